Background: an optimization exercise with open tools, aiming at small area, a short achievable clock period and few clock cycles. Do not read the settings as production practice. In this exercise RTL edits were held to simulation tests only and were not proved equivalent to the original. Runs are listed by start time; runs that overlapped did not see each other's results, and the first one shown may already differ from the original design. The series may have gaps, and a smaller design here may also do less where the tests do not look. Power figures rest on the tool's default switching activity, not on a simulated workload.

File: flow/design.v
module sce_spu (
    input  wire         clk,
    input  wire         rst,
    input  wire         req_valid,
    output wire         req_ready,
    input  wire [127:0] req_word,
    input  wire         pay_valid,
    output wire         pay_ready,
    input  wire [7:0]   pay_data,
    output wire         tx_valid,
    input  wire         tx_ready,
    output wire [7:0]   tx_data,
    output wire         wr_req,
    output wire [17:0]  wr_len,
    output wire         rd_req,
    output wire [17:0]  rd_len,
    input  wire         tp_valid,
    input  wire [1:0]   tp_err,
    input  wire [31:0]  tp_info,
    input  wire         rx_valid,
    input  wire [7:0]   rx_data,
    output wire         slp_req,
    output wire [31:0]  slp_ms,
    input  wire         wake,
    output reg          res_valid,
    output reg  [1:0]   res_kind,
    output reg  [3:0]   res_code,
    output reg          dat_valid,
    output reg  [7:0]   dat_data,
    output wire [15:0]  status,
    output wire [24:0]  pincfg,
    output wire [31:0]  sckhz,
    output wire [17:0]  cbuf_len,
    output wire [17:0]  resp_owed,
    output wire [32:0]  elapsed,
    output wire [2:0]   fault_code,
    output wire [32:0]  fault_info0,
    output wire [32:0]  fault_info1,
    output wire [2:0]   cfault_code,
    output wire [32:0]  cfault_info0,
    output wire [32:0]  cfault_info1
);
    localparam [7:0] OPC_SET_LOW = 8'h80;
    localparam [7:0] OPC_OUT     = 8'h11;
    localparam [7:0] OPC_OUT_IN  = 8'h31;
    localparam [7:0] OPC_WAIT    = 8'h8F;
    localparam [7:0] DUMMY_BYTE  = 8'hFF;
    localparam [7:0] FILL_BYTE   = 8'hFF;
    localparam [18:0] CBUF_CAP   = 19'd131072;
    localparam [4:0] OP_CFG_PINS    = 5'h00;
    localparam [4:0] OP_CFG_CLOCK   = 5'h01;
    localparam [4:0] OP_CS_SELECT   = 5'h02;
    localparam [4:0] OP_CS_DESELECT = 5'h03;
    localparam [4:0] OP_DATA_OUT    = 5'h04;
    localparam [4:0] OP_DATA_OUT_IN = 5'h05;
    localparam [4:0] OP_WAIT_MASK   = 5'h06;
    localparam [4:0] OP_BYTES       = 5'h07;
    localparam [4:0] OP_FLUSH       = 5'h08;
    localparam [4:0] OP_IDENTIFY    = 5'h09;
    localparam [4:0] OP_POWER_UP    = 5'h0A;
    localparam [4:0] OP_POWER_DOWN  = 5'h0B;
    localparam [4:0] OP_WRITE_EN    = 5'h0C;
    localparam [4:0] OP_BULK_ERASE  = 5'h0D;
    localparam [4:0] OP_SECTOR_ERASE= 5'h0E;
    localparam [4:0] OP_PROGRAM_PAGE= 5'h0F;
    localparam [4:0] OP_READ        = 5'h10;
    localparam [4:0] OP_WAIT_READY  = 5'h11;
    localparam [3:0] R_ILLEGAL   = 4'd1;
    localparam [3:0] R_FAULTED   = 4'd2;
    localparam [3:0] R_NOTCONF   = 4'd3;
    localparam [3:0] R_BADCONFIG = 4'd4;
    localparam [3:0] R_BADLENGTH = 4'd5;
    localparam [3:0] R_PAGECROSS = 4'd6;
    localparam [3:0] R_ADDRRANGE = 4'd7;
    localparam [3:0] R_OVERFLOW  = 4'd8;
    localparam [3:0] R_ZEROPOLL  = 4'd9;
    localparam [2:0] F_SHORTWRITE = 3'd1;
    localparam [2:0] F_DISCONN    = 3'd2;
    localparam [2:0] F_DRIVER     = 3'd3;
    localparam [2:0] F_TIMEOUT    = 3'd4;
    localparam [1:0] K_OK      = 2'd0;
    localparam [1:0] K_REFUSED = 2'd1;
    localparam [1:0] K_FAULT   = 2'd2;
    localparam [2:0] S_IDLE  = 3'd0;
    localparam [2:0] S_CHECK = 3'd1;
    localparam [2:0] S_PACE  = 3'd2;
    localparam [2:0] S_EMIT  = 3'd3;
    localparam [2:0] S_FLUSH = 3'd4;
    localparam [2:0] S_WR    = 3'd5;
    localparam [2:0] S_RD    = 3'd6;
    localparam [2:0] S_SLEEP = 3'd7;
    reg [2:0] state;
    reg [4:0]  r_op;
    reg        r_pace;
    reg [1:0]  r_rsv0;
    reg [23:0] r_addr;
    reg [16:0] r_n;
    reg [14:0] r_rsv1;
    reg [31:0] r_a;
    reg [31:0] r_b;
    reg [7:0]  dir_mask, val_sel, val_desel;
    reg        pins_valid;
    reg [31:0] sck_hz;
    reg [17:0] cb_len;
    reg [17:0] r_owed;
    reg [7:0]  status_byte;
    reg        status_valid;
    reg [1:0]  spu_state;
    reg [31:0] poll_ms, budget_ms;
    reg [32:0] elapsed_ms;
    reg [2:0]  flt_code;
    reg [32:0] flt_info0, flt_info1;
    reg [2:0]  cflt_code;
    reg [32:0] cflt_info0, cflt_info1;
    reg [1:0]  seg;
    reg [16:0] bi;
    reg [17:0] base;
    reg [17:0] rcnt;
    reg [6:0]  pc_cnt;
    reg [63:0] pc_mcand;
    reg [31:0] pc_mplier;
    reg [63:0] pc_acc;
    reg [23:0] pc_rem;
    reg [15:0] pace_cm1;
    assign req_ready = (state == S_IDLE);
    reg use_addr, use_n, use_a, use_b;
    always @(*) begin
        use_addr = 1'b0; use_n = 1'b0; use_a = 1'b0; use_b = 1'b0;
        case (r_op)
            OP_CFG_PINS, OP_CFG_CLOCK: use_a = 1'b1;
            OP_DATA_OUT, OP_DATA_OUT_IN, OP_WAIT_MASK, OP_BYTES: use_n = 1'b1;
            OP_SECTOR_ERASE: use_addr = 1'b1;
            OP_PROGRAM_PAGE: begin use_addr = 1'b1; use_n = 1'b1; use_a = r_pace; end
            OP_READ: begin use_addr = 1'b1; use_n = 1'b1; end
            OP_WAIT_READY: begin use_a = 1'b1; use_b = 1'b1; end
            default: ;
        endcase
    end
    wire illegal =
        (r_op > OP_WAIT_READY) ||
        (r_rsv0 != 2'b00) || (r_rsv1 != 15'd0) ||
        (r_pace && r_op != OP_PROGRAM_PAGE) ||
        (!use_addr && r_addr != 24'd0) ||
        (!use_n && r_n != 17'd0) ||
        (!use_a && r_a != 32'd0) ||
        (!use_b && r_b != 32'd0) ||
        (r_op == OP_CFG_PINS && r_a[31:24] != 8'd0);
    wire needs_pins = (r_op == OP_CS_SELECT) || (r_op == OP_CS_DESELECT) ||
                      (r_op >= OP_IDENTIFY && r_op <= OP_WAIT_READY);
    wire [7:0] cfg_x = r_a[15:8] ^ r_a[23:16];
    wire cfg_onehot = (cfg_x != 8'd0) && ((cfg_x & (cfg_x - 8'd1)) == 8'd0);
    wire cfg_bad = !cfg_onehot || ((cfg_x & r_a[7:0]) == 8'd0);
    wire n_bad_xfer = (r_n == 17'd0) || (r_n > 17'd65536);
    wire n_bad_page = (r_n == 17'd0) || (r_n > 17'd256);
    wire n_bad_read = (r_n == 17'd0) || (r_n > 17'd65532);
    wire page_cross = ({1'b0, r_addr[7:0]} + r_n[8:0]) > 9'd256;
    wire addr_range = ({1'b0, r_addr} + {8'd0, r_n}) > 25'h1000000;
    reg [16:0] enc_len;
    reg [16:0] rsp_len;
    always @(*) begin
        enc_len = 17'd0;
        rsp_len = 17'd0;
        case (r_op)
            OP_CS_SELECT, OP_CS_DESELECT, OP_DATA_OUT, OP_WAIT_MASK: enc_len = 17'd3;
            OP_DATA_OUT_IN: begin enc_len = 17'd3; rsp_len = r_n; end
            OP_BYTES: enc_len = r_n;
            OP_IDENTIFY: begin enc_len = 17'd13; rsp_len = 17'd4; end
            OP_POWER_UP, OP_POWER_DOWN, OP_WRITE_EN, OP_BULK_ERASE: enc_len = 17'd10;
            OP_SECTOR_ERASE: enc_len = 17'd13;
            OP_PROGRAM_PAGE: enc_len = r_n + (r_pace ? 17'd26 : 17'd23);
            OP_READ: begin enc_len = r_n + 17'd13; rsp_len = r_n + 17'd4; end
            OP_WAIT_READY: begin enc_len = 17'd11; rsp_len = 17'd2; end
            default: ;
        endcase
    end
    wire overflow = ({1'b0, cb_len} + {2'b00, enc_len} > CBUF_CAP) ||
                    ({1'b0, r_owed} + {2'b00, rsp_len} > CBUF_CAP);
    reg [3:0] refuse;
    always @(*) begin
        refuse = 4'd0;
        if (illegal)
            refuse = R_ILLEGAL;
        else if (flt_code != 3'd0 && r_op != OP_POWER_DOWN)
            refuse = R_FAULTED;
        else if (needs_pins && !pins_valid)
            refuse = R_NOTCONF;
        else begin
            case (r_op)
                OP_CFG_PINS:  if (cfg_bad) refuse = R_BADCONFIG;
                OP_CFG_CLOCK: if (r_a == 32'd0) refuse = R_BADCONFIG;
                OP_DATA_OUT, OP_DATA_OUT_IN, OP_WAIT_MASK, OP_BYTES:
                    if (n_bad_xfer) refuse = R_BADLENGTH;
                OP_PROGRAM_PAGE:
                    if (n_bad_page) refuse = R_BADLENGTH;
                    else if (page_cross) refuse = R_PAGECROSS;
                    else if (r_pace && sck_hz == 32'd0) refuse = R_NOTCONF;
                OP_READ:
                    if (n_bad_read) refuse = R_BADLENGTH;
                    else if (addr_range) refuse = R_ADDRRANGE;
                OP_WAIT_READY:
                    if (r_a == 32'd0) refuse = R_ZEROPOLL;
                default: ;
            endcase
            if (refuse == 4'd0 && overflow)
                refuse = R_OVERFLOW;
        end
    end
    wire is_prim = (r_op >= OP_CS_SELECT && r_op <= OP_WAIT_MASK);
    wire [16:0] nm1 = r_n - 17'd1;
    reg        t_in;
    reg [16:0] t_m;
    always @(*) begin
        t_in = 1'b0;
        t_m  = 17'd1;
        case (r_op)
            OP_IDENTIFY:     begin t_in = 1'b1; t_m = 17'd4; end
            OP_SECTOR_ERASE: t_m = 17'd4;
            OP_PROGRAM_PAGE: t_m = (seg == 2'd0) ? 17'd1 : (r_n + 17'd4);
            OP_READ:         begin t_in = 1'b1; t_m = r_n + 17'd4; end
            OP_WAIT_READY:   begin t_in = 1'b1; t_m = 17'd2; end
            default: ;
        endcase
    end
    wire [16:0] t_mm1 = t_m - 17'd1;
    wire [16:0] pj = bi - 17'd6;
    reg [7:0] t_pay;
    reg       t_from_pay;
    always @(*) begin
        t_pay = 8'h00;
        t_from_pay = 1'b0;
        case (r_op)
            OP_IDENTIFY:   t_pay = (pj == 17'd0) ? 8'h9F : DUMMY_BYTE;
            OP_POWER_UP:   t_pay = 8'hAB;
            OP_POWER_DOWN: t_pay = 8'hB9;
            OP_WRITE_EN:   t_pay = 8'h06;
            OP_BULK_ERASE: t_pay = 8'hC7;
            OP_SECTOR_ERASE, OP_PROGRAM_PAGE, OP_READ: begin
                if (r_op == OP_PROGRAM_PAGE && seg == 2'd0)
                    t_pay = 8'h06;
                else begin
                    case (pj)
                        17'd0: t_pay = (r_op == OP_SECTOR_ERASE) ? 8'hD8 :
                                       (r_op == OP_PROGRAM_PAGE) ? 8'h02 : 8'h03;
                        17'd1: t_pay = r_addr[23:16];
                        17'd2: t_pay = r_addr[15:8];
                        17'd3: t_pay = r_addr[7:0];
                        default: begin
                            t_pay = FILL_BYTE;
                            t_from_pay = (r_op == OP_PROGRAM_PAGE);
                        end
                    endcase
                end
            end
            OP_WAIT_READY: t_pay = (pj == 17'd0) ? 8'h05 : DUMMY_BYTE;
            default: ;
        endcase
    end
    reg [7:0]  gen_byte;
    reg        gen_from_pay;
    reg [16:0] seg_len;
    reg        seg_final;
    always @(*) begin
        gen_byte = 8'h00;
        gen_from_pay = 1'b0;
        seg_len = 17'd3;
        seg_final = 1'b1;
        if (is_prim) begin
            seg_len = 17'd3;
            case (bi[1:0])
                2'd0: case (r_op)
                          OP_CS_SELECT, OP_CS_DESELECT: gen_byte = OPC_SET_LOW;
                          OP_DATA_OUT:    gen_byte = OPC_OUT;
                          OP_DATA_OUT_IN: gen_byte = OPC_OUT_IN;
                          default:        gen_byte = OPC_WAIT;
                      endcase
                2'd1: case (r_op)
                          OP_CS_SELECT:   gen_byte = val_sel;
                          OP_CS_DESELECT: gen_byte = val_desel;
                          default:        gen_byte = nm1[7:0];
                      endcase
                default: case (r_op)
                          OP_CS_SELECT, OP_CS_DESELECT: gen_byte = dir_mask;
                          default:        gen_byte = nm1[15:8];
                      endcase
            endcase
        end else if (r_op == OP_BYTES) begin
            seg_len = r_n;
            gen_from_pay = 1'b1;
        end else if (r_op == OP_PROGRAM_PAGE && seg == 2'd2) begin
            seg_len = 17'd3;
            case (bi[1:0])
                2'd0:    gen_byte = OPC_WAIT;
                2'd1:    gen_byte = pace_cm1[7:0];
                default: gen_byte = pace_cm1[15:8];
            endcase
        end else begin
            seg_len = t_m + 17'd9;
            seg_final = !(r_op == OP_PROGRAM_PAGE && (seg == 2'd0 || r_pace));
            if (bi < 17'd3) begin
                case (bi[1:0])
                    2'd0:    gen_byte = OPC_SET_LOW;
                    2'd1:    gen_byte = val_sel;
                    default: gen_byte = dir_mask;
                endcase
            end else if (bi < 17'd6) begin
                case (bi[2:0])
                    3'd3:    gen_byte = t_in ? OPC_OUT_IN : OPC_OUT;
                    3'd4:    gen_byte = t_mm1[7:0];
                    default: gen_byte = t_mm1[15:8];
                endcase
            end else if (pj < t_m) begin
                gen_byte = t_pay;
                gen_from_pay = t_from_pay;
            end else begin
                case (bi - 17'd6 - t_m)
                    17'd0:   gen_byte = OPC_SET_LOW;
                    17'd1:   gen_byte = val_desel;
                    default: gen_byte = dir_mask;
                endcase
            end
        end
    end
    wire emitting = (state == S_EMIT);
    assign tx_valid  = emitting && (!gen_from_pay || pay_valid);
    assign tx_data   = gen_from_pay ? pay_data : gen_byte;
    assign pay_ready = emitting && gen_from_pay && tx_ready;
    wire   tx_fire   = tx_valid && tx_ready;
    wire   seg_last  = (bi == seg_len - 17'd1);
    wire immediate = (r_op >= OP_FLUSH) && (r_op != OP_PROGRAM_PAGE);
    assign wr_req  = (state == S_WR);
    assign wr_len  = cb_len;
    assign rd_req  = (state == S_RD);
    assign rd_len  = r_owed;
    assign slp_req = (state == S_SLEEP);
    assign slp_ms  = poll_ms;
    wire [17:0] slice_i = rcnt - base;
    wire        rd_last = (rcnt == r_owed - 18'd1);
    wire [32:0] elapsed_next = elapsed_ms + {1'b0, poll_ms};
    assign status       = {status_byte, spu_state, status_valid, (sck_hz != 32'd0),
                           pins_valid, (cflt_code != 3'd0), (flt_code != 3'd0),
                           (state != S_IDLE)};
    assign pincfg       = {pins_valid, val_desel, val_sel, dir_mask};
    assign sckhz        = sck_hz;
    assign cbuf_len     = cb_len;
    assign resp_owed    = r_owed;
    assign elapsed      = elapsed_ms;
    assign fault_code   = flt_code;
    assign fault_info0  = flt_info0;
    assign fault_info1  = flt_info1;
    assign cfault_code  = cflt_code;
    assign cfault_info0 = cflt_info0;
    assign cfault_info1 = cflt_info1;
    task enter_fault(input [2:0] kind, input [32:0] i0, input [32:0] i1);
        begin
            if (flt_code == 3'd0) begin
                flt_code  <= kind;
                flt_info0 <= i0;
                flt_info1 <= i1;
            end else if (cflt_code == 3'd0) begin
                cflt_code  <= kind;
                cflt_info0 <= i0;
                cflt_info1 <= i1;
            end
            cb_len    <= 18'd0;
            r_owed    <= 18'd0;
            spu_state <= 2'd0;
            res_valid <= 1'b1;
            res_kind  <= K_FAULT;
            res_code  <= {1'b0, kind};
            state     <= S_IDLE;
        end
    endtask
    task finish_ok;
        begin
            res_valid <= 1'b1;
            res_kind  <= K_OK;
            res_code  <= 4'd0;
            state     <= S_IDLE;
        end
    endtask
    always @(posedge clk) begin
        if (rst) begin
            state        <= S_IDLE;
            r_op         <= 5'd0;
            r_pace       <= 1'b0;
            r_rsv0       <= 2'd0;
            r_addr       <= 24'd0;
            r_n          <= 17'd0;
            r_rsv1       <= 15'd0;
            r_a          <= 32'd0;
            r_b          <= 32'd0;
            dir_mask     <= 8'd0;
            val_sel      <= 8'd0;
            val_desel    <= 8'd0;
            pins_valid   <= 1'b0;
            sck_hz       <= 32'd0;
            cb_len       <= 18'd0;
            r_owed       <= 18'd0;
            status_byte  <= 8'd0;
            status_valid <= 1'b0;
            spu_state    <= 2'd0;
            poll_ms      <= 32'd0;
            budget_ms    <= 32'd0;
            elapsed_ms   <= 33'd0;
            flt_code     <= 3'd0;
            flt_info0    <= 33'd0;
            flt_info1    <= 33'd0;
            cflt_code    <= 3'd0;
            cflt_info0   <= 33'd0;
            cflt_info1   <= 33'd0;
            seg          <= 2'd0;
            bi           <= 17'd0;
            base         <= 18'd0;
            rcnt         <= 18'd0;
            pc_cnt       <= 7'd0;
            pc_mcand     <= 64'd0;
            pc_mplier    <= 32'd0;
            pc_acc       <= 64'd0;
            pc_rem       <= 24'd0;
            pace_cm1     <= 16'd0;
            res_valid    <= 1'b0;
            res_kind     <= K_OK;
            res_code     <= 4'd0;
            dat_valid    <= 1'b0;
            dat_data     <= 8'd0;
        end else begin
            res_valid <= 1'b0;
            dat_valid <= 1'b0;
            case (state)
                S_IDLE: begin
                    if (req_valid) begin
                        r_op   <= req_word[4:0];
                        r_pace <= req_word[5];
                        r_rsv0 <= req_word[7:6];
                        r_addr <= req_word[31:8];
                        r_n    <= req_word[48:32];
                        r_rsv1 <= req_word[63:49];
                        r_a    <= req_word[95:64];
                        r_b    <= req_word[127:96];
                        state  <= S_CHECK;
                    end
                end
                S_CHECK: begin
                    seg  <= 2'd0;
                    bi   <= 17'd0;
                    base <= r_owed;
                    if (refuse != 4'd0) begin
                        res_valid <= 1'b1;
                        res_kind  <= K_REFUSED;
                        res_code  <= refuse;
                        state     <= S_IDLE;
                    end else begin
                        r_owed <= r_owed + {1'b0, rsp_len};
                        case (r_op)
                            OP_CFG_PINS: begin
                                dir_mask   <= r_a[7:0];
                                val_sel    <= r_a[15:8];
                                val_desel  <= r_a[23:16];
                                pins_valid <= 1'b1;
                                finish_ok;
                            end
                            OP_CFG_CLOCK: begin
                                sck_hz <= r_a;
                                finish_ok;
                            end
                            OP_FLUSH: state <= S_FLUSH;
                            OP_WAIT_READY: begin
                                poll_ms    <= r_a;
                                budget_ms  <= r_b;
                                elapsed_ms <= 33'd0;
                                spu_state  <= 2'd1;
                                state      <= S_EMIT;
                            end
                            OP_PROGRAM_PAGE: begin
                                if (r_pace) begin
                                    pc_cnt    <= 7'd0;
                                    pc_mcand  <= {32'd0, r_a};
                                    pc_mplier <= sck_hz;
                                    pc_acc    <= 64'd0;
                                    pc_rem    <= 24'd0;
                                    state     <= S_PACE;
                                end else
                                    state <= S_EMIT;
                            end
                            default: state <= S_EMIT;
                        endcase
                    end
                end
                S_PACE: begin
                    pc_cnt <= pc_cnt + 7'd1;
                    if (pc_cnt < 7'd32) begin
                        if (pc_mplier[0])
                            pc_acc <= pc_acc + pc_mcand;
                        pc_mcand  <= pc_mcand << 1;
                        pc_mplier <= pc_mplier >> 1;
                    end else if (pc_cnt < 7'd96) begin : div_step
                        reg [24:0] trial;
                        trial = {pc_rem, pc_acc[63]} - 25'd8000000;
                        if (!trial[24]) begin
                            pc_rem <= trial[23:0];
                            pc_acc <= {pc_acc[62:0], 1'b1};
                        end else begin
                            pc_rem <= {pc_rem[22:0], pc_acc[63]};
                            pc_acc <= {pc_acc[62:0], 1'b0};
                        end
                    end else begin
                        if (pc_acc == 64'd0)
                            pace_cm1 <= 16'd0;
                        else if (pc_acc > 64'd65536)
                            pace_cm1 <= 16'hFFFF;
                        else
                            pace_cm1 <= pc_acc[15:0] - 16'd1;
                        state <= S_EMIT;
                    end
                end
                S_EMIT: begin
                    if (tx_fire) begin
                        cb_len <= cb_len + 18'd1;
                        if (seg_last) begin
                            bi <= 17'd0;
                            if (!seg_final)
                                seg <= seg + 2'd1;
                            else if (immediate)
                                state <= S_FLUSH;
                            else
                                finish_ok;
                        end else
                            bi <= bi + 17'd1;
                    end
                end
                S_FLUSH: begin
                    if (cb_len == 18'd0)
                        finish_ok;
                    else
                        state <= S_WR;
                end
                S_WR: begin
                    if (tp_valid) begin
                        case (tp_err)
                            2'd1: enter_fault(F_SHORTWRITE, {1'b0, tp_info}, {15'd0, cb_len});
                            2'd2: enter_fault(F_DISCONN, 33'd0, 33'd0);
                            2'd3: enter_fault(F_DRIVER, 33'd0, {1'b0, tp_info});
                            default: begin
                                if (r_owed != 18'd0) begin
                                    rcnt  <= 18'd0;
                                    state <= S_RD;
                                    if (r_op == OP_WAIT_READY)
                                        spu_state <= 2'd2;
                                end else begin
                                    cb_len <= 18'd0;
                                    finish_ok;
                                end
                            end
                        endcase
                    end
                end
                S_RD: begin
                    if (tp_valid && tp_err != 2'd0) begin
                        if (tp_err == 2'd3)
                            enter_fault(F_DRIVER, 33'd1, {1'b0, tp_info});
                        else
                            enter_fault(F_DISCONN, 33'd1, 33'd0);
                    end else if (rx_valid) begin
                        rcnt <= rcnt + 18'd1;
                        if (r_op == OP_IDENTIFY && rcnt >= base &&
                            slice_i >= 18'd1 && slice_i <= 18'd3) begin
                            dat_valid <= 1'b1;
                            dat_data  <= rx_data;
                        end
                        if (r_op == OP_READ && rcnt >= base && slice_i >= 18'd4) begin
                            dat_valid <= 1'b1;
                            dat_data  <= rx_data;
                        end
                        if (r_op == OP_WAIT_READY && rcnt >= base && slice_i == 18'd1) begin
                            status_byte  <= rx_data;
                            status_valid <= 1'b1;
                        end
                        if (rd_last) begin
                            cb_len <= 18'd0;
                            r_owed <= 18'd0;
                            if (r_op == OP_WAIT_READY && rx_data[0]) begin
                                spu_state <= 2'd3;
                                state     <= S_SLEEP;
                            end else begin
                                spu_state <= 2'd0;
                                finish_ok;
                            end
                        end
                    end
                end
                S_SLEEP: begin
                    if (wake) begin
                        elapsed_ms <= elapsed_next;
                        if (elapsed_next > {1'b0, budget_ms})
                            enter_fault(F_TIMEOUT, elapsed_next, {1'b0, budget_ms});
                        else begin
                            base      <= 18'd0;
                            r_owed    <= 18'd2;
                            seg       <= 2'd0;
                            bi        <= 17'd0;
                            spu_state <= 2'd1;
                            state     <= S_EMIT;
                        end
                    end
                end
                default: state <= S_IDLE;
            endcase
        end
    end
endmodule
File: flow/constraint.sdc
create_clock -name core_clock -period 11.0 [get_ports {clk}]
set_input_delay 2.2000 -clock core_clock [delete_from_list [all_inputs] [get_ports {clk}]]
set_output_delay 2.2000 -clock core_clock [all_outputs]
set_load 0.01 [all_outputs]
File: flow/config.mk
export PLATFORM = sky130hd
export DESIGN_NAME = sce_spu
export DESIGN_NICKNAME = sce_spu
export VERILOG_FILES = /design/flow/design.v
export SDC_FILE = /design/flow/constraint.sdc
export NUM_CORES = 4
export LEC_CHECK = 0
export CAP_MARGIN = 20
export CORE_MARGIN = 2
export CORE_UTILIZATION = 40
export PLACE_DENSITY = 0.6
export SLEW_MARGIN = 20
File: flow/run.sh
#!/bin/bash
# synth_recipe.tcl (not shown) runs the flow's synth.tcl, then flattens the netlist and writes it again
# the make line also repeats each setting of config.mk as NAME=value (left out here)
make -C /OpenROAD-flow-scripts/flow DESIGN_CONFIG=/design/flow/config.mk WORK_HOME=/design/flow/orfs CLKGATE_MAP_FILE= SYNTH_SCRIPT=/design/flow/synth_recipe.tcl finish
==> run_results.csv, run 1 <==
group,metric,value,unit
status,status,"no timing/DRC/antenna violations",
final_layout,drive_above_1_share,5.697,%
critical_path,worstSetupStartpoint,"r_op[4]",
logic_synthesis,synthTopCellsByCount,"nor2_1 (793), nand2_1 (788), dfxtp_1 (748)",
logic_synthesis,synth.yosys.seq_area_share,30.54,%
logic_synthesis,syn_avg_cell_area,7.632,sq um
global_routing,busiest_layer,"met2",
timing,worstMarginPinSlew,1.247,ns
run,cap_violations,0,
timing,fmax,95.09,MHz
clocking,cts_sinks,748,
critical_path,r2r_start,"r_op[4]",
global_routing,grt_max_degree,207,
drt,drt_iter0_drc,5330,
drt,viasPerCell,6.014,
logic_synthesis,yosys.cell_types.count,115,
timing,finalSetupViolCount,0,
clocking,postCtsSetupBuffers,0,
critical_path,endpoint_kind,"primary output",
critical_path,reg2reg_depth,34,
timing,finalHoldViolations,0,
critical_path,reg2reg_to,"sck_hz[12]",
clocking,cts_hold_buf,0,
logic_synthesis,syn_inst,6424,
clocking,cts_buffer_depth,3,
clocking,clkLatencyLatePin,0.73,ns
placement,pre_cts_ws,1.332,ns
global_routing,met3_usage,5.676,%
global_routing,grt_util_met2,47.22,%
clocking,cts_root_buf,"clkbuf_16",
placement,dp_hpwl,154700,um
drt,drcViolationCount,0,
logic_synthesis,async_reset_ff_share,0,%
timing,period_minus_slack,10.52,ns
clocking,cts_buffers,89,
final_layout,fin_nets,7143,
final_layout,fillers,12000,
critical_path,r2r_slack,1.70,ns
logic_synthesis,synth_area_leaders,"dfxtp_1 (31%), ha_1 (6.3%), nor2_1 (6.1%)",
timing,maxSlewViolCount,0,
global_routing,grt_antenna_before_repair,12,
drt,dr.pass1.iters,7,
placement,routabilityCongestion,1.023,
power_and_ir_drop,p_leak,21.53,nW
global_routing,groute.layer.met1.usage,42.76,%
drt,ant_nets,0,
critical_path,cp_data_required_time,8.80,ns
logic_synthesis,synth_edf_count,0,
timing,fin_crit_sh,95.60,%
logic_synthesis,synth_top_area_share,30.54,%
global_routing,grt_first_pass_wirelength,303800,um
critical_path,crit_fanout,26,
clocking,clk_pin_slew,0.06,ns
drt,routed_wl,206500,um
logic_synthesis,yosysTopAreaCell,"dfxtp_1",
clocking,cts_tree,"built",
die,initial_core_util,40.28,%
clocking,htreeDepth,3,
logic_synthesis,synth.most_common_cell,"nor2_1",
drt,via_count,50580,
timing,rsz0062_at_grt,"false",
critical_path,critPathLaunchType,"flop",
logic_synthesis,ys_ff_latch,748,
die,dieArea,125400,sq um
die,die_w,354.1,um
drt,routedWlPerCell,24.55,um
power_and_ir_drop,ir_drop,0.1293,mV
critical_path,crit_type,"reg -> out",
final_layout,syn_to_final_growth,19.69,%
logic_synthesis,yosysWarnings,1,
timing,fin_ws,0.4837,ns
min_path,min_path_type,"reg -> reg",
die,die-height,354.1,um
global_routing,grt_use_total,31.45,%
placement,port_buffers,563,
power_and_ir_drop,power_density,121.4,nW/um^2
timing,tns,0,ns
critical_path,critPathCapture,"tx_data[3]",
global_routing,grt_overflow,0,
logic_synthesis,synth_area,49030,sq um
die,core_area,121700,sq um
clocking,cts_resized,0,
power_and_ir_drop,total_power,7.124,mW
logic_synthesis,yosys_most_used_dff,"dfxtp_1",
timing,slew_headroom,15.78,%
global_routing,grt_pass1_vias,46210,
die,num_rows,128,
timing,skew,0.05237,ns
critical_path,cp.arrival,8.32,ns
die,io_pins,564,
==> final cells by class <==
type | count | area [sq um] | area share, %
multi-input cells | 4995 | 31370 | 53.46
flip-flops and latches | 748 | 14970 | 25.52
repair buffers | 661 | 6425 | 10.95
clock buffers | 120 | 2534 | 4.318
well taps | 1625 | 2033 | 3.465
inverters | 208 | 780.7 | 1.330
clock inverters | 44 | 540.5 | 0.9211
diodes | 10 | 25.02 | 0.04264
==> layer usage <==
layer / vias up / wire, um / part of all wire [%]
li1: 23730 / - / -
met1: 24060 / 88240 / 43
met2: 2287 / 88200 / 43
met3: 497 / 17730 / 8.6
met4: 6 / 12310 / 6.0
met5: - / 35 / 0.017
==> registers in the layout (all words and copies together), names as in the netlist, 24 cells and up <==
signal      cells
elapsed_ms     33
flt_info1      33
pc_mcand       64
pc_mplier      32
pc_rem         24
poll_ms        32
budget_ms      32
cflt_info0     33
r_addr         24
pc_acc         64
flt_info0      33
r_a            32
r_b            32
sck_hz         32
cflt_info1     33
==> worst max-delay path: stages, from the launching register on <==
cell and delay, ns:
dfxtp_1 0.83, or2b_2 0.43, nor2_8 0.41, ha_1 0.28
a21o_2 0.15, o21ai_0 0.26, fa_1 0.52, a21o_1 0.18
a21oi_1 0.29, o21bai_1 0.10, a31oi_1 0.28, o21bai_1 0.15
a2111o_1 0.47, a311o_1 0.34, a221o_1 0.32, a2111oi_2 0.78
mux2i_1 0.16, mux2i_1 0.16, a2111oi_0 0.13, nor3_1 0.66
clkdlybuf4s50_1 0.68
==> cells by family after synthesis <==
logic type      after synthesis  synth area share, %
simple gates               2395                22.52
compound gates             1847                25.04
flops                       748                30.54
buf+inv                     681                5.844
xor+xnor                    293                5.234
fa+ha+maj                   255                6.625
mux                         205                4.200
==> worst min path at each step <==
stage	slack [ns]	end	start	cells after the start
floorplan	0.43	r_rsv1[6]	r_rsv1[6]	2
global placement	0.44	r_rsv1[5]	r_rsv1[5]	2
detailed placement	0.45	r_rsv1[5]	r_rsv1[5]	2
CTS	0.46	r_rsv1[5]	r_rsv1[5]	2
global route	0.48	r_rsv1[3]	r_rsv1[3]	2
finish	0.45	r_rsv1[3]	r_rsv1[3]	2
==> placed cells by master, fill, tap and decap left out, types with 20 or more instances in the layout <==
master and count:
a31oi_1 50, nand2_1 786, o2111ai_1 21, o211ai_1 34, a21o_1 116, xnor2_1 199
or3_1 44, a22o_1 23, o21ai_0 267, a211oi_1 180, and3_1 43, buf_4 94
nor4_1 93, a311oi_1 79, a221oi_1 22, mux2i_1 198, xor2_1 93, inv_1 203
o21a_1 32, a22oi_1 172, a2111oi_0 20, clkinv_2 20, o21bai_1 30, o22ai_1 23
dfxtp_1 748, or2_2 22, and2_1 51, clkdlybuf4s50_1 562, clkbuf_16 89, nand2b_1 53
nor3_1 108, nor2b_1 43, nand4_1 79, a21oi_1 569, ha_1 246, nand3_1 138
o31ai_1 25, nor2_1 787
==> power by group <==
group	internal (mW)	switching, mW	leakage, nW	total [mW]
clock	1.80	1.33	1.51	3.13
combinational	0.377	0.706	14.0	1.08
sequential	2.78	0.125	6.05	2.91
==> stage by stage <==
step / instances / utilization [%] / hold slack [ns] / area [sq um]
floorplan: 6424 / - / 0.4308 / 49030
global placement: 8236 / 45.63 / 0.4413 / 55540
detailed placement: 8236 / 45.64 / 0.4483 / 55550
CTS: 8400 / 48.16 / 0.4553 / 58620
global route: 8405 / 48.20 / 0.4763 / 58670
finish: 8411 / 48.21 / 0.4547 / 58680
Testbench counts, summed over its fixed seeds: cycles 70,133.
==> run 2, diff against run 1 <==
==> flow/design.v (replaced) <==
module sce_spu (
    input  wire         clk,
    input  wire         rst,
    input  wire         req_valid,
    output wire         req_ready,
    input  wire [127:0] req_word,
    input  wire         pay_valid,
    output wire         pay_ready,
    input  wire [7:0]   pay_data,
    output wire         tx_valid,
    input  wire         tx_ready,
    output wire [7:0]   tx_data,
    output wire         wr_req,
    output wire [17:0]  wr_len,
    output wire         rd_req,
    output wire [17:0]  rd_len,
    input  wire         tp_valid,
    input  wire [1:0]   tp_err,
    input  wire [31:0]  tp_info,
    input  wire         rx_valid,
    input  wire [7:0]   rx_data,
    output wire         slp_req,
    output wire [31:0]  slp_ms,
    input  wire         wake,
    output reg          res_valid,
    output reg  [1:0]   res_kind,
    output reg  [3:0]   res_code,
    output reg          dat_valid,
    output reg  [7:0]   dat_data,
    output wire [15:0]  status,
    output wire [24:0]  pincfg,
    output wire [31:0]  sckhz,
    output wire [17:0]  cbuf_len,
    output wire [17:0]  resp_owed,
    output wire [32:0]  elapsed,
    output wire [2:0]   fault_code,
    output wire [32:0]  fault_info0,
    output wire [32:0]  fault_info1,
    output wire [2:0]   cfault_code,
    output wire [32:0]  cfault_info0,
    output wire [32:0]  cfault_info1
);
    localparam [7:0] OPC_SET_LOW = 8'h80;
    localparam [7:0] OPC_OUT     = 8'h11;
    localparam [7:0] OPC_OUT_IN  = 8'h31;
    localparam [7:0] OPC_WAIT    = 8'h8F;
    localparam [7:0] DUMMY_BYTE  = 8'hFF;
    localparam [4:0] OP_CFG_PINS    = 5'h00;
    localparam [4:0] OP_CFG_CLOCK   = 5'h01;
    localparam [4:0] OP_CS_SELECT   = 5'h02;
    localparam [4:0] OP_CS_DESELECT = 5'h03;
    localparam [4:0] OP_DATA_OUT    = 5'h04;
    localparam [4:0] OP_DATA_OUT_IN = 5'h05;
    localparam [4:0] OP_WAIT_MASK   = 5'h06;
    localparam [4:0] OP_BYTES       = 5'h07;
    localparam [4:0] OP_FLUSH       = 5'h08;
    localparam [4:0] OP_IDENTIFY    = 5'h09;
    localparam [4:0] OP_POWER_UP    = 5'h0A;
    localparam [4:0] OP_POWER_DOWN  = 5'h0B;
    localparam [4:0] OP_WRITE_EN    = 5'h0C;
    localparam [4:0] OP_BULK_ERASE  = 5'h0D;
    localparam [4:0] OP_SECTOR_ERASE= 5'h0E;
    localparam [4:0] OP_PROGRAM_PAGE= 5'h0F;
    localparam [4:0] OP_READ        = 5'h10;
    localparam [4:0] OP_WAIT_READY  = 5'h11;
    localparam [3:0] R_ILLEGAL   = 4'd1;
    localparam [3:0] R_FAULTED   = 4'd2;
    localparam [3:0] R_NOTCONF   = 4'd3;
    localparam [3:0] R_BADCONFIG = 4'd4;
    localparam [3:0] R_BADLENGTH = 4'd5;
    localparam [3:0] R_PAGECROSS = 4'd6;
    localparam [3:0] R_ADDRRANGE = 4'd7;
    localparam [3:0] R_OVERFLOW  = 4'd8;
    localparam [3:0] R_ZEROPOLL  = 4'd9;
    localparam [2:0] F_SHORTWRITE = 3'd1;
    localparam [2:0] F_DISCONN    = 3'd2;
    localparam [2:0] F_DRIVER     = 3'd3;
    localparam [2:0] F_TIMEOUT    = 3'd4;
    localparam [1:0] K_OK      = 2'd0;
    localparam [1:0] K_REFUSED = 2'd1;
    localparam [1:0] K_FAULT   = 2'd2;
    localparam [2:0] S_IDLE  = 3'd0;
    localparam [2:0] S_EMIT  = 3'd1;
    localparam [2:0] S_WR    = 3'd2;
    localparam [2:0] S_RD    = 3'd3;
    localparam [2:0] S_SLEEP = 3'd4;
    localparam [4:0] P_SL0 = 5'd0,  P_SL1 = 5'd1,  P_SL2 = 5'd2;
    localparam [4:0] P_T0  = 5'd3,  P_T1  = 5'd4,  P_T2  = 5'd5;
    localparam [4:0] P_CMD = 5'd6;
    localparam [4:0] P_A2  = 5'd7,  P_A1  = 5'd8,  P_A0  = 5'd9;
    localparam [4:0] P_BODY= 5'd10;
    localparam [4:0] P_DS0 = 5'd11, P_DS1 = 5'd12, P_DS2 = 5'd13;
    localparam [4:0] P_W0  = 5'd14, P_W1  = 5'd15, P_W2  = 5'd16;
    reg [2:0] state;
    reg [4:0]  r_op;
    reg        r_pace;
    reg [23:0] r_addr;
    reg [16:0] r_n;
    reg [7:0]  dir_mask, val_sel, val_desel;
    reg        pins_valid;
    reg [31:0] sck_hz;
    reg [17:0] cb_len;
    reg [17:0] r_owed;
    reg [7:0]  status_byte;
    reg        status_valid;
    reg [32:0] elapsed_ms;
    reg [2:0]  flt_code;
    reg [32:0] flt_info0, flt_info1;
    reg [2:0]  cflt_code;
    reg [32:0] cflt_info0, cflt_info1;
    reg [4:0]  ph;
    reg        seg;
    reg [17:0] cnt;
    reg [63:0] pw;
    reg [5:0]  pc_cnt;
    reg        pc_sat;
    wire [31:0] poll_ms   = pw[31:0];
    wire [31:0] budget_ms = pw[63:32];
    assign req_ready = (state == S_IDLE);
    wire [4:0]  q_op   = req_word[4:0];
    wire        q_pace = req_word[5];
    wire [1:0]  q_rsv0 = req_word[7:6];
    wire [23:0] q_addr = req_word[31:8];
    wire [16:0] q_n    = req_word[48:32];
    wire [14:0] q_rsv1 = req_word[63:49];
    wire [31:0] q_a    = req_word[95:64];
    wire [31:0] q_b    = req_word[127:96];
    reg use_addr, use_n, use_a, use_b;
    always @(*) begin
        use_addr = 1'b0; use_n = 1'b0; use_a = 1'b0; use_b = 1'b0;
        case (q_op)
            OP_CFG_PINS, OP_CFG_CLOCK: use_a = 1'b1;
            OP_DATA_OUT, OP_DATA_OUT_IN, OP_WAIT_MASK, OP_BYTES: use_n = 1'b1;
            OP_SECTOR_ERASE: use_addr = 1'b1;
            OP_PROGRAM_PAGE: begin use_addr = 1'b1; use_n = 1'b1; use_a = q_pace; end
            OP_READ: begin use_addr = 1'b1; use_n = 1'b1; end
            OP_WAIT_READY: begin use_a = 1'b1; use_b = 1'b1; end
            default: ;
        endcase
    end
    wire illegal =
        (q_op > OP_WAIT_READY) ||
        (q_rsv0 != 2'b00) || (q_rsv1 != 15'd0) ||
        (q_pace && q_op != OP_PROGRAM_PAGE) ||
        (!use_addr && q_addr != 24'd0) ||
        (!use_n && q_n != 17'd0) ||
        (!use_a && q_a != 32'd0) ||
        (!use_b && q_b != 32'd0) ||
        (q_op == OP_CFG_PINS && q_a[31:24] != 8'd0);
    wire needs_pins = (q_op == OP_CS_SELECT) || (q_op == OP_CS_DESELECT) ||
                      (q_op >= OP_IDENTIFY && q_op <= OP_WAIT_READY);
    wire [7:0] cfg_x = q_a[15:8] ^ q_a[23:16];
    wire cfg_onehot = (cfg_x != 8'd0) && ((cfg_x & (cfg_x - 8'd1)) == 8'd0);
    wire cfg_bad = !cfg_onehot || ((cfg_x & q_a[7:0]) == 8'd0);
    wire n_zero     = (q_n == 17'd0);
    wire n_bad_xfer = n_zero || (q_n[16] && q_n[15:0] != 16'd0);
    wire n_bad_page = n_zero || (q_n > 17'd256);
    wire n_bad_read = n_zero || (q_n > 17'd65532);
    wire page_cross = ({1'b0, q_addr[7:0]} + q_n[8:0]) > 9'd256;
    wire addr_range = ({1'b0, q_addr} + {8'd0, q_n}) > 25'h1000000;
    reg        enc_n, rsp_n;
    reg [4:0]  enc_k;
    reg [2:0]  rsp_k;
    always @(*) begin
        enc_n = 1'b0; enc_k = 5'd0;
        rsp_n = 1'b0; rsp_k = 3'd0;
        case (q_op)
            OP_CS_SELECT, OP_CS_DESELECT, OP_DATA_OUT, OP_WAIT_MASK: enc_k = 5'd3;
            OP_DATA_OUT_IN: begin enc_k = 5'd3; rsp_n = 1'b1; end
            OP_BYTES: enc_n = 1'b1;
            OP_IDENTIFY: begin enc_k = 5'd13; rsp_k = 3'd4; end
            OP_POWER_UP, OP_POWER_DOWN, OP_WRITE_EN, OP_BULK_ERASE: enc_k = 5'd10;
            OP_SECTOR_ERASE: enc_k = 5'd13;
            OP_PROGRAM_PAGE: begin enc_n = 1'b1; enc_k = q_pace ? 5'd26 : 5'd23; end
            OP_READ: begin enc_n = 1'b1; enc_k = 5'd13; rsp_n = 1'b1; rsp_k = 3'd4; end
            OP_WAIT_READY: begin enc_k = 5'd11; rsp_k = 3'd2; end
            default: ;
        endcase
    end
    wire [16:0] enc_len = (enc_n ? q_n : 17'd0) + {12'd0, enc_k};
    wire [16:0] rsp_len = (rsp_n ? q_n : 17'd0) + {14'd0, rsp_k};
    wire [18:0] cb_sum  = {1'b0, cb_len} + {2'b00, enc_len};
    wire [18:0] ow_sum  = {1'b0, r_owed} + {2'b00, rsp_len};
    wire overflow = (cb_sum > 19'd131072) || (ow_sum > 19'd131072);
    reg [3:0] refuse;
    always @(*) begin
        refuse = 4'd0;
        if (illegal)
            refuse = R_ILLEGAL;
        else if (flt_code != 3'd0 && q_op != OP_POWER_DOWN)
            refuse = R_FAULTED;
        else if (needs_pins && !pins_valid)
            refuse = R_NOTCONF;
        else begin
            case (q_op)
                OP_CFG_PINS:  if (cfg_bad) refuse = R_BADCONFIG;
                OP_CFG_CLOCK: if (q_a == 32'd0) refuse = R_BADCONFIG;
                OP_DATA_OUT, OP_DATA_OUT_IN, OP_WAIT_MASK, OP_BYTES:
                    if (n_bad_xfer) refuse = R_BADLENGTH;
                OP_PROGRAM_PAGE:
                    if (n_bad_page) refuse = R_BADLENGTH;
                    else if (page_cross) refuse = R_PAGECROSS;
                    else if (q_pace && sck_hz == 32'd0) refuse = R_NOTCONF;
                OP_READ:
                    if (n_bad_read) refuse = R_BADLENGTH;
                    else if (addr_range) refuse = R_ADDRRANGE;
                OP_WAIT_READY:
                    if (q_a == 32'd0) refuse = R_ZEROPOLL;
                default: ;
            endcase
            if (refuse == 4'd0 && overflow)
                refuse = R_OVERFLOW;
        end
    end
    reg [4:0] q_ph0;
    always @(*) begin
        case (q_op)
            OP_CS_DESELECT: q_ph0 = P_DS0;
            OP_DATA_OUT, OP_DATA_OUT_IN, OP_WAIT_MASK: q_ph0 = P_T0;
            OP_BYTES: q_ph0 = P_BODY;
            default: q_ph0 = P_SL0;
        endcase
    end
    wire op_pp    = (r_op == OP_PROGRAM_PAGE);
    wire pp_main  = op_pp && seg;
    wire op_bytes = (r_op == OP_BYTES);
    wire t_in     = (r_op == OP_IDENTIFY) || (r_op == OP_READ) || (r_op == OP_WAIT_READY);
    wire is_prim  = (r_op == OP_DATA_OUT) || (r_op == OP_DATA_OUT_IN) || (r_op == OP_WAIT_MASK);
    wire has_addr = (r_op == OP_SECTOR_ERASE) || (r_op == OP_READ) || pp_main;
    wire body_n   = (r_op == OP_READ) || pp_main;
    wire from_pay = op_bytes || op_pp;
    wire pc_done  = (pc_cnt == 6'd0);
    wire [15:0] pc_q   = pw[24:9];
    wire [15:0] pc_cm1 = pc_sat ? 16'hFFFF : (pc_q == 16'd0) ? 16'd0 : pc_q - 16'd1;
    reg [15:0] t_mm1;
    always @(*) begin
        if (is_prim)
            t_mm1 = r_n[15:0] - 16'd1;
        else if (body_n)
            t_mm1 = r_n[15:0] + 16'd3;
        else if (r_op == OP_IDENTIFY || r_op == OP_SECTOR_ERASE)
            t_mm1 = 16'd3;
        else if (r_op == OP_WAIT_READY)
            t_mm1 = 16'd1;
        else
            t_mm1 = 16'd0;
    end
    reg [7:0] cmd_byte;
    always @(*) begin
        case (r_op)
            OP_IDENTIFY:     cmd_byte = 8'h9F;
            OP_POWER_UP:     cmd_byte = 8'hAB;
            OP_POWER_DOWN:   cmd_byte = 8'hB9;
            OP_WRITE_EN:     cmd_byte = 8'h06;
            OP_BULK_ERASE:   cmd_byte = 8'hC7;
            OP_SECTOR_ERASE: cmd_byte = 8'hD8;
            OP_PROGRAM_PAGE: cmd_byte = seg ? 8'h02 : 8'h06;
            OP_READ:         cmd_byte = 8'h03;
            default:         cmd_byte = 8'h05;
        endcase
    end
    reg [7:0] gen_byte;
    reg       gen_pay;
    reg       gen_wait;
    always @(*) begin
        gen_byte = 8'h00;
        gen_pay  = 1'b0;
        gen_wait = 1'b0;
        case (ph)
            P_SL0, P_DS0: gen_byte = OPC_SET_LOW;
            P_SL1:        gen_byte = val_sel;
            P_DS1:        gen_byte = val_desel;
            P_SL2, P_DS2: gen_byte = dir_mask;
            P_T0: begin
                if (r_op == OP_DATA_OUT)
                    gen_byte = OPC_OUT;
                else if (r_op == OP_WAIT_MASK)
                    gen_byte = OPC_WAIT;
                else if (r_op == OP_DATA_OUT_IN || t_in)
                    gen_byte = OPC_OUT_IN;
                else
                    gen_byte = OPC_OUT;
            end
            P_T1:  gen_byte = t_mm1[7:0];
            P_T2:  gen_byte = t_mm1[15:8];
            P_CMD: gen_byte = cmd_byte;
            P_A2:  gen_byte = r_addr[23:16];
            P_A1:  gen_byte = r_addr[15:8];
            P_A0:  gen_byte = r_addr[7:0];
            P_BODY: begin
                gen_byte = DUMMY_BYTE;
                gen_pay  = from_pay;
            end
            P_W0: begin
                gen_byte = OPC_WAIT;
                gen_wait = !pc_done;
            end
            P_W1:  gen_byte = pc_cm1[7:0];
            default: gen_byte = pc_cm1[15:8];
        endcase
    end
    wire emitting = (state == S_EMIT);
    assign tx_valid  = emitting && (gen_pay ? pay_valid : !gen_wait);
    assign tx_data   = gen_pay ? pay_data : gen_byte;
    assign pay_ready = emitting && gen_pay && tx_ready;
    wire   tx_fire   = tx_valid && tx_ready;
    wire cnt_last = (cnt == 18'd1);
    reg [4:0] ph_nx;
    reg       enc_end;
    reg       seg_nx;
    reg       load_cnt;
    always @(*) begin
        ph_nx    = ph + 5'd1;
        enc_end  = 1'b0;
        seg_nx   = seg;
        load_cnt = 1'b0;
        case (ph)
            P_SL2: enc_end = (r_op == OP_CS_SELECT);
            P_T2:  enc_end = is_prim;
            P_CMD: begin
                if (has_addr)
                    ph_nx = P_A2;
                else if (r_op == OP_IDENTIFY || r_op == OP_WAIT_READY) begin
                    ph_nx = P_BODY;
                    load_cnt = 1'b1;
                end else
                    ph_nx = P_DS0;
            end
            P_A0: begin
                if (body_n) begin
                    ph_nx = P_BODY;
                    load_cnt = 1'b1;
                end else
                    ph_nx = P_DS0;
            end
            P_BODY: begin
                ph_nx   = cnt_last ? P_DS0 : P_BODY;
                enc_end = cnt_last && op_bytes;
            end
            P_DS2: begin
                if (op_pp && !seg) begin
                    ph_nx  = P_SL0;
                    seg_nx = 1'b1;
                end else if (op_pp && r_pace)
                    ph_nx = P_W0;
                else
                    enc_end = 1'b1;
            end
            P_W2: enc_end = 1'b1;
            default: ;
        endcase
    end
    wire [17:0] body_len = body_n ? {1'b0, r_n} :
                           (r_op == OP_IDENTIFY) ? 18'd3 : 18'd1;
    wire immediate = (r_op >= OP_FLUSH) && (r_op != OP_PROGRAM_PAGE);
    assign wr_req  = (state == S_WR);
    assign wr_len  = cb_len;
    assign rd_req  = (state == S_RD);
    assign rd_len  = r_owed;
    assign slp_req = (state == S_SLEEP);
    assign slp_ms  = poll_ms;
    wire [32:0] elapsed_next = elapsed_ms + {1'b0, poll_ms};
    wire rd_dat = ((r_op == OP_IDENTIFY) && (cnt[17:2] == 16'd0) && (cnt[1:0] != 2'd0)) ||
                  ((r_op == OP_READ) && (cnt <= {1'b0, r_n}));
    wire is_wr = (r_op == OP_WAIT_READY);
    wire [1:0] spu_state = (state == S_SLEEP) ? 2'd3 :
                           (state == S_RD && is_wr) ? 2'd2 :
                           ((state == S_EMIT || state == S_WR) && is_wr) ? 2'd1 : 2'd0;
    assign status       = {status_byte, spu_state, status_valid, (sck_hz != 32'd0),
                           pins_valid, (cflt_code != 3'd0), (flt_code != 3'd0),
                           (state != S_IDLE)};
    assign pincfg       = {pins_valid, val_desel, val_sel, dir_mask};
    assign sckhz        = sck_hz;
    assign cbuf_len     = cb_len;
    assign resp_owed    = r_owed;
    assign elapsed      = elapsed_ms;
    assign fault_code   = flt_code;
    assign fault_info0  = flt_info0;
    assign fault_info1  = flt_info1;
    assign cfault_code  = cflt_code;
    assign cfault_info0 = cflt_info0;
    assign cfault_info1 = cflt_info1;
    task enter_fault(input [2:0] kind, input [32:0] i0, input [32:0] i1);
        begin
            if (flt_code == 3'd0) begin
                flt_code  <= kind;
                flt_info0 <= i0;
                flt_info1 <= i1;
            end else if (cflt_code == 3'd0) begin
                cflt_code  <= kind;
                cflt_info0 <= i0;
                cflt_info1 <= i1;
            end
            cb_len    <= 18'd0;
            r_owed    <= 18'd0;
            res_valid <= 1'b1;
            res_kind  <= K_FAULT;
            res_code  <= {1'b0, kind};
            state     <= S_IDLE;
        end
    endtask
    task finish_ok;
        begin
            res_valid <= 1'b1;
            res_kind  <= K_OK;
            res_code  <= 4'd0;
            state     <= S_IDLE;
        end
    endtask
    wire [32:0] pc_sum  = {1'b0, pw[63:32]} + (pw[0] ? {1'b0, sck_hz} : 33'd0);
    wire [14:0] pc_t    = {pw[38:25], pw[24]};
    wire        pc_ge   = (pc_t >= 15'd15625);
    wire [14:0] pc_tm   = pc_t - 15'd15625;
    wire [13:0] pc_r    = pc_ge ? pc_tm[13:0] : pc_t[13:0];
    always @(posedge clk) begin
        if (pc_cnt != 6'd0) begin
            pc_cnt <= (pc_cnt == 6'd48) ? 6'd0 : pc_cnt + 6'd1;
            if (pc_cnt <= 6'd32)
                pw <= {pc_sum, pw[31:1]};
            else begin
                if (pc_cnt == 6'd33)
                    pc_sat <= (pw[63:39] != 25'd0) || (pw[38:25] >= 14'd15625);
                pw[38:9] <= {pc_r, pw[23:9], pc_ge};
            end
        end
        if (state == S_IDLE && req_valid) begin
            pw     <= req_word[127:64];
            pc_cnt <= (q_op == OP_PROGRAM_PAGE && q_pace) ? 6'd1 : 6'd0;
        end
        if (rst)
            pc_cnt <= 6'd0;
    end
    always @(posedge clk) begin
        if (rst) begin
            state        <= S_IDLE;
            dir_mask     <= 8'd0;
            val_sel      <= 8'd0;
            val_desel    <= 8'd0;
            pins_valid   <= 1'b0;
            sck_hz       <= 32'd0;
            cb_len       <= 18'd0;
            r_owed       <= 18'd0;
            status_byte  <= 8'd0;
            status_valid <= 1'b0;
            elapsed_ms   <= 33'd0;
            flt_code     <= 3'd0;
            flt_info0    <= 33'd0;
            flt_info1    <= 33'd0;
            cflt_code    <= 3'd0;
            cflt_info0   <= 33'd0;
            cflt_info1   <= 33'd0;
            res_valid    <= 1'b0;
            res_kind     <= K_OK;
            res_code     <= 4'd0;
            dat_valid    <= 1'b0;
            dat_data     <= 8'd0;
        end else begin
            res_valid <= 1'b0;
            dat_valid <= 1'b0;
            case (state)
                S_IDLE: begin
                    if (req_valid) begin
                        r_op   <= q_op;
                        r_pace <= q_pace;
                        r_addr <= q_addr;
                        r_n    <= q_n;
                        ph     <= q_ph0;
                        seg    <= 1'b0;
                        cnt    <= {1'b0, q_n};
                        if (refuse != 4'd0) begin
                            res_valid <= 1'b1;
                            res_kind  <= K_REFUSED;
                            res_code  <= refuse;
                        end else begin
                            r_owed <= ow_sum[17:0];
                            case (q_op)
                                OP_CFG_PINS: begin
                                    dir_mask   <= q_a[7:0];
                                    val_sel    <= q_a[15:8];
                                    val_desel  <= q_a[23:16];
                                    pins_valid <= 1'b1;
                                    finish_ok;
                                end
                                OP_CFG_CLOCK: begin
                                    sck_hz <= q_a;
                                    finish_ok;
                                end
                                OP_FLUSH: begin
                                    if (cb_len == 18'd0)
                                        finish_ok;
                                    else
                                        state <= S_WR;
                                end
                                OP_WAIT_READY: begin
                                    elapsed_ms <= 33'd0;
                                    state      <= S_EMIT;
                                end
                                default: state <= S_EMIT;
                            endcase
                        end
                    end
                end
                S_EMIT: begin
                    if (tx_fire) begin
                        cb_len <= cb_len + 18'd1;
                        ph     <= ph_nx;
                        seg    <= seg_nx;
                        if (load_cnt)
                            cnt <= body_len;
                        else if (ph == P_BODY)
                            cnt <= cnt - 18'd1;
                        if (enc_end) begin
                            if (immediate)
                                state <= S_WR;
                            else
                                finish_ok;
                        end
                    end
                end
                S_WR: begin
                    cnt <= r_owed;
                    if (tp_valid) begin
                        case (tp_err)
                            2'd1: enter_fault(F_SHORTWRITE, {1'b0, tp_info}, {15'd0, cb_len});
                            2'd2: enter_fault(F_DISCONN, 33'd0, 33'd0);
                            2'd3: enter_fault(F_DRIVER, 33'd0, {1'b0, tp_info});
                            default: begin
                                if (r_owed != 18'd0)
                                    state <= S_RD;
                                else begin
                                    cb_len <= 18'd0;
                                    finish_ok;
                                end
                            end
                        endcase
                    end
                end
                S_RD: begin
                    if (tp_valid && tp_err != 2'd0) begin
                        if (tp_err == 2'd3)
                            enter_fault(F_DRIVER, 33'd1, {1'b0, tp_info});
                        else
                            enter_fault(F_DISCONN, 33'd1, 33'd0);
                    end else if (rx_valid) begin
                        cnt <= cnt - 18'd1;
                        if (rd_dat) begin
                            dat_valid <= 1'b1;
                            dat_data  <= rx_data;
                        end
                        if (is_wr && cnt_last) begin
                            status_byte  <= rx_data;
                            status_valid <= 1'b1;
                        end
                        if (cnt_last) begin
                            cb_len <= 18'd0;
                            r_owed <= 18'd0;
                            if (is_wr && rx_data[0])
                                state <= S_SLEEP;
                            else
                                finish_ok;
                        end
                    end
                end
                S_SLEEP: begin
                    ph  <= P_SL0;
                    if (wake) begin
                        elapsed_ms <= elapsed_next;
                        if (elapsed_next > {1'b0, budget_ms})
                            enter_fault(F_TIMEOUT, elapsed_next, {1'b0, budget_ms});
                        else begin
                            r_owed <= 18'd2;
                            state  <= S_EMIT;
                        end
                    end
                end
                default: state <= S_IDLE;
            endcase
        end
    end
endmodule
==> run 2 against run 1 <==
- still clean
- non-clock buffer count shrank 24
- core utilization grew 2.5 points
- maximum frequency grew 13%
- clock skew shrank 0.024 ns
- design area shrank 32%
- first-iteration DRC count shrank 30%
- global-route usage grew 2.6 points
- critical path type is now in -> reg
- largest power group unchanged
==> run_results.csv, run 2 <==
group,metric,value,unit
final_layout,final_cell_mix,"clkdlybuf4s50_1 (562), nor2_1 (494), nand2_1 (391)",
timing,period_minus_slack,9.284,ns
critical_path,max_stage_delay,0.80,ns
critical_path,worstSetupStartpoint,"req_word[3]",
logic_synthesis,syn_inst,4084,
final_layout,fin_area,39970,sq um
final_layout,drive_above_1_share,4.758,%
die,initial_core_util,40.36,%
power_and_ir_drop,power_density,107.3,nW/um^2
logic_synthesis,async_reset_ff_share,0,%
logic_synthesis,synth_edf_count,136,
final_layout,largest_register_ffs,64,
logic_synthesis,synth_area_leaders,"dfxtp_1 (19%), edfxtp_1 (13%), ha_1 (7.6%)",
timing,maxSlewViolCount,0,
placement,routabilityCongestion,0.9915,
global_routing,grt_use_total,34.02,%
global_routing,grt_first_pass_wirelength,210400,um
timing,slew_headroom,25.63,%
drt,via_count,34130,
min_path,min_path_type,"reg -> reg",
clocking,cts_hold_buf,0,
critical_path,crit_path_top_delay_cell,"clkdlybuf4s50_1",
global_routing,grt_util_met2,55.33,%
logic_synthesis,synth_area,31830,sq um
drt,ant_nets,0,
critical_path,crit_type,"in -> reg",
power_and_ir_drop,ir_drop,0.1186,mV
final_layout,largest-register,"pw",
critical_path,cp.arrival,9.77,ns
final_layout,mostFrequentLayoutCell,"clkdlybuf4s50_1",
logic_synthesis,yosys.cell_types.count,97,
die,core_area,78870,sq um
run,cap_violations,0,
logic_synthesis,yosysWarnings,1,
critical_path,endpoint_kind,"flop",
placement,place_area,38160,sq um
clocking,htreeDepth,2,
global_routing,grt_max_degree,89,
timing,worstMarginPinSlew,1.114,ns
drt,dr.pass1.iters,7,
global_routing,grt_antenna_before_repair,3,
drt,drt_iter0_drc,3729,
final_layout,syn_to_final_growth,25.57,%
min_path,hold_start,"cflt_info1[32]",
die,io_pins,564,
clocking,cts_buffers,51,
global_routing,grt_pass1_vias,31630,
drt,routedWlPerCell,26.04,um
critical_path,reg2reg_depth,24,
die,die-height,286.1,um
clocking,cts_resized,0,
die,dieArea,81840,sq um
die,die_w,286.1,um
clocking,clk_pin_slew,0.06,ns
timing,finalSetupViolCount,0,
drt,viasPerCell,6.104,
clocking,cts_sinks,434,
critical_path,critPathCapture,"elapsed_ms[32]",
power_and_ir_drop,p_leak,15.00,nW
drt,routed_wl,145600,um
global_routing,groute.layer.met1.usage,43.50,%
global_routing,grt_overflow,0,
placement,port_buffers,563,
timing,rsz0062_at_grt,"false",
clocking,cts_root_buf,"clkbuf_16",
logic_synthesis,synthTopCellsByCount,"nor2_1 (498), nand2_1 (394), a21oi_1 (334)",
timing,tns,0,ns
logic_synthesis,ys_ff_latch,434,
global_routing,busiest_layer,"met2",
timing,skew,0.02814,ns
critical_path,critPathLaunchType,"input pin",
global_routing,met3_usage,5.048,%
logic_synthesis,yosys_most_used_dff,"dfxtp_1",
timing,fin_crit_sh,84.40,%
logic_synthesis,synth_top_area_share,18.74,%
logic_synthesis,syn_avg_cell_area,7.794,sq um
critical_path,crit_top_cell,"nor2_1",
clocking,cts_tree,"built",
logic_synthesis,yosysTopAreaCell,"dfxtp_1",
clocking,postCtsSetupBuffers,0,
drt,drcViolationCount,0,
critical_path,crit_fanout,33,
clocking,clkLatencyLatePin,0.62,ns
timing,finalHoldViolations,0,
critical_path,cp_data_required_time,11.49,ns
die,num_rows,103,
status,status,"no timing/DRC/antenna violations",
placement,dp_hpwl,111700,um
timing,fmax,107.7,MHz
logic_synthesis,synth.most_common_cell,"nor2_1",
critical_path,reg2reg_to,"cflt_code[2]",
logic_synthesis,synth.yosys.seq_area_share,31.57,%
clocking,cts_buffer_depth,3,
critical_path,r2r_start,"pw[11]",
final_layout,fin_nets,4883,
critical_path,r2r_slack,3.51,ns
run 2: cell count changes after synthesis, sizes merged, moves of 136 or more:
cell,delta
nand2,-394
a21oi,-239
mux2i,-151
edfxtp,+136
dfxtp,-450
clkbuf,-183
a22oi,-140
nor2,-309
run 2: logic make-up after synthesis:
logic type                 share of synthesized area [%]
muxes                                              1.686
xor gates and xnor gates                           4.981
DFF                                                31.57
AOI/OAI and AO/OA                                  23.52
and+or+nand+nor                                    24.56
buffers and inverters                              5.657
adders and majority gates                          8.027
run 2: cell type report:
type                       count  area, sq um
timing repair buffer         637         6196
fill                        7808        38900
sequential                   434        10050
tap                         1050         1314
inverter                     149        560.5
clock inverter                18        257.7
antenna                        1        2.502
multi-input combinational   3224        20050
clock buffer                  78         1536
run 2: worst min-delay path by stage:
stage / cells after the start / end
after floorplan: 2 / status_valid
after global placement: 2 / cflt_info1[32]
after detailed placement: 2 / cflt_info1[32]
after CTS: 2 / cflt_info0[32]
after global routing: 1 / flt_info1[14]
final: 2 / cflt_info1[32]
run 2: power by group:
group / total, mW / switching (mW) / leakage [nW] / internal [mW]
combinational: 0.675 / 0.414 / 10.4 / 0.261
sequential: 1.76 / 0.0712 / 3.71 / 1.69
clock: 1.85 / 0.749 / 0.884 / 1.10
run 2: per-layer routing:
layer  vias to the layer above  share of wire, %
li1                      15770                 -
met1                     16140                39
met2                      1857                46
met3                       357               8.8
met4                         2               6.0
met5                         -            0.0089
run 2: metrics by stage:
stage / worst slack, ns / util [%] / hold WS (ns) / power [mW] / std cells
2_1_floorplan: 2.675 / - / 0.4416 / 2.125 / 4084
3_3_place_gp: 1.354 / 48.38 / 0.4371 / 2.452 / 5493
3_5_place_dp: 1.187 / 48.38 / 0.4439 / 2.452 / 5493
4_1_cts: 1.855 / 50.66 / 0.4572 / 4.289 / 5589
5_1_grt: 1.183 / 50.67 / 0.4737 / 4.410 / 5591
6_report: 1.716 / 50.67 / 0.4542 / 4.289 / 5591
run 2: critical path, delay by kind of cell:
family	cells	cell delay [ns]
AOI/OAI and AO/OA	5	1.44
and+or+nand+nor	16	3.40
xor gates and xnor gates	1	0.13
buffers and inverters	4	1.46
adders and majority gates	3	1.08
Testbench counts for the RTL of run 2, summed over its fixed seeds: cycles 57,141.
==> run 3, diff against run 2 <==
--- a/flow/design.v
+++ b/flow/design.v
@@ -84,6 +84,7 @@
     localparam [2:0] S_WR    = 3'd2;
     localparam [2:0] S_RD    = 3'd3;
     localparam [2:0] S_SLEEP = 3'd4;
+    localparam [2:0] S_CHK   = 3'd5;
     localparam [4:0] P_SL0 = 5'd0,  P_SL1 = 5'd1,  P_SL2 = 5'd2;
     localparam [4:0] P_T0  = 5'd3,  P_T1  = 5'd4,  P_T2  = 5'd5;
     localparam [4:0] P_CMD = 5'd6;
@@ -92,6 +93,7 @@
     localparam [4:0] P_DS0 = 5'd11, P_DS1 = 5'd12, P_DS2 = 5'd13;
     localparam [4:0] P_W0  = 5'd14, P_W1  = 5'd15, P_W2  = 5'd16;
     reg [2:0] state;
+    reg [3:0] rf_code;       
     reg [4:0]  r_op;
     reg        r_pace;
     reg [23:0] r_addr;
@@ -157,31 +159,42 @@
     wire n_bad_page = n_zero || (q_n > 17'd256);
     wire n_bad_read = n_zero || (q_n > 17'd65532);
     wire page_cross = ({1'b0, q_addr[7:0]} + q_n[8:0]) > 9'd256;
-    wire addr_range = ({1'b0, q_addr} + {8'd0, q_n}) > 25'h1000000;
-    reg        enc_n, rsp_n;
-    reg [4:0]  enc_k;
-    reg [2:0]  rsp_k;
+    wire addr_range = (q_addr[23:16] == 8'hFF) &&
+                      (({1'b0, q_addr[15:0]} + q_n[15:0]) > 17'h10000);
+    wire [18:0] cb_room = 19'd131072 - {1'b0, cb_len};
+    wire [18:0] ow_room = 19'd131072 - {1'b0, r_owed};
+    wire [18:0] cb_room13 = cb_room - 19'd13;
+    wire [18:0] cb_room23 = cb_room - 19'd23;
+    wire [18:0] cb_room26 = cb_room - 19'd26;
+    wire [18:0] ow_room4  = ow_room - 19'd4;
+    function automatic n_over(input [16:0] n, input [18:0] room);
+        n_over = room[18] || ({2'b00, n} > room);
+    endfunction
+    reg overflow;
     always @(*) begin
-        enc_n = 1'b0; enc_k = 5'd0;
-        rsp_n = 1'b0; rsp_k = 3'd0;
         case (q_op)
-            OP_CS_SELECT, OP_CS_DESELECT, OP_DATA_OUT, OP_WAIT_MASK: enc_k = 5'd3;
-            OP_DATA_OUT_IN: begin enc_k = 5'd3; rsp_n = 1'b1; end
-            OP_BYTES: enc_n = 1'b1;
-            OP_IDENTIFY: begin enc_k = 5'd13; rsp_k = 3'd4; end
-            OP_POWER_UP, OP_POWER_DOWN, OP_WRITE_EN, OP_BULK_ERASE: enc_k = 5'd10;
-            OP_SECTOR_ERASE: enc_k = 5'd13;
-            OP_PROGRAM_PAGE: begin enc_n = 1'b1; enc_k = q_pace ? 5'd26 : 5'd23; end
-            OP_READ: begin enc_n = 1'b1; enc_k = 5'd13; rsp_n = 1'b1; rsp_k = 3'd4; end
-            OP_WAIT_READY: begin enc_k = 5'd11; rsp_k = 3'd2; end
-            default: ;
+            OP_CS_SELECT, OP_CS_DESELECT, OP_DATA_OUT, OP_WAIT_MASK:
+                overflow = (cb_len > 18'd131069);
+            OP_DATA_OUT_IN:
+                overflow = (cb_len > 18'd131069) || n_over(q_n, ow_room);
+            OP_BYTES:
+                overflow = n_over(q_n, cb_room);
+            OP_IDENTIFY:
+                overflow = (cb_len > 18'd131059) || (r_owed > 18'd131068);
+            OP_POWER_UP, OP_POWER_DOWN, OP_WRITE_EN, OP_BULK_ERASE:
+                overflow = (cb_len > 18'd131062);
+            OP_SECTOR_ERASE:
+                overflow = (cb_len > 18'd131059);
+            OP_PROGRAM_PAGE:
+                overflow = n_over(q_n, q_pace ? cb_room26 : cb_room23);
+            OP_READ:
+                overflow = n_over(q_n, cb_room13) || n_over(q_n, ow_room4);
+            OP_WAIT_READY:
+                overflow = (cb_len > 18'd131061) || (r_owed > 18'd131070);
+            default:
+                overflow = 1'b0;
         endcase
     end
-    wire [16:0] enc_len = (enc_n ? q_n : 17'd0) + {12'd0, enc_k};
-    wire [16:0] rsp_len = (rsp_n ? q_n : 17'd0) + {14'd0, rsp_k};
-    wire [18:0] cb_sum  = {1'b0, cb_len} + {2'b00, enc_len};
-    wire [18:0] ow_sum  = {1'b0, r_owed} + {2'b00, rsp_len};
-    wire overflow = (cb_sum > 19'd131072) || (ow_sum > 19'd131072);
     reg [3:0] refuse;
     always @(*) begin
         refuse = 4'd0;
@@ -231,20 +244,22 @@
     wire from_pay = op_bytes || op_pp;
     wire pc_done  = (pc_cnt == 6'd0);
     wire [15:0] pc_q   = pw[24:9];
-    wire [15:0] pc_cm1 = pc_sat ? 16'hFFFF : (pc_q == 16'd0) ? 16'd0 : pc_q - 16'd1;
-    reg [15:0] t_mm1;
+    wire [15:0] pc_cm1 = pc_q;
+    reg [15:0] t_mm1_c, t_mm1;
     always @(*) begin
         if (is_prim)
-            t_mm1 = r_n[15:0] - 16'd1;
+            t_mm1_c = r_n[15:0] - 16'd1;
         else if (body_n)
-            t_mm1 = r_n[15:0] + 16'd3;
+            t_mm1_c = r_n[15:0] + 16'd3;
         else if (r_op == OP_IDENTIFY || r_op == OP_SECTOR_ERASE)
-            t_mm1 = 16'd3;
+            t_mm1_c = 16'd3;
         else if (r_op == OP_WAIT_READY)
-            t_mm1 = 16'd1;
+            t_mm1_c = 16'd1;
         else
-            t_mm1 = 16'd0;
+            t_mm1_c = 16'd0;
     end
+    always @(posedge clk)
+        t_mm1 <= t_mm1_c;
     reg [7:0] cmd_byte;
     always @(*) begin
         case (r_op)
@@ -299,7 +314,9 @@
             default: gen_byte = pc_cm1[15:8];
         endcase
     end
-    wire emitting = (state == S_EMIT);
+    wire op_emits = (r_op != OP_CFG_PINS) && (r_op != OP_CFG_CLOCK) && (r_op != OP_FLUSH);
+    wire chk_ok   = (state == S_CHK) && (rf_code == 4'd0);
+    wire emitting = (state == S_EMIT) || (chk_ok && op_emits);
     assign tx_valid  = emitting && (gen_pay ? pay_valid : !gen_wait);
     assign tx_data   = gen_pay ? pay_data : gen_byte;
     assign pay_ready = emitting && gen_pay && tx_ready;
@@ -353,6 +370,16 @@
     wire [17:0] body_len = body_n ? {1'b0, r_n} :
                            (r_op == OP_IDENTIFY) ? 18'd3 : 18'd1;
     wire immediate = (r_op >= OP_FLUSH) && (r_op != OP_PROGRAM_PAGE);
+    reg [16:0] rsp_len;
+    always @(*) begin
+        case (r_op)
+            OP_DATA_OUT_IN: rsp_len = r_n;
+            OP_IDENTIFY:    rsp_len = 17'd4;
+            OP_READ:        rsp_len = r_n + 17'd4;
+            OP_WAIT_READY:  rsp_len = 17'd2;
+            default:        rsp_len = 17'd0;
+        endcase
+    end
     assign wr_req  = (state == S_WR);
     assign wr_len  = cb_len;
     assign rd_req  = (state == S_RD);
@@ -360,6 +387,9 @@
     assign slp_req = (state == S_SLEEP);
     assign slp_ms  = poll_ms;
     wire [32:0] elapsed_next = elapsed_ms + {1'b0, poll_ms};
+    reg tmo;
+    always @(posedge clk)
+        tmo <= (elapsed_next > {1'b0, budget_ms});
     wire rd_dat = ((r_op == OP_IDENTIFY) && (cnt[17:2] == 16'd0) && (cnt[1:0] != 2'd0)) ||
                   ((r_op == OP_READ) && (cnt <= {1'b0, r_n}));
     wire is_wr = (r_op == OP_WAIT_READY);
@@ -414,9 +444,11 @@
     wire [13:0] pc_r    = pc_ge ? pc_tm[13:0] : pc_t[13:0];
     always @(posedge clk) begin
         if (pc_cnt != 6'd0) begin
-            pc_cnt <= (pc_cnt == 6'd48) ? 6'd0 : pc_cnt + 6'd1;
+            pc_cnt <= (pc_cnt == 6'd49) ? 6'd0 : pc_cnt + 6'd1;
             if (pc_cnt <= 6'd32)
                 pw <= {pc_sum, pw[31:1]};
+            else if (pc_cnt == 6'd49)
+                pw[24:9] <= pc_sat ? 16'hFFFF : (pc_q == 16'd0) ? 16'd0 : pc_q - 16'd1;
             else begin
                 if (pc_cnt == 6'd33)
                     pc_sat <= (pw[63:39] != 25'd0) || (pw[38:25] >= 14'd15625);
@@ -460,63 +492,52 @@
             case (state)
                 S_IDLE: begin
                     if (req_valid) begin
-                        r_op   <= q_op;
-                        r_pace <= q_pace;
-                        r_addr <= q_addr;
-                        r_n    <= q_n;
-                        ph     <= q_ph0;
-                        seg    <= 1'b0;
-                        cnt    <= {1'b0, q_n};
-                        if (refuse != 4'd0) begin
-                            res_valid <= 1'b1;
-                            res_kind  <= K_REFUSED;
-                            res_code  <= refuse;
-                        end else begin
-                            r_owed <= ow_sum[17:0];
-                            case (q_op)
-                                OP_CFG_PINS: begin
-                                    dir_mask   <= q_a[7:0];
-                                    val_sel    <= q_a[15:8];
-                                    val_desel  <= q_a[23:16];
-                                    pins_valid <= 1'b1;
-                                    finish_ok;
-                                end
-                                OP_CFG_CLOCK: begin
-                                    sck_hz <= q_a;
-                                    finish_ok;
-                                end
-                                OP_FLUSH: begin
-                                    if (cb_len == 18'd0)
-                                        finish_ok;
-                                    else
-                                        state <= S_WR;
-                                end
-                                OP_WAIT_READY: begin
-                                    elapsed_ms <= 33'd0;
-                                    state      <= S_EMIT;
-                                end
-                                default: state <= S_EMIT;
-                            endcase
-                        end
+                        r_op    <= q_op;
+                        r_pace  <= q_pace;
+                        r_addr  <= q_addr;
+                        r_n     <= q_n;
+                        ph      <= q_ph0;
+                        seg     <= 1'b0;
+                        cnt     <= {1'b0, q_n};
+                        rf_code <= refuse;
+                        state   <= S_CHK;
                     end
                 end
-                S_EMIT: begin
-                    if (tx_fire) begin
-                        cb_len <= cb_len + 18'd1;
-                        ph     <= ph_nx;
-                        seg    <= seg_nx;
-                        if (load_cnt)
-                            cnt <= body_len;
-                        else if (ph == P_BODY)
-                            cnt <= cnt - 18'd1;
-                        if (enc_end) begin
-                            if (immediate)
-                                state <= S_WR;
-                            else
+                S_CHK: begin
+                    if (rf_code != 4'd0) begin
+                        res_valid <= 1'b1;
+                        res_kind  <= K_REFUSED;
+                        res_code  <= rf_code;
+                        state     <= S_IDLE;
+                    end else begin
+                        case (r_op)
+                            OP_CFG_PINS: begin
+                                dir_mask   <= pw[7:0];
+                                val_sel    <= pw[15:8];
+                                val_desel  <= pw[23:16];
+                                pins_valid <= 1'b1;
                                 finish_ok;
-                        end
+                            end
+                            OP_CFG_CLOCK: begin
+                                sck_hz <= pw[31:0];
+                                finish_ok;
+                            end
+                            OP_FLUSH: begin
+                                if (cb_len == 18'd0)
+                                    finish_ok;
+                                else
+                                    state <= S_WR;
+                            end
+                            default: begin
+                                r_owed <= r_owed + {1'b0, rsp_len};
+                                if (r_op == OP_WAIT_READY)
+                                    elapsed_ms <= 33'd0;
+                                state <= S_EMIT;
+                            end
+                        endcase
                     end
                 end
+                S_EMIT: ;
                 S_WR: begin
                     cnt <= r_owed;
                     if (tp_valid) begin
@@ -565,7 +586,7 @@
                     ph  <= P_SL0;
                     if (wake) begin
                         elapsed_ms <= elapsed_next;
-                        if (elapsed_next > {1'b0, budget_ms})
+                        if (tmo)
                             enter_fault(F_TIMEOUT, elapsed_next, {1'b0, budget_ms});
                         else begin
                             r_owed <= 18'd2;
@@ -575,6 +596,21 @@
                 end
                 default: state <= S_IDLE;
             endcase
+            if (emitting && tx_fire) begin
+                cb_len <= cb_len + 18'd1;
+                ph     <= ph_nx;
+                seg    <= seg_nx;
+                if (load_cnt)
+                    cnt <= body_len;
+                else if (ph == P_BODY)
+                    cnt <= cnt - 18'd1;
+                if (enc_end) begin
+                    if (immediate)
+                        state <= S_WR;
+                    else
+                        finish_ok;
+                end
+            end
         end
     end
 endmodule
==> run 3 against run 2 <==
- design area increased by 6.9%
- synthesized cell count increased by 9.1%
- global-route usage decreased by 0.41 points
- area after synthesis increased by 8.4%
- total power increased by 41%
- count of clock-buffer cells in the layout increased by 2
==> run_results.csv, run 3 <==
group,metric,value,unit
power_and_ir_drop,p_leak,16.25,nW
critical_path,crit_type,"in -> reg",
timing,fmax,151.3,MHz
final_layout,fillers,8513,
clocking,postCtsSetupBuffers,0,
drt,routed_wl,155500,um
run,cap_violations,0,
logic_synthesis,async_reset_ff_share,0,%
logic_synthesis,synth_top_area_share,18.28,%
critical_path,reg2reg_to,"rf_code[3]",
min_path,hold_depth,2,
clocking,clkLatencyLatePin,0.66,ns
final_layout,register_area,10510,sq um
final_layout,drive_above_1_share,5.151,%
drt,ant_nets,0,
die,io_pins,564,
clocking,cts_buffer_depth,3,
global_routing,grt_pass1_vias,34420,
min_path,hold_start,"status_valid",
global_routing,grt_antenna_before_repair,6,
final_layout,fin_util,50.12,%
logic_synthesis,synth_area,34490,sq um
clocking,clk_pin_slew,0.06,ns
drt,routedWlPerCell,25.84,um
critical_path,critPathLaunchType,"input pin",
drt,via_count,36900,
critical_path,endpoint_kind,"flop",
drt,drcViolationCount,0,
die,die-height,297.6,um
critical_path,cp_data_required_time,11.50,ns
timing,period_minus_slack,6.608,ns
timing,skew,0.05526,ns
min_path,hold-path-endpoint,"status_valid",
global_routing,grt_overflow,0,
timing,rsz0062_at_grt,"false",
logic_synthesis,synth.yosys.seq_area_share,30.47,%
timing,tns,0,ns
die,dieArea,88580,sq um
logic_synthesis,yosysWarnings,1,
critical_path,r2r_slack,5.00,ns
final_layout,syn_to_final_growth,23.93,%
timing,fin_crit_sh,60.08,%
logic_synthesis,yosys.cell_types.count,96,
logic_synthesis,yosysTopAreaCell,"dfxtp_1",
logic_synthesis,synth_edf_count,140,
critical_path,crit_fanout,10,
logic_synthesis,ys_ff_latch,455,
clocking,cts_buffers,55,
logic_synthesis,synth_area_leaders,"dfxtp_1 (18%), edfxtp_1 (12%), ha_1 (8.9%)",
final_layout,diodes,0,
global_routing,grt_max_degree,86,
timing,worstMarginPinSlew,1.127,ns
timing,slew_headroom,24.89,%
critical_path,cp.arrival,7.11,ns
critical_path,reg2reg_depth,19,
clocking,cts_root_buf,"clkbuf_16",
die,core_area,85280,sq um
final_layout,largest_register_ffs,64,
clocking,cts_tree,"built",
logic_synthesis,synthTopCellsByCount,"a21oi_1 (519), nand2_1 (494), nor2_1 (440)",
drt,drt_iter0_drc,3924,
timing,finalSetupViolCount,0,
die,num_rows,107,
logic_synthesis,yosys_most_used_dff,"dfxtp_1",
final_layout,largest-register,"pw",
clocking,cts_hold_buf,0,
logic_synthesis,syn_inst,4457,
status,status,"no timing/DRC/antenna violations",
logic_synthesis,syn_avg_cell_area,7.738,sq um
clocking,cts_resized,0,
global_routing,grt_use_total,33.61,%
placement,port_buffers,563,
drt,viasPerCell,6.132,
power_and_ir_drop,ir_drop,0.1482,mV
drt,dr.pass1.iters,6,
placement,dp_hpwl,117700,um
die,initial_core_util,40.44,%
power_and_ir_drop,power_density,141.6,nW/um^2
clocking,cts_sinks,455,
critical_path,r2r_start,"cb_len[1]",
die,die_w,297.6,um
final_layout,fin_nets,5263,
placement,routabilityCongestion,0.9648,
final_layout,multi_input_area,22160,sq um
clocking,htreeDepth,2,
timing,maxSlewViolCount,0,
min_path,min_path_type,"reg -> reg",
timing,finalHoldViolations,0,
logic_synthesis,synth.most_common_cell,"a21oi_1",
final_layout,final_cell_mix,"clkdlybuf4s50_1 (562), a21oi_1 (519), nand2_1 (492)",
global_routing,grt_first_pass_wirelength,228500,um
final_layout,mostFrequentLayoutCell,"clkdlybuf4s50_1",
timing,holdWs,0.4688,ns
[run 3: cell count changes after synthesis, moves of 25 or more]
cell	before	now
a21oi_1	334	519
nand2_1	394	494
clkbuf_1	188	259
nand3_1	175	110
nor2_1	498	440
ha_1	193	245
a31oi_1	35	81
a22oi_1	32	65
o2bb2ai_1	34	1
a211oi_1	90	61
buf_2	32	6
mux2i_1	48	23
[run 3: metrics by stage]
step	instances	cell area, sq um	setup slack (ns)	power [mW]
final	6017	42740	4.392	6.053
after global routing	6017	42740	4.214	6.314
after CTS	6017	42740	4.485	6.044
after detailed placement	5915	40860	3.838	4.158
after global placement	5915	40850	3.857	4.151
after floorplan	4457	34490	5.430	3.284
[run 3: report_power, final]
group	switching [mW]	internal (mW)
clock network	0.812	1.08
registers	0.273	1.89
logic	1.19	0.809
[run 3: cell families after synthesis]
family / share of synthesized area (%)
flops: 30.47
fa+ha+maj: 9.353
mux: 0.7981
xor+xnor: 5.576
compound gates: 25.18
simple gates: 23.01
buf+inv: 5.609
[run 3: area by class of cell]
class                      instances  share of cell area (%)
sequential                       455                   24.59
clock buffer                      80                   3.967
tap                             1144                   3.349
clock inverter                    22                  0.4332
multi-input combinational       3528                   51.84
timing repair buffer             637                   14.50
inverter                         151                   1.329
[run 3: worst max-delay path by stage]
stage	startpoint	to	slack (ns)	depth (start not counted)
after detailed placement	req_word[35]	rf_code[3]	3.84	12
after global placement	req_word[35]	rf_code[3]	3.86	12
after global routing	req_word[35]	rf_code[3]	4.21	12
after floorplan	rst	r_addr[0]	5.43	5
after CTS	req_word[35]	rf_code[3]	4.49	12
final	req_word[35]	rf_code[3]	4.39	12
[run 3: routing by layer]
layer,global-route usage (%),routed length (um),vias up
met2,55.21,71700,1882
li1,-,-,17060
met5,0,58,-
met1,43.05,62580,17570
met4,16.99,8846,10
met3,4.660,12290,372
[run 3: worst max-delay path, cell delays in order]
cell,delay [ns]
clkdlybuf4s50_1,0.84
ha_1,0.59
o21ai_0,0.10
o21ai_0,0.55
a311o_1,0.25
o311ai_0,0.15
a2111oi_0,0.42
nand4b_1,0.16
a2111oi_0,0.84
o31ai_1,0.26
or4_1,0.55
a21oi_1,0.17
Testbench counts for the RTL of run 3, summed over its fixed seeds: cycles 57,189.
==> run 4, diff against run 3 <==
--- a/flow/design.v
+++ b/flow/design.v
@@ -161,24 +161,17 @@
     wire page_cross = ({1'b0, q_addr[7:0]} + q_n[8:0]) > 9'd256;
     wire addr_range = (q_addr[23:16] == 8'hFF) &&
                       (({1'b0, q_addr[15:0]} + q_n[15:0]) > 17'h10000);
-    wire [18:0] cb_room = 19'd131072 - {1'b0, cb_len};
-    wire [18:0] ow_room = 19'd131072 - {1'b0, r_owed};
-    wire [18:0] cb_room13 = cb_room - 19'd13;
-    wire [18:0] cb_room23 = cb_room - 19'd23;
-    wire [18:0] cb_room26 = cb_room - 19'd26;
-    wire [18:0] ow_room4  = ow_room - 19'd4;
-    function automatic n_over(input [16:0] n, input [18:0] room);
-        n_over = room[18] || ({2'b00, n} > room);
-    endfunction
+    wire [18:0] cb_n = {1'b0, cb_len} + {2'b00, q_n};
+    wire [18:0] ow_n = {1'b0, r_owed} + {2'b00, q_n};
     reg overflow;
     always @(*) begin
         case (q_op)
             OP_CS_SELECT, OP_CS_DESELECT, OP_DATA_OUT, OP_WAIT_MASK:
                 overflow = (cb_len > 18'd131069);
             OP_DATA_OUT_IN:
-                overflow = (cb_len > 18'd131069) || n_over(q_n, ow_room);
+                overflow = (cb_len > 18'd131069) || (ow_n > 19'd131072);
             OP_BYTES:
-                overflow = n_over(q_n, cb_room);
+                overflow = (cb_n > 19'd131072);
             OP_IDENTIFY:
                 overflow = (cb_len > 18'd131059) || (r_owed > 18'd131068);
             OP_POWER_UP, OP_POWER_DOWN, OP_WRITE_EN, OP_BULK_ERASE:
@@ -186,9 +179,9 @@
             OP_SECTOR_ERASE:
                 overflow = (cb_len > 18'd131059);
             OP_PROGRAM_PAGE:
-                overflow = n_over(q_n, q_pace ? cb_room26 : cb_room23);
+                overflow = q_pace ? (cb_n > 19'd131046) : (cb_n > 19'd131049);
             OP_READ:
-                overflow = n_over(q_n, cb_room13) || n_over(q_n, ow_room4);
+                overflow = (cb_n > 19'd131059) || (ow_n > 19'd131068);
             OP_WAIT_READY:
                 overflow = (cb_len > 18'd131061) || (r_owed > 18'd131070);
             default:
@@ -410,22 +403,49 @@
     assign cfault_code  = cflt_code;
     assign cfault_info0 = cflt_info0;
     assign cfault_info1 = cflt_info1;
-    task enter_fault(input [2:0] kind, input [32:0] i0, input [32:0] i1);
-        begin
+    wire tp_bad  = tp_valid && (tp_err != 2'd0);
+    wire f_wr    = (state == S_WR) && tp_bad;
+    wire f_rd    = (state == S_RD) && tp_bad;
+    wire f_slp   = (state == S_SLEEP) && wake && tmo;
+    wire f_ev    = f_wr || f_rd || f_slp;
+    wire f_short = f_wr && (tp_err == 2'd1);
+    wire f_drv   = (f_wr || f_rd) && (tp_err == 2'd3);
+    wire [2:0]  f_kind = f_slp ? F_TIMEOUT :
+                         f_drv ? F_DRIVER :
+                         f_short ? F_SHORTWRITE : F_DISCONN;
+    wire [32:0] f_i0 = ({33{f_short}} & {1'b0, tp_info}) |
+                       {32'd0, f_rd} |
+                       ({33{f_slp}} & elapsed_next);
+    wire [32:0] f_i1 = ({33{f_short}} & {15'd0, cb_len}) |
+                       ({33{f_drv}} & {1'b0, tp_info}) |
+                       ({33{f_slp}} & {1'b0, budget_ms});
+    always @(posedge clk) begin
+        if (rst) begin
+            flt_code   <= 3'd0;
+            flt_info0  <= 33'd0;
+            flt_info1  <= 33'd0;
+            cflt_code  <= 3'd0;
+            cflt_info0 <= 33'd0;
+            cflt_info1 <= 33'd0;
+        end else if (f_ev) begin
             if (flt_code == 3'd0) begin
-                flt_code  <= kind;
-                flt_info0 <= i0;
-                flt_info1 <= i1;
+                flt_code  <= f_kind;
+                flt_info0 <= f_i0;
+                flt_info1 <= f_i1;
             end else if (cflt_code == 3'd0) begin
-                cflt_code  <= kind;
-                cflt_info0 <= i0;
-                cflt_info1 <= i1;
+                cflt_code  <= f_kind;
+                cflt_info0 <= f_i0;
+                cflt_info1 <= f_i1;
             end
+        end
+    end
+    task enter_fault;
+        begin
             cb_len    <= 18'd0;
             r_owed    <= 18'd0;
             res_valid <= 1'b1;
             res_kind  <= K_FAULT;
-            res_code  <= {1'b0, kind};
+            res_code  <= {1'b0, f_kind};
             state     <= S_IDLE;
         end
     endtask
@@ -475,12 +495,6 @@
             status_byte  <= 8'd0;
             status_valid <= 1'b0;
             elapsed_ms   <= 33'd0;
-            flt_code     <= 3'd0;
-            flt_info0    <= 33'd0;
-            flt_info1    <= 33'd0;
-            cflt_code    <= 3'd0;
-            cflt_info0   <= 33'd0;
-            cflt_info1   <= 33'd0;
             res_valid    <= 1'b0;
             res_kind     <= K_OK;
             res_code     <= 4'd0;
@@ -540,29 +554,21 @@
                 S_EMIT: ;
                 S_WR: begin
                     cnt <= r_owed;
-                    if (tp_valid) begin
-                        case (tp_err)
-                            2'd1: enter_fault(F_SHORTWRITE, {1'b0, tp_info}, {15'd0, cb_len});
-                            2'd2: enter_fault(F_DISCONN, 33'd0, 33'd0);
-                            2'd3: enter_fault(F_DRIVER, 33'd0, {1'b0, tp_info});
-                            default: begin
-                                if (r_owed != 18'd0)
-                                    state <= S_RD;
-                                else begin
-                                    cb_len <= 18'd0;
-                                    finish_ok;
-                                end
-                            end
-                        endcase
+                    if (tp_bad)
+                        enter_fault;
+                    else if (tp_valid) begin
+                        if (r_owed != 18'd0)
+                            state <= S_RD;
+                        else begin
+                            cb_len <= 18'd0;
+                            finish_ok;
+                        end
                     end
                 end
                 S_RD: begin
-                    if (tp_valid && tp_err != 2'd0) begin
-                        if (tp_err == 2'd3)
-                            enter_fault(F_DRIVER, 33'd1, {1'b0, tp_info});
-                        else
-                            enter_fault(F_DISCONN, 33'd1, 33'd0);
-                    end else if (rx_valid) begin
+                    if (tp_bad)
+                        enter_fault;
+                    else if (rx_valid) begin
                         cnt <= cnt - 18'd1;
                         if (rd_dat) begin
                             dat_valid <= 1'b1;
@@ -587,7 +593,7 @@
                     if (wake) begin
                         elapsed_ms <= elapsed_next;
                         if (tmo)
-                            enter_fault(F_TIMEOUT, elapsed_next, {1'b0, budget_ms});
+                            enter_fault;
                         else begin
                             r_owed <= 18'd2;
                             state  <= S_EMIT;
==> flow/flow/run.sh (new file) <==
#!/bin/bash
# Layout: the standard flow (standard.sh, unchanged synthesis and steps),
# with plain sky130_fd_sc_hd__buf_1 cells as the port buffers instead of the
# default delay buffers. make's full output goes to standard.log; each ORFS
# step keeps its own log under orfs/logs/.
set -euo pipefail
cd "$(dirname "$0")/.."
export BUFFER_PORTS_ARGS="-buffer_cell sky130_fd_sc_hd__buf_1"
bash standard.sh > standard.log 2>&1
==> flow/standard.sh (new file) <==
#!/bin/bash
# synth_recipe.tcl (not shown) runs the flow's synth.tcl, then flattens the netlist and writes it again
# the make line also repeats each setting of config.mk as NAME=value (left out here)
make -C /OpenROAD-flow-scripts/flow DESIGN_CONFIG=/design/flow/config.mk WORK_HOME=/design/flow/orfs CLKGATE_MAP_FILE= SYNTH_SCRIPT=/design/flow/synth_recipe.tcl "${@:-finish}"
--- a/flow/config.mk
+++ b/flow/config.mk
@@ -7,6 +7,6 @@
 export LEC_CHECK = 0
 export CAP_MARGIN = 20
 export CORE_MARGIN = 2
-export CORE_UTILIZATION = 40
-export PLACE_DENSITY = 0.6
+export CORE_UTILIZATION = 70
+export PLACE_DENSITY = 0.75
 export SLEW_MARGIN = 20
removed: flow/run.sh
==> run 4 against run 3 <==
- still clean on timing, DRC and antenna
- critical path depth down 2
- non-clock buffer count down 18
- sequential power down 8%
- sequential cell count down 2
- critical endpoint is now tx_data[7]
- largest power group unchanged
==> run_results.csv, run 4 <==
group,metric,value,unit
status,status,"no timing/DRC/antenna violations",
logic_synthesis,synthTopCellsByCount,"nor2_1 (479), nand2_1 (363), a21oi_1 (313), dfxtp_1 (313), ha_1 (203)",
final_layout,fillers,3065,
critical_path,cp.arrival,4.03,ns
clocking,clkLatencyLatePin,0.65,ns
final_layout,register_area,10470,sq um
global_routing,grt_overflow,0,
critical_path,cp_data_required_time,8.80,ns
critical_path,r2r_start,"pw[0]",
timing,fin_crit_sh,56.63,%
die,num_rows,76,
final_layout,drive_above_1_share,4.753,%
timing,tns,0,ns
placement,routabilityCongestion,1.093,
logic_synthesis,yosysTopAreaCell,"dfxtp_1",
critical_path,crit_path_top_delay_cell,"a2111oi_0",
final_layout,fin_area,34870,sq um
critical_path,crit_top_cell,"ha_1",
critical_path,r2r_slack,5.38,ns
final_layout,mostFrequentLayoutCell,"buf_1",
power_and_ir_drop,p_leak,13.20,nW
clocking,cts_hold_buf,0,
critical_path,cp_num_cells,10,
final_layout,fin_nets,4626,
drt,routed_wl,122900,um
drt,dr.pass1.iters,11,
timing,skew,0.04988,ns
die,initial_core_util,71.22,%
die,die_w,213.8,um
clocking,cts_root_buf,"clkbuf_16",
timing,worstMarginPinSlew,1.180,ns
logic_synthesis,synth.yosys.seq_area_share,33.98,%
logic_synthesis,synth.most_common_cell,"nor2_1",
logic_synthesis,synth_top_area_share,20.34,%
clocking,cts_tree,"built",
critical_path,crit_chain,"ha_1 > and3_1 > ha_1 > o21bai_1 > o21ai_0 > a41o_1 > a31o_2 > a2111oi_0 > nor2_1 > buf_1",
critical_path,worstSetupStartpoint,"ph[0]",
critical_path,crit_fanout,10,
critical_path,endpoint_kind,"primary output",
logic_synthesis,yosys_most_used_dff,"dfxtp_1",
timing,maxSlewViolCount,0,
die,io_pins,564,
timing,finalHoldViolations,0,
logic_synthesis,syn_avg_cell_area,8.060,sq um
final_layout,largest-register,"pw",
clocking,cts_buffer_depth,3,
timing,period_minus_slack,6.229,ns
clocking,cts_resized,0,
clocking,cts_buffers,49,
final_layout,syn_to_final_growth,13.15,%
critical_path,cp_top_family,"compound AO/OA/AOI/OAI gates",
drt,drcViolationCount,0,
die,dieArea,45710,sq um
logic_synthesis,synth_area_leaders,"dfxtp_1 (20%), edfxtp_1 (14%), ha_1 (8.2%)",
run,cap_violations,0,
clocking,htreeDepth,2,
global_routing,grt_pass1_vias,30760,
placement,port_buffers,561,
power_and_ir_drop,power_density,138.4,nW/um^2
clocking,cts_sinks,453,
critical_path,crit_buf_inv,1,
global_routing,grt_max_degree,105,
logic_synthesis,synth_area,30810,sq um
critical_path,crit_type,"reg -> out",
global_routing,grt_use_total,51.75,%
critical_path,critPathLaunchType,"flop",
final_layout,final_cell_mix,"buf_1 (560), nor2_1 (474), nand2_1 (362)",
logic_synthesis,yosysWarnings,1,
timing,finalSetupViolCount,0,
logic_synthesis,synth_edf_count,140,
logic_synthesis,yosys.cell_types.count,94,
timing,rsz0062_at_grt,"false",
critical_path,critPathCapture,"tx_data[7]",
final_layout,largest_register_ffs,64,
logic_synthesis,syn_inst,3823,
drt,drt_iter0_drc,5769,
critical_path,reg2reg_depth,20,
drt,routedWlPerCell,25.22,um
power_and_ir_drop,ir_drop,0.1503,mV
clocking,postCtsSetupBuffers,0,
drt,via_count,34200,
timing,slew_headroom,21.36,%
drt,ant_nets,0,
timing,fmax,160.5,MHz
placement,place_area,32990,sq um
critical_path,max_stage_delay,0.48,ns
min_path,min_path_type,"reg -> reg",
logic_synthesis,async_reset_ff_share,0,%
clocking,clk_pin_slew,0.07,ns
global_routing,grt_first_pass_wirelength,180000,um
placement,dp_hpwl,89760,um
die,die-height,213.8,um
drt,viasPerCell,7.021,
critical_path,reg2reg_to,"tmo",
final_layout,multi_input_area,18750,sq um
global_routing,grt_antenna_before_repair,18,
die,core_area,43270,sq um
logic_synthesis,ys_ff_latch,453,
run 4: changes by cell type after synthesis, sizes merged, moves of 24 or more:
cell,before,now
a31oi,81,42
and3,60,27
clkbuf,259,199
nand3,110,86
nand2,494,363
nor2,440,481
xnor2,121,90
a222oi,10,47
nor3,120,94
a22oi,65,110
ha,245,203
a21oi,520,314
o21ai,266,227
a211oi,61,137
run 4: how the worst min path moves through the flow:
stage	startpoint	end	slack [ns]	cells after the start
after floorplan	status_valid	status_valid	0.43	2
after global placement	status_valid	status_valid	0.43	2
after detailed placement	status_valid	status_valid	0.46	2
after CTS	status_valid	status_valid	0.47	2
after global routing	status_valid	status_valid	0.48	2
final	status_valid	status_valid	0.47	2
run 4: power by group:
group	switching, mW	internal (mW)	total (mW)
logic	0.635	0.339	0.974
registers	0.170	1.83	2.00
clock network	0.778	1.08	1.85
total	1.58	3.24	4.83
run 4: through the flow:
stage / hold WS, ns / instances / setup slack, ns / power, mW / utilization, %
final: 0.4666 / 4872 / 4.771 / 4.825 / 80.58
after global routing: 0.4773 / 4861 / 4.681 / 4.944 / 80.52
after CTS: 0.4657 / 4856 / 4.873 / 4.750 / 80.47
after detailed placement: 0.4628 / 4765 / 4.854 / 2.939 / 76.24
after global placement: 0.4329 / 4765 / 4.912 / 2.920 / 76.24
after floorplan: 0.4259 / 3824 / 5.596 / 2.571 / -
run 4: cell type report:
type                       instances  area share (%)
multi-input combinational       2975           53.77
clock buffer                      71           4.475
timing repair buffer             619           7.299
clock inverter                    20          0.7787
inverter                         133           1.432
tap                              585           2.099
antenna                           16          0.1148
sequential                       453           30.03
run 4: worst register-to-register path, stage by stage (launching register included):
cell	delay, ns
edfxtp_1	1.14
ha_1	0.34
fa_1	0.22
a21o_1	0.16
a31oi_1	0.10
o21a_1	0.25
o22ai_1	0.35
a21oi_1	0.18
a31oi_1	0.34
a31oi_1	0.21
o2bb2ai_1	0.18
xnor2_1	0.36
ha_1	0.32
a21oi_1	0.13
nor2b_1	0.05
o21ai_0	0.15
nand2b_1	0.09
a2111oi_0	0.37
o21ai_0	0.18
a21oi_1	0.14
o21ai_0	0.17
run 4: logic make-up after synthesis:
family / synth area share [%]
buf+inv: 5.388
compound gates: 25.03
flops: 33.98
mux: 0.8527
other cells: 0.01217
fa+ha+maj: 8.665
simple gates: 21.21
xor+xnor: 4.861
run 4: routing by layer:
metal,up-vias,track usage (%),routed length [um]
li1,14930,-,-
met1,15480,61.65,40890
met2,2920,76.60,51400
met3,863,15.29,17160
met4,14,44.32,13320
met5,-,0.5388,108
Testbench counts for the RTL of run 4, summed over its fixed seeds: cycles 57,189.
==> run 5, diff against run 4 <==
--- a/flow/design.v
+++ b/flow/design.v
@@ -238,7 +238,7 @@
     wire pc_done  = (pc_cnt == 6'd0);
     wire [15:0] pc_q   = pw[24:9];
     wire [15:0] pc_cm1 = pc_q;
-    reg [15:0] t_mm1_c, t_mm1;
+    reg [15:0] t_mm1_c;
     always @(*) begin
         if (is_prim)
             t_mm1_c = r_n[15:0] - 16'd1;
@@ -251,8 +251,6 @@
         else
             t_mm1_c = 16'd0;
     end
-    always @(posedge clk)
-        t_mm1 <= t_mm1_c;
     reg [7:0] cmd_byte;
     always @(*) begin
         case (r_op)
@@ -267,52 +265,14 @@
             default:         cmd_byte = 8'h05;
         endcase
     end
-    reg [7:0] gen_byte;
-    reg       gen_pay;
-    reg       gen_wait;
-    always @(*) begin
-        gen_byte = 8'h00;
-        gen_pay  = 1'b0;
-        gen_wait = 1'b0;
-        case (ph)
-            P_SL0, P_DS0: gen_byte = OPC_SET_LOW;
-            P_SL1:        gen_byte = val_sel;
-            P_DS1:        gen_byte = val_desel;
-            P_SL2, P_DS2: gen_byte = dir_mask;
-            P_T0: begin
-                if (r_op == OP_DATA_OUT)
-                    gen_byte = OPC_OUT;
-                else if (r_op == OP_WAIT_MASK)
-                    gen_byte = OPC_WAIT;
-                else if (r_op == OP_DATA_OUT_IN || t_in)
-                    gen_byte = OPC_OUT_IN;
-                else
-                    gen_byte = OPC_OUT;
-            end
-            P_T1:  gen_byte = t_mm1[7:0];
-            P_T2:  gen_byte = t_mm1[15:8];
-            P_CMD: gen_byte = cmd_byte;
-            P_A2:  gen_byte = r_addr[23:16];
-            P_A1:  gen_byte = r_addr[15:8];
-            P_A0:  gen_byte = r_addr[7:0];
-            P_BODY: begin
-                gen_byte = DUMMY_BYTE;
-                gen_pay  = from_pay;
-            end
-            P_W0: begin
-                gen_byte = OPC_WAIT;
-                gen_wait = !pc_done;
-            end
-            P_W1:  gen_byte = pc_cm1[7:0];
-            default: gen_byte = pc_cm1[15:8];
-        endcase
-    end
     wire op_emits = (r_op != OP_CFG_PINS) && (r_op != OP_CFG_CLOCK) && (r_op != OP_FLUSH);
     wire chk_ok   = (state == S_CHK) && (rf_code == 4'd0);
     wire emitting = (state == S_EMIT) || (chk_ok && op_emits);
-    assign tx_valid  = emitting && (gen_pay ? pay_valid : !gen_wait);
-    assign tx_data   = gen_pay ? pay_data : gen_byte;
-    assign pay_ready = emitting && gen_pay && tx_ready;
+    reg [7:0] nb;
+    reg       in_pay, in_w0;
+    assign tx_valid  = emitting && (in_pay ? pay_valid : !(in_w0 && !pc_done));
+    assign tx_data   = in_pay ? pay_data : nb;
+    assign pay_ready = emitting && in_pay && tx_ready;
     wire   tx_fire   = tx_valid && tx_ready;
     wire cnt_last = (cnt == 18'd1);
     reg [4:0] ph_nx;
@@ -360,6 +320,44 @@
             default: ;
         endcase
     end
+    reg [7:0] nb_nx;
+    always @(*) begin
+        case (ph_nx)
+            P_SL0, P_DS0: nb_nx = OPC_SET_LOW;
+            P_SL1:        nb_nx = val_sel;
+            P_DS1:        nb_nx = val_desel;
+            P_SL2, P_DS2: nb_nx = dir_mask;
+            P_T0:         nb_nx = t_in ? OPC_OUT_IN : OPC_OUT;
+            P_T1:         nb_nx = t_mm1_c[7:0];
+            P_T2:         nb_nx = t_mm1_c[15:8];
+            P_CMD:        nb_nx = cmd_byte;
+            P_A2:         nb_nx = r_addr[23:16];
+            P_A1:         nb_nx = r_addr[15:8];
+            P_A0:         nb_nx = r_addr[7:0];
+            P_BODY:       nb_nx = DUMMY_BYTE;
+            P_W0:         nb_nx = OPC_WAIT;
+            P_W1:         nb_nx = pc_cm1[7:0];
+            default:      nb_nx = pc_cm1[15:8];
+        endcase
+    end
+    wire [7:0] q_nb = (q_op == OP_DATA_OUT)    ? OPC_OUT :
+                      (q_op == OP_DATA_OUT_IN) ? OPC_OUT_IN :
+                      (q_op == OP_WAIT_MASK)   ? OPC_WAIT : OPC_SET_LOW;
+    always @(posedge clk) begin
+        if (state == S_IDLE && req_valid) begin
+            nb     <= q_nb;
+            in_pay <= (q_op == OP_BYTES);
+            in_w0  <= 1'b0;
+        end else if (emitting && tx_fire) begin
+            nb     <= nb_nx;
+            in_pay <= (ph_nx == P_BODY) && from_pay;
+            in_w0  <= (ph_nx == P_W0);
+        end else if (state == S_SLEEP) begin
+            nb     <= OPC_SET_LOW;
+            in_pay <= 1'b0;
+            in_w0  <= 1'b0;
+        end
+    end
     wire [17:0] body_len = body_n ? {1'b0, r_n} :
                            (r_op == OP_IDENTIFY) ? 18'd3 : 18'd1;
     wire immediate = (r_op >= OP_FLUSH) && (r_op != OP_PROGRAM_PAGE);
==> run 5 against run 4 <==
- still clean
- cell count grew 1.5%
- global-route usage grew 5.1 points
- sequential share of layout area shrank 0.40 points
- critical path depth shrank 6
- synthesized cell count grew 2.2%
- register-to-register slack gained 0.29 ns
- count of clock-buffer cells in the layout shrank 10
- total power grew 11%
- combinational power grew 56%
- critical path type unchanged
- largest cell class unchanged
==> run_results.csv, run 5 <==
group,metric,value,unit
logic_synthesis,synth_area,31540,sq um
clocking,cts_buffers,48,
critical_path,reg2reg_depth,19,
critical_path,crit_path_top_delay_cell,"o32ai_1",
die,die_w,216.3,um
power_and_ir_drop,power_density,151.6,nW/um^2
final_layout,largest-register,"pw",
final_layout,fillers,2992,
die,initial_core_util,71.18,%
clocking,clkLatencyLatePin,0.65,ns
min_path,min_path_type,"reg -> reg",
power_and_ir_drop,p_leak,13.08,nW
critical_path,reg2reg_to,"tmo",
critical_path,cp.arrival,3.34,ns
logic_synthesis,synth.most_common_cell,"nor2_1",
timing,holdWs,0.4639,ns
logic_synthesis,yosys_most_used_dff,"dfxtp_1",
timing,worstMarginPinSlew,1.212,ns
clocking,cts_root_buf,"clkbuf_16",
critical_path,critPathLaunchType,"flop",
logic_synthesis,synthTopCellsByCount,"nor2_1 (442), nand2_1 (410), a21oi_1 (307)",
logic_synthesis,synth_edf_count,149,
clocking,cts_resized,0,
critical_path,cp_data_required_time,8.80,ns
clocking,clk_pin_slew,0.07,ns
final_layout,fin_nets,4701,
clocking,cts_hold_buf,0,
final_layout,fin_util,79.50,%
critical_path,cp_top_family,"simple AND/OR/NAND/NOR gates",
global_routing,grt_first_pass_wirelength,203000,um
critical_path,crit_type,"reg -> out",
logic_synthesis,ys_ff_latch,447,
timing,maxSlewViolCount,0,
logic_synthesis,syn_inst,3906,
drt,via_count,36440,
critical_path,crit_fanout,24,
critical_path,max_stage_delay,0.88,ns
global_routing,grt_antenna_before_repair,8,
placement,routabilityCongestion,1.091,
logic_synthesis,yosys.cell_types.count,108,
global_routing,grt_pass1_vias,33530,
final_layout,mostFrequentLayoutCell,"buf_1",
drt,ant_nets,0,
timing,tns,0,ns
clocking,postCtsSetupBuffers,0,
clocking,htreeDepth,2,
final_layout,register_area,10440,sq um
final_layout,multi_input_area,19510,sq um
power_and_ir_drop,ir_drop,0.1557,mV
die,die-height,216.3,um
placement,dp_hpwl,97990,um
logic_synthesis,synth.yosys.seq_area_share,33.10,%
critical_path,worstSetupStartpoint,"r_op[2]",
drt,routedWlPerCell,28.00,um
logic_synthesis,synth_mux_area_share,1.317,%
logic_synthesis,synth_compound_area_share,25.31,%
drt,drt_iter0_drc,7167,
final_layout,drive_above_1_share,4.647,%
die,io_pins,564,
run,cap_violations,0,
final_layout,largest_register_ffs,64,
timing,fin_crit_sh,50.40,%
logic_synthesis,synth_area_leaders,"dfxtp_1 (19%), edfxtp_1 (14%), ha_1 (8.0%)",
die,num_rows,77,
timing,skew,0.03139,ns
critical_path,endpoint_kind,"primary output",
placement,port_buffers,561,
timing,fmax,180.4,MHz
logic_synthesis,async_reset_ff_share,0,%
min_path,hold-path-endpoint,"dat_data[6]",
logic_synthesis,synth_top_area_share,18.91,%
logic_synthesis,synth_xor_xnor_area_share,4.276,%
die,dieArea,46780,sq um
global_routing,grt_max_degree,98,
status,status,"no timing/DRC/antenna violations",
global_routing,grt_overflow,0,
min_path,hold_start,"dat_data[6]",
drt,drcViolationCount,0,
logic_synthesis,yosysTopAreaCell,"dfxtp_1",
die,core_area,44320,sq um
drt,dr.pass1.iters,12,
logic_synthesis,synth_comb_area_leader,"compound AO/OA/AOI/OAI gates",
logic_synthesis,synthAdderAreaFrac,8.425,%
final_layout,final_cell_mix,"buf_1 (560), nor2_1 (440), nand2_1 (408)",
global_routing,grt_use_total,56.84,%
timing,finalSetupViolCount,0,
logic_synthesis,synth_simple_gate_area_share,22.30,%
min_path,hold_depth,2,
timing,rsz0062_at_grt,"false",
critical_path,r2r_slack,5.67,ns
critical_path,crit_buf_inv,1,
drt,viasPerCell,7.369,
clocking,cts_sinks,447,
logic_synthesis,yosysWarnings,1,
clocking,cts_tree,"built",
timing,slew_headroom,18.60,%
timing,period_minus_slack,5.544,ns
critical_path,r2r_start,"pw[1]",
timing,finalHoldViolations,0,
logic_synthesis,syn_avg_cell_area,8.076,sq um
critical_path,crit_chain,"nor3b_2 > nand2_1 > o32ai_1 > buf_1",
drt,routed_wl,138500,um
clocking,cts_buffer_depth,3,
final_layout,syn_to_final_growth,11.69,%
run 5: cell count changes in the layout (fill, tap and decap cells not counted), sizes merged, moves of 11 or more:
cell    delta
o21ai     -12
xor2      -12
nor4      +11
a22oi     -19
nor3      +28
nor4b     +11
nand2     +48
dfxtp     -15
buf       -12
clkinv    +14
nor2      -38
run 5: how the worst max path moves through the flow:
| stage | endpoint | slack, ns | cells after the start |
|---|---|---|---|
| after floorplan | r_addr[0] | 5.58 | 4 |
| after global placement | rf_code[3] | 5.12 | 13 |
| after detailed placement | rf_code[3] | 5.05 | 13 |
| after CTS | rf_code[3] | 5.67 | 13 |
| after global routing | rf_code[3] | 5.16 | 13 |
| final | status[6] | 5.46 | 4 |
run 5: per-layer routing:
metal	track usage, %	vias to the layer above	share of wire, %
li1	-	15320	-
met1	66.11	16320	31
met2	82.14	3646	41
met3	18.61	1152	16
met4	53.97	14	12
met5	0	-	0.069
run 5: area by class of cell:
type | instances | share of cell area [%]
tap | 592 | 2.102
timing repair buffer | 607 | 6.968
multi-input combinational | 3066 | 55.38
clock buffer | 61 | 3.718
clock inverter | 29 | 0.6996
inverter | 137 | 1.460
sequential | 447 | 29.63
antenna | 6 | 0.04262
run 5: cell families after synthesis:
kind of cell	Yosys count
adders and majority gates	209
DFF	447
other	1
muxes	40
buffers and inverters	394
xor gates and xnor gates	154
AOI/OAI and AO/OA	1186
and+or+nand+nor	1475
run 5: tightest hold or removal path: cells and delay by family (launching register included):
family	cells	cell delay, ns
flip-flops	1	0.31
AND/OR/NAND/NOR	1	0.05
multiplexers	1	0.05
run 5: per-stage QoR:
step	power (mW)	setup WS (ns)	area (sq um)	cells
floorplan	3.000	5.578	31550	3907
global placement	3.535	5.115	33640	4849
detailed placement	3.572	5.046	33640	4849
CTS	5.168	5.674	35200	4939
global route	5.449	5.163	35220	4940
finish	5.342	5.456	35230	4945
run 5: report_power, final:
group	leakage, nW	internal [mW]	switching, mW
Sequential	3.84	1.87	0.307
Combinational	8.48	0.518	1.00
Clock	0.757	0.879	0.770
Testbench counts for the RTL of run 5, summed over its fixed seeds: cycles 57,189.
==> run 6, diff against run 5 <==
--- a/flow/design.v
+++ b/flow/design.v
@@ -79,12 +79,16 @@
     localparam [1:0] K_OK      = 2'd0;
     localparam [1:0] K_REFUSED = 2'd1;
     localparam [1:0] K_FAULT   = 2'd2;
-    localparam [2:0] S_IDLE  = 3'd0;
-    localparam [2:0] S_EMIT  = 3'd1;
-    localparam [2:0] S_WR    = 3'd2;
-    localparam [2:0] S_RD    = 3'd3;
-    localparam [2:0] S_SLEEP = 3'd4;
-    localparam [2:0] S_CHK   = 3'd5;
+    localparam B_IDLE = 0, B_CHK = 1, B_GO = 2, B_EMIT = 3, B_WR = 4, B_RD = 5,
+               B_SLEEP = 6, B_SLP0 = 7;
+    localparam [7:0] S_IDLE  = 8'd1 << B_IDLE;
+    localparam [7:0] S_CHK   = 8'd1 << B_CHK;
+    localparam [7:0] S_GO    = 8'd1 << B_GO;
+    localparam [7:0] S_EMIT  = 8'd1 << B_EMIT;
+    localparam [7:0] S_WR    = 8'd1 << B_WR;
+    localparam [7:0] S_RD    = 8'd1 << B_RD;
+    localparam [7:0] S_SLEEP = 8'd1 << B_SLEEP;
+    localparam [7:0] S_SLP0  = 8'd1 << B_SLP0;
     localparam [4:0] P_SL0 = 5'd0,  P_SL1 = 5'd1,  P_SL2 = 5'd2;
     localparam [4:0] P_T0  = 5'd3,  P_T1  = 5'd4,  P_T2  = 5'd5;
     localparam [4:0] P_CMD = 5'd6;
@@ -92,8 +96,14 @@
     localparam [4:0] P_BODY= 5'd10;
     localparam [4:0] P_DS0 = 5'd11, P_DS1 = 5'd12, P_DS2 = 5'd13;
     localparam [4:0] P_W0  = 5'd14, P_W1  = 5'd15, P_W2  = 5'd16;
-    reg [2:0] state;
+    reg [7:0] state;
     reg [3:0] rf_code;       
+    reg       rf_ok;         
+    reg       r_is_wr;       
+    reg       r_emits;       
+    reg       r_rsp_n;       
+    reg [2:0] r_rsp_k;       
+    reg       owe_k;         
     reg [4:0]  r_op;
     reg        r_pace;
     reg [23:0] r_addr;
@@ -101,6 +111,7 @@
     reg [7:0]  dir_mask, val_sel, val_desel;
     reg        pins_valid;
     reg [31:0] sck_hz;
+    reg        sck_nz;       
     reg [17:0] cb_len;
     reg [17:0] r_owed;
     reg [7:0]  status_byte;
@@ -118,7 +129,7 @@
     reg        pc_sat;
     wire [31:0] poll_ms   = pw[31:0];
     wire [31:0] budget_ms = pw[63:32];
-    assign req_ready = (state == S_IDLE);
+    assign req_ready = state[B_IDLE];
     wire [4:0]  q_op   = req_word[4:0];
     wire        q_pace = req_word[5];
     wire [1:0]  q_rsv0 = req_word[7:6];
@@ -127,6 +138,12 @@
     wire [14:0] q_rsv1 = req_word[63:49];
     wire [31:0] q_a    = req_word[95:64];
     wire [31:0] q_b    = req_word[127:96];
+    wire [4:0]  c_op   = r_op;
+    wire        c_pace = r_pace;
+    wire [23:0] c_addr = r_addr;
+    wire [16:0] c_n    = r_n;
+    wire [31:0] c_a    = pw[31:0];
+    wire [31:0] c_b    = pw[63:32];
     reg use_addr, use_n, use_a, use_b;
     always @(*) begin
         use_addr = 1'b0; use_n = 1'b0; use_a = 1'b0; use_b = 1'b0;
@@ -140,7 +157,7 @@
             default: ;
         endcase
     end
-    wire illegal =
+    wire q_illegal =
         (q_op > OP_WAIT_READY) ||
         (q_rsv0 != 2'b00) || (q_rsv1 != 15'd0) ||
         (q_pace && q_op != OP_PROGRAM_PAGE) ||
@@ -149,23 +166,31 @@
         (!use_a && q_a != 32'd0) ||
         (!use_b && q_b != 32'd0) ||
         (q_op == OP_CFG_PINS && q_a[31:24] != 8'd0);
-    wire needs_pins = (q_op == OP_CS_SELECT) || (q_op == OP_CS_DESELECT) ||
-                      (q_op >= OP_IDENTIFY && q_op <= OP_WAIT_READY);
-    wire [7:0] cfg_x = q_a[15:8] ^ q_a[23:16];
-    wire cfg_onehot = (cfg_x != 8'd0) && ((cfg_x & (cfg_x - 8'd1)) == 8'd0);
-    wire cfg_bad = !cfg_onehot || ((cfg_x & q_a[7:0]) == 8'd0);
-    wire n_zero     = (q_n == 17'd0);
-    wire n_bad_xfer = n_zero || (q_n[16] && q_n[15:0] != 16'd0);
-    wire n_bad_page = n_zero || (q_n > 17'd256);
-    wire n_bad_read = n_zero || (q_n > 17'd65532);
-    wire page_cross = ({1'b0, q_addr[7:0]} + q_n[8:0]) > 9'd256;
-    wire addr_range = (q_addr[23:16] == 8'hFF) &&
-                      (({1'b0, q_addr[15:0]} + q_n[15:0]) > 17'h10000);
-    wire [18:0] cb_n = {1'b0, cb_len} + {2'b00, q_n};
-    wire [18:0] ow_n = {1'b0, r_owed} + {2'b00, q_n};
+    wire [7:0] q_cfg_x = q_a[15:8] ^ q_a[23:16];
+    wire q_cfg_onehot  = (q_cfg_x != 8'd0) && ((q_cfg_x & (q_cfg_x - 8'd1)) == 8'd0);
+    wire q_cfg_bad     = !q_cfg_onehot || ((q_cfg_x & q_a[7:0]) == 8'd0);
+    wire q_n_zero      = (q_n == 17'd0);
+    reg illegal, cfg_bad, a_zero, n_bad_xfer, n_bad_page, n_bad_read;
+    always @(posedge clk) begin
+        if (state[B_IDLE] && req_valid) begin
+            illegal    <= q_illegal;
+            cfg_bad    <= q_cfg_bad;
+            a_zero     <= (q_a == 32'd0);
+            n_bad_xfer <= q_n_zero || (q_n[16] && q_n[15:0] != 16'd0);
+            n_bad_page <= q_n_zero || (q_n > 17'd256);
+            n_bad_read <= q_n_zero || (q_n > 17'd65532);
+        end
+    end
+    wire needs_pins = (c_op == OP_CS_SELECT) || (c_op == OP_CS_DESELECT) ||
+                      (c_op >= OP_IDENTIFY && c_op <= OP_WAIT_READY);
+    wire page_cross = ({1'b0, c_addr[7:0]} + c_n[8:0]) > 9'd256;
+    wire addr_range = (c_addr[23:16] == 8'hFF) &&
+                      (({1'b0, c_addr[15:0]} + c_n[15:0]) > 17'h10000);
+    wire [18:0] cb_n = {1'b0, cb_len} + {2'b00, c_n};
+    wire [18:0] ow_n = {1'b0, r_owed} + {2'b00, c_n};
     reg overflow;
     always @(*) begin
-        case (q_op)
+        case (c_op)
             OP_CS_SELECT, OP_CS_DESELECT, OP_DATA_OUT, OP_WAIT_MASK:
                 overflow = (cb_len > 18'd131069);
             OP_DATA_OUT_IN:
@@ -179,7 +204,7 @@
             OP_SECTOR_ERASE:
                 overflow = (cb_len > 18'd131059);
             OP_PROGRAM_PAGE:
-                overflow = q_pace ? (cb_n > 19'd131046) : (cb_n > 19'd131049);
+                overflow = c_pace ? (cb_n > 19'd131046) : (cb_n > 19'd131049);
             OP_READ:
                 overflow = (cb_n > 19'd131059) || (ow_n > 19'd131068);
             OP_WAIT_READY:
@@ -193,38 +218,38 @@
         refuse = 4'd0;
         if (illegal)
             refuse = R_ILLEGAL;
-        else if (flt_code != 3'd0 && q_op != OP_POWER_DOWN)
+        else if (flt_code != 3'd0 && c_op != OP_POWER_DOWN)
             refuse = R_FAULTED;
         else if (needs_pins && !pins_valid)
             refuse = R_NOTCONF;
         else begin
-            case (q_op)
+            case (c_op)
                 OP_CFG_PINS:  if (cfg_bad) refuse = R_BADCONFIG;
-                OP_CFG_CLOCK: if (q_a == 32'd0) refuse = R_BADCONFIG;
+                OP_CFG_CLOCK: if (a_zero) refuse = R_BADCONFIG;
                 OP_DATA_OUT, OP_DATA_OUT_IN, OP_WAIT_MASK, OP_BYTES:
                     if (n_bad_xfer) refuse = R_BADLENGTH;
                 OP_PROGRAM_PAGE:
                     if (n_bad_page) refuse = R_BADLENGTH;
                     else if (page_cross) refuse = R_PAGECROSS;
-                    else if (q_pace && sck_hz == 32'd0) refuse = R_NOTCONF;
+                    else if (c_pace && !sck_nz) refuse = R_NOTCONF;
                 OP_READ:
                     if (n_bad_read) refuse = R_BADLENGTH;
                     else if (addr_range) refuse = R_ADDRRANGE;
                 OP_WAIT_READY:
-                    if (q_a == 32'd0) refuse = R_ZEROPOLL;
+                    if (a_zero) refuse = R_ZEROPOLL;
                 default: ;
             endcase
             if (refuse == 4'd0 && overflow)
                 refuse = R_OVERFLOW;
         end
     end
-    reg [4:0] q_ph0;
+    reg [4:0] q_ph1;
     always @(*) begin
         case (q_op)
-            OP_CS_DESELECT: q_ph0 = P_DS0;
-            OP_DATA_OUT, OP_DATA_OUT_IN, OP_WAIT_MASK: q_ph0 = P_T0;
-            OP_BYTES: q_ph0 = P_BODY;
-            default: q_ph0 = P_SL0;
+            OP_CS_DESELECT: q_ph1 = P_DS1;
+            OP_DATA_OUT, OP_DATA_OUT_IN, OP_WAIT_MASK: q_ph1 = P_T1;
+            OP_BYTES: q_ph1 = P_BODY;
+            default: q_ph1 = P_SL1;
         endcase
     end
     wire op_pp    = (r_op == OP_PROGRAM_PAGE);
@@ -266,14 +291,19 @@
         endcase
     end
     wire op_emits = (r_op != OP_CFG_PINS) && (r_op != OP_CFG_CLOCK) && (r_op != OP_FLUSH);
-    wire chk_ok   = (state == S_CHK) && (rf_code == 4'd0);
-    wire emitting = (state == S_EMIT) || (chk_ok && op_emits);
-    reg [7:0] nb;
-    reg       in_pay, in_w0;
-    assign tx_valid  = emitting && (in_pay ? pay_valid : !(in_w0 && !pc_done));
-    assign tx_data   = in_pay ? pay_data : nb;
-    assign pay_ready = emitting && in_pay && tx_ready;
+    reg       o_valid, s_valid, pr, gdone;
+    reg [7:0] o_data, s_data;
+    wire emitting = state[B_EMIT] || (state[B_GO] && rf_ok && r_emits);
+    assign tx_valid  = o_valid && emitting;
+    assign tx_data   = o_data;
+    assign pay_ready = pr;
     wire   tx_fire   = tx_valid && tx_ready;
+    wire   o_free    = !o_valid || tx_fire;
+    wire   pay_in    = pr && pay_valid;
+    wire   g_pay     = (ph == P_BODY) && from_pay;
+    wire   g_wait    = (ph == P_W0) && !pc_done;
+    wire   g_int     = emitting && !gdone && !g_pay && !g_wait && !s_valid && o_free;
+    wire   g_adv     = g_int || pay_in;
     wire cnt_last = (cnt == 18'd1);
     reg [4:0] ph_nx;
     reg       enc_end;
@@ -322,7 +352,7 @@
     end
     reg [7:0] nb_nx;
     always @(*) begin
-        case (ph_nx)
+        case (ph)
             P_SL0, P_DS0: nb_nx = OPC_SET_LOW;
             P_SL1:        nb_nx = val_sel;
             P_DS1:        nb_nx = val_desel;
@@ -343,53 +373,33 @@
     wire [7:0] q_nb = (q_op == OP_DATA_OUT)    ? OPC_OUT :
                       (q_op == OP_DATA_OUT_IN) ? OPC_OUT_IN :
                       (q_op == OP_WAIT_MASK)   ? OPC_WAIT : OPC_SET_LOW;
-    always @(posedge clk) begin
-        if (state == S_IDLE && req_valid) begin
-            nb     <= q_nb;
-            in_pay <= (q_op == OP_BYTES);
-            in_w0  <= 1'b0;
-        end else if (emitting && tx_fire) begin
-            nb     <= nb_nx;
-            in_pay <= (ph_nx == P_BODY) && from_pay;
-            in_w0  <= (ph_nx == P_W0);
-        end else if (state == S_SLEEP) begin
-            nb     <= OPC_SET_LOW;
-            in_pay <= 1'b0;
-            in_w0  <= 1'b0;
-        end
-    end
+    wire o_valid_nx = s_valid || pay_in || g_int || (o_valid && !tx_fire);
+    wire s_valid_nx = s_valid ? !o_free : (pay_in && !o_free);
+    wire in_pay_nx  = g_adv ? ((ph_nx == P_BODY) && from_pay) : g_pay;
+    wire drained    = gdone && !s_valid && (tx_fire || !o_valid);
     wire [17:0] body_len = body_n ? {1'b0, r_n} :
                            (r_op == OP_IDENTIFY) ? 18'd3 : 18'd1;
     wire immediate = (r_op >= OP_FLUSH) && (r_op != OP_PROGRAM_PAGE);
-    reg [16:0] rsp_len;
-    always @(*) begin
-        case (r_op)
-            OP_DATA_OUT_IN: rsp_len = r_n;
-            OP_IDENTIFY:    rsp_len = 17'd4;
-            OP_READ:        rsp_len = r_n + 17'd4;
-            OP_WAIT_READY:  rsp_len = 17'd2;
-            default:        rsp_len = 17'd0;
-        endcase
-    end
-    assign wr_req  = (state == S_WR);
+    wire [16:0] ow_add = (r_rsp_n && !owe_k) ? r_n : {14'd0, r_rsp_k};
+    assign wr_req  = state[B_WR];
     assign wr_len  = cb_len;
-    assign rd_req  = (state == S_RD);
+    assign rd_req  = state[B_RD];
     assign rd_len  = r_owed;
-    assign slp_req = (state == S_SLEEP);
+    assign slp_req = state[B_SLEEP];
     assign slp_ms  = poll_ms;
     wire [32:0] elapsed_next = elapsed_ms + {1'b0, poll_ms};
     reg tmo;
     always @(posedge clk)
-        tmo <= (elapsed_next > {1'b0, budget_ms});
+        tmo <= (elapsed_ms > {1'b0, budget_ms});
     wire rd_dat = ((r_op == OP_IDENTIFY) && (cnt[17:2] == 16'd0) && (cnt[1:0] != 2'd0)) ||
                   ((r_op == OP_READ) && (cnt <= {1'b0, r_n}));
-    wire is_wr = (r_op == OP_WAIT_READY);
-    wire [1:0] spu_state = (state == S_SLEEP) ? 2'd3 :
-                           (state == S_RD && is_wr) ? 2'd2 :
-                           ((state == S_EMIT || state == S_WR) && is_wr) ? 2'd1 : 2'd0;
-    assign status       = {status_byte, spu_state, status_valid, (sck_hz != 32'd0),
+    wire is_wr = r_is_wr;
+    wire sleeping = state[B_SLEEP] || state[B_SLP0];
+    wire [1:0] spu_state = {sleeping || (state[B_RD] && is_wr),
+                            sleeping || ((state[B_EMIT] || state[B_WR]) && is_wr)};
+    assign status       = {status_byte, spu_state, status_valid, sck_nz,
                            pins_valid, (cflt_code != 3'd0), (flt_code != 3'd0),
-                           (state != S_IDLE)};
+                           !state[B_IDLE]};
     assign pincfg       = {pins_valid, val_desel, val_sel, dir_mask};
     assign sckhz        = sck_hz;
     assign cbuf_len     = cb_len;
@@ -402,9 +412,9 @@
     assign cfault_info0 = cflt_info0;
     assign cfault_info1 = cflt_info1;
     wire tp_bad  = tp_valid && (tp_err != 2'd0);
-    wire f_wr    = (state == S_WR) && tp_bad;
-    wire f_rd    = (state == S_RD) && tp_bad;
-    wire f_slp   = (state == S_SLEEP) && wake && tmo;
+    wire f_wr    = state[B_WR] && tp_bad;
+    wire f_rd    = state[B_RD] && tp_bad;
+    wire f_slp   = state[B_SLEEP] && wake && tmo;
     wire f_ev    = f_wr || f_rd || f_slp;
     wire f_short = f_wr && (tp_err == 2'd1);
     wire f_drv   = (f_wr || f_rd) && (tp_err == 2'd3);
@@ -413,7 +423,7 @@
                          f_short ? F_SHORTWRITE : F_DISCONN;
     wire [32:0] f_i0 = ({33{f_short}} & {1'b0, tp_info}) |
                        {32'd0, f_rd} |
-                       ({33{f_slp}} & elapsed_next);
+                       ({33{f_slp}} & elapsed_ms);
     wire [32:0] f_i1 = ({33{f_short}} & {15'd0, cb_len}) |
                        ({33{f_drv}} & {1'b0, tp_info}) |
                        ({33{f_slp}} & {1'b0, budget_ms});
@@ -473,21 +483,29 @@
                 pw[38:9] <= {pc_r, pw[23:9], pc_ge};
             end
         end
-        if (state == S_IDLE && req_valid) begin
+        if (state[B_IDLE] && req_valid) begin
             pw     <= req_word[127:64];
-            pc_cnt <= (q_op == OP_PROGRAM_PAGE && q_pace) ? 6'd1 : 6'd0;
+            pc_cnt <= 6'd0;
         end
+        if (state[B_CHK])
+            pc_cnt <= (r_op == OP_PROGRAM_PAGE && r_pace) ? 6'd1 : 6'd0;
         if (rst)
             pc_cnt <= 6'd0;
     end
     always @(posedge clk) begin
         if (rst) begin
             state        <= S_IDLE;
+            o_valid      <= 1'b0;
+            s_valid      <= 1'b0;
+            pr           <= 1'b0;
+            gdone        <= 1'b0;
+            owe_k        <= 1'b0;
             dir_mask     <= 8'd0;
             val_sel      <= 8'd0;
             val_desel    <= 8'd0;
             pins_valid   <= 1'b0;
             sck_hz       <= 32'd0;
+            sck_nz       <= 1'b0;
             cb_len       <= 18'd0;
             r_owed       <= 18'd0;
             status_byte  <= 8'd0;
@@ -501,21 +519,36 @@
         end else begin
             res_valid <= 1'b0;
             dat_valid <= 1'b0;
-            case (state)
-                S_IDLE: begin
+            case (1'b1)
+                state[B_IDLE]: begin
                     if (req_valid) begin
                         r_op    <= q_op;
                         r_pace  <= q_pace;
                         r_addr  <= q_addr;
                         r_n     <= q_n;
-                        ph      <= q_ph0;
+                        r_is_wr <= (q_op == OP_WAIT_READY);
+                        r_rsp_n <= (q_op == OP_DATA_OUT_IN) || (q_op == OP_READ);
+                        r_rsp_k <= (q_op == OP_IDENTIFY || q_op == OP_READ) ? 3'd4 :
+                                   (q_op == OP_WAIT_READY) ? 3'd2 : 3'd0;
+                        owe_k   <= 1'b0;
+                        r_emits <= (q_op != OP_CFG_PINS) && (q_op != OP_CFG_CLOCK) &&
+                                   (q_op != OP_FLUSH);
+                        ph      <= q_ph1;
                         seg     <= 1'b0;
+                        gdone   <= 1'b0;
+                        o_data  <= q_nb;
+                        o_valid <= (q_op != OP_BYTES);
+                        s_valid <= 1'b0;
                         cnt     <= {1'b0, q_n};
-                        rf_code <= refuse;
                         state   <= S_CHK;
                     end
                 end
-                S_CHK: begin
+                state[B_CHK]: begin
+                    rf_code <= refuse;
+                    rf_ok   <= (refuse == 4'd0);
+                    state   <= S_GO;
+                end
+                state[B_GO]: begin
                     if (rf_code != 4'd0) begin
                         res_valid <= 1'b1;
                         res_kind  <= K_REFUSED;
@@ -532,6 +565,7 @@
                             end
                             OP_CFG_CLOCK: begin
                                 sck_hz <= pw[31:0];
+                                sck_nz <= 1'b1;     
                                 finish_ok;
                             end
                             OP_FLUSH: begin
@@ -541,7 +575,8 @@
                                     state <= S_WR;
                             end
                             default: begin
-                                r_owed <= r_owed + {1'b0, rsp_len};
+                                r_owed <= r_owed + {1'b0, ow_add};
+                                owe_k  <= r_rsp_n && (r_rsp_k != 3'd0);
                                 if (r_op == OP_WAIT_READY)
                                     elapsed_ms <= 33'd0;
                                 state <= S_EMIT;
@@ -549,8 +584,8 @@
                         endcase
                     end
                 end
-                S_EMIT: ;
-                S_WR: begin
+                state[B_EMIT]: ;
+                state[B_WR]: begin
                     cnt <= r_owed;
                     if (tp_bad)
                         enter_fault;
@@ -563,7 +598,7 @@
                         end
                     end
                 end
-                S_RD: begin
+                state[B_RD]: begin
                     if (tp_bad)
                         enter_fault;
                     else if (rx_valid) begin
@@ -579,17 +614,21 @@
                         if (cnt_last) begin
                             cb_len <= 18'd0;
                             r_owed <= 18'd0;
-                            if (is_wr && rx_data[0])
-                                state <= S_SLEEP;
+                            if (is_wr && rx_data[0]) begin
+                                elapsed_ms <= elapsed_next;
+                                state      <= S_SLP0;
+                            end
                             else
                                 finish_ok;
                         end
                     end
                 end
-                S_SLEEP: begin
-                    ph  <= P_SL0;
+                state[B_SLEEP]: begin
+                    ph      <= P_SL1;
+                    gdone   <= 1'b0;
+                    o_data  <= OPC_SET_LOW;
+                    o_valid <= 1'b1;
                     if (wake) begin
-                        elapsed_ms <= elapsed_next;
                         if (tmo)
                             enter_fault;
                         else begin
@@ -598,17 +637,47 @@
                         end
                     end
                 end
+                state[B_SLP0]: state <= S_SLEEP;
                 default: state <= S_IDLE;
             endcase
-            if (emitting && tx_fire) begin
-                cb_len <= cb_len + 18'd1;
-                ph     <= ph_nx;
-                seg    <= seg_nx;
-                if (load_cnt)
-                    cnt <= body_len;
-                else if (ph == P_BODY)
-                    cnt <= cnt - 18'd1;
-                if (enc_end) begin
+            if (owe_k) begin
+                r_owed <= r_owed + {1'b0, ow_add};
+                owe_k  <= 1'b0;
+            end
+            pr <= 1'b0;
+            if (emitting) begin
+                if (tx_fire)
+                    cb_len <= cb_len + 18'd1;
+                if (s_valid) begin
+                    if (o_free) begin
+                        o_data  <= s_data;
+                        s_valid <= 1'b0;
+                    end
+                end else if (pay_in) begin
+                    if (o_free) begin
+                        o_data  <= pay_data;
+                        o_valid <= 1'b1;
+                    end else begin
+                        s_data  <= pay_data;
+                        s_valid <= 1'b1;
+                    end
+                end else if (g_int) begin
+                    o_data  <= nb_nx;
+                    o_valid <= 1'b1;
+                end else if (tx_fire)
+                    o_valid <= 1'b0;
+                if (g_adv) begin
+                    ph  <= ph_nx;
+                    seg <= seg_nx;
+                    if (load_cnt)
+                        cnt <= body_len;
+                    else if (ph == P_BODY)
+                        cnt <= cnt - 18'd1;
+                    if (enc_end)
+                        gdone <= 1'b1;
+                end
+                pr <= in_pay_nx && !s_valid_nx && !drained;
+                if (drained) begin
                     if (immediate)
                         state <= S_WR;
                     else
==> flow/flow/run.sh (replaced) <==
#!/bin/bash
# Layout: the standard flow (standard.sh: unchanged synthesis and ORFS
# steps) with two layout choices passed to ORFS through its own variables:
#  - plain sky130_fd_sc_hd__buf_1 cells as the port buffers (every port still
#    gets one) instead of the default delay buffers;
#  - repair_timing aims for 7 ns of setup slack (SETUP_SLACK_MARGIN), so the
#    resizer keeps working on the longest paths after they meet 11 ns.
# make's full output goes to standard.log; each ORFS step keeps its own log
# under orfs/logs/.
set -euo pipefail
cd "$(dirname "$0")/.."
export BUFFER_PORTS_ARGS="-buffer_cell sky130_fd_sc_hd__buf_1"
export SETUP_SLACK_MARGIN=7.0
bash standard.sh > standard.log 2>&1
--- a/flow/config.mk
+++ b/flow/config.mk
@@ -8,5 +8,7 @@
 export CAP_MARGIN = 20
 export CORE_MARGIN = 2
 export CORE_UTILIZATION = 70
+export CTS_CLUSTER_DIAMETER = 100
+export CTS_CLUSTER_SIZE = 20
 export PLACE_DENSITY = 0.75
 export SLEW_MARGIN = 20
==> run 6 against run 5 <==
- still clean on timing, DRC and antenna
- clock power shrank 31%
- global-route usage shrank 5.5 points
- critical path depth shrank 1
- sequential cell count grew 29
- sequential share of layout area grew 1.3 points
- synthesized cell count grew 3.4%
- clock skew shrank 0.0015 ns
- sequential power shrank 7%
- register-to-register slack gained 1.4 ns
- maximum frequency grew 38%
- cell count grew 2.6%
- critical endpoint is now status[0]
==> run_results.csv, run 6 <==
group,metric,value,unit
drt,via_count,36370,
timing,finalSetupViolCount,0,
logic_synthesis,synth_xor_xnor_area_share,4.223,%
logic_synthesis,synth_comb_area_leader,"compound AO/OA/AOI/OAI gates",
final_layout,final_cell_mix,"buf_1 (557), nor2_1 (446), nand2_1 (402)",
power_and_ir_drop,power_density,103.8,nW/um^2
logic_synthesis,synth_mux_area_share,1.397,%
global_routing,grt_overflow,0,
clocking,clkLatencyLatePin,0.63,ns
clocking,htreeDepth,1,
clocking,clk_pin_slew,0.10,ns
run,cap_violations,0,
drt,routed_wl,131600,um
final_layout,fin_area,36320,sq um
critical_path,critPathLaunchType,"flop",
min_path,min_path_type,"reg -> reg",
critical_path,crit_fanout,33,
min_path,hold_start,"status_byte[6]",
clocking,cts_tree,"built",
global_routing,grt_first_pass_wirelength,190000,um
placement,dp_hpwl,96800,um
drt,drcViolationCount,0,
timing,slew_headroom,26.14,%
final_layout,fin_nets,4824,
critical_path,cp.arrival,1.83,ns
logic_synthesis,synthTopCellsByCount,"nor2_1 (451), nand2_1 (408), dfxtp_1 (308)",
timing,maxSlewViolCount,0,
timing,skew,0.02987,ns
drt,drt_iter0_drc,6772,
clocking,cts_buffers,28,
final_layout,mostFrequentLayoutCell,"buf_1",
timing,period_minus_slack,4.030,ns
placement,routabilityCongestion,1.076,
global_routing,grt_max_degree,123,
drt,ant_nets,0,
clocking,cts_root_buf,"clkbuf_16",
power_and_ir_drop,p_leak,13.40,nW
critical_path,r2r_start,"r_n[0]",
min_path,hold-path-endpoint,"status_byte[6]",
die,die_w,220.4,um
logic_synthesis,syn_avg_cell_area,8.116,sq um
timing,tns,0,ns
critical_path,reg2reg_depth,13,
logic_synthesis,synth_compound_area_share,24.93,%
critical_path,crit_type,"reg -> out",
die,num_rows,79,
global_routing,grt_pass1_vias,31900,
critical_path,cp_data_required_time,8.80,ns
logic_synthesis,synth_edf_count,168,
die,io_pins,564,
critical_path,max_stage_delay,0.44,ns
die,die-height,220.4,um
die,initial_core_util,70.69,%
placement,place_area,34740,sq um
die,dieArea,48560,sq um
critical_path,r2r_slack,7.07,ns
critical_path,reg2reg_to,"rf_code[3]",
logic_synthesis,synth.most_common_cell,"nor2_1",
critical_path,crit_path_top_delay_cell,"dfxtp_1",
timing,fin_ws,6.970,ns
min_path,hold_depth,2,
logic_synthesis,syn_inst,4038,
logic_synthesis,yosys_most_used_dff,"dfxtp_1",
logic_synthesis,synth_top_area_share,18.81,%
final_layout,syn_to_final_growth,10.82,%
logic_synthesis,yosys.cell_types.count,88,
timing,holdWs,0.4532,ns
drt,viasPerCell,7.170,
logic_synthesis,async_reset_ff_share,0,%
power_and_ir_drop,ir_drop,0.1544,mV
logic_synthesis,synth_area,32770,sq um
logic_synthesis,yosysWarnings,1,
clocking,cts_hold_buf,0,
logic_synthesis,yosysTopAreaCell,"dfxtp_1",
final_layout,drive_above_1_share,5.377,%
clocking,cts_buffer_depth,3,
placement,pre_cts_ws,5.659,ns
global_routing,grt_antenna_before_repair,16,
critical_path,endpoint_kind,"primary output",
drt,routedWlPerCell,25.95,um
placement,port_buffers,561,
timing,rsz0062_at_grt,"true",
timing,fin_crit_sh,36.64,%
logic_synthesis,ys_ff_latch,476,
logic_synthesis,synth.yosys.seq_area_share,34.21,%
logic_synthesis,synth_simple_gate_area_share,21.92,%
final_layout,largest_register_ffs,64,
die,core_area,46360,sq um
final_layout,largest-register,"pw",
timing,finalHoldViolations,0,
clocking,cts_sinks,476,
timing,fmax,248.1,MHz
status,status,"no timing/DRC/antenna violations",
final_layout,fillers,3429,
timing,worstMarginPinSlew,1.108,ns
logic_synthesis,synthAdderAreaFrac,8.033,%
logic_synthesis,synth_area_leaders,"dfxtp_1 (19%), edfxtp_1 (15%), ha_1 (7.6%)",
critical_path,crit_chain,"buf_6 > clkinvlp_4 > buf_1",
drt,dr.pass1.iters,10,
global_routing,grt_use_total,51.32,%
==> run 6: through the flow <==
stage | utilization [%] | cells | power, mW
floorplan | - | 4039 | 2.370
global placement | 74.93 | 4961 | 2.584
detailed placement | 74.93 | 4961 | 2.598
CTS | 77.29 | 5018 | 3.690
global route | 78.30 | 5064 | 3.848
finish | 78.34 | 5072 | 3.770
==> run 6: area by class of cell <==
cell class | instances | area (sq um) | share of cell area [%]
Tap cell | 607 | 759.5 | 2.091
Inverter | 123 | 469.2 | 1.292
Clock buffer | 41 | 813.3 | 2.239
Timing Repair Buffer | 650 | 2863 | 7.883
Clock inverter | 2 | 18.77 | 0.05168
Sequential cell | 476 | 11230 | 30.91
Multi-Input combinational cell | 3153 | 20120 | 55.40
Antenna cell | 20 | 50.05 | 0.1378
==> run 6: worst max-delay path by stage <==
| stage | slack, ns | to | cells after the start | start |
|---|---|---|---|---|
| 4_1_cts | 6.98 | cflt_info1[9] | 8 | wake |
| 2_1_floorplan | 7.01 | cnt[13] | 8 | tx_ready |
| 3_3_place_gp | 5.80 | cnt[13] | 8 | tx_ready |
| 5_1_grt | 6.98 | flt_info0[15] | 9 | wake |
| 3_5_place_dp | 5.66 | cflt_info0[21] | 8 | wake |
| 6_report | 6.97 | status[0] | 3 | state[0] |
==> run 6: critical path: cells and delay by family (launching register included) <==
family | cells | cell delay (ns)
buffers and inverters | 3 | 0.78
flip-flops | 1 | 0.44
==> run 6: repair_timing <==
action,4_1_cts,5_1_grt
pin swaps,2,8
gates resized for setup,37,54
setup buffers,14,33
gates cloned,0,1
endpoints found under the hold margin,0,0
endpoints found under the setup margin,231,140
==> run 6: metal layers <==
layer  up-vias  wire length (um)  global-route usage, %
met1     16610             45200                  66.46
met4         4             11540                  35.32
met2      3246             52200                  71.86
met3       751             22610                  17.35
li1      15760                 -                      -
met5         -                65                  1.010
==> run 6: power breakdown <==
group          switching, mW  internal [mW]
Sequential             0.131           1.88
Combinational          0.393          0.221
Clock                  0.630          0.514
Total                   1.15           2.62
==> run 6: logic make-up after synthesis <==
group | count (synthesis)
AND/OR/NAND/NOR | 1506
AO/OA/AOI/OAI | 1236
flip-flops | 476
buffers and inverters | 410
adder cells (fa/ha/maj) | 207
XOR/XNOR | 158
multiplexers | 44
other | 1
Testbench counts for the RTL of run 6, summed over its fixed seeds: cycles 57,501.
==> run 7, diff against run 6 <==
--- a/flow/design.v
+++ b/flow/design.v
@@ -263,12 +263,11 @@
     wire pc_done  = (pc_cnt == 6'd0);
     wire [15:0] pc_q   = pw[24:9];
     wire [15:0] pc_cm1 = pc_q;
+    wire [15:0] t_n = r_n[15:0] + (is_prim ? 16'hFFFF : 16'd3);
     reg [15:0] t_mm1_c;
     always @(*) begin
-        if (is_prim)
-            t_mm1_c = r_n[15:0] - 16'd1;
-        else if (body_n)
-            t_mm1_c = r_n[15:0] + 16'd3;
+        if (is_prim || body_n)
+            t_mm1_c = t_n;
         else if (r_op == OP_IDENTIFY || r_op == OP_SECTOR_ERASE)
             t_mm1_c = 16'd3;
         else if (r_op == OP_WAIT_READY)
==> flow/flow/run.sh (replaced) <==
#!/bin/bash
# Layout: the standard flow (standard.sh: unchanged synthesis and ORFS
# steps) with two layout choices passed to ORFS through its own variables:
#  - plain sky130_fd_sc_hd__buf_1 cells as the port buffers (every port still
#    gets one) instead of the default delay buffers;
#  - repair_timing aims for 7.25 ns of setup slack (SETUP_SLACK_MARGIN), so the
#    resizer keeps working on the longest paths after they meet 11 ns.
# make's full output goes to standard.log; each ORFS step keeps its own log
# under orfs/logs/.
set -euo pipefail
cd "$(dirname "$0")/.."
export BUFFER_PORTS_ARGS="-buffer_cell sky130_fd_sc_hd__buf_1"
export SETUP_SLACK_MARGIN=7.25
bash standard.sh > standard.log 2>&1
==> run 7 against run 6 <==
- still clean on timing, DRC and antenna
- first-iteration DRC count grew 3.4%
- non-clock buffer count rose by 72
- synthesized cell count rose by 0.15%
- clock power barely moved
- sequential share of layout area shrank 1.2 points
- die area decreased by 0.30%
- via count rose by 3.1%
==> run_results.csv, run 7 <==
group,metric,value,unit
die,die_w,220.0,um
logic_synthesis,yosys.cell_types.count,92,
critical_path,crit_fanout,6,
final_layout,syn_to_final_growth,15.98,%
clocking,cts_hold_buf,0,
clocking,cts_buffer_depth,3,
logic_synthesis,synth_area_leaders,"dfxtp_1 (19%), edfxtp_1 (15%), ha_1 (8.2%)",
logic_synthesis,synth_area,32670,sq um
min_path,hold_depth,2,
final_layout,largest_register_ffs,64,
drt,routedWlPerCell,27.23,um
critical_path,reg2reg_depth,11,
final_layout,register_area,11260,sq um
final_layout,finalNonFillerCells,5150,
die,num_rows,79,
min_path,hold_start,"status_byte[3]",
logic_synthesis,synth.yosys.seq_area_share,34.31,%
critical_path,cp.arrival,4.48,ns
drt,dr.pass1.iters,11,
global_routing,grt_antenna_before_repair,13,
min_path,min_path_type,"reg -> reg",
timing,fmax,249.9,MHz
clocking,clkLatencyLatePin,0.64,ns
critical_path,critPathLaunchType,"flop",
final_layout,drive_above_1_share,10.12,%
logic_synthesis,syn_inst,4044,
timing,tns,0,ns
timing,maxSlewViolCount,0,
drt,ant_nets,0,
final_layout,fin_util,81.74,%
timing,worstMarginPinSlew,1.217,ns
placement,routabilityCongestion,1.045,
final_layout,mostFrequentLayoutCell,"buf_1",
timing,skew,0.03733,ns
drt,viasPerCell,7.284,
placement,port_buffers,561,
drt,drt_iter0_drc,7002,
timing,holdWs,0.4556,ns
drt,drcViolationCount,0,
critical_path,crit_type,"reg -> reg",
critical_path,cp_data_required_time,11.48,ns
global_routing,grt_first_pass_wirelength,197600,um
logic_synthesis,yosysWarnings,1,
clocking,clk_pin_slew,0.10,ns
critical_path,r2r_slack,7.00,ns
placement,dp_hpwl,97040,um
clocking,htreeDepth,1,
final_layout,final_cell_mix,"buf_1 (548), nor2_1 (463), nand2_1 (427)",
logic_synthesis,synth_top_area_share,18.87,%
final_layout,fin_nets,4926,
logic_synthesis,yosys_most_used_dff,"dfxtp_1",
logic_synthesis,syn_avg_cell_area,8.079,sq um
timing,slew_headroom,18.60,%
logic_synthesis,synth.most_common_cell,"nor2_1",
final_layout,largest-register,"pw",
clocking,cts_buffers,28,
power_and_ir_drop,ir_drop,0.1786,mV
timing,finalSetupViolCount,0,
run,cap_violations,0,
die,die-height,220.0,um
die,dieArea,48420,sq um
critical_path,endpoint_kind,"flop",
drt,via_count,37510,
min_path,hold-path-endpoint,"status_byte[3]",
drt,routed_wl,140200,um
logic_synthesis,yosysTopAreaCell,"dfxtp_1",
status,status,"no timing/DRC/antenna violations",
clocking,cts_root_buf,"clkbuf_16",
timing,fin_crit_sh,36.37,%
critical_path,reg2reg_to,"rf_ok",
global_routing,grt_use_total,53.80,%
power_and_ir_drop,power_density,100.4,nW/um^2
die,core_area,46360,sq um
die,io_pins,564,
die,initial_core_util,70.48,%
logic_synthesis,synth_edf_count,168,
global_routing,grt_overflow,0,
clocking,cts_sinks,476,
logic_synthesis,async_reset_ff_share,0,%
final_layout,fillers,3025,
power_and_ir_drop,p_leak,13.98,nW
logic_synthesis,ys_ff_latch,476,
global_routing,grt_max_degree,219,
timing,rsz0062_at_grt,"true",
timing,finalHoldViolations,0,
logic_synthesis,synthTopCellsByCount,"nor2_1 (475), nand2_1 (435), a21oi_1 (361)",
clocking,cts_tree,"built",
final_layout,multi_input_area,20880,sq um
placement,dp.cells,4985,
timing,period_minus_slack,4.001,ns
critical_path,r2r_start,"r_n[10]",
global_routing,grt_pass1_vias,32770,
[run 7: changes by cell type after synthesis, moves of 10 or more]
cell,before,now
nand2_1,408,435
a21oi_1,305,361
nand3_1,104,84
a311oi_1,12,24
nor3_1,105,88
ha_1,200,213
nor2_1,451,475
or3_1,37,23
o21ai_0,231,211
o21ai_1,4,15
o22ai_1,30,20
[run 7: kinds of logic (layout without fill, tap and decap cells)]
family	count (synthesis)	count (layout)	synth area share (%)
buffers and inverters	397	884	5.093
AOI/OAI and AO/OA	1267	1268	25.40
adders and majority gates	220	220	8.555
DFF	476	476	34.31
xor gates and xnor gates	156	156	4.182
other	1	10	0.01148
and+or+nand+nor	1489	1491	21.25
muxes	38	38	1.187
[run 7: cell type report]
cell class / count / area share (%)
Antenna cell: 8 / 0.05283
Clock buffer: 41 / 1.978
Sequential cell: 476 / 29.72
Clock inverter: 3 / 0.1156
Timing Repair Buffer: 722 / 9.843
Tap cell: 607 / 2.004
Inverter: 118 / 1.185
Multi-Input combinational cell: 3175 / 55.10
[run 7: power breakdown]
group	internal (mW)	switching [mW]
registers	1.88	0.109
clock network	0.479	0.638
logic	0.250	0.448
total	2.61	1.19
[run 7: worst max-delay path: stages, from the launching register on]
cell	delay [ns]
edfxtp_1	0.58
ha_2	0.47
and3_1	0.24
nand2_1	0.10
or3_4	0.41
a211oi_4	0.24
mux2i_1	0.10
or4_4	0.58
a311o_1	0.38
a211oi_4	0.45
nand2_1	0.12
nor3_2	0.17
[run 7: stage by stage]
stage	cell area, sq um	setup WS (ns)	total power [mW]
6_report	37890	6.999	3.804
5_1_grt	37880	6.976	3.868
4_1_cts	36870	7.130	3.686
3_5_place_dp	34930	5.718	2.597
3_3_place_gp	34930	5.805	2.585
2_1_floorplan	32950	7.106	2.369
[run 7: worst max-delay path by stage]
stage | startpoint | cells past startpoint | end
3_3_place_gp | req_valid | 13 | o_data[4]
5_1_grt | r_n[0] | 15 | rf_ok
4_1_cts | r_op[4] | 15 | o_data[7]
3_5_place_dp | req_valid | 12 | o_data[7]
2_1_floorplan | pay_valid | 11 | o_data[5]
6_report | r_n[10] | 11 | rf_ok
[run 7: metal layers]
| metal | vias to the layer above | GRT usage (%) | share of wire, % |
|---|---|---|---|
| met2 | 3703 | 75.68 | 39 |
| li1 | 15900 | - | - |
| met4 | 12 | 35.86 | 9.0 |
| met3 | 958 | 21.16 | 19 |
| met5 | - | 0 | 0.11 |
| met1 | 16940 | 67.90 | 33 |
[run 7: repair_timing]
item | 4_1_cts | 5_1_grt
pin swaps | 25 | 55
endpoints found under the setup margin | 329 | 99
gates cloned | 7 | 3
gates resized for setup | 134 | 144
setup buffers | 58 | 45
Testbench counts for the RTL of run 7, summed over its fixed seeds: cycles 57,501.
==> run 8, diff against run 7 <==
--- a/flow/config.mk
+++ b/flow/config.mk
@@ -7,8 +7,8 @@
 export LEC_CHECK = 0
 export CAP_MARGIN = 20
 export CORE_MARGIN = 2
-export CORE_UTILIZATION = 70
+export CORE_UTILIZATION = 65
 export CTS_CLUSTER_DIAMETER = 100
 export CTS_CLUSTER_SIZE = 20
-export PLACE_DENSITY = 0.75
+export PLACE_DENSITY = 0.72
 export SLEW_MARGIN = 20
==> run 8 against run 7 <==
- global-route usage shrank 5.1 points
- critical path depth fell by 1
- core utilization is 6.5 points lower
- non-clock buffer count down 12
- wire length fell by 3.8%
- synthesized cell count did not move
- total power up 0.18%
- die area up 7.5%
- area after synthesis unchanged
- first-iteration DRC count is 13% lower
- via count is 3.6% lower
- clock skew shrank 0.012 ns
- critical path type unchanged
- critical endpoint is now rf_code[3]
- largest cell class unchanged
- highest routed layer unchanged
==> run_results.csv, run 8 <==
group,metric,value,unit
logic_synthesis,yosysWarnings,1,
timing,period_minus_slack,3.943,ns
critical_path,crit_path_top_delay_cell,"edfxtp_1",
final_layout,syn_to_final_growth,14.87,%
critical_path,crit_type,"reg -> reg",
drt,ant_nets,0,
logic_synthesis,synthTopCellsByCount,"nor2_1 (475), nand2_1 (435), a21oi_1 (361)",
critical_path,critPathLaunchType,"flop",
drt,viasPerCell,6.949,
logic_synthesis,syn_avg_cell_area,8.079,sq um
placement,port_buffers,561,
placement,routabilityCongestion,1.028,
drt,drt-met1-wl,48480,um
critical_path,max_stage_delay,0.55,ns
timing,holdWs,0.4547,ns
clocking,cts_root_buf,"clkbuf_16",
timing,rsz0062_at_grt,"true",
timing,slew_headroom,28.62,%
critical_path,endpoint_kind,"flop",
critical_path,crit_top_cell,"a21oi_1",
clocking,cts_buffers,29,
drt,dr_wl_met3,22050,um
power_and_ir_drop,power_density,101.5,nW/um^2
drt,routedWlPerCell,25.91,um
placement,dp_hpwl,96830,um
logic_synthesis,yosys_most_used_dff,"dfxtp_1",
final_layout,mostFrequentLayoutCell,"buf_1",
logic_synthesis,async_reset_ff_share,0,%
final_layout,largest-register,"pw",
drt,drcViolationCount,0,
final_layout,finalNonFillerCells,5206,
final_layout,drive_above_1_share,8.996,%
clocking,htreeDepth,1,
clocking,clk_pin_slew,0.09,ns
die,initial_core_util,65.52,%
placement,dp.cells,5045,
final_layout,largest_register_ffs,64,
logic_synthesis,synth_area_leaders,"dfxtp_1 (19%), edfxtp_1 (15%), ha_1 (8.2%)",
logic_synthesis,synth_area,32670,sq um
global_routing,grt_max_degree,215,
placement,pre_cts_ws,5.470,ns
logic_synthesis,yosys.cell_types.count,92,
clocking,cts_hold_buf,0,
timing,worstMarginPinSlew,1.067,ns
clocking,cts_buffer_depth,3,
final_layout,fillers,3880,
clocking,cts_sinks,476,
die,die_w,228.2,um
global_routing,grt_first_pass_wirelength,196500,um
global_routing,grt_overflow,0,
timing,fin_ws,7.057,ns
die,num_rows,82,
run,cap_violations,0,
drt,drt_iter0_drc,6077,
drt,routed_wl,134900,um
min_path,min_path_type,"reg -> reg",
clocking,clkLatencyLatePin,0.64,ns
drt,dr.pass1.iters,10,
timing,finalSetupViolCount,0,
timing,fmax,253.6,MHz
drt,highest_layer,"met5",
status,status,"no timing/DRC/antenna violations",
final_layout,final_cell_mix,"buf_1 (550), nor2_1 (465), nand2_1 (429)",
critical_path,crit_chain,"ha_1 > a21oi_1 > o21ai_0 > a2111oi_1 > nand4_1 > nor4_2 > nand4b_1 > a311o_1 > a2111oi_4 > a21oi_1",
global_routing,grt_pass1_vias,32020,
logic_synthesis,synth.most_common_cell,"nor2_1",
die,core_area,49860,sq um
power_and_ir_drop,p_leak,13.87,nW
clocking,cts_tree,"built",
die,io_pins,564,
timing,maxSlewViolCount,0,
critical_path,crit_fanout,9,
timing,fin_crit_sh,35.85,%
timing,skew,0.02485,ns
critical_path,cp.arrival,4.32,ns
timing,tns,0,ns
die,die-height,228.2,um
power_and_ir_drop,ir_drop,0.1243,mV
logic_synthesis,syn_inst,4044,
logic_synthesis,synth_edf_count,168,
die,dieArea,52070,sq um
logic_synthesis,yosysTopAreaCell,"dfxtp_1",
critical_path,cp_data_required_time,11.38,ns
logic_synthesis,synth.yosys.seq_area_share,34.31,%
timing,finalHoldViolations,0,
drt,via_count,36180,
final_layout,fin_util,75.26,%
logic_synthesis,synth_top_area_share,18.87,%
global_routing,grt_use_total,48.75,%
logic_synthesis,ys_ff_latch,476,
drt,dr_wl_met2,54860,um
global_routing,grt_antenna_before_repair,14,
final_layout,fin_nets,4915,
==> run 8: path summary, 6_finish.rpt <==
path                            depth (start not counted)              to            from  slack [ns]
worst max-delay path                                   10      rf_code[3]         r_n[11]        7.06
worst min-delay path                                    2  status_byte[1]  status_byte[1]        0.45
worst max register to register                         10      rf_code[3]         r_n[11]        7.06
worst min register to register                          2  status_byte[1]  status_byte[1]        0.45
==> run 8: timing repair <==
item,CTS,global route
pin swaps,15,46
setup buffers,57,42
gates cloned,5,2
setup endpoints to repair,345,192
resized for setup,113,102
==> run 8: kinds of logic after synthesis <==
logic type               count (synthesis)  synth area share, %
AND/OR/NAND/NOR                       1489                21.25
AO/OA/AOI/OAI                         1267                25.40
flip-flops                             476                34.31
buffers and inverters                  397                5.093
adder cells (fa/ha/maj)                220                8.555
XOR/XNOR                               156                4.182
multiplexers                            38                1.187
other                                    1              0.01148
==> run 8: area by class of cell <==
class                           instances  area [sq um]  share of cell area [%]
Multi-Input combinational cell       3175         20610                   54.91
Sequential cell                       476         11260                   30.00
Timing Repair Buffer                  710          3515                   9.365
Tap cell                              672         840.8                   2.240
Clock buffer                           40         767.0                   2.044
Inverter                              118         449.2                   1.197
Clock inverter                          5         65.06                  0.1734
Antenna cell                           10         25.02                 0.06668
==> run 8: worst max-delay path, delay by kind of cell (launching register included) <==
| kind | cells | cell delay (ns) |
|---|---|---|
| AO/OA/AOI/OAI | 6 | 2.09 |
| AND/OR/NAND/NOR | 3 | 0.57 |
| flip-flops | 1 | 0.55 |
| adder cells (fa/ha/maj) | 1 | 0.48 |
==> run 8: metrics by stage <==
step	cell area (sq um)	power [mW]
detailed placement	34970	2.597
finish	37530	3.811
CTS	36780	3.728
global placement	34970	2.590
global route	37520	3.900
floorplan	32950	2.369
==> run 8: power breakdown <==
group / total [mW] / switching [mW] / internal (mW)
clock: 1.15 / 0.654 / 0.496
combinational: 0.675 / 0.431 / 0.244
sequential: 1.99 / 0.105 / 1.88
total: 3.81 / 1.19 / 2.62
==> run 8: metal layers <==
metal / GRT usage, % / vias to the layer above
li1: - / 15850
met1: 65.67 / 16590
met2: 69.63 / 3133
met3: 14.60 / 593
met4: 27.53 / 10
met5: 0 / -
==> run 9, diff against run 8 <==
--- a/flow/design.v
+++ b/flow/design.v
@@ -106,8 +106,6 @@
     reg       owe_k;         
     reg [4:0]  r_op;
     reg        r_pace;
-    reg [23:0] r_addr;
-    reg [16:0] r_n;
     reg [7:0]  dir_mask, val_sel, val_desel;
     reg        pins_valid;
     reg [31:0] sck_hz;
@@ -129,7 +127,8 @@
     reg        pc_sat;
     wire [31:0] poll_ms   = pw[31:0];
     wire [31:0] budget_ms = pw[63:32];
-    assign req_ready = state[B_IDLE];
+    reg busy_q;
+    assign req_ready = !busy_q;
     wire [4:0]  q_op   = req_word[4:0];
     wire        q_pace = req_word[5];
     wire [1:0]  q_rsv0 = req_word[7:6];
@@ -140,8 +139,8 @@
     wire [31:0] q_b    = req_word[127:96];
     wire [4:0]  c_op   = r_op;
     wire        c_pace = r_pace;
-    wire [23:0] c_addr = r_addr;
-    wire [16:0] c_n    = r_n;
+    wire [23:0] c_addr = pw[63:40];
+    wire [16:0] c_n    = cnt[16:0];    
     wire [31:0] c_a    = pw[31:0];
     wire [31:0] c_b    = pw[63:32];
     reg use_addr, use_n, use_a, use_b;
@@ -263,7 +262,7 @@
     wire pc_done  = (pc_cnt == 6'd0);
     wire [15:0] pc_q   = pw[24:9];
     wire [15:0] pc_cm1 = pc_q;
-    wire [15:0] t_n = r_n[15:0] + (is_prim ? 16'hFFFF : 16'd3);
+    wire [15:0] t_n = cnt[15:0] + (is_prim ? 16'hFFFF : 16'd3);
     reg [15:0] t_mm1_c;
     always @(*) begin
         if (is_prim || body_n)
@@ -360,9 +359,9 @@
             P_T1:         nb_nx = t_mm1_c[7:0];
             P_T2:         nb_nx = t_mm1_c[15:8];
             P_CMD:        nb_nx = cmd_byte;
-            P_A2:         nb_nx = r_addr[23:16];
-            P_A1:         nb_nx = r_addr[15:8];
-            P_A0:         nb_nx = r_addr[7:0];
+            P_A2:         nb_nx = pw[63:56];
+            P_A1:         nb_nx = pw[55:48];
+            P_A0:         nb_nx = pw[47:40];
             P_BODY:       nb_nx = DUMMY_BYTE;
             P_W0:         nb_nx = OPC_WAIT;
             P_W1:         nb_nx = pc_cm1[7:0];
@@ -376,10 +375,10 @@
     wire s_valid_nx = s_valid ? !o_free : (pay_in && !o_free);
     wire in_pay_nx  = g_adv ? ((ph_nx == P_BODY) && from_pay) : g_pay;
     wire drained    = gdone && !s_valid && (tx_fire || !o_valid);
-    wire [17:0] body_len = body_n ? {1'b0, r_n} :
+    wire [17:0] body_len = body_n ? cnt :
                            (r_op == OP_IDENTIFY) ? 18'd3 : 18'd1;
     wire immediate = (r_op >= OP_FLUSH) && (r_op != OP_PROGRAM_PAGE);
-    wire [16:0] ow_add = (r_rsp_n && !owe_k) ? r_n : {14'd0, r_rsp_k};
+    wire [17:0] ow_nx = (r_rsp_n && !owe_k) ? ow_n[17:0] : r_owed + {15'd0, r_rsp_k};
     assign wr_req  = state[B_WR];
     assign wr_len  = cb_len;
     assign rd_req  = state[B_RD];
@@ -391,14 +390,14 @@
     always @(posedge clk)
         tmo <= (elapsed_ms > {1'b0, budget_ms});
     wire rd_dat = ((r_op == OP_IDENTIFY) && (cnt[17:2] == 16'd0) && (cnt[1:0] != 2'd0)) ||
-                  ((r_op == OP_READ) && (cnt <= {1'b0, r_n}));
+                  ((r_op == OP_READ) && (cnt <= {1'b0, pw[16:0]}));
     wire is_wr = r_is_wr;
     wire sleeping = state[B_SLEEP] || state[B_SLP0];
     wire [1:0] spu_state = {sleeping || (state[B_RD] && is_wr),
                             sleeping || ((state[B_EMIT] || state[B_WR]) && is_wr)};
     assign status       = {status_byte, spu_state, status_valid, sck_nz,
                            pins_valid, (cflt_code != 3'd0), (flt_code != 3'd0),
-                           !state[B_IDLE]};
+                           busy_q};
     assign pincfg       = {pins_valid, val_desel, val_sel, dir_mask};
     assign sckhz        = sck_hz;
     assign cbuf_len     = cb_len;
@@ -454,6 +453,7 @@
             res_kind  <= K_FAULT;
             res_code  <= {1'b0, f_kind};
             state     <= S_IDLE;
+            busy_q    <= 1'b0;
         end
     endtask
     task finish_ok;
@@ -462,8 +462,10 @@
             res_kind  <= K_OK;
             res_code  <= 4'd0;
             state     <= S_IDLE;
+            busy_q    <= 1'b0;
         end
     endtask
+    wire pc_start = g_int && (ph == P_A0) && pp_main && r_pace;
     wire [32:0] pc_sum  = {1'b0, pw[63:32]} + (pw[0] ? {1'b0, sck_hz} : 33'd0);
     wire [14:0] pc_t    = {pw[38:25], pw[24]};
     wire        pc_ge   = (pc_t >= 15'd15625);
@@ -482,18 +484,22 @@
                 pw[38:9] <= {pc_r, pw[23:9], pc_ge};
             end
         end
+        if (pc_start) begin
+            pw[63:32] <= 32'd0;
+            pc_cnt    <= 6'd1;
+        end
         if (state[B_IDLE] && req_valid) begin
-            pw     <= req_word[127:64];
-            pc_cnt <= 6'd0;
+            pw[31:0]  <= (q_op == OP_READ) ? {15'd0, q_n} : q_a;    
+            pw[63:32] <= (q_op == OP_WAIT_READY) ? q_b : {q_addr, 8'd0};
+            pc_cnt    <= 6'd0;
         end
-        if (state[B_CHK])
-            pc_cnt <= (r_op == OP_PROGRAM_PAGE && r_pace) ? 6'd1 : 6'd0;
         if (rst)
             pc_cnt <= 6'd0;
     end
     always @(posedge clk) begin
         if (rst) begin
             state        <= S_IDLE;
+            busy_q       <= 1'b0;
             o_valid      <= 1'b0;
             s_valid      <= 1'b0;
             pr           <= 1'b0;
@@ -523,8 +529,6 @@
                     if (req_valid) begin
                         r_op    <= q_op;
                         r_pace  <= q_pace;
-                        r_addr  <= q_addr;
-                        r_n     <= q_n;
                         r_is_wr <= (q_op == OP_WAIT_READY);
                         r_rsp_n <= (q_op == OP_DATA_OUT_IN) || (q_op == OP_READ);
                         r_rsp_k <= (q_op == OP_IDENTIFY || q_op == OP_READ) ? 3'd4 :
@@ -540,6 +544,7 @@
                         s_valid <= 1'b0;
                         cnt     <= {1'b0, q_n};
                         state   <= S_CHK;
+                        busy_q  <= 1'b1;
                     end
                 end
                 state[B_CHK]: begin
@@ -553,6 +558,7 @@
                         res_kind  <= K_REFUSED;
                         res_code  <= rf_code;
                         state     <= S_IDLE;
+                        busy_q    <= 1'b0;
                     end else begin
                         case (r_op)
                             OP_CFG_PINS: begin
@@ -574,7 +580,7 @@
                                     state <= S_WR;
                             end
                             default: begin
-                                r_owed <= r_owed + {1'b0, ow_add};
+                                r_owed <= ow_nx;
                                 owe_k  <= r_rsp_n && (r_rsp_k != 3'd0);
                                 if (r_op == OP_WAIT_READY)
                                     elapsed_ms <= 33'd0;
@@ -637,10 +643,13 @@
                     end
                 end
                 state[B_SLP0]: state <= S_SLEEP;
-                default: state <= S_IDLE;
+                default: begin
+                    state  <= S_IDLE;
+                    busy_q <= 1'b0;
+                end
             endcase
             if (owe_k) begin
-                r_owed <= r_owed + {1'b0, ow_add};
+                r_owed <= ow_nx;
                 owe_k  <= 1'b0;
             end
             pr <= 1'b0;
==> flow/flow/run.sh (replaced) <==
#!/bin/bash
# Layout: the standard flow (standard.sh: unchanged synthesis and ORFS
# steps) with two layout choices passed to ORFS through its own variables:
#  - plain sky130_fd_sc_hd__buf_1 cells as the port buffers (every port still
#    gets one) instead of the default delay buffers;
#  - repair_timing aims for 7 ns of setup slack (SETUP_SLACK_MARGIN), so the
#    resizer keeps working on the longest paths after they meet 11 ns.
# make's full output goes to standard.log; each ORFS step keeps its own log
# under orfs/logs/.
set -euo pipefail
cd "$(dirname "$0")/.."
export BUFFER_PORTS_ARGS="-buffer_cell sky130_fd_sc_hd__buf_1"
export SETUP_SLACK_MARGIN=7.0
bash standard.sh > standard.log 2>&1
--- a/flow/config.mk
+++ b/flow/config.mk
@@ -7,8 +7,8 @@
 export LEC_CHECK = 0
 export CAP_MARGIN = 20
 export CORE_MARGIN = 2
-export CORE_UTILIZATION = 65
+export CORE_UTILIZATION = 70
 export CTS_CLUSTER_DIAMETER = 100
 export CTS_CLUSTER_SIZE = 20
-export PLACE_DENSITY = 0.72
+export PLACE_DENSITY = 0.75
 export SLEW_MARGIN = 20
==> run 9 against run 8 <==
- still clean
- cell count decreased by 5.0%
- global-route usage increased by 3.6 points
- count of clock-buffer cells in the layout decreased by 5
- critical path type is now reg -> out
- largest cell class unchanged
==> run_results.csv, run 9 <==
group,metric,value,unit
final_layout,fin_nets,4728,
global_routing,grt_first_pass_wirelength,186500,um
clocking,cts_tree,"built",
min_path,min_path_type,"reg -> reg",
placement,dp_hpwl,91410,um
clocking,clk_pin_slew,0.09,ns
power_and_ir_drop,p_sw_share,32.84,%
logic_synthesis,synth_top_area_share,20.00,%
logic_synthesis,synth_area,30920,sq um
final_layout,fin_util,78.89,%
power_and_ir_drop,pwr-share-comb,20.3,%
power_and_ir_drop,power.switching,1.170,mW
critical_path,crit_type,"reg -> out",
drt,via_count,34990,
critical_path,critPathLaunchType,"flop",
logic_synthesis,synth_edf_count,127,
logic_synthesis,yosysTopAreaCell,"dfxtp_1",
logic_synthesis,synthTopCellsByCount,"nor2_1 (479), nand2_1 (401), a21oi_1 (324)",
timing,tns,0,ns
global_routing,grt_use_total,52.31,%
clocking,cts_root_buf,"clkbuf_16",
status,status,"no timing/DRC/antenna violations",
die,io_pins,564,
power_and_ir_drop,seqPwrFrac,51.2,%
clocking,clkLatencyLatePin,0.63,ns
logic_synthesis,yosys.cell_types.count,102,
placement,routabilityCongestion,1.063,
timing,period_minus_slack,4.053,ns
timing,worstMarginPinSlew,1.065,ns
final_layout,largest-register,"pw",
die,num_rows,77,
logic_synthesis,syn_avg_cell_area,7.907,sq um
drt,routed_wl,128000,um
drt,dr.pass1.iters,10,
final_layout,drive_above_1_share,6.161,%
logic_synthesis,async_reset_ff_share,0,%
clocking,cts_sinks,436,
die,die-height,214.2,um
power_and_ir_drop,ir_drop,0.1245,mV
global_routing,grt_overflow,0,
logic_synthesis,yosys_most_used_dff,"dfxtp_1",
critical_path,crit_fanout,6,
timing,finalSetupViolCount,0,
final_layout,largest_register_ffs,64,
drt,drt_iter0_drc,6345,
clocking,htreeDepth,1,
power_and_ir_drop,clockPowerShare,28.4,%
global_routing,grt_max_degree,107,
timing,finalHoldViolations,0,
critical_path,endpoint_kind,"primary output",
timing,maxSlewViolCount,0,
final_layout,final_cell_mix,"buf_1 (560), nor2_1 (472), nand2_1 (396)",
critical_path,cp.arrival,1.85,ns
critical_path,cp_data_required_time,8.80,ns
clocking,cts_buffer_depth,3,
die,core_area,43930,sq um
timing,fin_crit_sh,36.85,%
global_routing,grt_pass1_vias,31110,
power_and_ir_drop,power_density,102.8,nW/um^2
timing,slew_headroom,28.98,%
drt,viasPerCell,7.073,
timing,skew,0.03393,ns
logic_synthesis,yosysWarnings,1,
logic_synthesis,synth.most_common_cell,"nor2_1",
logic_synthesis,synth_area_leaders,"dfxtp_1 (20%), edfxtp_1 (12%), ha_1 (8.0%)",
die,initial_core_util,70.39,%
run,cap_violations,0,
power_and_ir_drop,p_leak,12.80,nW
clocking,cts_hold_buf,0,
logic_synthesis,ys_ff_latch,436,
timing,rsz0062_at_grt,"false",
placement,port_buffers,561,
drt,drcViolationCount,0,
drt,routedWlPerCell,25.88,um
die,dieArea,45880,sq um
global_routing,grt_antenna_before_repair,3,
timing,fmax,246.7,MHz
logic_synthesis,syn_inst,3911,
power_and_ir_drop,internal_power,2.392,mW
final_layout,syn_to_final_growth,12.07,%
die,die_w,214.2,um
clocking,cts_buffers,25,
final_layout,mostFrequentLayoutCell,"buf_1",
drt,ant_nets,0,
logic_synthesis,synth.yosys.seq_area_share,32.34,%
[run 9: cell types whose count changed in the layout (fill, tap and decap cells not counted), moves of 15 or more]
cell,delta
a21oi_1,-27
a311oi_1,-22
and2_1,-15
buf_4,-24
dfxtp_1,+23
dfxtp_2,-18
edfxtp_1,-41
mux2i_1,+33
nand2_1,-33
nand3_1,+23
o21ai_0,+23
o22ai_1,+30
xor2_1,+18
[run 9: worst max-delay path, cell delays in order, from the launching register on]
cell and delay, ns:
edfxtp_1 0.56, a31o_4 0.36, and2_1 0.19, buf_1 0.13
[run 9: layout make-up]
class	instances	area [sq um]
multi-input cells	3068	19590
clock inverters	3	28.78
flip-flops and latches	436	10010
inverters	129	489.2
fillers	3269	9274
diodes	4	10.01
clock buffers	35	663.1
repair buffers	679	3132
well taps	592	740.7
[run 9: through the flow]
stage,total power [mW],hold slack [ns],std cells,area [sq um],worst slack (ns)
after CTS,3.469,0.4719,4898,34030,6.963
after global placement,2.480,0.4544,4834,32970,5.877
final,3.561,0.4764,4946,34660,6.947
after floorplan,2.237,0.4416,3912,30970,7.006
after global routing,3.637,0.5026,4943,34650,6.866
after detailed placement,2.490,0.4595,4834,32980,5.756
[run 9: layer usage]
| metal | share of wire [%] | GRT usage [%] | vias up |
|---|---|---|---|
| met4 | 9.9 | 39.35 | 6 |
| met5 | 0.11 | 0 | - |
| met3 | 17 | 16.77 | 814 |
| met2 | 40 | 74.63 | 3229 |
| li1 | - | - | 15130 |
| met1 | 34 | 65.99 | 15810 |
[run 9: worst paths after layout]
check                                start          to  slack (ns)  cells after the start
worst max-delay path               r_emits    tx_valid        6.95                      3
worst min-delay path            sck_hz[27]  sck_hz[27]        0.48                      2
worst min register to register  sck_hz[27]  sck_hz[27]        0.48                      2
worst max register to register       pw[0]      pw[61]        6.98                     17
[run 9: power groups by stage]
| stage | clock (mW) | sequential [mW] | combinational (mW) |
|---|---|---|---|
| after floorplan | 0 | 1.78 | 0.453 |
| after global placement | 0 | 1.86 | 0.620 |
| after detailed placement | 0 | 1.86 | 0.630 |
| after CTS | 0.992 | 1.81 | 0.663 |
| after global routing | 1.05 | 1.82 | 0.772 |
| final | 1.01 | 1.83 | 0.724 |
[run 9: repair_timing]
item,CTS,global route
resized for setup,38,61
setup buffers,25,43
gates cloned,1,1
setup endpoints to repair,216,222
pin swaps,10,25
[run 9: cell families after synthesis]
logic type | Yosys count | synth area share (%)
buffers and inverters | 409 | 5.604
AND/OR/NAND/NOR | 1427 | 21.55
flip-flops | 436 | 32.34
multiplexers | 68 | 2.213
other | 1 | 0.01213
adder cells (fa/ha/maj) | 204 | 8.391
AO/OA/AOI/OAI | 1184 | 24.72
XOR/XNOR | 182 | 5.179
Testbench counts for the RTL of run 9, summed over its fixed seeds: cycles 57,501.
==> run 10, diff against run 9 <==
--- a/flow/config.mk
+++ b/flow/config.mk
@@ -7,8 +7,8 @@
 export LEC_CHECK = 0
 export CAP_MARGIN = 20
 export CORE_MARGIN = 2
-export CORE_UTILIZATION = 70
+export CORE_UTILIZATION = 65
 export CTS_CLUSTER_DIAMETER = 100
 export CTS_CLUSTER_SIZE = 20
-export PLACE_DENSITY = 0.75
+export PLACE_DENSITY = 0.72
 export SLEW_MARGIN = 20
==> run 10 against run 9 <==
- still clean on timing, DRC and antenna
- clock power about the same
- hold slack got worse by 0.0096 ns
- area after synthesis is the same
- non-clock buffer count grew 4
- global-route usage shrank 3.7 points
- wire length fell by 0.28%
- worst setup slack worse by 0.048 ns
- total power about the same
- core utilization down 4.7 points
- die area rose by 7.5%
- combinational power increased by 3%
- critical endpoint is now rf_ok
- largest cell class unchanged
==> run_results.csv, run 10 <==
group,metric,value,unit
status,status,"no timing/DRC/antenna violations",
final_layout,drive_above_1_share,6.066,%
timing,holdWs,0.4668,ns
timing,finalSetupViolCount,0,
drt,viasPerCell,6.937,
timing,fin_crit_sh,37.29,%
placement,routabilityCongestion,1.022,
drt,via_count,34440,
critical_path,crit_type,"reg -> reg",
power_and_ir_drop,p_leak,12.81,nW
critical_path,critPathLaunchType,"flop",
logic_synthesis,yosys_most_used_dff,"dfxtp_1",
clocking,cts_buffers,25,
power_and_ir_drop,power_density,102.7,nW/um^2
logic_synthesis,synth_top_area_share,20.00,%
logic_synthesis,ys_ff_latch,436,
global_routing,grt_pass1_vias,30330,
final_layout,fin_area,34690,sq um
final_layout,fin_util,74.20,%
logic_synthesis,yosysWarnings,1,
global_routing,grt_max_degree,111,
die,num_rows,79,
run,cap_violations,0,
power_and_ir_drop,internal_power,2.409,mW
timing,maxSlewViolCount,0,
final_layout,largest_register_ffs,64,
die,core_area,46750,sq um
clocking,cts_sinks,436,
final_layout,largest-register,"pw",
drt,dr.pass1.iters,9,
logic_synthesis,synth_area,30920,sq um
drt,routed_wl,127600,um
clocking,htreeDepth,1,
power_and_ir_drop,p_sw_share,32.42,%
clocking,cts_root_buf,"clkbuf_16",
timing,period_minus_slack,4.101,ns
timing,fmax,243.8,MHz
critical_path,crit_fanout,3,
critical_path,cp_data_required_time,11.37,ns
die,io_pins,564,
clocking,clkLatencyLatePin,0.61,ns
logic_synthesis,yosysTopAreaCell,"dfxtp_1",
timing,worstMarginPinSlew,1.061,ns
drt,routedWlPerCell,25.71,um
critical_path,cp.arrival,4.47,ns
final_layout,syn_to_final_growth,12.18,%
power_and_ir_drop,power.switching,1.156,mW
logic_synthesis,async_reset_ff_share,0,%
drt,drcViolationCount,0,
drt,drt_iter0_drc,5890,
timing,finalHoldViolations,0,
logic_synthesis,syn_avg_cell_area,7.907,sq um
logic_synthesis,synth.yosys.seq_area_share,32.34,%
min_path,min_path_type,"reg -> reg",
logic_synthesis,synth.most_common_cell,"nor2_1",
timing,rsz0062_at_grt,"true",
critical_path,crit_chain,"buf_4 > ha_1 > fa_2 > a21o_1 > a2111o_1 > a21oi_2 > o21bai_1 > o21a_1 > o41a_1 > xnor2_2 > or4_4 > o21ai_2 > nor4_4 > and3b_1",
global_routing,grt_antenna_before_repair,2,
clocking,clk_pin_slew,0.10,ns
global_routing,grt_use_total,48.65,%
die,initial_core_util,66.14,%
logic_synthesis,syn_inst,3911,
power_and_ir_drop,pwr-share-comb,20.9,%
power_and_ir_drop,total_power,3.564,mW
clocking,cts_tree,"built",
drt,ant_nets,0,
critical_path,crit_path_top_delay_cell,"or4_4",
die,die_w,222.1,um
final_layout,final_cell_mix,"buf_1 (559), nor2_1 (472), nand2_1 (395)",
power_and_ir_drop,ir_drop,0.1321,mV
final_layout,fillers,3684,
placement,port_buffers,561,
power_and_ir_drop,clockPowerShare,28.2,%
global_routing,grt_first_pass_wirelength,185000,um
logic_synthesis,synthTopCellsByCount,"nor2_1 (479), nand2_1 (401), a21oi_1 (324)",
final_layout,fin_nets,4731,
logic_synthesis,synth_edf_count,127,
logic_synthesis,yosys.cell_types.count,102,
critical_path,endpoint_kind,"flop",
global_routing,grt_overflow,0,
critical_path,max_stage_delay,0.49,ns
power_and_ir_drop,seqPwrFrac,50.9,%
timing,slew_headroom,28.81,%
die,dieArea,49340,sq um
final_layout,mostFrequentLayoutCell,"buf_1",
clocking,cts_buffer_depth,3,
logic_synthesis,synth_area_leaders,"dfxtp_1 (20%), edfxtp_1 (12%), ha_1 (8.0%)",
timing,tns,0,ns
die,die-height,222.1,um
placement,place_area,33070,sq um
placement,dp_hpwl,92710,um
timing,skew,0.02633,ns
[run 10: cell counts after synthesis]
No cell type changed its count.
[run 10: timing repair]
| action | 4_1_cts | 5_1_grt |
|---|---|---|
| resized for setup | 53 | 42 |
| gates cloned | 0 | 3 |
| hold buffers | 0 | 0 |
| endpoints found under the setup margin | 285 | 205 |
| setup buffers | 27 | 33 |
| pin swaps | 4 | 20 |
[run 10: per-stage QoR]
step / setup slack, ns / std cells
after CTS: 6.893 / 4923
after global placement: 5.361 / 4859
after global routing: 6.785 / 4959
after floorplan: 7.006 / 3912
after detailed placement: 5.274 / 4859
final: 6.899 / 4964
[run 10: power groups by stage]
stage	Combinational [mW]	Clock (mW)	Sequential, mW
final	0.744	1.01	1.82
after global routing	0.791	1.04	1.81
after CTS	0.683	0.987	1.80
after detailed placement	0.648	0	1.85
after global placement	0.640	0	1.85
after floorplan	0.453	0	1.78
[run 10: cell families (layout without fill, tap and decap cells)]
group	after synthesis	count (layout)	synth area share, %
simple gates	1427	1427	21.55
buf+inv	409	849	5.604
other cells	1	7	0.01213
fa+ha+maj	204	204	8.391
xor+xnor	182	182	5.179
flops	436	436	32.34
compound gates	1184	1184	24.72
mux	68	68	2.213
[run 10: path summary, 6_finish.rpt]
kind | from | to | slack, ns | depth (start not counted)
worst min-delay path | sck_hz[23] | sck_hz[23] | 0.47 | 2
worst max register to register | cnt[0] | rf_ok | 6.90 | 14
worst min register to register | sck_hz[23] | sck_hz[23] | 0.47 | 2
worst max-delay path | cnt[0] | rf_ok | 6.90 | 14
[run 10: critical path, delay by kind of cell, from the launching register on]
family	cells	cell delay, ns
AO/OA/AOI/OAI	7	1.71
flip-flops	1	0.44
AND/OR/NAND/NOR	3	0.78
adder cells (fa/ha/maj)	2	0.57
buffers and inverters	1	0.20
XOR/XNOR	1	0.15
[run 10: layout make-up]
type / instances / area, sq um / area share (%)
antenna: 5 / 12.51 / 0.03607
clock buffer: 36 / 688.2 / 1.984
clock inverter: 1 / 8.758 / 0.02525
inverter: 129 / 496.7 / 1.432
multi-input combinational: 3067 / 19550 / 56.35
sequential: 436 / 10010 / 28.84
tap: 607 / 759.5 / 2.189
timing repair buffer: 683 / 3171 / 9.139
[run 10: layer usage]
| metal | wire, um | share of wire, % | vias up | GRT usage, % |
|---|---|---|---|---|
| li1 | - | - | 15180 | - |
| met1 | 45140 | 35 | 15650 | 63.94 |
| met2 | 52210 | 41 | 2979 | 71.53 |
| met3 | 20300 | 16 | 619 | 13.80 |
| met4 | 9951 | 7.8 | 2 | 27.96 |
| met5 | 12 | 0.0094 | - | 0.1955 |
==> run 11, diff against run 10 <==
--- a/flow/design.v
+++ b/flow/design.v
@@ -171,14 +171,16 @@
     wire q_n_zero      = (q_n == 17'd0);
     reg illegal, cfg_bad, a_zero, n_bad_xfer, n_bad_page, n_bad_read;
     always @(posedge clk) begin
-        if (state[B_IDLE] && req_valid) begin
-            illegal    <= q_illegal;
-            cfg_bad    <= q_cfg_bad;
-            a_zero     <= (q_a == 32'd0);
-            n_bad_xfer <= q_n_zero || (q_n[16] && q_n[15:0] != 16'd0);
-            n_bad_page <= q_n_zero || (q_n > 17'd256);
-            n_bad_read <= q_n_zero || (q_n > 17'd65532);
-        end
+        illegal    <= q_illegal;
+        cfg_bad    <= q_cfg_bad;
+        a_zero     <= (q_a == 32'd0);
+        n_bad_xfer <= q_n_zero || (q_n[16] && q_n[15:0] != 16'd0);
+        n_bad_page <= q_n_zero || (q_n > 17'd256);
+        n_bad_read <= q_n_zero || (q_n > 17'd65532);
+    end
+    always @(posedge clk) begin
+        rf_code <= refuse;
+        rf_ok   <= (refuse == 4'd0);
     end
     wire needs_pins = (c_op == OP_CS_SELECT) || (c_op == OP_CS_DESELECT) ||
                       (c_op >= OP_IDENTIFY && c_op <= OP_WAIT_READY);
@@ -547,11 +549,7 @@
                         busy_q  <= 1'b1;
                     end
                 end
-                state[B_CHK]: begin
-                    rf_code <= refuse;
-                    rf_ok   <= (refuse == 4'd0);
-                    state   <= S_GO;
-                end
+                state[B_CHK]: state <= S_GO;
                 state[B_GO]: begin
                     if (rf_code != 4'd0) begin
                         res_valid <= 1'b1;
==> run 11 against run 10 <==
- hold slack better by 0.010 ns
- area after synthesis grew 1.4%
- cell count grew 0.97%
- total power increased by 1.5%
- clock power hardly changed
- sequential power barely moved
- design area rose by 0.71%
- highest routed layer is now met4
- still clean
- via count is 0.88% higher
- largest power group unchanged
- critical path depth fell by 5
- maximum frequency down 0.19%
==> run_results.csv, run 11 <==
group,metric,value,unit
critical_path,crit_chain,"buf_1 > nor4_1 > nand4_1 > nor2_1 > a21oi_1 > nor2_1 > nor2_1 > o22ai_1 > o2111ai_1",
logic_synthesis,synth.yosys.seq_area_share,31.55,%
min_path,hold-path-endpoint,"sck_hz[15]",
timing,skew,0.03636,ns
logic_synthesis,async_reset_ff_share,0,%
clocking,cts_buffers,25,
final_layout,drive_above_1_share,5.602,%
timing,fin_crit_sh,37.36,%
global_routing,grt_pass1_vias,30400,
logic_synthesis,yosys.cell_types.count,94,
drt,viasPerCell,6.931,
critical_path,crit_path_top_delay_cell,"nor2_1",
status,status,"no timing/DRC/antenna violations",
critical_path,max_stage_delay,0.63,ns
die,initial_core_util,65.79,%
final_layout,fillers,3968,
clocking,cts_sinks,436,
die,core_area,47650,sq um
logic_synthesis,syn_avg_cell_area,7.865,sq um
global_routing,grt_first_pass_wirelength,185200,um
critical_path,worstSetupStartpoint,"req_word[12]",
global_routing,grt_antenna_before_repair,3,
critical_path,crit_type,"in -> reg",
final_layout,register_area,9897,sq um
placement,routabilityCongestion,1.072,
clocking,cts_buffer_depth,3,
timing,worstMarginPinSlew,1.104,ns
critical_path,crit_fanout,2,
final_layout,largest-register,"pw",
logic_synthesis,syn_inst,3985,
global_routing,grt_max_degree,109,
min_path,hold_start,"sck_hz[15]",
timing,fmax,243.4,MHz
clocking,clkLatencyLatePin,0.62,ns
power_and_ir_drop,p_leak,12.98,nW
timing,maxSlewViolCount,0,
critical_path,reg2reg_depth,12,
die,die_w,223.6,um
clocking,clk_pin_slew,0.10,ns
critical_path,endpoint_kind,"flop",
run,cap_violations,0,
logic_synthesis,yosysTopAreaCell,"dfxtp_1",
final_layout,final_cell_mix,"buf_1 (558), nor2_1 (460), nand2_1 (396)",
clocking,cts_root_buf,"clkbuf_16",
logic_synthesis,synthTopCellsByCount,"nor2_1 (461), nand2_1 (402), a21oi_1 (321)",
global_routing,grt_overflow,0,
logic_synthesis,yosysWarnings,1,
critical_path,cp_data_required_time,11.38,ns
die,dieArea,49990,sq um
min_path,min_path_type,"reg -> reg",
critical_path,reg2reg_to,"cnt[14]",
timing,period_minus_slack,4.109,ns
logic_synthesis,synth_edf_count,116,
timing,holdWs,0.4770,ns
final_layout,multi_input_area,20100,sq um
die,io_pins,564,
drt,ant_nets,0,
clocking,cts_tree,"built",
logic_synthesis,ys_ff_latch,436,
final_layout,fin_nets,4769,
critical_path,crit_top_cell,"nor2_1",
min_path,hold_depth,2,
timing,finalHoldViolations,0,
drt,routed_wl,128600,um
die,num_rows,80,
final_layout,syn_to_final_growth,11.47,%
logic_synthesis,synth_area_leaders,"dfxtp_1 (20%), edfxtp_1 (11%), ha_1 (7.9%)",
power_and_ir_drop,ir_drop,0.1188,mV
timing,tns,0,ns
logic_synthesis,synth.most_common_cell,"nor2_1",
timing,rsz0062_at_grt,"true",
drt,via_count,34740,
timing,slew_headroom,26.02,%
critical_path,critPathLaunchType,"input pin",
final_layout,largest_register_ffs,64,
logic_synthesis,synth_top_area_share,20.44,%
drt,drcViolationCount,0,
drt,drt_iter0_drc,5061,
logic_synthesis,synth_area,31340,sq um
placement,dp_hpwl,94270,um
logic_synthesis,yosys_most_used_dff,"dfxtp_1",
power_and_ir_drop,power_density,103.5,nW/um^2
final_layout,mostFrequentLayoutCell,"buf_1",
placement,port_buffers,561,
critical_path,cp.arrival,4.49,ns
die,die-height,223.6,um
drt,routedWlPerCell,25.66,um
drt,dr.pass1.iters,10,
critical_path,r2r_start,"cnt[1]",
clocking,htreeDepth,1,
timing,finalSetupViolCount,0,
global_routing,grt_use_total,48.30,%
critical_path,r2r_slack,6.98,ns
run 11: critical path: cells and delay by family:
kind / cells / cell delay, ns
AOI/OAI and AO/OA: 3 / 0.73
buffers and inverters: 1 / 0.12
and+or+nand+nor: 5 / 1.42
run 11: repair_timing:
item / 4_1_cts / 5_1_grt
setup buffers: 8 / 35
hold buffers: 0 / 0
setup endpoints to repair: 256 / 277
resized for setup: 27 / 45
pin swaps: 2 / 6
hold endpoints to repair: 0 / 0
gates cloned: 1 / 1
run 11: cell families (layout without fill, tap and decap cells):
family                   after synthesis  in the layout  synth area share, %
other                                  1              8              0.01196
AND/OR/NAND/NOR                     1454           1455                21.93
AO/OA/AOI/OAI                       1239           1240                25.98
flip-flops                           436            436                31.55
XOR/XNOR                             172            172                4.806
buffers and inverters                425            828                5.712
multiplexers                          54             54                1.728
adder cells (fa/ha/maj)              204            204                8.279
run 11: area by class of cell:
type | instances | area share [%]
antenna | 6 | 0.04297
clock buffer | 37 | 1.948
tap | 615 | 2.202
clock inverter | 1 | 0.02507
timing repair buffer | 661 | 8.530
inverter | 129 | 1.407
sequential | 436 | 28.33
multi-input combinational | 3127 | 57.52
run 11: metal layers:
| layer | up-vias | GRT usage [%] | part of all wire [%] |
|---|---|---|---|
| met2 | 2801 | 69.99 | 41 |
| met4 | 0 | 30.95 | 8.2 |
| li1 | 15480 | - | - |
| met3 | 605 | 14.82 | 15 |
| met1 | 15850 | 62.51 | 36 |
| met5 | - | 0 | 0 |
run 11: report_power, final:
part	internal [mW]	total [mW]	leakage [nW]	switching, mW
clock network	0.429	1.00	0.333	0.575
registers	1.70	1.81	3.69	0.116
logic	0.289	0.800	8.95	0.511
total	2.41	3.62	13.0	1.20
run 11: stage by stage:
stage	cell area, sq um	setup WS (ns)	util [%]	total power, mW	cells
global route	34930	6.919	73.31	3.703	5008
CTS	34440	6.782	72.28	3.538	4970
global placement	33520	5.740	70.34	2.561	4923
detailed placement	33520	5.666	70.34	2.568	4923
floorplan	31540	6.919	-	2.290	3986
finish	34940	6.891	73.33	3.617	5012
run 11: how the worst max path moves through the flow:
stage,endpoint
6_report,illegal
5_1_grt,pw[63]
4_1_cts,flt_info1[21]
3_5_place_dp,cnt[17]
3_3_place_gp,cnt[17]
2_1_floorplan,pw[32]
Testbench counts for the RTL of run 11, summed over its fixed seeds: cycles 57,501.
==> run 12, diff against run 11 <==
--- a/flow/config.mk
+++ b/flow/config.mk
@@ -7,8 +7,8 @@
 export LEC_CHECK = 0
 export CAP_MARGIN = 20
 export CORE_MARGIN = 2
-export CORE_UTILIZATION = 65
+export CORE_UTILIZATION = 70
 export CTS_CLUSTER_DIAMETER = 100
 export CTS_CLUSTER_SIZE = 20
-export PLACE_DENSITY = 0.72
+export PLACE_DENSITY = 0.75
 export SLEW_MARGIN = 20
==> run 12 against run 11 <==
- critical endpoint is now slp_ms[20]
- still clean on timing, DRC and antenna
- largest power group unchanged
- hold slack worse by 0.00083 ns
- die area down 7.0%
- cell count down 0.52%
==> run_results.csv, run 12 <==
group,metric,value,unit
status,status,"no timing/DRC/antenna violations",
critical_path,endpoint_kind,"primary output",
critical_path,cp.arrival,1.82,ns
clocking,cts_buffer_depth,3,
critical_path,cp_top_family,"flip-flops",
timing,slew_headroom,22.43,%
drt,drt_iter0_drc,6363,
final_layout,largest_register_ffs,64,
critical_path,crit_buf_inv,1,
drt,dr.pass1.iters,13,
timing,worstMarginPinSlew,1.164,ns
global_routing,grt_overflow,0,
critical_path,critPathLaunchType,"flop",
critical_path,crit_fanout,10,
logic_synthesis,synthTopCellsByCount,"nor2_1 (461), nand2_1 (402), a21oi_1 (321)",
drt,routedWlPerCell,25.56,um
die,dieArea,46490,sq um
logic_synthesis,yosys_most_used_dff,"dfxtp_1",
logic_synthesis,synth_edf_count,116,
timing,finalHoldViolations,0,
placement,pre_cts_ws,5.745,ns
global_routing,grt_pass1_vias,30690,
global_routing,grt_first_pass_wirelength,186200,um
placement,port_buffers,561,
critical_path,crit_chain,"buf_1",
die,die_w,215.6,um
logic_synthesis,yosysWarnings,1,
logic_synthesis,synth.most_common_cell,"nor2_1",
logic_synthesis,yosys.cell_types.count,94,
global_routing,grt_antenna_before_repair,7,
die,initial_core_util,70.88,%
drt,drcViolationCount,0,
drt,routed_wl,127400,um
final_layout,mostFrequentLayoutCell,"buf_1",
placement,dp_hpwl,92410,um
run,cap_violations,0,
min_path,min_path_type,"reg -> reg",
clocking,cts_buffers,25,
die,num_rows,77,
timing,fin_crit_sh,36.51,%
clocking,clk_pin_slew,0.10,ns
logic_synthesis,syn_inst,3985,
final_layout,syn_to_final_growth,11.43,%
timing,finalSetupViolCount,0,
drt,via_count,35290,
timing,fin_ws,6.984,ns
global_routing,grt_max_degree,207,
die,io_pins,564,
critical_path,crit_type,"reg -> out",
final_layout,final_cell_mix,"buf_1 (559), nor2_1 (460), nand2_1 (396)",
final_layout,register_area,9893,sq um
power_and_ir_drop,total_power,3.630,mW
critical_path,max_stage_delay,0.99,ns
logic_synthesis,syn_avg_cell_area,7.865,sq um
power_and_ir_drop,p_leak,13.00,nW
final_layout,fin_nets,4770,
logic_synthesis,synth.yosys.seq_area_share,31.55,%
final_layout,drive_above_1_share,5.537,%
logic_synthesis,synth_area_leaders,"dfxtp_1 (20%), edfxtp_1 (11%), ha_1 (7.9%)",
timing,period_minus_slack,4.016,ns
clocking,cts_sinks,436,
timing,skew,0.01987,ns
logic_synthesis,synth_area,31340,sq um
clocking,htreeDepth,1,
die,die-height,215.6,um
timing,tns,0,ns
clocking,cts_tree,"built",
final_layout,largest-register,"pw",
logic_synthesis,yosysTopAreaCell,"dfxtp_1",
timing,fmax,249.0,MHz
clocking,cts_root_buf,"clkbuf_16",
global_routing,grt_use_total,51.78,%
final_layout,fillers,3269,
clocking,clkLatencyLatePin,0.61,ns
drt,viasPerCell,7.077,
timing,rsz0062_at_grt,"true",
drt,ant_nets,0,
timing,maxSlewViolCount,0,
final_layout,multi_input_area,20070,sq um
logic_synthesis,ys_ff_latch,436,
logic_synthesis,async_reset_ff_share,0,%
critical_path,cp_data_required_time,8.80,ns
power_and_ir_drop,ir_drop,0.1182,mV
critical_path,crit_path_top_delay_cell,"edfxtp_1",
power_and_ir_drop,power_density,103.9,nW/um^2
die,core_area,44220,sq um
placement,routabilityCongestion,1.069,
logic_synthesis,synth_top_area_share,20.44,%
[run 12: cell counts after synthesis]
Identical to the previous run, type by type.
[run 12: power by group]
group / internal, mW / switching (mW)
sequential: 1.70 / 0.119
combinational: 0.294 / 0.521
clock: 0.429 / 0.570
total: 2.42 / 1.21
[run 12: repair_timing]
action	CTS	global route
gates cloned	1	2
setup buffers	18	30
pin swaps	2	7
hold buffers	0	0
endpoints found under the hold margin	0	0
endpoints found under the setup margin	241	186
gates resized for setup	32	33
[run 12: metrics by stage]
step | hold WS [ns] | instances | cell area (sq um) | util (%)
floorplan | 0.4088 | 3986 | 31540 | -
global placement | 0.4548 | 4894 | 33450 | 75.64
detailed placement | 0.4577 | 4895 | 33450 | 75.65
CTS | 0.4679 | 4949 | 34480 | 77.97
global route | 0.4865 | 4982 | 34920 | 78.96
finish | 0.4762 | 4986 | 34930 | 78.98
[run 12: logic make-up (layout without fill, tap and decap cells)]
logic type / count (synthesis) / count (layout) / synth area share, %
xor+xnor: 172 / 172 / 4.806
compound gates: 1239 / 1239 / 25.98
other cells: 1 / 7 / 0.01196
simple gates: 1454 / 1456 / 21.93
fa+ha+maj: 204 / 204 / 8.279
flops: 436 / 436 / 31.55
mux: 54 / 54 / 1.728
buf+inv: 425 / 826 / 5.712
[run 12: final timing paths]
check	startpoint	end	slack [ns]	cells after the start
max	pw[20]	slp_ms[20]	6.98	1
min	sck_hz[18]	sck_hz[18]	0.48	2
max reg2reg	cnt[0]	cnt[12]	7.02	12
min reg2reg	sck_hz[18]	sck_hz[18]	0.48	2
[run 12: final cells by class]
type,count,area share (%)
diodes,5,0.03582
clock inverters,3,0.08956
clock buffers,32,1.866
inverters,129,1.408
multi-input cells,3127,57.47
flip-flops and latches,436,28.33
well taps,592,2.121
repair buffers,662,8.680
[run 12: per-layer routing]
layer	wire (um)	vias up	track usage [%]
li1	-	15480	-
met1	43820	15980	66.54
met2	51240	3112	74.30
met3	21010	709	17.00
met4	11360	4	33.91
met5	23	-	0.6250
[run 12: worst min-delay path, stage by stage (launching register included)]
cell,delay (ns)
dfxtp_1,0.33
nand2_1,0.05
a21oi_1,0.05

==> what the ideal ports hide <==
The results above use ideal ports. As a check the final layouts listed here were re-extracted and re-timed, cells and wires unchanged. Step 1 (the two cells are an assumption about what drives the block):
set clk [get_ports {clk}]
set_driving_cell -lib_cell sky130_fd_sc_hd__clkbuf_16 $clk
set_driving_cell -lib_cell sky130_fd_sc_hd__buf_2 [delete_from_list [all_inputs] $clk]
Step 2 adds t to the input delays and takes it off the output delays; t is the mean of the earliest and latest rising clock arrival at the registers after step 1. Input paths then give back, and output paths get back, about the clock's delay inside the block. Three values: ideal, step 1, step 2; two values: the first two.
run	shift t [ns]	setup WS [ns]	clock arrival spread, ns	pins driven straight from the clock port
run 1	0.779	0.484 / 0.409 / 1.188	0.054 / 0.054	1
run 2	0.673	1.716 / 1.753 / 1.079	0.029 / 0.029	1
run 3	0.701	4.392 / 4.442 / 3.742	0.057 / 0.057	1
run 4	0.681	4.771 / 4.709 / 4.669	0.054 / 0.055	1
run 5	0.693	5.456 / 5.394 / 4.907	0.032 / 0.032	1
run 6	0.677	6.970 / 6.905 / 6.438	0.034 / 0.033	1
run 7	0.684	6.999 / 6.999 / 6.494	0.038 / 0.039	1
run 8	0.695	7.057 / 7.037 / 6.422	0.027 / 0.026	1
run 9	0.677	6.947 / 6.883 / 6.369	0.037 / 0.036	1
run 10	0.657	6.899 / 6.899 / 6.419	0.027 / 0.027	1
run 11	0.666	6.891 / 6.902 / 6.271	0.036 / 0.036	1
run 12	0.659	6.984 / 6.920 / 6.366	0.020 / 0.020	1
After both steps setup and hold are still met in every run listed. For run 3, which loses most, drivers alone change the setup slack by +0.050 ns; drivers and shift together by -0.650 ns.
